This is an optimization exercise on Yosys and OpenROAD, whose aim is small area, a short achievable clock period and few clock cycles per item, not a production implementation. Only simulation tests tie the RTL to the original design; equivalence was not proved. Order is by start time. A run may have started before the one above it ended, and the first run may already hold edits. The series may have gaps, and a smaller design here may also do less where the tests do not look.

$ cat flow/run.sh
#!/bin/bash
# synth_recipe.tcl (not shown) runs the flow's synth.tcl, then flattens the netlist and writes it again
# the make line also repeats each setting of config.mk as NAME=value (left out here)
make -C /OpenROAD-flow-scripts/flow DESIGN_CONFIG=/design/flow/config.mk WORK_HOME=/design/flow/orfs CLKGATE_MAP_FILE= SYNTH_SCRIPT=/design/flow/synth_recipe.tcl finish
$ cat flow/config.mk
export PLATFORM = sky130hd
export DESIGN_NAME = eq_biquad3
export DESIGN_NICKNAME = eq_biquad3
export VERILOG_FILES = /design/flow/design.v
export SDC_FILE = /design/flow/constraint.sdc
export NUM_CORES = 4
export LEC_CHECK = 0
export CAP_MARGIN = 20
export CORE_MARGIN = 2
export CORE_UTILIZATION = 40
export PLACE_DENSITY = 0.6
export SLEW_MARGIN = 20
$ cat flow/constraint.sdc
create_clock -name core_clock -period 22.0 [get_ports {clk}]
set_input_delay 4.4000 -clock core_clock [delete_from_list [all_inputs] [get_ports {clk}]]
set_output_delay 4.4000 -clock core_clock [all_outputs]
set_load 0.01 [all_outputs]
$ cat flow/design.v
module fp32_mul (
    input  wire [31:0] a,
    input  wire [31:0] b,
    output reg  [31:0] y
);
    wire        sa = a[31];
    wire        sb = b[31];
    wire [7:0]  ea = a[30:23];
    wire [7:0]  eb = b[30:23];
    wire [22:0] fa = a[22:0];
    wire [22:0] fb = b[22:0];
    wire a_zero = (ea == 8'd0) && (fa == 23'd0);
    wire b_zero = (eb == 8'd0) && (fb == 23'd0);
    wire a_inf  = (ea == 8'hFF) && (fa == 23'd0);
    wire b_inf  = (eb == 8'hFF) && (fb == 23'd0);
    wire a_nan  = (ea == 8'hFF) && (fa != 23'd0);
    wire b_nan  = (eb == 8'hFF) && (fb != 23'd0);
    wire        sy = sa ^ sb;
    wire [23:0] ma = {(ea != 8'd0), fa};
    wire [23:0] mb = {(eb != 8'd0), fb};
    wire [9:0]  xa = (ea == 8'd0) ? 10'd1 : {2'b00, ea};
    wire [9:0]  xb = (eb == 8'd0) ? 10'd1 : {2'b00, eb};
    wire [47:0] prod = ma * mb;
    reg [5:0] lz;
    integer i;
    always @(*) begin
        lz = 6'd48;
        for (i = 0; i < 48; i = i + 1)
            if (prod[i]) lz = 6'd47 - i[5:0];
    end
    wire [47:0] pn = prod << lz;
    wire signed [11:0] e_norm = $signed({2'b00, xa}) + $signed({2'b00, xb})
                              - 12'sd126 - $signed({6'd0, lz});
    reg  [7:0]  e_field;
    reg  [23:0] m24;
    reg         g, st;
    reg  [31:0] packed_v;
    reg  [11:0] sh;
    reg  [71:0] wide;
    reg         ovf;
    always @(*) begin
        ovf   = 1'b0;
        wide  = 72'd0;
        sh    = 12'd0;
        if (e_norm >= 12'sd1) begin
            e_field = (e_norm >= 12'sd255) ? 8'hFF : e_norm[7:0];
            ovf     = (e_norm >= 12'sd255);
            m24     = pn[47:24];
            g       = pn[23];
            st      = |pn[22:0];
        end else begin
            sh      = 12'sd1 - e_norm;
            if (sh > 12'd50) sh = 12'd50;
            wide    = {pn, 24'd0} >> sh;
            e_field = 8'd0;
            m24     = wide[71:48];
            g       = wide[47];
            st      = |wide[46:0];
        end
        packed_v = {1'b0, e_field, m24[22:0]} + {31'd0, (g & (st | m24[0]))};
    end
    always @(*) begin
        if (a_nan || b_nan || (a_inf && b_zero) || (b_inf && a_zero))
            y = 32'h7FC00000;
        else if (a_inf || b_inf)
            y = {sy, 8'hFF, 23'd0};
        else if (a_zero || b_zero)
            y = {sy, 31'd0};
        else if (ovf)
            y = {sy, 8'hFF, 23'd0};
        else
            y = {sy, packed_v[30:0]};
    end
endmodule
module fp32_add (
    input  wire [31:0] a,
    input  wire [31:0] b,
    input  wire        sub,
    output reg  [31:0] y
);
    wire [31:0] bb = {b[31] ^ sub, b[30:0]};
    wire a_inf = (a[30:23] == 8'hFF) && (a[22:0] == 23'd0);
    wire b_inf = (bb[30:23] == 8'hFF) && (bb[22:0] == 23'd0);
    wire a_nan = (a[30:23] == 8'hFF) && (a[22:0] != 23'd0);
    wire b_nan = (bb[30:23] == 8'hFF) && (bb[22:0] != 23'd0);
    wire        swap = (bb[30:0] > a[30:0]);
    wire [31:0] x = swap ? bb : a;
    wire [31:0] z = swap ? a : bb;
    wire        sx = x[31];
    wire        sz = z[31];
    wire [7:0]  ex = (x[30:23] == 8'd0) ? 8'd1 : x[30:23];
    wire [7:0]  ez = (z[30:23] == 8'd0) ? 8'd1 : z[30:23];
    wire [23:0] mx = {(x[30:23] != 8'd0), x[22:0]};
    wire [23:0] mz = {(z[30:23] != 8'd0), z[22:0]};
    wire [7:0]  d = ex - ez;
    reg  [26:0] mz_al;
    reg  [50:0] tmp;
    always @(*) begin
        if (d > 8'd26) begin
            mz_al = {26'd0, (mz != 24'd0)};
            tmp   = 51'd0;
        end else begin
            tmp   = {mz, 27'd0} >> d;
            mz_al = {tmp[50:25], (|tmp[24:0])};
        end
    end
    wire [26:0] mx_al = {mx, 3'b000};
    wire        eff_sub = sx ^ sz;
    wire [27:0] sum = eff_sub ? ({1'b0, mx_al} - {1'b0, mz_al})
                              : ({1'b0, mx_al} + {1'b0, mz_al});
    reg [4:0] lz;
    integer i;
    always @(*) begin
        lz = 5'd27;
        for (i = 0; i < 27; i = i + 1)
            if (sum[i]) lz = 5'd26 - i[4:0];
    end
    reg  [26:0] r;
    reg  [8:0]  e_res;
    reg  [4:0]  shl;
    reg  [7:0]  e_field;
    reg  [31:0] packed_v;
    reg         g, st;
    always @(*) begin
        shl = 5'd0;
        if (sum[27]) begin
            r     = {sum[27:2], (sum[1] | sum[0])};
            e_res = {1'b0, ex} + 9'd1;
        end else begin
            if ({4'd0, lz} > (ex - 8'd1)) shl = ex[4:0] - 5'd1;
            else                          shl = lz;
            r     = sum[26:0] << shl;
            e_res = {1'b0, ex} - {4'd0, shl};
        end
        e_field  = r[26] ? e_res[7:0] : 8'd0;
        g        = r[2];
        st       = r[1] | r[0];
        packed_v = {1'b0, e_field, r[25:3]} + {31'd0, (g & (st | r[3]))};
    end
    always @(*) begin
        if (a_nan || b_nan || (a_inf && b_inf && (a[31] != bb[31])))
            y = 32'h7FC00000;
        else if (a_inf)
            y = a;
        else if (b_inf)
            y = bb;
        else if (sum == 28'd0)
            y = {a[31] & bb[31], 31'd0};
        else if (e_res >= 9'd255)
            y = {sx, 8'hFF, 23'd0};
        else
            y = {sx, packed_v[30:0]};
    end
endmodule
module eq_biquad3 (
    input  wire        clk,
    input  wire        rst,         
    input  wire        coef_we,
    input  wire [3:0]  coef_addr,
    input  wire [31:0] coef_wdata,
    input  wire        clear,
    input  wire        in_valid,
    output wire        in_ready,
    input  wire [31:0] in_data,
    output reg         out_valid,
    output reg  [31:0] out_data
);
    reg [31:0] coef [0:14];
    reg [31:0] s1 [0:2];
    reg [31:0] s2 [0:2];
    reg [31:0] v;         
    reg [31:0] yv;        
    reg [31:0] t;         
    reg [31:0] u;
    reg [1:0]  sec;       
    reg [3:0]  step;      
    reg        busy;
    assign in_ready = !busy;
    wire [3:0] cbase = (sec == 2'd0) ? 4'd0 : (sec == 2'd1) ? 4'd5 : 4'd10;
    reg  [31:0] mul_a, mul_b;
    reg  [31:0] add_a, add_b;
    reg         add_sub;
    wire [31:0] mul_y, add_y;
    always @(*) begin
        mul_a   = v;
        mul_b   = coef[cbase];
        add_a   = t;
        add_b   = s1[sec];
        add_sub = 1'b0;
        case (step)
            4'd0: begin mul_a = coef[cbase];       mul_b = v;  end
            4'd2: begin mul_a = coef[cbase + 4'd1]; mul_b = v;  end
            4'd3: begin mul_a = coef[cbase + 4'd3]; mul_b = yv; end
            4'd6: begin mul_a = coef[cbase + 4'd2]; mul_b = v;  end
            4'd7: begin mul_a = coef[cbase + 4'd4]; mul_b = yv; end
            default: ;
        endcase
        case (step)
            4'd1: begin add_a = t; add_b = s1[sec]; add_sub = 1'b0; end
            4'd4: begin add_a = t; add_b = u;       add_sub = 1'b1; end
            4'd5: begin add_a = t; add_b = s2[sec]; add_sub = 1'b0; end
            4'd8: begin add_a = t; add_b = u;       add_sub = 1'b1; end
            default: ;
        endcase
    end
    fp32_mul u_mul (.a(mul_a), .b(mul_b), .y(mul_y));
    fp32_add u_add (.a(add_a), .b(add_b), .sub(add_sub), .y(add_y));
    integer k;
    always @(posedge clk) begin
        if (rst) begin
            coef[0]  <= 32'h3F7ED167; coef[1]  <= 32'hBFFED167; coef[2]  <= 32'h3F7ED167;
            coef[3]  <= 32'hBFFED0B4; coef[4]  <= 32'h3F7DA433;
            coef[5]  <= 32'h3C9255D1; coef[6]  <= 32'h3D1255D1; coef[7]  <= 32'h3C9255D1;
            coef[8]  <= 32'hBFCB4187; coef[9]  <= 32'h3F28CDC7;
            coef[10] <= 32'h3F824FC8; coef[11] <= 32'hBFF9344E; coef[12] <= 32'h3F721608;
            coef[13] <= 32'hBFF9344E; coef[14] <= 32'h3F76B59A;
            for (k = 0; k < 3; k = k + 1) begin
                s1[k] <= 32'd0;
                s2[k] <= 32'd0;
            end
            v         <= 32'd0;
            yv        <= 32'd0;
            t         <= 32'd0;
            u         <= 32'd0;
            sec       <= 2'd0;
            step      <= 4'd0;
            busy      <= 1'b0;
            out_valid <= 1'b0;
            out_data  <= 32'd0;
        end else begin
            out_valid <= 1'b0;
            if (!busy) begin
                if (coef_we && coef_addr < 4'd15)
                    coef[coef_addr] <= coef_wdata;
                if (clear) begin
                    for (k = 0; k < 3; k = k + 1) begin
                        s1[k] <= 32'd0;
                        s2[k] <= 32'd0;
                    end
                end
                if (in_valid) begin
                    v    <= in_data;
                    sec  <= 2'd0;
                    step <= 4'd0;
                    busy <= 1'b1;
                end
            end else begin
                case (step)
                    4'd0, 4'd2, 4'd6: t  <= mul_y;
                    4'd1:             yv <= add_y;
                    4'd3, 4'd7:       u  <= mul_y;
                    4'd4:             t  <= add_y;
                    4'd5:             s1[sec] <= add_y;
                    4'd8:             s2[sec] <= add_y;
                    default: ;
                endcase
                if (step == 4'd8) begin
                    step <= 4'd0;
                    v    <= yv;
                    if (sec == 2'd2) begin
                        busy      <= 1'b0;
                        out_valid <= 1'b1;
                        out_data  <= yv;
                        sec       <= 2'd0;
                    end else begin
                        sec <= sec + 2'd1;
                    end
                end else begin
                    step <= step + 4'd1;
                end
            end
        end
    end
endmodule
==> run_results.csv, run 1 <==
group,metric,value,unit
status,outcome,"no timing/DRC/antenna violations",
global_routing,grt_pass1_vias,71324,
timing,worst_pin_slew,1.23,ns
worst_hold_path,hold_class,"reg2reg",
logic_synthesis,netlist_instances,9011,
detailed_routing,drc,0,
timing,rsz0062_at_grt,"no",
logic_synthesis,async_flop_share,0,%
detailed_routing,drtIter0Drc,9366,
logic_synthesis,yosysWarnings,3,
detailed_routing,wirelength,335,mm
timing,max-slew-margin-rel,17.6,%
global_routing,use_met2,49.0,%
global_routing,busiest_layer,"met2",
logic_synthesis,ys_ff_latch,906,
global_routing,globalRoute.totalOverflow,0,
die,start_util,40.2,%
clocking,worstSkewPairLatency,0.73,ns
logic_synthesis,synth_cell_types,127,
timing,drv_slew,0,
die,core-area,0.202,mm2
clocking,post_cts_buffers,0,
logic_synthesis,synth-edff-count,736,
clocking,clkTransAtPathRegs,0.06,ns
clocking,cts_buffer_depth,3,
cells_and_area,nets,9796,
detailed_routing,wl_per_cell,28.7,um
cells_and_area,drive_gt1_share,8.45,%
logic_synthesis,synth.avg_cell_area,9.00,um2
cells_and_area,mostFrequentLayoutCells,"nand2_1, nor2_1, edfxtp_1",
cells_and_area,final_common_cell,"nand2_1",
clocking,cts_buffers,92,
die,io_pins,107,
detailed_routing,vias,74295,
setup_path,crit_slowest_cell,"xnor2_1",
detailed_routing,via_per_inst,6.36,
global_routing,grt_pass1_wl,491,mm
place,gp_congestion,1.03,
clocking,postCtsHoldBufs,0,
cells_and_area,final_core_util,44.0,%
place,port_buffers,106,
setup_path,worst-path-max-fanout,46,
clocking,cts_tree,"built",
timing,min_period,20.49,ns
clocking,cts_root_buf,"clkbuf_16",
timing,finalHoldViolCount,0,
timing,hold_ws,0.455,ns
timing,fmaxAchievable,48.8,MHz
global_routing,grt_max_degree,88,
global_routing,grt_usage,31.8,%
detailed_routing,antenna_left,0,
timing,setup_viol,0,
setup_path,critPathLaunchType,"flop",
clocking,htreeDepth,3,
die,die-height,454,um
clocking,cts_sinks,906,
logic_synthesis,syn_nets,9878,
setup_path,slowest_delay,0.70,ns
setup_path,end_kind,"flop",
timing,fin_skew,0.0341,ns
logic_synthesis,synth_ff_type,"edfxtp_1",
cells_and_area,areaGrowthSynthToFinish,9.64,%
setup_path,worstPathRequired,22.43,ns
die,dieArea,0.206,mm2
global_routing,use_met1,42.1,%
flow_run,maxCapViolCount,0,
die,num_rows,165,
timing,setup_tns,0,ns
place,dpl.hpwl,248,mm
global_routing,gr-usage-met3,5.67,%
detailed_routing,firstDrtPassIters,9,
logic_synthesis,seq_area_frac_synth,31.4,%
setup_path,worstSetupPathType,"reg2reg",
clocking,cts_resized,0,
global_routing,antenna_found_initial,10,
logic_synthesis,syn_area,0.0811,mm2
timing,period_share,93.1,%
die,die_x,454,um
setup_path,worstPathArrival,20.93,ns
==> worst paths after layout <==
path,slack (ns),end,start,cells past startpoint
min reg2reg,0.45,out_data[4]$_SDFFE_PP0P_,out_data[4]$_SDFFE_PP0P_,2
min,0.45,out_data[4]$_SDFFE_PP0P_,out_data[4]$_SDFFE_PP0P_,2
max reg2reg,1.51,s2[2][16]$_SDFFCE_PN0P_,step[0]$_SDFFE_PP0P_,72
max,1.51,s2[2][16]$_SDFFCE_PN0P_,step[0]$_SDFFE_PP0P_,72
==> stage by stage <==
step | area [um2] | std cells | worst slack [ns]
6_report | 88900 | 11681 | 1.51
4_1_cts | 88900 | 11676 | 2.03
3_3_place_gp | 86000 | 11505 | 2.18
5_1_grt | 88900 | 11680 | 0.429
2_1_floorplan | 81100 | 9011 | 3.83
3_5_place_dp | 86000 | 11506 | 2.15
==> cell families (layout without fill, tap and decap cells) <==
logic type               after synthesis  after routing  synth area share, %
flip-flops                           906            906                 31.4
AND/OR/NAND/NOR                     3430           3430                 20.5
other                                  0              4                    0
buffers and inverters               1190           1184                 5.87
multiplexers                         384            384                 5.47
AO/OA/AOI/OAI                       2152           2152                 18.3
XOR/XNOR                             155            155                 1.70
adder cells (fa/ha/maj)              794            794                 16.8
==> cells in the mapped netlist, types with 85 or more instances <==
cell         n  area (um2)
nand2_1   1068        4010
nor2_1     833        3130
edfxtp_1   736       22100
inv_1      542        2030
fa_1       487        9750
clkbuf_1   486        1820
a21oi_1    475        2380
and2_1     360        2250
o21ai_0    321        1610
mux2i_1    308        3080
ha_1       307        3840
or3_1      241        1510
nor3_1     190         951
a211oi_1   173        1300
dfxtp_1    170        3400
nand3_1    170         851
nand2b_1   162        1010
o22ai_1    128         801
xnor2_1    104         911
a22oi_1     99         743
a21o_1      85         638
==> registers in the layout, indices dropped and copies added (netlist names), named ones only <==
signal	cells
busy	1
u	32
t	32
coef	480
out_data	32
s2	128
sec	2
yv	32
v	32
step	4
s1	128
out_valid	1
==> metal layers <==
| layer | up-vias | part of all wire (%) |
|---|---|---|
| li1 | 32270 | - |
| met3 | 762 | 9.9 |
| met4 | 8 | 6.4 |
| met1 | 36765 | 39 |
| met5 | - | 0.014 |
| met2 | 4490 | 44 |
==> critical path: cells and delay by family (launching register included) <==
| kind | cells | cell delay (ns) |
|---|---|---|
| compound gates | 28 | 7.58 |
| xor+xnor | 3 | 1.60 |
| fa+ha+maj | 5 | 1.68 |
| buf+inv | 9 | 1.91 |
| flops | 1 | 0.36 |
| mux | 1 | 0.52 |
| simple gates | 26 | 6.49 |
==> area by class of cell <==
cell class              instances  area, um2
clock buffers                 126       2460
clock inverters                44        398
diodes                          4       10.0
flip-flops and latches        906      25500
inverters                     554       2080
repair buffers                460       3860
multi-input cells            6915      51300
fillers                     19656     113000
well taps                    2672       3340
Testbench counts, summed over its fixed seeds: cycles 229,440, items 8,192.
Power of run 1 is not shown: default switching activity piles up to over one toggle a cycle in this logic, so the estimate is an artifact.
==> run 2: changes to the inputs <==
==> flow/design.v (replaced) <==
module fp32_mul (
    input  wire        clk,
    input  wire [31:0] a,
    input  wire [31:0] b,
    output reg  [31:0] y
);
    wire        ea_z = (a[30:23] == 8'd0);
    wire        eb_z = (b[30:23] == 8'd0);
    wire        ea_m = (a[30:23] == 8'hFF);
    wire        eb_m = (b[30:23] == 8'hFF);
    wire        fa_z = (a[22:0] == 23'd0);
    wire        fb_z = (b[22:0] == 23'd0);
    wire a_zero = ea_z & fa_z;
    wire b_zero = eb_z & fb_z;
    wire a_sub  = ea_z & ~fa_z;
    wire b_sub  = eb_z & ~fb_z;
    wire a_inf  = ea_m & fa_z;
    wire b_inf  = eb_m & fb_z;
    wire a_nan  = ea_m & ~fa_z;
    wire b_nan  = eb_m & ~fb_z;
    wire is_nan  = a_nan | b_nan | (a_inf & b_zero) | (b_inf & a_zero);
    wire is_inf  = a_inf | b_inf;
    wire is_zero = a_zero | b_zero | (a_sub & b_sub);
    wire [23:0] ma = {~ea_z, a[22:0]};
    wire [23:0] mb = {~eb_z, b[22:0]};
    wire [9:0]  e0 = {2'b00, a[30:23]} + {2'b00, b[30:23]} + {9'd0, ea_z} + {9'd0, eb_z} - 10'd126;
    reg  [47:0] p_r;
    reg  [9:0]  e0_r;
    reg         s_r;
    reg  [1:0]  cls_r;    
    always @(posedge clk) begin
        p_r   <= ma * mb;
        e0_r  <= e0;
        s_r   <= a[31] ^ b[31];
        cls_r <= is_nan ? 2'd3 : is_inf ? 2'd2 : is_zero ? 2'd1 : 2'd0;
    end
    reg [4:0] lz;
    integer i;
    always @(*) begin
        lz = 5'd24;
        for (i = 23; i < 48; i = i + 1)
            if (p_r[i]) lz = 5'd47 - i[4:0];
    end
    wire signed [10:0] e0s   = {e0_r[9], e0_r};
    wire signed [10:0] enorm = e0s - $signed({6'd0, lz});
    wire        norm   = (enorm >= 11'sd1);
    wire        e0pos  = (e0s >= 11'sd1);
    wire [4:0]  shl    = norm ? lz : (e0pos ? (e0_r[4:0] - 5'd1) : 5'd0);
    wire [10:0] rsh    = 11'sd1 - e0s;
    wire [4:0]  shr    = (rsh > 11'd31) ? 5'd31 : rsh[4:0];
    wire [47:0] pl  = p_r << shl;
    wire [25:0] wl  = {pl[47:23], |pl[22:0]};
    wire [25:0] w0  = {p_r[47:23], |p_r[22:0]};
    wire [51:0] wx  = {w0, 26'd0} >> shr;
    wire [25:0] wr  = {wx[51:27], |wx[26:0]};
    wire [25:0] w   = e0pos ? wl : wr;
    wire [23:0] m24 = w[25:2];
    wire        g   = w[1];
    wire        st  = w[0];
    wire [7:0]  ef  = norm ? enorm[7:0] : 8'd0;
    wire        ovf = norm & (enorm >= 11'sd255);
    wire [30:0] pk  = {ef, m24[22:0]} + {30'd0, g & (st | m24[0])};
    always @(*) begin
        case (cls_r)
            2'd3:    y = 32'h7FC00000;
            2'd2:    y = {s_r, 8'hFF, 23'd0};
            2'd1:    y = {s_r, 31'd0};
            default: y = ovf ? {s_r, 8'hFF, 23'd0} : {s_r, pk};
        endcase
    end
endmodule
module fp32_add (
    input  wire        clk,
    input  wire [31:0] a,
    input  wire [31:0] b,
    input  wire        sub,
    output reg  [31:0] y
);
    wire [31:0] bb = {b[31] ^ sub, b[30:0]};
    wire a_em = (a[30:23] == 8'hFF);
    wire b_em = (bb[30:23] == 8'hFF);
    wire a_fz = (a[22:0] == 23'd0);
    wire b_fz = (bb[22:0] == 23'd0);
    wire a_inf = a_em & a_fz;
    wire b_inf = b_em & b_fz;
    wire a_nan = a_em & ~a_fz;
    wire b_nan = b_em & ~b_fz;
    wire        swap = (bb[30:0] > a[30:0]);
    wire [31:0] x = swap ? bb : a;
    wire [31:0] z = swap ? a : bb;
    wire        ae_z = (a[30:23] == 8'd0);
    wire        be_z = (bb[30:23] == 8'd0);
    wire [7:0]  ea = {a[30:24], a[23] | ae_z};
    wire [7:0]  eb = {bb[30:24], bb[23] | be_z};
    wire [7:0]  dab = ea - eb;
    wire [7:0]  dba = eb - ea;
    wire        xe_z = swap ? be_z : ae_z;
    wire        ze_z = swap ? ae_z : be_z;
    wire [7:0]  ex = swap ? eb : ea;
    wire [23:0] mx = {~xe_z, x[22:0]};
    wire [23:0] mz = {~ze_z, z[22:0]};
    wire [7:0]  d  = swap ? dba : dab;
    wire [50:0] tmp = {mz, 27'd0} >> ((d > 8'd26) ? 5'd27 : d[4:0]);
    wire [26:0] mz_al = {tmp[50:25], |tmp[24:0]};
    reg  [23:0] mx_r;
    reg  [26:0] mz_r;
    reg  [7:0]  ex_r;
    reg         sx_r, es_r, zs_r;
    reg  [1:0]  sp_r;    
    always @(posedge clk) begin
        mx_r <= mx;
        mz_r <= mz_al;
        ex_r <= ex;
        sx_r <= x[31];
        es_r <= x[31] ^ z[31];
        zs_r <= a[31] & bb[31];
        sp_r <= (a_nan | b_nan | (a_inf & b_inf & (a[31] ^ bb[31]))) ? 2'd3 :
                (a_inf | b_inf) ? 2'd2 : 2'd0;
    end
    wire [27:0] sum = es_r ? ({1'b0, mx_r, 3'b000} - {1'b0, mz_r})
                           : ({1'b0, mx_r, 3'b000} + {1'b0, mz_r});
    reg [4:0] lz;
    integer i;
    always @(*) begin
        lz = 5'd27;
        for (i = 0; i < 27; i = i + 1)
            if (sum[i]) lz = 5'd26 - i[4:0];
    end
    wire [7:0]  exm1 = ex_r - 8'd1;
    wire [4:0]  shl  = ({3'd0, lz} > exm1) ? exm1[4:0] : lz;
    reg  [27:0] sum_r;
    reg  [4:0]  shl_r;
    reg  [7:0]  ex2_r;
    reg         sx2_r, zs2_r, z2_r;
    reg  [1:0]  sp2_r;
    always @(posedge clk) begin
        sum_r <= sum;
        shl_r <= shl;
        ex2_r <= ex_r;
        sx2_r <= sx_r;
        zs2_r <= zs_r;
        z2_r  <= (sum == 28'd0);
        sp2_r <= sp_r;
    end
    reg  [26:0] r;
    reg  [8:0]  e_res;
    always @(*) begin
        if (sum_r[27]) begin
            r     = {sum_r[27:2], sum_r[1] | sum_r[0]};
            e_res = {1'b0, ex2_r} + 9'd1;
        end else begin
            r     = sum_r[26:0] << shl_r;
            e_res = {1'b0, ex2_r} - {4'd0, shl_r};
        end
    end
    wire [7:0]  ef = r[26] ? e_res[7:0] : 8'd0;
    wire        g  = r[2];
    wire        st = r[1] | r[0];
    wire [30:0] pk = {ef, r[25:3]} + {30'd0, g & (st | r[3])};
    always @(*) begin
        if (sp2_r == 2'd3)
            y = 32'h7FC00000;
        else if (sp2_r == 2'd2)
            y = {sx2_r, 8'hFF, 23'd0};
        else if (z2_r)
            y = {zs2_r, 31'd0};
        else if (e_res >= 9'd255)
            y = {sx2_r, 8'hFF, 23'd0};
        else
            y = {sx2_r, pk};
    end
endmodule
module eq_biquad3 (
    input  wire        clk,
    input  wire        rst,         
    input  wire        coef_we,
    input  wire [3:0]  coef_addr,
    input  wire [31:0] coef_wdata,
    input  wire        clear,
    input  wire        in_valid,
    output wire        in_ready,
    input  wire [31:0] in_data,
    output reg         out_valid,
    output wire [31:0] out_data
);
    reg [31:0] coef [0:14];
    reg [31:0] s1 [0:2];
    reg [31:0] s2 [0:2];
    reg [31:0] xr;        
    reg [31:0] dr;        
    reg [31:0] ob;        
    reg [31:0] cr;        
    reg [31:0] mr;        
    reg [31:0] p1r;       
    reg [31:0] p2r;       
    reg [31:0] tr;        
    reg        w_en;
    reg [3:0]  w_addr;
    reg [31:0] w_data;
    reg        rst_d, clr_d;
    reg [3:0]  ph;
    reg        va, vb;    
    reg        xfull;     
    reg        xbusy;     
    reg [7:0]  sel_a;     
    reg        sel_bt;    
    reg        sel_sub;
    wire busy   = va | vb;
    wire accept = in_valid & ~xfull & ~xbusy;
    assign in_ready = ~(xfull | xbusy);
    assign out_data = dr;
    wire       wrap    = busy & (ph == 4'd14);
    wire       start   = busy ? (wrap & (xfull | accept)) : accept;
    wire       va_next = clear ? 1'b0 : (wrap | ~busy) ? start : va;
    wire       vb_next = clear ? 1'b0 : wrap ? va : vb;
    wire [3:0] ph_next = (busy & ~wrap & ~clear) ? ph + 4'd1 : 4'd0;
    function [3:0] cidx;
        input [3:0] p;
        case (p)
            4'd0:  cidx = 4'd0;    
            4'd1:  cidx = 4'd13;   
            4'd2:  cidx = 4'd14;   
            4'd3:  cidx = 4'd2;    
            4'd4:  cidx = 4'd1;    
            4'd5:  cidx = 4'd5;    
            4'd6:  cidx = 4'd3;    
            4'd7:  cidx = 4'd4;    
            4'd8:  cidx = 4'd7;    
            4'd9:  cidx = 4'd6;    
            4'd10: cidx = 4'd10;   
            4'd11: cidx = 4'd8;    
            4'd12: cidx = 4'd9;    
            4'd13: cidx = 4'd12;   
            default: cidx = 4'd11;  
        endcase
    endfunction
    wire [3:0] cnext = (busy & ~wrap) ? cidx(ph + 4'd1) : 4'd0;
    wire [31:0] mul_y;
    fp32_mul u_mul (.clk(clk), .a(cr), .b(ob), .y(mul_y));
    wire [31:0] add_a = ({32{sel_a[0]}} & s1[0]) | ({32{sel_a[1]}} & s1[1]) |
                        ({32{sel_a[2]}} & s1[2]) | ({32{sel_a[3]}} & s2[0]) |
                        ({32{sel_a[4]}} & s2[1]) | ({32{sel_a[5]}} & s2[2]) |
                        ({32{sel_a[6]}} & p1r)   | ({32{sel_a[7]}} & p2r);
    wire [31:0] add_b = sel_bt ? tr : mr;
    wire [31:0] add_y;
    fp32_add u_add (.clk(clk), .a(add_a), .b(add_b), .sub(sel_sub), .y(add_y));
    wire wr_d   = (ph == 4'd4) | (ph == 4'd9) | (ph == 4'd14);
    wire wr_t   = (ph == 4'd10) | (ph == 4'd0) | (ph == 4'd5);
    wire wr_p2  = (ph == 4'd4) | (ph == 4'd9) | (ph == 4'd14);
    wire wr_p1  = (ph == 4'd5) | (ph == 4'd10) | (ph == 4'd0);
    wire wr_s20 = va & (ph == 4'd11);
    wire wr_s21 = vb & (ph == 4'd1);
    wire wr_s22 = vb & (ph == 4'd6);
    wire wr_s10 = va & (ph == 4'd13);
    wire wr_s11 = vb & (ph == 4'd3);
    wire wr_s12 = vb & (ph == 4'd8);
    wire zap    = rst_d | clr_d;
    wire ux_next = (ph_next == 4'd0) | (ph_next == 4'd3) | (ph_next == 4'd4);
    wire ob_add  = (ph == 4'd4) | (ph == 4'd9);    
    function [31:0] coef_rst;
        input [3:0] i;
        case (i)
            4'd0:  coef_rst = 32'h3F7ED167;
            4'd1:  coef_rst = 32'hBFFED167;
            4'd2:  coef_rst = 32'h3F7ED167;
            4'd3:  coef_rst = 32'hBFFED0B4;
            4'd4:  coef_rst = 32'h3F7DA433;
            4'd5:  coef_rst = 32'h3C9255D1;
            4'd6:  coef_rst = 32'h3D1255D1;
            4'd7:  coef_rst = 32'h3C9255D1;
            4'd8:  coef_rst = 32'hBFCB4187;
            4'd9:  coef_rst = 32'h3F28CDC7;
            4'd10: coef_rst = 32'h3F824FC8;
            4'd11: coef_rst = 32'hBFF9344E;
            4'd12: coef_rst = 32'h3F721608;
            4'd13: coef_rst = 32'hBFF9344E;
            default: coef_rst = 32'h3F76B59A;
        endcase
    endfunction
    integer k;
    always @(posedge clk) begin
        w_en   <= coef_we & ~rst & (coef_addr != 4'd15);
        w_addr <= coef_addr;
        w_data <= coef_wdata;
        rst_d  <= rst;
        clr_d  <= clear;
        for (k = 0; k < 15; k = k + 1)
            if (rst_d || (w_en && w_addr == k))
                coef[k] <= rst_d ? coef_rst(k[3:0]) : w_data;
        if (rst_d)
            cr <= coef_rst(4'd0);
        else if (w_en && w_addr == cnext)
            cr <= w_data;
        else
            cr <= coef[cnext];
        if (zap | wr_s10) s1[0] <= zap ? 32'd0 : add_y;
        if (zap | wr_s11) s1[1] <= zap ? 32'd0 : add_y;
        if (zap | wr_s12) s1[2] <= zap ? 32'd0 : add_y;
        if (zap | wr_s20) s2[0] <= zap ? 32'd0 : add_y;
        if (zap | wr_s21) s2[1] <= zap ? 32'd0 : add_y;
        if (zap | wr_s22) s2[2] <= zap ? 32'd0 : add_y;
        if (accept) xr <= in_data;
        if (wr_d)   dr <= add_y;
        if (wr_t)   tr <= add_y;
        mr <= mul_y;
        if (wr_p1)  p1r <= mul_y;
        if (wr_p2)  p2r <= mul_y;
        if (ob_add)
            ob <= add_y;
        else if (ux_next)
            ob <= accept ? in_data : xr;
        else
            ob <= dr;
        sel_a[0] <= (ph_next == 4'd2);
        sel_a[1] <= (ph_next == 4'd7);
        sel_a[2] <= (ph_next == 4'd12);
        sel_a[3] <= (ph_next == 4'd11);
        sel_a[4] <= (ph_next == 4'd1);
        sel_a[5] <= (ph_next == 4'd6);
        sel_a[6] <= (ph_next == 4'd8) | (ph_next == 4'd13) | (ph_next == 4'd3);
        sel_a[7] <= (ph_next == 4'd9) | (ph_next == 4'd14) | (ph_next == 4'd4);
        sel_bt   <= (ph_next == 4'd11) | (ph_next == 4'd1) | (ph_next == 4'd6);
        sel_sub  <= (ph_next == 4'd8) | (ph_next == 4'd13) | (ph_next == 4'd3) |
                    (ph_next == 4'd9) | (ph_next == 4'd14) | (ph_next == 4'd4);
        if (rst) begin
            ph        <= 4'd0;
            va        <= 1'b0;
            vb        <= 1'b0;
            xfull     <= 1'b0;
            xbusy     <= 1'b0;
            out_valid <= 1'b0;
        end else begin
            ph        <= ph_next;
            va        <= va_next;
            vb        <= vb_next;
            out_valid <= vb & (ph == 4'd3);
            if (start)
                xfull <= 1'b0;
            else if (accept)
                xfull <= 1'b1;
            if (start)
                xbusy <= 1'b1;
            else if (va & (ph == 4'd4))
                xbusy <= 1'b0;
        end
    end
endmodule
==> run_results.csv, run 2 <==
group,metric,value,unit
timing,fin_skew,0.0702,ns
worst_hold_path,hold_class,"reg2reg",
setup_path,reg2reg_slack,12.84,ns
status,outcome,"no timing/DRC/antenna violations",
die,start_util,40.3,%
cells_and_area,multi_input_area,0.0390,mm2
detailed_routing,wl_met3,19.3,mm
place,gp_congestion,0.967,
clocking,post_cts_buffers,0,
logic_synthesis,syn_nets,7872,
flow_run,maxCapViolCount,0,
global_routing,antenna_found_initial,15,
timing,fmaxAchievable,109,MHz
cells_and_area,biggestRegsByFlops,"coef (480), s1 (96), s2 (96)",
clocking,cts_root_buf,"clkbuf_16",
clocking,htreeDepth,3,
clocking,cts_sinks,1157,
setup_path,worstPathRequired,22.50,ns
setup_path,critPathLaunchType,"flop",
cells_and_area,seqCellArea,0.0312,mm2
detailed_routing,wl_per_cell,26.0,um
logic_synthesis,yosysWarnings,7,
timing,setup_tns,0,ns
cells_and_area,final_common_cell,"edfxtp_1",
clocking,cts_tree,"built",
detailed_routing,via_per_inst,5.89,
setup_path,end_kind,"flop",
cells_and_area,largest_register_ffs,480,
setup_path,worst-path-max-fanout,41,
timing,period_share,41.6,%
cells_and_area,largest_register,"coef",
setup_path,cp_common_cell,"buf_4",
logic_synthesis,yosys-top-cells-area,"edfxtp_1, fa_1, dfxtp_1",
setup_path,crit_family,"compound AO/OA/AOI/OAI gates",
cells_and_area,areaGrowthSynthToFinish,11.4,%
clocking,worstSkewPairLatency,0.80,ns
place,dpl.hpwl,176,mm
detailed_routing,topRoutingLayerUsed,"met5",
logic_synthesis,synth_xor_area_share,1.60,%
detailed_routing,wl_met1,101,mm
setup_path,worstSetupPathType,"reg2reg",
setup_path,r2r.worst_path.cells,25,
timing,setup_viol,0,
timing,max-slew-margin-rel,26.0,%
detailed_routing,firstDrtPassIters,6,
clocking,clkTransAtPathRegs,0.06,ns
die,die_x,434,um
timing,rsz0062_at_grt,"no",
place,port_buffers,106,
logic_synthesis,seq_area_frac_synth,42.2,%
clocking,postCtsHoldBufs,0,
die,dieArea,0.188,mm2
setup_path,slowest_delay,0.64,ns
detailed_routing,antenna_left,0,
detailed_routing,drc,0,
detailed_routing,vias,56428,
global_routing,grt_usage,26.1,%
global_routing,grt_max_degree,75,
timing,worst_pin_slew,1.10,ns
logic_synthesis,netlist_instances,7005,
setup_path,crit_end,"p2r[23]$_DFFE_PP_",
cells_and_area,fillers,17094,
setup_path,worst-path-buf-inv,3,
timing,drv_slew,0,
setup_path,crit_slowest_cell,"or4_1",
clocking,cts_resized,0,
detailed_routing,wirelength,249,mm
logic_synthesis,synth_cell_types,106,
logic_synthesis,async_flop_share,0,%
cells_and_area,drive_gt1_share,8.43,%
setup_path,startpoint,"u_mul.p_r[34]$_DFF_P_",
global_routing,grt_pass1_wl,367,mm
logic_synthesis,synth.avg_cell_area,10.6,um2
logic_synthesis,ys_top_cells_by_count,"edfxtp_1, nand2_1, inv_1",
setup_path,regToRegEndpoint,"p2r[23]$_DFFE_PP_",
setup_path,crit-reg2reg-launch,"u_mul.p_r[34]$_DFF_P_",
die,core-area,0.183,mm2
logic_synthesis,synth_top_area_share,32.5,%
logic_synthesis,synth_compound_area_share,13.1,%
logic_synthesis,synth_ff_type,"edfxtp_1",
setup_path,crit_cells,25,
detailed_routing,drtIter0Drc,5678,
global_routing,grt_pass1_vias,55381,
setup_path,worstPathArrival,9.66,ns
global_routing,globalRoute.totalOverflow,0,
logic_synthesis,ys_ff_latch,1157,
timing,finalHoldViolCount,0,
logic_synthesis,synth-edff-count,800,
clocking,cts_buffers,121,
cells_and_area,mostFrequentLayoutCells,"edfxtp_1, nand2_1, inv_1",
clocking,cts_buffer_depth,3,
logic_synthesis,synthAdderAreaFrac,18.4,%
logic_synthesis,synthMuxAreaShare,5.15,%
logic_synthesis,yosysTopAreaCell,"edfxtp_1",
logic_synthesis,synth_comb_area_leader,"adder cells",
die,num_rows,157,
die,die-height,434,um
logic_synthesis,synth.most_common_cell,"edfxtp_1",
die,io_pins,107,
detailed_routing,dr_wl_met2,118,mm
timing,min_period,9.16,ns
logic_synthesis,synthSimpleGateAreaFrac,13.9,%
logic_synthesis,syn_area,0.0739,mm2
worst_hold_path,min-delay-start,"u_add.sp_r[1]$_SDFF_PP1_",
cells_and_area,nets,7865,
[run 2: cell count changes after synthesis, sizes merged, moves of 143 or more]
cell,previous run,this run
or3,241,38
a21oi,487,284
dfxtp,170,357
inv,549,692
a22oi,99,254
o21ai,362,185
nor2,839,384
clkbuf,487,337
nand2,1070,734
[run 2: kinds of logic (layout without fill, tap and decap cells)]
family,count (synthesis),in the layout
adders and majority gates,794,794
other,0,6
muxes,342,342
xor gates and xnor gates,135,135
DFF,1157,1157
AOI/OAI and AO/OA,1383,1383
and+or+nand+nor,2105,2105
buffers and inverters,1089,1191
[run 2: layout make-up]
class | instances | share of cell area [%]
Tap cell | 2464 | 3.74
Timing Repair Buffer | 263 | 2.73
Clock buffer | 162 | 4.13
Sequential cell | 1157 | 37.9
Multi-Input combinational cell | 4759 | 47.3
Inverter | 696 | 3.17
Clock inverter | 70 | 0.997
Antenna cell | 6 | 0.0182
[run 2: per-stage QoR]
stage	hold WS (ns)	std cells	util [%]	worst slack (ns)	area (um2)
floorplan	0.310	7005	-	14.11	73900
global placement	0.312	9337	42.6	13.04	78100
detailed placement	0.315	9338	42.6	12.99	78100
CTS	0.330	9570	44.9	12.97	82300
global route	0.332	9574	44.9	12.50	82300
finish	0.330	9577	44.9	12.84	82300
[run 2: metal layers]
layer,vias to the layer above,GRT usage [%]
met5,-,0
met4,2,10.0
met3,483,3.68
met2,2524,43.2
met1,28508,34.7
li1,24911,-
[run 2: worst min path at each step]
| stage | end | slack, ns | depth (start not counted) |
|---|---|---|---|
| 3_3_place_gp | u_add.sp2_r[1]$_DFF_P_ | 0.31 | 0 |
| 5_1_grt | u_add.zs2_r$_DFF_P_ | 0.33 | 0 |
| 4_1_cts | u_add.sp2_r[1]$_DFF_P_ | 0.33 | 0 |
| 6_report | u_add.sp2_r[1]$_DFF_P_ | 0.33 | 0 |
| 3_5_place_dp | u_add.sx2_r$_DFF_P_ | 0.31 | 0 |
| 2_1_floorplan | u_add.sp2_r[0]$_DFF_P_ | 0.31 | 0 |
Testbench counts for the RTL of run 2, summed over its fixed seeds: cycles 123,264, items 8,192.
Power of run 2 is left out for the same reason.
==> run 3: changes to the inputs <==
--- a/flow/design.v
+++ b/flow/design.v
@@ -25,14 +25,16 @@
     wire [23:0] mb = {~eb_z, b[22:0]};
     wire [9:0]  e0 = {2'b00, a[30:23]} + {2'b00, b[30:23]} + {9'd0, ea_z} + {9'd0, eb_z} - 10'd126;
-    reg  [47:0] p_r;
+    reg  [35:0] pl_r, ph_r;
     reg  [9:0]  e0_r;
     reg         s_r;
     reg  [1:0]  cls_r;    
     always @(posedge clk) begin
-        p_r   <= ma * mb;
+        pl_r  <= ma * mb[11:0];
+        ph_r  <= ma * mb[23:12];
         e0_r  <= e0;
         s_r   <= a[31] ^ b[31];
         cls_r <= is_nan ? 2'd3 : is_inf ? 2'd2 : is_zero ? 2'd1 : 2'd0;
     end
+    wire [47:0] prod = {ph_r, 12'd0} + {12'd0, pl_r};
     reg [4:0] lz;
     integer i;
@@ -40,5 +42,5 @@
         lz = 5'd24;
         for (i = 23; i < 48; i = i + 1)
-            if (p_r[i]) lz = 5'd47 - i[4:0];
+            if (prod[i]) lz = 5'd47 - i[4:0];
     end
     wire signed [10:0] e0s   = {e0_r[9], e0_r};
@@ -49,22 +51,35 @@
     wire [10:0] rsh    = 11'sd1 - e0s;
     wire [4:0]  shr    = (rsh > 11'd31) ? 5'd31 : rsh[4:0];
-    wire [47:0] pl  = p_r << shl;
+    reg  [47:0] p2_r;
+    reg  [4:0]  shl_r, shr_r;
+    reg         e0pos_r, ovf_r, s2_r;
+    reg  [7:0]  ef_r;
+    reg  [1:0]  cls2_r;
+    always @(posedge clk) begin
+        p2_r    <= prod;
+        shl_r   <= shl;
+        shr_r   <= shr;
+        e0pos_r <= e0pos;
+        ef_r    <= norm ? enorm[7:0] : 8'd0;
+        ovf_r   <= norm & (enorm >= 11'sd255);
+        s2_r    <= s_r;
+        cls2_r  <= cls_r;
+    end
+    wire [47:0] pl  = p2_r << shl_r;
     wire [25:0] wl  = {pl[47:23], |pl[22:0]};
-    wire [25:0] w0  = {p_r[47:23], |p_r[22:0]};
-    wire [51:0] wx  = {w0, 26'd0} >> shr;
+    wire [25:0] w0  = {p2_r[47:23], |p2_r[22:0]};
+    wire [51:0] wx  = {w0, 26'd0} >> shr_r;
     wire [25:0] wr  = {wx[51:27], |wx[26:0]};
-    wire [25:0] w   = e0pos ? wl : wr;
+    wire [25:0] w   = e0pos_r ? wl : wr;
     wire [23:0] m24 = w[25:2];
     wire        g   = w[1];
     wire        st  = w[0];
-    wire [7:0]  ef  = norm ? enorm[7:0] : 8'd0;
-    wire        ovf = norm & (enorm >= 11'sd255);
-    wire [30:0] pk  = {ef, m24[22:0]} + {30'd0, g & (st | m24[0])};
+    wire [30:0] pk  = {ef_r, m24[22:0]} + {30'd0, g & (st | m24[0])};
     always @(*) begin
-        case (cls_r)
+        case (cls2_r)
             2'd3:    y = 32'h7FC00000;
-            2'd2:    y = {s_r, 8'hFF, 23'd0};
-            2'd1:    y = {s_r, 31'd0};
-            default: y = ovf ? {s_r, 8'hFF, 23'd0} : {s_r, pk};
+            2'd2:    y = {s2_r, 8'hFF, 23'd0};
+            2'd1:    y = {s2_r, 31'd0};
+            default: y = ovf_r ? {s2_r, 8'hFF, 23'd0} : {s2_r, pk};
         endcase
     end
@@ -101,6 +116,12 @@
     wire [23:0] mz = {~ze_z, z[22:0]};
     wire [7:0]  d  = swap ? dba : dab;
-    wire [50:0] tmp = {mz, 27'd0} >> ((d > 8'd26) ? 5'd27 : d[4:0]);
-    wire [26:0] mz_al = {tmp[50:25], |tmp[24:0]};
+    wire [4:0]  sh = (d > 8'd26) ? 5'd27 : d[4:0];
+    wire [25:0] mz_hi = {mz, 2'b00} >> sh;
+    reg  [23:0] smask;
+    integer j;
+    always @(*)
+        for (j = 0; j < 24; j = j + 1)
+            smask[j] = (j + 3 <= sh);
+    wire [26:0] mz_al = {mz_hi, |(mz & smask)};
     reg  [23:0] mx_r;
     reg  [26:0] mz_r;
@@ -219,18 +240,18 @@
         case (p)
             4'd0:  cidx = 4'd0;    
-            4'd1:  cidx = 4'd13;   
-            4'd2:  cidx = 4'd14;   
-            4'd3:  cidx = 4'd2;    
+            4'd1:  cidx = 4'd11;   
+            4'd2:  cidx = 4'd12;   
+            4'd3:  cidx = 4'd13;   
             4'd4:  cidx = 4'd1;    
-            4'd5:  cidx = 4'd5;    
-            4'd6:  cidx = 4'd3;    
-            4'd7:  cidx = 4'd4;    
-            4'd8:  cidx = 4'd7;    
-            4'd9:  cidx = 4'd6;    
-            4'd10: cidx = 4'd10;   
-            4'd11: cidx = 4'd8;    
-            4'd12: cidx = 4'd9;    
-            4'd13: cidx = 4'd12;   
-            default: cidx = 4'd11;  
+            4'd5:  cidx = 4'd14;   
+            4'd6:  cidx = 4'd5;    
+            4'd7:  cidx = 4'd3;    
+            4'd8:  cidx = 4'd2;    
+            4'd9:  cidx = 4'd4;    
+            4'd10: cidx = 4'd6;    
+            4'd11: cidx = 4'd7;    
+            4'd12: cidx = 4'd10;   
+            4'd13: cidx = 4'd8;    
+            default: cidx = 4'd9;  
         endcase
     endfunction
@@ -245,17 +266,18 @@
     wire [31:0] add_y;
     fp32_add u_add (.clk(clk), .a(add_a), .b(add_b), .sub(sel_sub), .y(add_y));
-    wire wr_d   = (ph == 4'd4) | (ph == 4'd9) | (ph == 4'd14);
-    wire wr_t   = (ph == 4'd10) | (ph == 4'd0) | (ph == 4'd5);
-    wire wr_p2  = (ph == 4'd4) | (ph == 4'd9) | (ph == 4'd14);
-    wire wr_p1  = (ph == 4'd5) | (ph == 4'd10) | (ph == 4'd0);
-    wire wr_s20 = va & (ph == 4'd11);
-    wire wr_s21 = vb & (ph == 4'd1);
-    wire wr_s22 = vb & (ph == 4'd6);
-    wire wr_s10 = va & (ph == 4'd13);
-    wire wr_s11 = vb & (ph == 4'd3);
-    wire wr_s12 = vb & (ph == 4'd8);
+    wire wr_d   = (ph == 4'd2) | (ph == 4'd5) | (ph == 4'd11);
+    wire wr_t   = (ph == 4'd3) | (ph == 4'd8) | (ph == 4'd13);
+    wire wr_p1  = (ph == 4'd3) | (ph == 4'd6) | (ph == 4'd12);
+    wire wr_p2  = (ph == 4'd4) | (ph == 4'd10) | (ph == 4'd13);
+    wire wr_m   = ~(wr_p1 | wr_p2 | (ph == 4'd10));
+    wire wr_s20 = va & (ph == 4'd14);
+    wire wr_s21 = vb & (ph == 4'd4);
+    wire wr_s22 = vb & (ph == 4'd10);
+    wire wr_s10 = vb & (ph == 4'd1);
+    wire wr_s11 = vb & (ph == 4'd6);
+    wire wr_s12 = vb & (ph == 4'd12);
     wire zap    = rst_d | clr_d;
-    wire ux_next = (ph_next == 4'd0) | (ph_next == 4'd3) | (ph_next == 4'd4);
-    wire ob_add  = (ph == 4'd4) | (ph == 4'd9);    
+    wire ux_next = (ph_next == 4'd0) | (ph_next == 4'd4) | (ph_next == 4'd8);
+    wire ob_add  = (ph == 4'd2) | (ph == 4'd5) | (ph == 4'd11);    
     function [31:0] coef_rst;
         input [3:0] i;
@@ -300,8 +322,8 @@
         if (zap | wr_s21) s2[1] <= zap ? 32'd0 : add_y;
         if (zap | wr_s22) s2[2] <= zap ? 32'd0 : add_y;
-        if (accept) xr <= in_data;
+        if (in_ready) xr <= in_data;
         if (wr_d)   dr <= add_y;
         if (wr_t)   tr <= add_y;
-        mr <= mul_y;
+        if (wr_m)   mr <= mul_y;
         if (wr_p1)  p1r <= mul_y;
         if (wr_p2)  p2r <= mul_y;
@@ -309,18 +331,18 @@
             ob <= add_y;
         else if (ux_next)
-            ob <= accept ? in_data : xr;
+            ob <= in_ready ? in_data : xr;
         else
             ob <= dr;
-        sel_a[0] <= (ph_next == 4'd2);
-        sel_a[1] <= (ph_next == 4'd7);
-        sel_a[2] <= (ph_next == 4'd12);
-        sel_a[3] <= (ph_next == 4'd11);
-        sel_a[4] <= (ph_next == 4'd1);
-        sel_a[5] <= (ph_next == 4'd6);
-        sel_a[6] <= (ph_next == 4'd8) | (ph_next == 4'd13) | (ph_next == 4'd3);
-        sel_a[7] <= (ph_next == 4'd9) | (ph_next == 4'd14) | (ph_next == 4'd4);
-        sel_bt   <= (ph_next == 4'd11) | (ph_next == 4'd1) | (ph_next == 4'd6);
-        sel_sub  <= (ph_next == 4'd8) | (ph_next == 4'd13) | (ph_next == 4'd3) |
-                    (ph_next == 4'd9) | (ph_next == 4'd14) | (ph_next == 4'd4);
+        sel_a[0] <= (ph_next == 4'd3);
+        sel_a[1] <= (ph_next == 4'd9);
+        sel_a[2] <= (ph_next == 4'd0);
+        sel_a[3] <= (ph_next == 4'd14);
+        sel_a[4] <= (ph_next == 4'd4);
+        sel_a[5] <= (ph_next == 4'd10);
+        sel_a[6] <= (ph_next == 4'd1) | (ph_next == 4'd6) | (ph_next == 4'd11);
+        sel_a[7] <= (ph_next == 4'd2) | (ph_next == 4'd8) | (ph_next == 4'd12);
+        sel_bt   <= (ph_next == 4'd4) | (ph_next == 4'd10) | (ph_next == 4'd14);
+        sel_sub  <= (ph_next == 4'd1) | (ph_next == 4'd6) | (ph_next == 4'd11) |
+                    (ph_next == 4'd2) | (ph_next == 4'd8) | (ph_next == 4'd12);
         if (rst) begin
             ph        <= 4'd0;
@@ -334,5 +356,5 @@
             va        <= va_next;
             vb        <= vb_next;
-            out_valid <= vb & (ph == 4'd3);
+            out_valid <= vb & (ph == 4'd4);
             if (start)
                 xfull <= 1'b0;
@@ -341,5 +363,5 @@
             if (start)
                 xbusy <= 1'b1;
-            else if (va & (ph == 4'd4))
+            else if (va & (ph == 4'd8))
                 xbusy <= 1'b0;
         end
==> run_results.csv, run 3 <==
group,metric,value,unit
cells_and_area,biggestRegsByFlops,"coef (480), s1 (96), s2 (96)",
place,dpl.hpwl,158,mm
timing,setup_tns,0,ns
clocking,clkTransAtPathRegs,0.06,ns
timing,max-slew-margin-rel,27.0,%
logic_synthesis,netlist_instances,6927,
status,outcome,"no timing/DRC/antenna violations",
worst_hold_path,hold_depth,0,
clocking,postCtsHoldBufs,0,
setup_path,regToRegEndpoint,"u_mul.shl_r[0]$_DFF_P_",
die,die-height,439,um
logic_synthesis,synth_ff_type,"edfxtp_1",
detailed_routing,drc,0,
worst_hold_path,min_to,"u_mul.s2_r$_DFF_P_",
cells_and_area,largest_register_ffs,480,
detailed_routing,firstDrtPassIters,19,
setup_path,worstPathArrival,8.48,ns
global_routing,grt_usage,24.0,%
timing,drv_slew,0,
die,dieArea,0.192,mm2
global_routing,gr-usage-met3,3.43,%
timing,rsz0062_at_grt,"no",
timing,period_share,35.6,%
logic_synthesis,syn_area,0.0756,mm2
setup_path,worst-path-max-fanout,12,
cells_and_area,mostFrequentLayoutCells,"edfxtp_1, nand2_1, inv_1",
die,io_pins,107,
detailed_routing,vias,55178,
cells_and_area,largest_register,"coef",
clocking,cts_root_buf,"clkbuf_16",
logic_synthesis,async_flop_share,0,%
global_routing,use_met2,40.2,%
setup_path,reg2reg_slack,14.17,ns
detailed_routing,antenna_left,0,
worst_hold_path,min-delay-start,"u_mul.s_r$_DFF_P_",
global_routing,grt_pass1_wl,350,mm
setup_path,critPathLaunchType,"flop",
timing,worst_pin_slew,1.09,ns
setup_path,worstSetupPathType,"reg2reg",
clocking,post_cts_buffers,0,
timing,fin_skew,0.0481,ns
worst_hold_path,hold_class,"reg2reg",
cells_and_area,drive_gt1_share,9.29,%
clocking,htreeDepth,4,
die,start_util,40.2,%
clocking,cts_sinks,1252,
detailed_routing,wirelength,233,mm
cells_and_area,nets,7757,
global_routing,grt_max_degree,72,
detailed_routing,drtIter0Drc,5152,
global_routing,antenna_found_initial,9,
logic_synthesis,synth.avg_cell_area,10.9,um2
setup_path,crit-reg2reg-launch,"u_mul.ph_r[0]$_DFF_P_",
logic_synthesis,synth.most_common_cell,"edfxtp_1",
timing,fmaxAchievable,128,MHz
clocking,cts_tree,"built",
logic_synthesis,synth-edff-count,832,
logic_synthesis,synth_cell_types,107,
flow_run,maxCapViolCount,0,
setup_path,end_kind,"flop",
clocking,cts_buffers,136,
die,die_x,439,um
logic_synthesis,yosysWarnings,7,
logic_synthesis,yosysTopAreaCell,"edfxtp_1",
detailed_routing,wl_per_cell,24.4,um
detailed_routing,via_per_inst,5.78,
logic_synthesis,ys_top_cells_by_count,"edfxtp_1, nand2_1, inv_1",
clocking,cts_buffer_depth,3,
logic_synthesis,yosys-top-cells-area,"edfxtp_1, fa_1, dfxtp_1",
clocking,cts_resized,0,
cells_and_area,areaGrowthSynthToFinish,11.4,%
place,gp_congestion,0.926,
cells_and_area,final_common_cell,"edfxtp_1",
logic_synthesis,synth_top_area_share,33.1,%
global_routing,grt_pass1_vias,55466,
die,core-area,0.188,mm2
global_routing,globalRoute.totalOverflow,0,
logic_synthesis,ys_ff_latch,1252,
die,num_rows,159,
global_routing,use_met1,30.6,%
clocking,worstSkewPairLatency,0.80,ns
setup_path,worstPathRequired,22.66,ns
timing,min_period,7.83,ns
logic_synthesis,seq_area_frac_synth,44.2,%
global_routing,busiest_layer,"met2",
timing,setup_viol,0,
logic_synthesis,syn_nets,7750,
setup_path,r2r.worst_path.cells,27,
place,port_buffers,106,
timing,finalHoldViolCount,0,
run 3: cell types whose count changed in the layout (fill, tap and decap cells not counted), sizes merged, moves of 44 or more:
cell   previous run  this run
a22oi           254       311
and2            242       198
mux2i           258       149
dfxtp           357       420
xnor2            95       152
o21ai           185       239
mux4             24       114
run 3: cells by family (layout without fill, tap and decap cells):
family / after synthesis / in the layout / synth area share, %
buf+inv: 1058 / 1179 / 5.45
flops: 1252 / 1252 / 44.2
simple gates: 1972 / 1972 / 12.5
compound gates: 1338 / 1338 / 12.0
other cells: 0 / 2 / 0
fa+ha+maj: 750 / 750 / 16.9
mux: 334 / 334 / 6.45
xor+xnor: 223 / 223 / 2.61
run 3: final cells by class:
| class | count | area [um2] |
|---|---|---|
| fillers | 17393 | 104000 |
| multi-input cells | 4617 | 38400 |
| flip-flops and latches | 1252 | 33400 |
| clock buffers | 194 | 3780 |
| well taps | 2495 | 3120 |
| inverters | 680 | 2550 |
| repair buffers | 247 | 2130 |
| clock inverters | 58 | 778 |
| diodes | 2 | 5.00 |
run 3: per-stage QoR:
stage | setup slack (ns) | hold WS [ns] | instance area, um2 | std cells | utilization (%)
after floorplan | 15.74 | 0.310 | 75600 | 6927 | -
after global placement | 14.02 | 0.311 | 79600 | 9290 | 42.4
after detailed placement | 14.04 | 0.312 | 79600 | 9290 | 42.4
after CTS | 14.00 | 0.320 | 84200 | 9542 | 44.8
after global routing | 13.56 | 0.323 | 84200 | 9544 | 44.8
final | 14.17 | 0.322 | 84200 | 9545 | 44.8
run 3: worst max path at each step:
stage / cells after the start / startpoint / end
floorplan: 23 / ob[15]$_DFF_P_ / u_mul.ph_r[33]$_DFF_P_
global placement: 27 / u_mul.ph_r[0]$_DFF_P_ / u_mul.shl_r[0]$_DFF_P_
detailed placement: 27 / u_mul.ph_r[0]$_DFF_P_ / u_mul.shl_r[0]$_DFF_P_
CTS: 27 / u_mul.ph_r[0]$_DFF_P_ / u_mul.shl_r[0]$_DFF_P_
global route: 27 / u_mul.ph_r[0]$_DFF_P_ / u_mul.shl_r[0]$_DFF_P_
finish: 27 / u_mul.ph_r[0]$_DFF_P_ / u_mul.shl_r[0]$_DFF_P_
run 3: worst max-delay path, stage by stage (launching register included):
cell and delay [ns]:
dfxtp_1 0.31, ha_1 0.22, fa_1 0.40, a21o_1 0.17, a21oi_1 0.25, o21ai_1 0.17
a31oi_1 0.44, a211oi_1 0.18, or2_2 0.32, a31oi_1 0.34, nor3_1 0.11, a2111oi_0 0.60
o221a_2 0.31, o22ai_1 0.08, a221oi_1 0.82, ha_1 0.28, inv_1 0.07, fa_1 0.42
a21o_1 0.20, a21oi_1 0.22, inv_1 0.06, a21oi_1 0.35, xor2_1 0.14, nor2_1 0.12
a22oi_1 0.08, nor4_1 0.28, a21o_1 0.38, mux2_2 0.37
run 3: metal layers:
| metal | vias up | share of wire [%] |
|---|---|---|
| met2 | 2370 | 48 |
| met1 | 27731 | 40 |
| met4 | 2 | 5.0 |
| met5 | - | 0.0056 |
| met3 | 478 | 7.2 |
| li1 | 24597 | - |
Testbench counts for the RTL of run 3, summed over its fixed seeds: cycles 123,328, items 8,192.
Power of run 3 is left out for the same reason.
==> run 4: changes to the inputs <==
--- a/flow/config.mk
+++ b/flow/config.mk
@@ -6,7 +6,7 @@
 export NUM_CORES = 4
 export LEC_CHECK = 0
-export CAP_MARGIN = 20
+export CAP_MARGIN = 50
 export CORE_MARGIN = 2
-export CORE_UTILIZATION = 40
-export PLACE_DENSITY = 0.6
-export SLEW_MARGIN = 20
+export CORE_UTILIZATION = 55
+export PLACE_DENSITY = 0.72
+export SLEW_MARGIN = 60
==> run_results.csv, run 4 <==
group,metric,value,unit
status,outcome,"no timing/DRC/antenna violations",
place,dpl.hpwl,156,mm
logic_synthesis,synth-edff-count,832,
timing,setup_tns,0,ns
timing,min_period,7.25,ns
detailed_routing,drc,0,
logic_synthesis,synth_top_area_share,33.1,%
global_routing,grt_pass1_vias,56060,
logic_synthesis,yosys-top-cells-area,"edfxtp_1, fa_1, dfxtp_1",
logic_synthesis,async_flop_share,0,%
detailed_routing,wirelength,226,mm
die,num_rows,136,
cells_and_area,final_area,0.0839,mm2
logic_synthesis,ys_ff_latch,1252,
clocking,cts_buffer_depth,3,
logic_synthesis,synth_ff_type,"edfxtp_1",
cells_and_area,multi_input_area,0.0389,mm2
timing,hold_ws,0.304,ns
timing,setup_viol,0,
die,dieArea,0.140,mm2
detailed_routing,wl_per_cell,25.5,um
die,io_pins,107,
timing,period_share,32.9,%
die,core-area,0.137,mm2
die,die_x,375,um
clocking,clkTransAtPathRegs,0.06,ns
timing,finalHoldViolCount,0,
timing,max-slew-margin-rel,58.0,%
detailed_routing,via_per_inst,6.30,
place,gp_congestion,0.967,
global_routing,grt_usage,32.0,%
setup_path,crit_slowest_cell,"a2111oi_1",
logic_synthesis,yosysTopAreaCell,"edfxtp_1",
global_routing,grt_max_degree,72,
cells_and_area,largest_register_ffs,480,
worst_hold_path,hold_class,"reg2reg",
die,start_util,55.2,%
clocking,worstSkewPairLatency,0.81,ns
detailed_routing,firstDrtPassIters,6,
detailed_routing,drtIter0Drc,6079,
timing,fin_skew,0.0770,ns
setup_path,worst-path-max-fanout,12,
logic_synthesis,yosysWarnings,7,
setup_path,end_kind,"flop",
logic_synthesis,syn_nets,7750,
cells_and_area,largest_register,"coef",
place,port_buffers,106,
cells_and_area,final_core_util,61.3,%
flow_run,maxCapViolCount,0,
detailed_routing,wl_met3,20.0,mm
detailed_routing,vias,55837,
setup_path,slowest_delay,0.54,ns
detailed_routing,topRoutingLayerUsed,"met5",
cells_and_area,final_common_cell,"edfxtp_1",
cells_and_area,drive_gt1_share,10.8,%
cells_and_area,nets,7772,
logic_synthesis,synth.most_common_cell,"edfxtp_1",
detailed_routing,dr_wl_met2,108,mm
cells_and_area,mostFrequentLayoutCells,"edfxtp_1, nand2_1, inv_1",
clocking,post_cts_buffers,0,
detailed_routing,antenna_left,0,
setup_path,critPathLaunchType,"flop",
setup_path,worstSetupPathType,"reg2reg",
clocking,cts_tree,"built",
cells_and_area,biggestRegsByFlops,"coef (480), s1 (96), s2 (96)",
detailed_routing,wl_met1,84.7,mm
clocking,cts_sinks,1252,
clocking,cts_buffers,121,
timing,worst_pin_slew,0.613,ns
timing,rsz0062_at_grt,"no",
timing,drv_slew,0,
timing,fmaxAchievable,138,MHz
cells_and_area,seqCellArea,0.0334,mm2
global_routing,globalRoute.totalOverflow,0,
logic_synthesis,ys_top_cells_by_count,"edfxtp_1, nand2_1, inv_1",
logic_synthesis,synth_cell_types,107,
global_routing,antenna_found_initial,8,
cells_and_area,fillers,10837,
cells_and_area,areaGrowthSynthToFinish,11.0,%
place,placedInstanceArea,0.0794,mm2
logic_synthesis,synth.avg_cell_area,10.9,um2
clocking,postCtsHoldBufs,0,
clocking,cts_root_buf,"clkbuf_16",
die,die-height,375,um
clocking,htreeDepth,3,
clocking,cts_resized,0,
setup_path,worstPathRequired,22.66,ns
logic_synthesis,syn_area,0.0756,mm2
logic_synthesis,netlist_instances,6927,
logic_synthesis,seq_area_frac_synth,44.2,%
setup_path,worstPathArrival,7.90,ns
global_routing,grt_pass1_wl,341,mm
run 4: final timing paths:
| check | from | endpoint | slack [ns] | cells past startpoint |
|---|---|---|---|---|
| max | u_mul.ph_r[0]$_DFF_P_ | u_mul.shl_r[0]$_DFF_P_ | 14.75 | 28 |
| min reg2reg | u_mul.pl_r[10]$_DFF_P_ | u_mul.p2_r[10]$_DFF_P_ | 0.30 | 0 |
| min | u_mul.pl_r[10]$_DFF_P_ | u_mul.p2_r[10]$_DFF_P_ | 0.30 | 0 |
| max reg2reg | u_mul.ph_r[0]$_DFF_P_ | u_mul.shl_r[0]$_DFF_P_ | 14.75 | 28 |
run 4: worst max-delay path: cells and delay by family (launching register included):
kind                       cells  cell delay, ns
DFF                            1            0.30
and+or+nand+nor                4            0.88
xor gates and xnor gates       1            0.12
buffers and inverters          3            0.35
AOI/OAI and AO/OA             15            3.92
adders and majority gates      4            1.21
muxes                          1            0.38
run 4: metrics by stage:
| step | std cells | worst slack (ns) |
|---|---|---|
| 2_1_floorplan | 6927 | 15.74 |
| 3_3_place_gp | 8589 | 14.14 |
| 3_5_place_dp | 8614 | 14.71 |
| 4_1_cts | 8844 | 14.69 |
| 5_1_grt | 8852 | 14.33 |
| 6_report | 8856 | 14.75 |
run 4: cells by family after synthesis:
logic type	synth area share, %
mux	6.45
flops	44.2
fa+ha+maj	16.9
xor+xnor	2.61
compound gates	12.0
buf+inv	5.45
simple gates	12.5
run 4: cell type report:
cell class / count / area share [%]
flip-flops and latches: 1252 / 39.8
repair buffers: 277 / 3.13
clock inverters: 50 / 0.728
inverters: 680 / 3.05
diodes: 6 / 0.0179
well taps: 1794 / 2.68
clock buffers: 180 / 4.26
multi-input cells: 4617 / 46.3
run 4: per-layer routing:
metal	up-vias	track usage [%]
met5	-	0
met4	4	17.4
met3	618	4.86
met2	2996	52.6
met1	27624	40.8
li1	24595	-
Power of run 4 is left out for the same reason.
==> run 5: changes to the inputs <==
--- a/flow/design.v
+++ b/flow/design.v
@@ -2,17 +2,17 @@
     input  wire        clk,
     input  wire [31:0] a,
+    input  wire        ha,
     input  wire [31:0] b,
+    input  wire        hb,
     output reg  [31:0] y
 );
-    wire        ea_z = (a[30:23] == 8'd0);
-    wire        eb_z = (b[30:23] == 8'd0);
     wire        ea_m = (a[30:23] == 8'hFF);
     wire        eb_m = (b[30:23] == 8'hFF);
     wire        fa_z = (a[22:0] == 23'd0);
     wire        fb_z = (b[22:0] == 23'd0);
-    wire a_zero = ea_z & fa_z;
-    wire b_zero = eb_z & fb_z;
-    wire a_sub  = ea_z & ~fa_z;
-    wire b_sub  = eb_z & ~fb_z;
+    wire a_zero = ~ha & fa_z;
+    wire b_zero = ~hb & fb_z;
+    wire a_sub  = ~ha & ~fa_z;
+    wire b_sub  = ~hb & ~fb_z;
     wire a_inf  = ea_m & fa_z;
     wire b_inf  = eb_m & fb_z;
@@ -22,47 +22,66 @@
     wire is_inf  = a_inf | b_inf;
     wire is_zero = a_zero | b_zero | (a_sub & b_sub);
-    wire [23:0] ma = {~ea_z, a[22:0]};
-    wire [23:0] mb = {~eb_z, b[22:0]};
-    wire [9:0]  e0 = {2'b00, a[30:23]} + {2'b00, b[30:23]} + {9'd0, ea_z} + {9'd0, eb_z} - 10'd126;
-    reg  [35:0] pl_r, ph_r;
-    reg  [9:0]  e0_r;
+    wire [23:0] ma = {ha, a[22:0]};
+    wire [23:0] mb = {hb, b[22:0]};
+    reg [4:0] la, lb;
+    integer i;
+    always @(*) begin
+        la = 5'd23;
+        lb = 5'd23;
+        for (i = 0; i < 24; i = i + 1) begin
+            if (ma[i]) la = 5'd23 - i[4:0];
+            if (mb[i]) lb = 5'd23 - i[4:0];
+        end
+    end
+    wire [5:0]  L  = {1'b0, la} + {1'b0, lb};
+    wire signed [10:0] e0 = {3'b000, a[30:23]} + {3'b000, b[30:23]} + {10'd0, ~ha} + {10'd0, ~hb} - 11'sd126;
+    wire signed [10:0] e1 = e0 - $signed({5'd0, L});
+    wire signed [10:0] e1m = e1 - 11'sd1;
+    wire [10:0] rsh = 11'sd1 - e0;
+    reg  [31:0] q0_r, q1_r, q2_r;
+    reg  [5:0]  L_r, L1_r;
+    reg  [7:0]  e1_r, e1m_r;
+    reg         n1_r, n2_r, o1_r, o2_r;
+    reg         e0pos_r;
+    reg  [4:0]  e0m1_r, shr1_r;
     reg         s_r;
     reg  [1:0]  cls_r;    
     always @(posedge clk) begin
-        pl_r  <= ma * mb[11:0];
-        ph_r  <= ma * mb[23:12];
-        e0_r  <= e0;
-        s_r   <= a[31] ^ b[31];
-        cls_r <= is_nan ? 2'd3 : is_inf ? 2'd2 : is_zero ? 2'd1 : 2'd0;
-    end
-    wire [47:0] prod = {ph_r, 12'd0} + {12'd0, pl_r};
-    reg [4:0] lz;
-    integer i;
-    always @(*) begin
-        lz = 5'd24;
-        for (i = 23; i < 48; i = i + 1)
-            if (prod[i]) lz = 5'd47 - i[4:0];
+        q0_r    <= ma * mb[7:0];
+        q1_r    <= ma * mb[15:8];
+        q2_r    <= ma * mb[23:16];
+        L_r     <= (L > 6'd24) ? 6'd24 : L;
+        L1_r    <= (L > 6'd24) ? 6'd25 : L + 6'd1;
+        e1_r    <= e1[7:0];
+        e1m_r   <= e1m[7:0];
+        n1_r    <= (e1 >= 11'sd1);
+        n2_r    <= (e1 >= 11'sd2);
+        o1_r    <= (e1 >= 11'sd255);
+        o2_r    <= (e1 >= 11'sd256);
+        e0pos_r <= (e0 >= 11'sd1);
+        e0m1_r  <= e0[4:0] - 5'd1;
+        shr1_r  <= (e0 >= 11'sd1) ? 5'd0 : (rsh > 11'd31) ? 5'd31 : rsh[4:0];
+        s_r     <= a[31] ^ b[31];
+        cls_r   <= is_nan ? 2'd3 : is_inf ? 2'd2 : is_zero ? 2'd1 : 2'd0;
     end
-    wire signed [10:0] e0s   = {e0_r[9], e0_r};
-    wire signed [10:0] enorm = e0s - $signed({6'd0, lz});
-    wire        norm   = (enorm >= 11'sd1);
-    wire        e0pos  = (e0s >= 11'sd1);
-    wire [4:0]  shl    = norm ? lz : (e0pos ? (e0_r[4:0] - 5'd1) : 5'd0);
-    wire [10:0] rsh    = 11'sd1 - e0s;
-    wire [4:0]  shr    = (rsh > 11'd31) ? 5'd31 : rsh[4:0];
+    wire [47:0] prod = {q2_r, 16'd0} + {8'd0, q1_r, 8'd0} + {16'd0, q0_r};
+    wire [24:0] ptop = prod[47:23];
+    wire        top  = ptop[5'd24 - L_r[4:0]];    
+    wire        norm = top ? n1_r : n2_r;
+    wire [4:0]  shl  = norm ? (top ? L_r[4:0] : L1_r[4:0]) : (e0pos_r ? e0m1_r : 5'd0);
     reg  [47:0] p2_r;
     reg  [4:0]  shl_r, shr_r;
-    reg         e0pos_r, ovf_r, s2_r;
+    reg         e0pos2_r, ovf_r, s2_r;
     reg  [7:0]  ef_r;
     reg  [1:0]  cls2_r;
     always @(posedge clk) begin
-        p2_r    <= prod;
-        shl_r   <= shl;
-        shr_r   <= shr;
-        e0pos_r <= e0pos;
-        ef_r    <= norm ? enorm[7:0] : 8'd0;
-        ovf_r   <= norm & (enorm >= 11'sd255);
-        s2_r    <= s_r;
-        cls2_r  <= cls_r;
+        p2_r     <= prod;
+        shl_r    <= shl;
+        shr_r    <= shr1_r;
+        e0pos2_r <= e0pos_r;
+        ef_r     <= norm ? (top ? e1_r : e1m_r) : 8'd0;
+        ovf_r    <= norm & (top ? o1_r : o2_r);
+        s2_r     <= s_r;
+        cls2_r   <= cls_r;
     end
     wire [47:0] pl  = p2_r << shl_r;
@@ -71,5 +90,5 @@
     wire [51:0] wx  = {w0, 26'd0} >> shr_r;
     wire [25:0] wr  = {wx[51:27], |wx[26:0]};
-    wire [25:0] w   = e0pos_r ? wl : wr;
+    wire [25:0] w   = e0pos2_r ? wl : wr;
     wire [23:0] m24 = w[25:2];
     wire        g   = w[1];
@@ -200,5 +219,5 @@
     input  wire        clear,
     input  wire        in_valid,
-    output wire        in_ready,
+    output reg         in_ready,
     input  wire [31:0] in_data,
     output reg         out_valid,
@@ -211,5 +230,7 @@
     reg [31:0] dr;        
     reg [31:0] ob;        
+    reg        ob_h;      
     reg [31:0] cr;        
+    reg        cr_h;      
     reg [31:0] mr;        
     reg [31:0] p1r;       
@@ -228,6 +249,5 @@
     reg        sel_sub;
     wire busy   = va | vb;
-    wire accept = in_valid & ~xfull & ~xbusy;
-    assign in_ready = ~(xfull | xbusy);
+    wire accept = in_valid & in_ready;    
     assign out_data = dr;
     wire       wrap    = busy & (ph == 4'd14);
@@ -235,5 +255,5 @@
     wire       va_next = clear ? 1'b0 : (wrap | ~busy) ? start : va;
     wire       vb_next = clear ? 1'b0 : wrap ? va : vb;
-    wire [3:0] ph_next = (busy & ~wrap & ~clear) ? ph + 4'd1 : 4'd0;
+    wire [3:0] ph_next = (busy & ~wrap) ? ph + 4'd1 : 4'd0;
     function [3:0] cidx;
         input [3:0] p;
@@ -258,5 +278,5 @@
     wire [3:0] cnext = (busy & ~wrap) ? cidx(ph + 4'd1) : 4'd0;
     wire [31:0] mul_y;
-    fp32_mul u_mul (.clk(clk), .a(cr), .b(ob), .y(mul_y));
+    fp32_mul u_mul (.clk(clk), .a(cr), .ha(cr_h), .b(ob), .hb(ob_h), .y(mul_y));
     wire [31:0] add_a = ({32{sel_a[0]}} & s1[0]) | ({32{sel_a[1]}} & s1[1]) |
                         ({32{sel_a[2]}} & s1[2]) | ({32{sel_a[3]}} & s2[0]) |
@@ -300,4 +320,9 @@
         endcase
     endfunction
+    wire xfull_next = start ? 1'b0 : (accept | xfull);
+    wire xbusy_next = start ? 1'b1 : (xbusy & ~(va & (ph == 4'd8)));
+    wire [31:0] cr_next = rst_d ? coef_rst(4'd0) :
+                          (w_en && w_addr == cnext) ? w_data : coef[cnext];
+    wire [31:0] ob_next = ob_add ? add_y : ux_next ? (in_ready ? in_data : xr) : dr;
     integer k;
     always @(posedge clk) begin
@@ -310,10 +335,6 @@
             if (rst_d || (w_en && w_addr == k))
                 coef[k] <= rst_d ? coef_rst(k[3:0]) : w_data;
-        if (rst_d)
-            cr <= coef_rst(4'd0);
-        else if (w_en && w_addr == cnext)
-            cr <= w_data;
-        else
-            cr <= coef[cnext];
+        cr   <= cr_next;
+        cr_h <= |cr_next[30:23];
         if (zap | wr_s10) s1[0] <= zap ? 32'd0 : add_y;
         if (zap | wr_s11) s1[1] <= zap ? 32'd0 : add_y;
@@ -328,10 +349,6 @@
         if (wr_p1)  p1r <= mul_y;
         if (wr_p2)  p2r <= mul_y;
-        if (ob_add)
-            ob <= add_y;
-        else if (ux_next)
-            ob <= in_ready ? in_data : xr;
-        else
-            ob <= dr;
+        ob   <= ob_next;
+        ob_h <= |ob_next[30:23];
         sel_a[0] <= (ph_next == 4'd3);
         sel_a[1] <= (ph_next == 4'd9);
@@ -351,4 +368,5 @@
             xfull     <= 1'b0;
             xbusy     <= 1'b0;
+            in_ready  <= 1'b1;
             out_valid <= 1'b0;
         end else begin
@@ -357,12 +375,7 @@
             vb        <= vb_next;
             out_valid <= vb & (ph == 4'd4);
-            if (start)
-                xfull <= 1'b0;
-            else if (accept)
-                xfull <= 1'b1;
-            if (start)
-                xbusy <= 1'b1;
-            else if (va & (ph == 4'd8))
-                xbusy <= 1'b0;
+            xfull    <= xfull_next;
+            xbusy    <= xbusy_next;
+            in_ready <= ~(xfull_next | xbusy_next);
         end
     end
--- a/flow/config.mk
+++ b/flow/config.mk
@@ -6,7 +6,7 @@
 export NUM_CORES = 4
 export LEC_CHECK = 0
-export CAP_MARGIN = 50
+export CAP_MARGIN = 20
 export CORE_MARGIN = 2
-export CORE_UTILIZATION = 55
-export PLACE_DENSITY = 0.72
-export SLEW_MARGIN = 60
+export CORE_UTILIZATION = 40
+export PLACE_DENSITY = 0.6
+export SLEW_MARGIN = 20
==> run_results.csv, run 5 <==
group,metric,value,unit
global_routing,antenna_found_initial,6,
cells_and_area,seqCellArea,0.0346,mm2
die,num_rows,162,
die,core-area,0.195,mm2
global_routing,grt_pass1_vias,57888,
clocking,post_cts_buffers,0,
setup_path,crit-reg2reg-launch,"sel_bt$_DFF_P_",
cells_and_area,fillers,18154,
clocking,cts_tree,"built",
logic_synthesis,synth.most_common_cell,"edfxtp_1",
timing,worst_pin_slew,1.30,ns
clocking,cts_resized,0,
global_routing,grt_pass1_wl,368,mm
logic_synthesis,ys_top_cells_by_count,"edfxtp_1, nand2_1, inv_1",
detailed_routing,via_per_inst,5.79,
timing,fin_skew,0.0660,ns
global_routing,grt_max_degree,64,
place,post-place-ws,14.66,ns
detailed_routing,vias,57438,
cells_and_area,final_common_cell,"edfxtp_1",
timing,finalHoldViolCount,0,
logic_synthesis,syn_area,0.0788,mm2
timing,rsz0062_at_grt,"no",
logic_synthesis,yosysWarnings,6,
logic_synthesis,seq_area_frac_synth,43.9,%
cells_and_area,mostFrequentLayoutCells,"edfxtp_1, nand2_1, inv_1",
logic_synthesis,synth_cell_types,96,
timing,min_period,7.55,ns
setup_path,worstPathRequired,22.68,ns
setup_path,crit_end,"u_add.mz_r[1]$_DFF_P_",
global_routing,grt_usage,24.4,%
clocking,postCtsHoldBufs,0,
die,io_pins,107,
cells_and_area,nets,8014,
setup_path,crit_slowest_cell,"dfxtp_2",
global_routing,globalRoute.totalOverflow,0,
timing,drv_slew,0,
setup_path,worstSetupPathType,"reg2reg",
clocking,htreeDepth,4,
setup_path,worstPathArrival,8.23,ns
cells_and_area,biggestRegsByFlops,"coef (480), s1 (96), s2 (96)",
detailed_routing,antenna_left,0,
status,outcome,"no timing/DRC/antenna violations",
setup_path,regToRegEndpoint,"u_add.mz_r[1]$_DFF_P_",
cells_and_area,areaGrowthSynthToFinish,11.9,%
logic_synthesis,synth-edff-count,832,
timing,setup_tns,0,ns
detailed_routing,drtIter0Drc,5465,
cells_and_area,largest_register_ffs,480,
place,gp_congestion,0.937,
place,place_inst,9652,
place,dpl.hpwl,168,mm
setup_path,startpoint,"sel_bt$_DFF_P_",
clocking,cts_sinks,1310,
worst_hold_path,hold_class,"reg2reg",
setup_path,critPathLaunchType,"flop",
die,die_x,448,um
logic_synthesis,yosys-top-cells-area,"edfxtp_1, dfxtp_1, fa_1",
timing,setup_viol,0,
flow_run,maxCapViolCount,0,
clocking,cts_buffer_depth,3,
logic_synthesis,async_flop_share,0,%
clocking,clkTransAtPathRegs,0.06,ns
clocking,cts_buffers,143,
logic_synthesis,syn_nets,8011,
setup_path,worst-path-buf-inv,1,
detailed_routing,wirelength,246,mm
setup_path,reg2reg_slack,14.45,ns
setup_path,crit_family,"simple AND/OR/NAND/NOR gates",
cells_and_area,multi_input_area,0.0408,mm2
logic_synthesis,yosysTopAreaCell,"edfxtp_1",
cells_and_area,layout.cells.non_filler,9920,
setup_path,crit_cells,16,
cells_and_area,final_area,0.0882,mm2
setup_path,end_kind,"flop",
setup_path,crit_chain,"mux2i_1 > inv_1 > ha_1 > nand4_1 > or4_1 > or4_4 > o31ai_1 > nand3_4 > mux2i_1 > xnor2_1 > and3_1 > nand2_1 > mux4_2 > mux2_2 > mux2_2 > a211oi_2",
die,start_util,40.3,%
setup_path,r2r.worst_path.cells,16,
timing,finalWorstSetupSlack,14.45,ns
clocking,cts_root_buf,"clkbuf_16",
cells_and_area,largest_register,"coef",
die,dieArea,0.201,mm2
logic_synthesis,synth_ff_type,"edfxtp_1",
logic_synthesis,netlist_instances,7170,
setup_path,slowest_delay,1.01,ns
detailed_routing,firstDrtPassIters,6,
setup_path,worst-path-max-fanout,32,
die,die-height,448,um
detailed_routing,drc,0,
timing,fmaxAchievable,133,MHz
timing,max-slew-margin-rel,12.7,%
clocking,worstSkewPairLatency,0.82,ns
cells_and_area,drive_gt1_share,10.1,%
place,port_buffers,106,
logic_synthesis,synth_top_area_share,31.7,%
logic_synthesis,synth.avg_cell_area,11.0,um2
detailed_routing,wl_per_cell,24.8,um
logic_synthesis,ys_ff_latch,1310,
place,placedInstanceArea,0.0831,mm2
timing,period_share,34.3,%
-- run 5: final cells by class --
cell class / instances / area share [%]
inverters: 600 / 2.56
clock inverters: 87 / 1.41
repair buffers: 249 / 2.42
diodes: 2 / 0.00567
well taps: 2624 / 3.72
multi-input cells: 4869 / 46.3
flip-flops and latches: 1310 / 39.2
clock buffers: 179 / 4.39
-- run 5: worst min path at each step --
stage | start | slack (ns) | cells after the start | to
after floorplan | u_add.sp_r[0]$_SDFF_PP1_ | 0.31 | 0 | u_add.sp2_r[0]$_DFF_P_
after global placement | u_mul.s_r$_DFF_P_ | 0.31 | 0 | u_mul.s2_r$_DFF_P_
after detailed placement | u_add.sp_r[1]$_SDFF_PP1_ | 0.31 | 0 | u_add.sp2_r[1]$_DFF_P_
after CTS | u_add.sp_r[1]$_SDFF_PP1_ | 0.31 | 0 | u_add.sp2_r[1]$_DFF_P_
after global routing | u_add.sp_r[1]$_SDFF_PP1_ | 0.32 | 0 | u_add.sp2_r[1]$_DFF_P_
final | u_add.sp_r[1]$_SDFF_PP1_ | 0.31 | 0 | u_add.sp2_r[1]$_DFF_P_
-- run 5: worst reg2reg max path: stages, from the launching register on --
cell      delay [ns]
dfxtp_2         1.01
mux2i_1         0.60
inv_1           0.16
ha_1            0.36
nand4_1         0.15
or4_1           0.58
or4_4           0.45
o31ai_1         0.13
nand3_4         0.44
mux2i_1         0.26
xnor2_1         0.45
and3_1          0.85
nand2_1         0.70
mux4_2          0.49
mux2_2          0.29
mux2_2          0.28
a211oi_2        0.21
-- run 5: routing by layer --
| metal | track usage, % | wire (um) |
|---|---|---|
| met1 | 31.4 | 98900 |
| met2 | 40.6 | 117000 |
| met3 | 3.57 | 18000 |
| met4 | 11.3 | 12400 |
| met5 | 0 | 33 |
-- run 5: cell families after synthesis --
group / synth area share (%)
XOR/XNOR: 2.91
flip-flops: 43.9
adder cells (fa/ha/maj): 16.3
multiplexers: 7.42
buffers and inverters: 4.78
AND/OR/NAND/NOR: 12.9
AO/OA/AOI/OAI: 11.8
-- run 5: metrics by stage --
step	utilization [%]	hold WS, ns
2_1_floorplan	-	0.310
3_3_place_gp	42.5	0.312
3_5_place_dp	42.5	0.312
4_1_cts	45.1	0.310
5_1_grt	45.1	0.320
6_report	45.1	0.313
Testbench counts for the RTL of run 5, summed over its fixed seeds: cycles 123,328, items 8,192.
Power of run 5 is left out for the same reason.
==> run 6: changes to the inputs <==
--- a/flow/config.mk
+++ b/flow/config.mk
@@ -6,7 +6,7 @@
 export NUM_CORES = 4
 export LEC_CHECK = 0
-export CAP_MARGIN = 20
+export CAP_MARGIN = 70
 export CORE_MARGIN = 2
-export CORE_UTILIZATION = 40
-export PLACE_DENSITY = 0.6
-export SLEW_MARGIN = 20
+export CORE_UTILIZATION = 62
+export PLACE_DENSITY = 0.78
+export SLEW_MARGIN = 75
==> run_results.csv, run 6 <==
group,metric,value,unit
detailed_routing,wl_met3,25.4,mm
setup_path,end_kind,"flop",
clocking,post_cts_buffers,0,
detailed_routing,drc,0,
die,num_rows,130,
timing,worst_pin_slew,0.399,ns
setup_path,worstSetupPathType,"reg2reg",
logic_synthesis,seq_area_frac_synth,43.9,%
detailed_routing,vias,60150,
timing,setup_tns,0,ns
die,start_util,62.6,%
logic_synthesis,synth-edff-count,832,
flow_run,maxCapViolCount,0,
cells_and_area,multi_input_area,0.0434,mm2
detailed_routing,dr_wl_met2,116,mm
cells_and_area,nets,8164,
global_routing,globalRoute.totalOverflow,0,
place,gp_congestion,0.980,
cells_and_area,fillers,8339,
global_routing,grt_usage,37.5,%
cells_and_area,layout.cells.non_filler,9093,
die,core-area,0.126,mm2
setup_path,worstPathRequired,22.70,ns
detailed_routing,topRoutingLayerUsed,"met5",
detailed_routing,drtIter0Drc,7606,
logic_synthesis,async_flop_share,0,%
logic_synthesis,yosys-top-cells-area,"edfxtp_1, dfxtp_1, fa_1",
logic_synthesis,synth_cell_types,96,
clocking,cts_tree,"built",
timing,finalHoldViolCount,0,
logic_synthesis,synth.avg_cell_area,11.0,um2
timing,fin_skew,0.0629,ns
setup_path,cp_common_cell,"buf_8",
clocking,postCtsHoldBufs,0,
logic_synthesis,yosysWarnings,6,
cells_and_area,drive_gt1_share,17.1,%
cells_and_area,biggestRegsByFlops,"coef (480), s1 (96), s2 (96)",
status,outcome,"no timing/DRC/antenna violations",
logic_synthesis,netlist_instances,7170,
timing,drv_slew,0,
logic_synthesis,synth.most_common_cell,"edfxtp_1",
detailed_routing,wl_per_cell,27.1,um
die,io_pins,107,
clocking,worstSkewPairLatency,0.79,ns
cells_and_area,largest_register,"coef",
clocking,cts_buffers,136,
setup_path,critPathLaunchType,"flop",
timing,min_period,6.86,ns
die,die-height,360,um
clocking,clkTransAtPathRegs,0.06,ns
logic_synthesis,syn_nets,8011,
logic_synthesis,synth_top_area_share,31.7,%
detailed_routing,firstDrtPassIters,7,
detailed_routing,wl_met1,89.9,mm
clocking,cts_sinks,1310,
detailed_routing,wirelength,247,mm
setup_path,worstPathArrival,7.55,ns
cells_and_area,final_common_cell,"edfxtp_1",
timing,max-slew-margin-rel,72.6,%
setup_path,crit_chain,"buf_8 > buf_8 > a22oi_1 > nand4_1 > ha_1 > nand4_1 > or4_1 > or4_4 > o211ai_1 > nand3_4 > buf_8 > buf_8 > mux2i_1 > xnor2_2 > clkdlybuf4s18_2 > buf_2 > and3_4 > nand3_4 > mux4_2 > mux2_2 > mux2_2 > a211oi_2",
cells_and_area,areaGrowthSynthToFinish,16.4,%
setup_path,worst-path-max-fanout,24,
timing,period_share,31.2,%
cells_and_area,seqCellArea,0.0346,mm2
die,die_x,360,um
cells_and_area,mostFrequentLayoutCells,"edfxtp_1, nand2_1, inv_1",
cells_and_area,largest_register_ffs,480,
clocking,htreeDepth,4,
detailed_routing,antenna_left,0,
global_routing,grt_pass1_vias,60239,
clocking,cts_buffer_depth,3,
clocking,cts_root_buf,"clkbuf_16",
logic_synthesis,ys_top_cells_by_count,"edfxtp_1, nand2_1, inv_1",
worst_hold_path,hold_class,"reg2reg",
timing,rsz0062_at_grt,"no",
place,place_inst,8805,
global_routing,grt_pass1_wl,369,mm
logic_synthesis,synth_ff_type,"edfxtp_1",
setup_path,slowest_delay,0.61,ns
place,dpl.hpwl,172,mm
global_routing,antenna_found_initial,12,
timing,setup_viol,0,
logic_synthesis,syn_area,0.0788,mm2
setup_path,crit_slowest_cell,"or4_1",
detailed_routing,via_per_inst,6.61,
clocking,cts_resized,0,
place,port_buffers,106,
logic_synthesis,yosysTopAreaCell,"edfxtp_1",
logic_synthesis,ys_ff_latch,1310,
global_routing,grt_max_degree,53,
timing,fmaxAchievable,146,MHz
die,dieArea,0.130,mm2
run 6: cell counts after synthesis:
Identical to the previous run, type by type.
run 6: worst paths after layout:
check,from,to,slack [ns],depth (start not counted)
worst max-delay path,sel_a[7]$_DFF_P_,u_add.mz_r[1]$_DFF_P_,15.14,22
worst min-delay path,u_mul.shr1_r[1]$_SDFF_PP0_,u_mul.shr_r[1]$_DFF_P_,0.28,0
worst max register to register,sel_a[7]$_DFF_P_,u_add.mz_r[1]$_DFF_P_,15.14,22
worst min register to register,u_mul.shr1_r[1]$_SDFF_PP0_,u_mul.shr_r[1]$_DFF_P_,0.28,0
run 6: worst max-delay path, delay by kind of cell, from the launching register on:
kind | cells | cell delay (ns)
AND/OR/NAND/NOR | 7 | 2.53
multiplexers | 4 | 1.34
buffers and inverters | 6 | 1.17
AO/OA/AOI/OAI | 3 | 0.59
adder cells (fa/ha/maj) | 1 | 0.59
flip-flops | 1 | 0.41
XOR/XNOR | 1 | 0.14
run 6: routing by layer:
layer | GRT usage [%] | vias up
li1 | - | 25936
met1 | 47.8 | 29517
met2 | 60.6 | 3906
met3 | 7.34 | 789
met4 | 20.6 | 2
met5 | 0 | -
run 6: logic make-up after synthesis:
kind of cell	share of synthesized area [%]
and+or+nand+nor	12.9
muxes	7.42
AOI/OAI and AO/OA	11.8
DFF	43.9
xor gates and xnor gates	2.91
adders and majority gates	16.3
buffers and inverters	4.78
run 6: stage by stage:
step / setup WS, ns / hold slack (ns) / utilization (%) / instance area [um2]
after floorplan: 16.16 / 0.310 / - / 78800
after global routing: 14.88 / 0.313 / 72.9 / 91700
after CTS: 15.20 / 0.289 / 71.9 / 90500
after detailed placement: 15.26 / 0.312 / 68.2 / 85800
final: 15.14 / 0.283 / 72.9 / 91700
after global placement: 13.86 / 0.311 / 64.9 / 81700
run 6: area by class of cell:
cell class	count	area share [%]
clock inverter	73	0.926
timing repair buffer	406	5.02
tap	1650	2.25
antenna	5	0.0136
multi-input combinational	4869	47.4
clock buffer	180	4.17
inverter	600	2.50
sequential	1310	37.8
Power of run 6 is left out for the same reason.
==> run 7: changes to the inputs <==
--- a/flow/design.v
+++ b/flow/design.v
@@ -222,5 +222,5 @@
     input  wire [31:0] in_data,
     output reg         out_valid,
-    output wire [31:0] out_data
+    output reg  [31:0] out_data
 );
     reg [31:0] coef [0:14];
@@ -249,6 +249,6 @@
     reg        sel_sub;
     wire busy   = va | vb;
-    wire accept = in_valid & in_ready;    
-    assign out_data = dr;
+    wire rdy    = ~(xfull | xbusy);
+    wire accept = in_valid & rdy;
     wire       wrap    = busy & (ph == 4'd14);
     wire       start   = busy ? (wrap & (xfull | accept)) : accept;
@@ -324,5 +324,5 @@
     wire [31:0] cr_next = rst_d ? coef_rst(4'd0) :
                           (w_en && w_addr == cnext) ? w_data : coef[cnext];
-    wire [31:0] ob_next = ob_add ? add_y : ux_next ? (in_ready ? in_data : xr) : dr;
+    wire [31:0] ob_next = ob_add ? add_y : ux_next ? (rdy ? in_data : xr) : dr;
     integer k;
     always @(posedge clk) begin
@@ -343,6 +343,7 @@
         if (zap | wr_s21) s2[1] <= zap ? 32'd0 : add_y;
         if (zap | wr_s22) s2[2] <= zap ? 32'd0 : add_y;
-        if (in_ready) xr <= in_data;
+        if (rdy) xr <= in_data;
         if (wr_d)   dr <= add_y;
+        out_data <= dr;      
         if (wr_t)   tr <= add_y;
         if (wr_m)   mr <= mul_y;
--- a/flow/config.mk
+++ b/flow/config.mk
@@ -6,7 +6,7 @@
 export NUM_CORES = 4
 export LEC_CHECK = 0
-export CAP_MARGIN = 70
+export CAP_MARGIN = 50
 export CORE_MARGIN = 2
-export CORE_UTILIZATION = 62
-export PLACE_DENSITY = 0.78
-export SLEW_MARGIN = 75
+export CORE_UTILIZATION = 55
+export PLACE_DENSITY = 0.72
+export SLEW_MARGIN = 60
==> run_results.csv, run 7 <==
group,metric,value,unit
status,outcome,"no timing/DRC/antenna violations",
place,dpl.hpwl,166,mm
logic_synthesis,syn_area,0.0791,mm2
clocking,cts_resized,0,
logic_synthesis,yosys-top-cells-area,"edfxtp_1, dfxtp_1, fa_1",
logic_synthesis,synth-edff-count,832,
setup_path,critPathLaunchType,"flop",
logic_synthesis,syn_nets,8144,
detailed_routing,drc,0,
global_routing,grt_pass1_vias,59426,
detailed_routing,drtIter0Drc,6279,
clocking,cts_tree,"built",
place,port_buffers,106,
logic_synthesis,ys_top_cells_by_count,"edfxtp_1, nand2_1, inv_1",
die,die-height,383,um
timing,rsz0062_at_grt,"no",
die,start_util,55.2,%
worst_hold_path,hold_class,"reg2reg",
clocking,htreeDepth,4,
global_routing,grt_usage,33.0,%
logic_synthesis,yosysTopAreaCell,"edfxtp_1",
global_routing,antenna_found_initial,2,
logic_synthesis,netlist_instances,7303,
logic_synthesis,ys_ff_latch,1342,
cells_and_area,final_area,0.0881,mm2
cells_and_area,final_common_cell,"edfxtp_1",
global_routing,grt_max_degree,81,
setup_path,slowest_delay,0.63,ns
place,gp_congestion,0.985,
worst_hold_path,hold_depth,0,
detailed_routing,wl_per_cell,26.0,um
setup_path,crit_cells,1,
setup_path,worstSetupPathType,"reg2out",
cells_and_area,fillers,11411,
clocking,cts_buffers,141,
setup_path,r2r.worst_path.cells,26,
logic_synthesis,yosysWarnings,6,
die,dieArea,0.147,mm2
setup_path,end_kind,"output port",
die,die_x,383,um
detailed_routing,wirelength,243,mm
cells_and_area,largest_register_ffs,480,
timing,worst_pin_slew,0.605,ns
setup_path,crit_chain,"clkdlybuf4s50_1",
setup_path,worstPathArrival,2.00,ns
cells_and_area,drive_gt1_share,10.9,%
clocking,post_cts_buffers,0,
logic_synthesis,async_flop_share,0,%
cells_and_area,biggestRegsByFlops,"coef (480), s1 (96), s2 (96)",
setup_path,worstPathRequired,17.60,ns
logic_synthesis,seq_area_frac_synth,44.5,%
timing,setup_viol,0,
setup_path,crit_slowest_cell,"clkdlybuf4s50_1",
timing,fin_skew,0.0712,ns
global_routing,globalRoute.totalOverflow,0,
clocking,postCtsHoldBufs,0,
place,placedInstanceArea,0.0831,mm2
place,post-place-ws,15.63,ns
logic_synthesis,synth.avg_cell_area,10.8,um2
logic_synthesis,synth_top_area_share,31.6,%
clocking,cts_sinks,1342,
timing,setup_tns,0,ns
timing,finalWorstSetupSlack,15.60,ns
logic_synthesis,synth_cell_types,110,
timing,fmaxAchievable,156,MHz
global_routing,grt_pass1_wl,366,mm
setup_path,startpoint,"out_data[16]$_DFF_P_",
detailed_routing,antenna_left,0,
clocking,cts_root_buf,"clkbuf_16",
flow_run,maxCapViolCount,0,
detailed_routing,firstDrtPassIters,9,
setup_path,crit-reg2reg-launch,"cr[2]$_SDFF_PP1_",
clocking,worstSkewPairLatency,0.82,ns
die,core-area,0.143,mm2
detailed_routing,via_per_inst,6.29,
timing,max-slew-margin-rel,59.7,%
detailed_routing,vias,58823,
clocking,cts_buffer_depth,3,
setup_path,worst-path-max-fanout,1,
timing,min_period,6.40,ns
timing,period_share,29.1,%
cells_and_area,largest_register,"coef",
timing,finalHoldViolCount,0,
worst_hold_path,min-delay-start,"u_mul.shr1_r[0]$_SDFF_PP0_",
die,num_rows,139,
cells_and_area,mostFrequentLayoutCells,"edfxtp_1, nand2_1, inv_1",
logic_synthesis,synth_ff_type,"edfxtp_1",
clocking,clkTransAtPathRegs,0.06,ns
timing,drv_slew,0,
setup_path,worst-path-buf-inv,1,
die,io_pins,107,
logic_synthesis,synth.most_common_cell,"edfxtp_1",
cells_and_area,areaGrowthSynthToFinish,11.3,%
setup_path,crit_family,"buffers and inverters",
cells_and_area,nets,8163,
run 7: cell count changes in the layout (fill, tap and decap cells not counted), sizes merged, moves of 14 or more:
cell and change:
a222oi +26, a21o -29, o22a -18, buf -122
mux4 -32, a22oi -35, o21ai +49, nor2 +48
a21oi +48, a211oi +20, dfxtp +32, nand3 +23
nand2 +60, a31oi -14
run 7: per-layer routing:
metal / global-route usage, % / vias up / part of all wire [%] / wire length [um]
met5: 0 / - / 0.0049 / 12
met4: 15.0 / 2 / 5.1 / 12500
met3: 6.30 / 573 / 9.3 / 22600
met2: 53.9 / 3075 / 47 / 115000
met1: 42.8 / 29220 / 38 / 93400
li1: - / 25953 / - / -
run 7: layout make-up:
type | instances | area, um2 | share of cell area, %
sequential | 1342 | 35200 | 40.0
timing repair buffer | 254 | 2390 | 2.71
multi-input combinational | 4986 | 41000 | 46.5
antenna | 3 | 7.51 | 0.00852
tap | 1903 | 2380 | 2.70
clock inverter | 78 | 986 | 1.12
inverter | 597 | 2250 | 2.55
clock buffer | 184 | 3840 | 4.36
run 7: cells by family after synthesis:
family | Yosys count | synth area share, %
compound gates | 1405 | 11.9
xor+xnor | 256 | 2.87
fa+ha+maj | 772 | 16.2
buf+inv | 975 | 4.74
flops | 1342 | 44.5
mux | 357 | 6.26
simple gates | 2196 | 13.6
run 7: per-stage QoR:
step	util, %	std cells	hold slack, ns
floorplan	-	7303	0.310
global placement	57.5	9070	0.311
detailed placement	58.0	9081	0.312
CTS	61.3	9343	0.324
global route	61.5	9344	0.331
finish	61.5	9347	0.322
run 7: path summary, 6_finish.rpt:
path	end	slack (ns)
setup / recovery	out_data[16]	15.60
setup reg to reg	u_mul.q0_r[31]$_DFF_P_	15.67
hold / removal	u_mul.shr_r[0]$_DFF_P_	0.32
hold reg to reg	u_mul.shr_r[0]$_DFF_P_	0.32
Testbench counts for the RTL of run 7, summed over its fixed seeds: cycles 123,328, items 8,192.
Power of run 7 is not shown: the default activity estimate is doubtful for this run.
==> run 8: changes to the inputs <==
--- a/flow/design.v
+++ b/flow/design.v
@@ -134,7 +134,10 @@
     wire [23:0] mx = {~xe_z, x[22:0]};
     wire [23:0] mz = {~ze_z, z[22:0]};
-    wire [7:0]  d  = swap ? dba : dab;
+    wire        swap_e = (eb > ea);
+    wire        eq_e   = (eb == ea);
+    wire [23:0] ms = swap_e ? {~ae_z, a[22:0]} : {~be_z, bb[22:0]};
+    wire [7:0]  d  = swap_e ? dba : dab;
     wire [4:0]  sh = (d > 8'd26) ? 5'd27 : d[4:0];
-    wire [25:0] mz_hi = {mz, 2'b00} >> sh;
+    wire [25:0] ms_hi = {ms, 2'b00} >> sh;
     reg  [23:0] smask;
     integer j;
@@ -142,5 +145,5 @@
         for (j = 0; j < 24; j = j + 1)
             smask[j] = (j + 3 <= sh);
-    wire [26:0] mz_al = {mz_hi, |(mz & smask)};
+    wire [26:0] mz_al = eq_e ? {mz, 3'b000} : {ms_hi, |(ms & smask)};
     reg  [23:0] mx_r;
     reg  [26:0] mz_r;
==> run_results.csv, run 8 <==
group,metric,value,unit
status,outcome,"no timing/DRC/antenna violations",
logic_synthesis,synth_cell_types,101,
detailed_routing,wirelength,252,mm
die,die_x,387,um
cells_and_area,largest_register,"coef",
logic_synthesis,synth-edff-count,832,
worst_hold_path,min-delay-start,"u_mul.shr1_r[0]$_SDFF_PP0_",
setup_path,crit-reg2reg-launch,"sel_a[7]$_DFF_P_",
die,die-height,387,um
clocking,worstSkewPairLatency,0.84,ns
cells_and_area,largest_register_ffs,480,
global_routing,grt_max_degree,86,
setup_path,worstPathRequired,22.67,ns
logic_synthesis,syn_area,0.0805,mm2
die,core-area,0.146,mm2
cells_and_area,fillers,11454,
setup_path,startpoint,"sel_a[7]$_DFF_P_",
setup_path,worstSetupPathType,"reg2reg",
logic_synthesis,async_flop_share,0,%
timing,min_period,7.05,ns
logic_synthesis,synth_top_area_share,31.0,%
logic_synthesis,yosys-top-cells-area,"edfxtp_1, dfxtp_1, fa_1",
cells_and_area,biggestRegsByFlops,"coef (480), s1 (96), s2 (96)",
detailed_routing,wl_per_cell,26.7,um
detailed_routing,firstDrtPassIters,9,
timing,worst_pin_slew,0.623,ns
clocking,cts_buffers,140,
detailed_routing,drc,0,
cells_and_area,nets,8213,
detailed_routing,drtIter0Drc,7212,
place,dpl.hpwl,177,mm
place,gp_congestion,0.978,
cells_and_area,mostFrequentLayoutCells,"edfxtp_1, nand2_1, inv_1",
setup_path,worst-path-max-fanout,36,
logic_synthesis,synth.avg_cell_area,10.9,um2
clocking,cts_resized,0,
timing,drv_slew,0,
global_routing,globalRoute.totalOverflow,0,
clocking,clkTransAtPathRegs,0.06,ns
logic_synthesis,synth.most_common_cell,"edfxtp_1",
detailed_routing,antenna_left,0,
global_routing,grt_pass1_vias,60666,
timing,fin_skew,0.0792,ns
clocking,cts_buffer_depth,3,
logic_synthesis,syn_nets,8211,
timing,max-slew-margin-rel,57.3,%
clocking,cts_tree,"built",
detailed_routing,via_per_inst,6.44,
logic_synthesis,netlist_instances,7370,
place,port_buffers,106,
cells_and_area,multi_input_area,0.0423,mm2
cells_and_area,areaGrowthSynthToFinish,11.3,%
clocking,postCtsHoldBufs,0,
flow_run,maxCapViolCount,0,
global_routing,grt_pass1_wl,376,mm
detailed_routing,vias,60643,
global_routing,grt_usage,33.3,%
timing,hold_ws,0.290,ns
global_routing,antenna_found_initial,16,
cells_and_area,drive_gt1_share,11.4,%
timing,fmaxAchievable,142,MHz
timing,period_share,32.0,%
logic_synthesis,seq_area_frac_synth,43.7,%
die,num_rows,140,
logic_synthesis,synth_ff_type,"edfxtp_1",
timing,rsz0062_at_grt,"no",
logic_synthesis,yosysTopAreaCell,"edfxtp_1",
clocking,htreeDepth,4,
logic_synthesis,ys_top_cells_by_count,"edfxtp_1, nand2_1, inv_1",
die,io_pins,107,
logic_synthesis,yosysWarnings,6,
clocking,cts_root_buf,"clkbuf_16",
timing,finalHoldViolCount,0,
worst_hold_path,hold_class,"reg2reg",
logic_synthesis,ys_ff_latch,1342,
die,start_util,55.3,%
cells_and_area,final_common_cell,"edfxtp_1",
cells_and_area,final_area,0.0896,mm2
setup_path,end_kind,"flop",
setup_path,worstPathArrival,7.71,ns
clocking,cts_sinks,1342,
timing,setup_viol,0,
cells_and_area,final_core_util,61.6,%
cells_and_area,seqCellArea,0.0352,mm2
die,dieArea,0.149,mm2
place,placedInstanceArea,0.0844,mm2
setup_path,critPathLaunchType,"flop",
timing,setup_tns,0,ns
clocking,post_cts_buffers,0,
-- run 8: logic make-up after synthesis --
logic type	Yosys count	synth area share, %
and+or+nand+nor	2104	12.8
xor gates and xnor gates	249	2.71
adders and majority gates	772	15.9
buffers and inverters	1003	4.82
DFF	1342	43.7
muxes	417	7.23
AOI/OAI and AO/OA	1483	12.8
-- run 8: area by class of cell --
| class | instances | area share, % |
|---|---|---|
| Timing Repair Buffer | 276 | 2.92 |
| Inverter | 587 | 2.46 |
| Clock buffer | 189 | 4.28 |
| Multi-Input combinational cell | 5025 | 47.1 |
| Sequential cell | 1342 | 39.3 |
| Antenna cell | 16 | 0.0447 |
| Clock inverter | 69 | 1.17 |
| Tap cell | 1917 | 2.68 |
-- run 8: worst max-delay path, cell delays in order (launching register included) --
cell and delay, ns:
dfxtp_2 0.42, buf_4 0.26, a22oi_1 0.19, nand4_1 0.26
inv_1 0.22, nand4_1 0.10, nor2_1 0.31, nor2_1 0.13
inv_1 0.08, ha_1 0.17, inv_1 0.06, fa_1 0.45
a21o_1 0.21, a21o_1 0.23, a221oi_1 0.47, buf_1 0.20
nor2_2 0.04, buf_4 0.29, mux2i_1 0.34, xor2_1 0.11
buf_4 0.22, a2111o_1 0.59, nand2_1 0.49, a221oi_1 0.18
dlymetal6s2s_1 0.22, mux2_2 0.31, o22a_1 0.17, o21ai_0 0.18
-- run 8: worst paths after layout --
check                                end  slack (ns)  depth (start not counted)
setup / recovery   u_add.mz_r[3]$_DFF_P_       14.95                         27
hold / removal    u_mul.shr_r[0]$_DFF_P_        0.29                          0
setup reg to reg   u_add.mz_r[3]$_DFF_P_       14.95                         27
hold reg to reg   u_mul.shr_r[0]$_DFF_P_        0.29                          0
-- run 8: routing by layer --
layer	global-route usage, %	wire length [um]
met1	42.5	94500
met2	54.2	119000
met3	6.32	24900
met4	17.3	14000
met5	0	13
-- run 8: stage by stage --
| stage | setup slack (ns) | std cells |
|---|---|---|
| finish | 14.95 | 9421 |
| global route | 14.57 | 9410 |
| CTS | 15.06 | 9396 |
| detailed placement | 15.11 | 9138 |
| global placement | 14.62 | 9120 |
| floorplan | 16.04 | 7370 |
Testbench counts for the RTL of run 8, summed over its fixed seeds: cycles 123,328, items 8,192.
Power of run 8 is not shown: the default activity estimate is doubtful for this run.
==> run 9: changes to the inputs <==
--- a/flow/config.mk
+++ b/flow/config.mk
@@ -8,5 +8,6 @@
 export CAP_MARGIN = 50
 export CORE_MARGIN = 2
-export CORE_UTILIZATION = 55
-export PLACE_DENSITY = 0.72
+export CORE_UTILIZATION = 62
+export CTS_BUF_LIST = sky130_fd_sc_hd__clkbuf_8
+export PLACE_DENSITY = 0.78
 export SLEW_MARGIN = 60
==> run_results.csv, run 9 <==
group,metric,value,unit
status,outcome,"no timing/DRC/antenna violations",
detailed_routing,wl_per_cell,26.8,um
setup_path,crit_family,"compound AO/OA/AOI/OAI gates",
timing,drv_slew,0,
global_routing,antenna_found_initial,13,
setup_path,critPathLaunchType,"flop",
logic_synthesis,synthAdderAreaFrac,15.9,%
timing,fin_skew,0.0598,ns
logic_synthesis,seq_area_frac_synth,43.7,%
cells_and_area,largest_register,"coef",
detailed_routing,firstDrtPassIters,7,
place,port_buffers,106,
logic_synthesis,async_flop_share,0,%
setup_path,slowest_delay,0.59,ns
timing,setup_viol,0,
die,die_x,364,um
logic_synthesis,synth-edff-count,832,
die,io_pins,107,
setup_path,worstPathArrival,7.70,ns
logic_synthesis,synth_cell_types,101,
logic_synthesis,ys_top_cells_by_count,"edfxtp_1, nand2_1, inv_1",
setup_path,crit_slowest_cell,"a2111o_1",
logic_synthesis,synth_ff_type,"edfxtp_1",
setup_path,worstPathRequired,22.78,ns
clocking,cts_buffer_depth,3,
timing,fmaxAchievable,144,MHz
logic_synthesis,synth_comb_area_leader,"adder cells",
cells_and_area,multi_input_area,0.0423,mm2
cells_and_area,final_common_cell,"edfxtp_1",
cells_and_area,nets,8271,
die,dieArea,0.133,mm2
detailed_routing,drtIter0Drc,7723,
cells_and_area,areaGrowthSynthToFinish,10.5,%
clocking,cts_root_buf,"clkbuf_8",
worst_hold_path,hold_class,"reg2reg",
global_routing,grt_usage,37.7,%
setup_path,crit-reg2reg-launch,"sel_a[2]$_DFF_P_",
detailed_routing,vias,61208,
cells_and_area,drive_gt1_share,12.5,%
clocking,cts_buffers,205,
detailed_routing,via_per_inst,6.54,
setup_path,end_kind,"flop",
logic_synthesis,synth.most_common_cell,"edfxtp_1",
logic_synthesis,synth_compound_area_share,12.8,%
clocking,post_cts_buffers,0,
clocking,clkTransAtPathRegs,0.06,ns
logic_synthesis,synth_xor_area_share,2.71,%
logic_synthesis,syn_nets,8211,
logic_synthesis,synth_top_area_share,31.0,%
global_routing,grt_pass1_vias,61499,
timing,min_period,6.92,ns
clocking,htreeDepth,4,
detailed_routing,drc,0,
logic_synthesis,yosysWarnings,6,
die,num_rows,132,
setup_path,worstSetupPathType,"reg2reg",
global_routing,globalRoute.totalOverflow,0,
logic_synthesis,yosysTopAreaCell,"edfxtp_1",
logic_synthesis,netlist_instances,7370,
die,die-height,364,um
clocking,worstSkewPairLatency,0.93,ns
worst_hold_path,min-delay-start,"u_mul.cls_r[1]$_SDFF_PP1_",
logic_synthesis,synthSimpleGateAreaFrac,12.8,%
flow_run,maxCapViolCount,0,
detailed_routing,antenna_left,0,
clocking,cts_resized,0,
logic_synthesis,synth.avg_cell_area,10.9,um2
cells_and_area,fillers,9473,
setup_path,worst-path-buf-inv,7,
cells_and_area,biggestRegsByFlops,"coef (480), s1 (96), s2 (96)",
clocking,cts_sinks,1342,
logic_synthesis,ys_ff_latch,1342,
global_routing,grt_pass1_wl,375,mm
place,dpl.hpwl,176,mm
place,gp_congestion,1.01,
logic_synthesis,synthMuxAreaShare,7.23,%
cells_and_area,mostFrequentLayoutCells,"edfxtp_1, nand2_1, inv_1",
place,placedInstanceArea,0.0840,mm2
setup_path,worst-path-max-fanout,36,
logic_synthesis,syn_area,0.0805,mm2
timing,worst_pin_slew,0.631,ns
timing,period_share,31.5,%
timing,hold_ws,0.314,ns
timing,max-slew-margin-rel,57.9,%
logic_synthesis,yosys-top-cells-area,"edfxtp_1, dfxtp_1, fa_1",
timing,rsz0062_at_grt,"no",
setup_path,startpoint,"sel_a[2]$_DFF_P_",
clocking,cts_tree,"built",
clocking,postCtsHoldBufs,0,
die,start_util,62.4,%
die,core-area,0.129,mm2
global_routing,grt_max_degree,80,
detailed_routing,wirelength,251,mm
cells_and_area,seqCellArea,0.0352,mm2
cells_and_area,final_area,0.0890,mm2
cells_and_area,final_core_util,68.9,%
timing,finalHoldViolCount,0,
cells_and_area,largest_register_ffs,480,
timing,setup_tns,0,ns
==> run 9: worst paths after layout <==
check | endpoint | slack, ns | cells after the start
setup / recovery | u_add.mz_r[9]$_DFF_P_ | 15.08 | 26
hold / removal | u_mul.cls2_r[1]$_DFF_P_ | 0.31 | 0
setup reg to reg | u_add.mz_r[9]$_DFF_P_ | 15.08 | 26
hold reg to reg | u_mul.cls2_r[1]$_DFF_P_ | 0.31 | 0
==> run 9: cell families after synthesis <==
family	Yosys count
AND/OR/NAND/NOR	2104
AO/OA/AOI/OAI	1483
flip-flops	1342
buffers and inverters	1003
adder cells (fa/ha/maj)	772
multiplexers	417
XOR/XNOR	249
==> run 9: routing by layer <==
metal | routed length (um) | global-route usage (%)
met1 | 89900 | 46.8
met2 | 117000 | 60.5
met3 | 28100 | 9.11
met4 | 16200 | 22.0
met5 | 87 | 0
==> run 9: area by class of cell <==
type                       count  area share [%]
clock inverter               142            1.25
tap                         1742            2.45
timing repair buffer         269            2.89
multi-input combinational   5025            47.5
antenna                        5          0.0141
clock buffer                 244            3.77
sequential                  1342            39.6
inverter                     587            2.48
==> run 9: stage by stage <==
stage	setup slack, ns	cells
global placement	14.45	8941
detailed placement	15.39	8953
finish	15.08	9356
global route	14.58	9354
floorplan	16.04	7370
CTS	15.33	9339
==> run 9: worst register-to-register path, cell delays in order, from the launching register on <==
cell            delay, ns
dfxtp_1              0.30
buf_4                0.27
a22oi_1              0.26
nand4_1              0.31
inv_1                0.22
nand4_1              0.11
nor2_1               0.35
nor2_1               0.15
inv_1                0.08
ha_1                 0.16
inv_1                0.05
fa_1                 0.47
a21o_1               0.21
a21o_1               0.25
a221oi_2             0.45
nor2_2               0.05
buf_4                0.30
mux2i_1              0.32
xor2_1               0.10
buf_4                0.22
a2111o_1             0.59
nand3_1              0.37
a221oi_1             0.15
dlymetal6s2s_1       0.21
o311ai_0             0.39
o21ai_0              0.15
a211oi_1             0.28
Power of run 9 is not shown: default switching activity piles up to over one toggle a cycle in this logic, so the estimate is an artifact.
==> run 10: changes to the inputs <==
--- a/flow/design.v
+++ b/flow/design.v
@@ -39,5 +39,5 @@
     wire signed [10:0] e1m = e1 - 11'sd1;
     wire [10:0] rsh = 11'sd1 - e0;
-    reg  [31:0] q0_r, q1_r, q2_r;
+    reg  [29:0] q0_r, q1_r, q2_r, q3_r;
     reg  [5:0]  L_r, L1_r;
     reg  [7:0]  e1_r, e1m_r;
@@ -48,7 +48,8 @@
     reg  [1:0]  cls_r;    
     always @(posedge clk) begin
-        q0_r    <= ma * mb[7:0];
-        q1_r    <= ma * mb[15:8];
-        q2_r    <= ma * mb[23:16];
+        q0_r    <= ma * mb[5:0];
+        q1_r    <= ma * mb[11:6];
+        q2_r    <= ma * mb[17:12];
+        q3_r    <= ma * mb[23:18];
         L_r     <= (L > 6'd24) ? 6'd24 : L;
         L1_r    <= (L > 6'd24) ? 6'd25 : L + 6'd1;
@@ -65,5 +66,5 @@
         cls_r   <= is_nan ? 2'd3 : is_inf ? 2'd2 : is_zero ? 2'd1 : 2'd0;
     end
-    wire [47:0] prod = {q2_r, 16'd0} + {8'd0, q1_r, 8'd0} + {16'd0, q0_r};
+    wire [47:0] prod = {q3_r, 18'd0} + {6'd0, q2_r, 12'd0} + {12'd0, q1_r, 6'd0} + {18'd0, q0_r};
     wire [24:0] ptop = prod[47:23];
     wire        top  = ptop[5'd24 - L_r[4:0]];    
@@ -134,10 +135,7 @@
     wire [23:0] mx = {~xe_z, x[22:0]};
     wire [23:0] mz = {~ze_z, z[22:0]};
-    wire        swap_e = (eb > ea);
-    wire        eq_e   = (eb == ea);
-    wire [23:0] ms = swap_e ? {~ae_z, a[22:0]} : {~be_z, bb[22:0]};
-    wire [7:0]  d  = swap_e ? dba : dab;
+    wire [7:0]  d  = swap ? dba : dab;
     wire [4:0]  sh = (d > 8'd26) ? 5'd27 : d[4:0];
-    wire [25:0] ms_hi = {ms, 2'b00} >> sh;
+    wire [25:0] mz_hi = {mz, 2'b00} >> sh;
     reg  [23:0] smask;
     integer j;
@@ -145,5 +143,5 @@
         for (j = 0; j < 24; j = j + 1)
             smask[j] = (j + 3 <= sh);
-    wire [26:0] mz_al = eq_e ? {mz, 3'b000} : {ms_hi, |(ms & smask)};
+    wire [26:0] mz_al = {mz_hi, |(mz & smask)};
     reg  [23:0] mx_r;
     reg  [26:0] mz_r;
@@ -248,5 +246,5 @@
     reg        xfull;     
     reg        xbusy;     
-    reg [7:0]  sel_a;     
+    reg [31:0] ar;        
     reg        sel_bt;    
     reg        sel_sub;
@@ -282,8 +280,17 @@
     wire [31:0] mul_y;
     fp32_mul u_mul (.clk(clk), .a(cr), .ha(cr_h), .b(ob), .hb(ob_h), .y(mul_y));
-    wire [31:0] add_a = ({32{sel_a[0]}} & s1[0]) | ({32{sel_a[1]}} & s1[1]) |
-                        ({32{sel_a[2]}} & s1[2]) | ({32{sel_a[3]}} & s2[0]) |
-                        ({32{sel_a[4]}} & s2[1]) | ({32{sel_a[5]}} & s2[2]) |
-                        ({32{sel_a[6]}} & p1r)   | ({32{sel_a[7]}} & p2r);
+    wire [7:0]  sa = {(ph_next == 4'd2) | (ph_next == 4'd8) | (ph_next == 4'd12),    
+                      (ph_next == 4'd1) | (ph_next == 4'd6) | (ph_next == 4'd11),    
+                      (ph_next == 4'd10),   
+                      (ph_next == 4'd4),    
+                      (ph_next == 4'd14),   
+                      (ph_next == 4'd0),    
+                      (ph_next == 4'd9),    
+                      (ph_next == 4'd3)};   
+    wire [31:0] ar_next = ({32{sa[0]}} & s1[0]) | ({32{sa[1]}} & s1[1]) |
+                          ({32{sa[2]}} & s1[2]) | ({32{sa[3]}} & s2[0]) |
+                          ({32{sa[4]}} & s2[1]) | ({32{sa[5]}} & s2[2]) |
+                          ({32{sa[6]}} & p1r)   | ({32{sa[7]}} & p2r);
+    wire [31:0] add_a = ar;
     wire [31:0] add_b = sel_bt ? tr : mr;
     wire [31:0] add_y;
@@ -355,12 +362,5 @@
         ob   <= ob_next;
         ob_h <= |ob_next[30:23];
-        sel_a[0] <= (ph_next == 4'd3);
-        sel_a[1] <= (ph_next == 4'd9);
-        sel_a[2] <= (ph_next == 4'd0);
-        sel_a[3] <= (ph_next == 4'd14);
-        sel_a[4] <= (ph_next == 4'd4);
-        sel_a[5] <= (ph_next == 4'd10);
-        sel_a[6] <= (ph_next == 4'd1) | (ph_next == 4'd6) | (ph_next == 4'd11);
-        sel_a[7] <= (ph_next == 4'd2) | (ph_next == 4'd8) | (ph_next == 4'd12);
+        ar       <= ar_next;
         sel_bt   <= (ph_next == 4'd4) | (ph_next == 4'd10) | (ph_next == 4'd14);
         sel_sub  <= (ph_next == 4'd1) | (ph_next == 4'd6) | (ph_next == 4'd11) |
--- a/flow/config.mk
+++ b/flow/config.mk
@@ -8,6 +8,5 @@
 export CAP_MARGIN = 50
 export CORE_MARGIN = 2
-export CORE_UTILIZATION = 62
-export CTS_BUF_LIST = sky130_fd_sc_hd__clkbuf_8
-export PLACE_DENSITY = 0.78
+export CORE_UTILIZATION = 55
+export PLACE_DENSITY = 0.72
 export SLEW_MARGIN = 60
==> run_results.csv, run 10 <==
group,metric,value,unit
status,outcome,"no timing/DRC/antenna violations",
detailed_routing,drc,0,
flow_run,maxCapViolCount,0,
detailed_routing,firstDrtPassIters,9,
setup_path,critPathLaunchType,"flop",
logic_synthesis,syn_area,0.0801,mm2
timing,fmaxAchievable,159,MHz
setup_path,worstPathArrival,7.04,ns
logic_synthesis,seq_area_frac_synth,45.1,%
cells_and_area,biggestRegsByFlops,"coef (480), s1 (96), s2 (96)",
setup_path,worst-path-max-fanout,27,
timing,setup_viol,0,
place,port_buffers,106,
logic_synthesis,synth-edff-count,832,
cells_and_area,largest_register,"coef",
clocking,cts_resized,0,
detailed_routing,via_per_inst,6.31,
place,dpl.hpwl,166,mm
logic_synthesis,syn_nets,8281,
logic_synthesis,synth_cell_types,99,
cells_and_area,areaGrowthSynthToFinish,11.4,%
setup_path,worstSetupPathType,"reg2reg",
logic_synthesis,yosysWarnings,6,
worst_hold_path,hold_class,"reg2reg",
clocking,cts_sinks,1390,
detailed_routing,vias,59821,
timing,setup_tns,0,ns
clocking,cts_root_buf,"clkbuf_16",
global_routing,grt_usage,32.2,%
setup_path,end_kind,"flop",
timing,fin_skew,0.0873,ns
timing,worst_pin_slew,0.666,ns
timing,rsz0062_at_grt,"no",
logic_synthesis,synth_ff_type,"edfxtp_1",
logic_synthesis,synth.avg_cell_area,10.8,um2
clocking,post_cts_buffers,0,
logic_synthesis,ys_top_cells_by_count,"nand2_1, edfxtp_1, inv_1",
die,die_x,386,um
logic_synthesis,ys_ff_latch,1390,
clocking,cts_buffer_depth,3,
logic_synthesis,yosysTopAreaCell,"edfxtp_1",
die,die-height,386,um
global_routing,globalRoute.totalOverflow,0,
die,start_util,55.2,%
timing,drv_slew,0,
cells_and_area,largest_register_ffs,480,
logic_synthesis,yosys-top-cells-area,"edfxtp_1, dfxtp_1, fa_1",
timing,finalHoldViolCount,0,
global_routing,grt_max_degree,92,
cells_and_area,nets,8279,
detailed_routing,wl_per_cell,25.2,um
clocking,worstSkewPairLatency,0.83,ns
clocking,cts_buffers,146,
die,io_pins,107,
clocking,postCtsHoldBufs,0,
timing,period_share,28.6,%
clocking,clkTransAtPathRegs,0.06,ns
clocking,htreeDepth,4,
detailed_routing,wirelength,239,mm
clocking,cts_tree,"built",
logic_synthesis,netlist_instances,7440,
global_routing,grt_pass1_wl,360,mm
cells_and_area,drive_gt1_share,11.1,%
die,core-area,0.145,mm2
timing,min_period,6.28,ns
logic_synthesis,synth_top_area_share,31.2,%
timing,max-slew-margin-rel,55.4,%
detailed_routing,antenna_left,0,
cells_and_area,final_common_cell,"nand2_1",
die,dieArea,0.149,mm2
logic_synthesis,synth.most_common_cell,"nand2_1",
global_routing,grt_pass1_vias,59688,
detailed_routing,drtIter0Drc,6579,
die,num_rows,140,
cells_and_area,mostFrequentLayoutCells,"nand2_1, edfxtp_1, inv_1",
place,gp_congestion,1.02,
global_routing,antenna_found_initial,6,
logic_synthesis,async_flop_share,0,%
setup_path,worstPathRequired,22.76,ns
run 10: layout make-up:
class                           count  area, um2
Antenna cell                        2       5.00
Clock buffer                      200       4000
Clock inverter                     73        876
Fill cell                       11461      55900
Inverter                          567       2130
Multi-Input combinational cell   5072      41200
Sequential cell                  1390      36200
Tap cell                         1917       2400
Timing Repair Buffer              261       2450
run 10: cells by family after synthesis:
logic type / synth area share [%]
mux: 6.36
simple gates: 13.1
flops: 45.1
compound gates: 11.9
buf+inv: 4.71
xor+xnor: 2.97
fa+ha+maj: 15.8
run 10: worst paths after layout:
| check | start | to | slack (ns) | depth (start not counted) |
|---|---|---|---|---|
| worst min-delay path | u_mul.shr1_r[2]$_SDFF_PP0_ | u_mul.shr_r[2]$_DFF_P_ | 0.32 | 0 |
| worst max-delay path | ob[18]$_DFF_P_ | u_mul.q3_r[28]$_DFF_P_ | 15.72 | 21 |
| worst min register to register | u_mul.shr1_r[2]$_SDFF_PP0_ | u_mul.shr_r[2]$_DFF_P_ | 0.32 | 0 |
| worst max register to register | ob[18]$_DFF_P_ | u_mul.q3_r[28]$_DFF_P_ | 15.72 | 21 |
run 10: critical path, stage by stage (launching register included):
cell and delay [ns]:
dfxtp_1 0.32, buf_4 0.26, and2_1 0.23, fa_1 0.54, inv_1 0.06, fa_1 0.49, fa_1 0.51, inv_1 0.05
ha_1 0.31, a21oi_1 0.22, o21bai_1 0.09, a21oi_1 0.35, a21oi_1 0.18, o31a_1 0.28, o41a_1 0.35, a41o_1 0.32
o41ai_1 0.42, o21ai_0 0.23, or4_1 0.47, a31o_2 0.25, a21oi_1 0.17, xnor2_1 0.13
run 10: layer usage:
layer / track usage [%] / share of wire (%) / vias up
met1: 40.7 / 38 / 29515
met3: 6.49 / 9.8 / 634
met4: 15.4 / 5.1 / 4
met2: 52.9 / 48 / 3189
met5: 0 / 0.010 / -
li1: - / - / 26479
run 10: stage by stage:
stage / hold WS, ns / utilization, % / std cells / cell area (um2) / worst slack (ns)
CTS: 0.324 / 61.3 / 9476 / 89000 / 15.80
floorplan: 0.310 / - / 7440 / 80100 / 15.96
detailed placement: 0.312 / 57.9 / 9203 / 84100 / 15.35
finish: 0.322 / 61.5 / 9482 / 89300 / 15.72
global route: 0.328 / 61.5 / 9481 / 89300 / 15.27
global placement: 0.311 / 57.4 / 9189 / 83400 / 15.31
Testbench counts for the RTL of run 10, summed over its fixed seeds: cycles 123,328, items 8,192.
Power of run 10 is not shown: the default activity estimate is doubtful for this run.
==> run 11: changes to the inputs <==
--- a/flow/design.v
+++ b/flow/design.v
@@ -234,5 +234,5 @@
     reg [31:0] cr;        
     reg        cr_h;      
-    reg [31:0] mr;        
+    reg [31:0] br;        
     reg [31:0] p1r;       
     reg [31:0] p2r;       
@@ -247,6 +247,5 @@
     reg        xbusy;     
     reg [31:0] ar;        
-    reg        sel_bt;    
-    reg        sel_sub;
+    reg        sel_sub;   
     wire busy   = va | vb;
     wire rdy    = ~(xfull | xbusy);
@@ -293,12 +292,15 @@
                           ({32{sa[6]}} & p1r)   | ({32{sa[7]}} & p2r);
     wire [31:0] add_a = ar;
-    wire [31:0] add_b = sel_bt ? tr : mr;
+    wire        b_add = (ph == 4'd3) | (ph == 4'd13);
+    wire        b_t   = (ph == 4'd9);
+    wire        b_p2  = (ph == 4'd10);
+    wire [31:0] br_next = b_add ? add_y : b_t ? tr : b_p2 ? p2r : mul_y;
+    wire [31:0] add_b = br;
     wire [31:0] add_y;
     fp32_add u_add (.clk(clk), .a(add_a), .b(add_b), .sub(sel_sub), .y(add_y));
     wire wr_d   = (ph == 4'd2) | (ph == 4'd5) | (ph == 4'd11);
-    wire wr_t   = (ph == 4'd3) | (ph == 4'd8) | (ph == 4'd13);
+    wire wr_t   = (ph == 4'd8);
     wire wr_p1  = (ph == 4'd3) | (ph == 4'd6) | (ph == 4'd12);
-    wire wr_p2  = (ph == 4'd4) | (ph == 4'd10) | (ph == 4'd13);
-    wire wr_m   = ~(wr_p1 | wr_p2 | (ph == 4'd10));
+    wire wr_p2  = (ph == 4'd4) | (ph == 4'd9) | (ph == 4'd10) | (ph == 4'd13);
     wire wr_s20 = va & (ph == 4'd14);
     wire wr_s21 = vb & (ph == 4'd4);
@@ -357,5 +359,5 @@
         out_data <= dr;      
         if (wr_t)   tr <= add_y;
-        if (wr_m)   mr <= mul_y;
+        br <= br_next;
         if (wr_p1)  p1r <= mul_y;
         if (wr_p2)  p2r <= mul_y;
@@ -363,5 +365,4 @@
         ob_h <= |ob_next[30:23];
         ar       <= ar_next;
-        sel_bt   <= (ph_next == 4'd4) | (ph_next == 4'd10) | (ph_next == 4'd14);
         sel_sub  <= (ph_next == 4'd1) | (ph_next == 4'd6) | (ph_next == 4'd11) |
                     (ph_next == 4'd2) | (ph_next == 4'd8) | (ph_next == 4'd12);
--- a/flow/config.mk
+++ b/flow/config.mk
@@ -8,5 +8,6 @@
 export CAP_MARGIN = 50
 export CORE_MARGIN = 2
-export CORE_UTILIZATION = 55
-export PLACE_DENSITY = 0.72
+export CORE_UTILIZATION = 62
+export CTS_BUF_LIST = sky130_fd_sc_hd__clkbuf_8
+export PLACE_DENSITY = 0.78
 export SLEW_MARGIN = 60
==> run_results.csv, run 11 <==
group,metric,value,unit
status,outcome,"no timing/DRC/antenna violations",
timing,period_share,29.1,%
flow_run,maxCapViolCount,0,
timing,worst_pin_slew,0.606,ns
cells_and_area,final_core_util,68.8,%
logic_synthesis,netlist_instances,7513,
logic_synthesis,synth.avg_cell_area,10.7,um2
cells_and_area,areaGrowthSynthToFinish,10.5,%
clocking,post_cts_buffers,0,
clocking,cts_buffers,215,
logic_synthesis,synthMuxAreaShare,6.27,%
global_routing,globalRoute.totalOverflow,0,
clocking,htreeDepth,4,
logic_synthesis,synthSimpleGateAreaFrac,13.3,%
logic_synthesis,synth_cell_types,98,
setup_path,reg2reg_slack,15.83,ns
setup_path,worstSetupPathType,"reg2out",
worst_hold_path,hold_class,"reg2reg",
logic_synthesis,syn_nets,8354,
detailed_routing,wirelength,236,mm
global_routing,grt_pass1_wl,360,mm
place,gp_congestion,1.00,
logic_synthesis,synth_compound_area_share,12.7,%
logic_synthesis,ys_top_cells_by_count,"nand2_1, edfxtp_1, dfxtp_1",
timing,fin_skew,0.102,ns
setup_path,worst-path-buf-inv,1,
setup_path,regToRegEndpoint,"u_mul.q0_r[29]$_DFF_P_",
detailed_routing,firstDrtPassIters,8,
timing,rsz0062_at_grt,"no",
setup_path,crit_family,"buffers and inverters",
logic_synthesis,async_flop_share,0,%
place,dpl.hpwl,162,mm
cells_and_area,fillers,9258,
setup_path,crit_slowest_cell,"clkdlybuf4s50_1",
die,dieArea,0.132,mm2
timing,drv_slew,0,
logic_synthesis,synthAdderAreaFrac,15.8,%
global_routing,grt_usage,35.7,%
logic_synthesis,synth_comb_area_leader,"adder cells",
clocking,cts_root_buf,"clkbuf_8",
logic_synthesis,syn_area,0.0803,mm2
clocking,cts_sinks,1389,
setup_path,worstPathRequired,17.60,ns
timing,setup_tns,0,ns
logic_synthesis,synth_top_area_share,29.9,%
cells_and_area,drive_gt1_share,12.1,%
setup_path,critPathLaunchType,"flop",
logic_synthesis,yosysWarnings,6,
timing,hold_ws,0.326,ns
clocking,postCtsHoldBufs,0,
die,num_rows,132,
worst_hold_path,min_to,"u_mul.cls2_r[1]$_DFF_P_",
worst_hold_path,min-delay-start,"u_mul.cls_r[1]$_SDFF_PP1_",
timing,max-slew-margin-rel,58.5,%
detailed_routing,drtIter0Drc,7577,
cells_and_area,biggestRegsByFlops,"coef (480), s1 (96), s2 (96)",
global_routing,grt_pass1_vias,60966,
setup_path,worst-path-max-fanout,1,
cells_and_area,nets,8409,
global_routing,antenna_found_initial,9,
clocking,clkTransAtPathRegs,0.06,ns
logic_synthesis,yosysTopAreaCell,"edfxtp_1",
logic_synthesis,synth-edff-count,800,
logic_synthesis,synth.most_common_cell,"nand2_1",
timing,finalHoldViolCount,0,
die,die-height,364,um
logic_synthesis,ys_ff_latch,1389,
logic_synthesis,synth_ff_type,"edfxtp_1",
clocking,cts_tree,"built",
setup_path,crit_chain,"clkdlybuf4s50_1",
cells_and_area,largest_register,"coef",
timing,min_period,6.39,ns
detailed_routing,vias,61566,
detailed_routing,antenna_left,0,
die,core-area,0.129,mm2
clocking,cts_resized,0,
die,start_util,62.2,%
setup_path,r2r.worst_path.cells,23,
cells_and_area,mostFrequentLayoutCells,"nand2_1, edfxtp_1, inv_1",
place,placedInstanceArea,0.0838,mm2
detailed_routing,drc,0,
place,port_buffers,106,
global_routing,grt_max_degree,85,
timing,fmaxAchievable,156,MHz
cells_and_area,final_common_cell,"nand2_1",
setup_path,end_kind,"output port",
detailed_routing,via_per_inst,6.48,
detailed_routing,wl_per_cell,24.9,um
logic_synthesis,synth_xor_area_share,2.79,%
worst_hold_path,hold_depth,0,
clocking,cts_buffer_depth,3,
cells_and_area,largest_register_ffs,480,
logic_synthesis,yosys-top-cells-area,"edfxtp_1, dfxtp_1, fa_1",
die,io_pins,107,
setup_path,slowest_delay,0.69,ns
setup_path,startpoint,"out_data[31]$_DFF_P_",
cells_and_area,final_area,0.0887,mm2
timing,setup_viol,0,
logic_synthesis,seq_area_frac_synth,44.6,%
setup_path,crit-reg2reg-launch,"ob[2]$_DFF_P_",
die,die_x,364,um
setup_path,worstPathArrival,1.99,ns
clocking,worstSkewPairLatency,1.00,ns
==> run 11: worst max-delay path by stage <==
stage / end / slack [ns] / cells after the start
floorplan: ob_h$_DFF_P_ / 16.24 / 6
global placement: u_mul.q0_r[29]$_DFF_P_ / 15.66 / 23
detailed placement: ob_h$_DFF_P_ / 15.68 / 7
CTS: out_data[31] / 15.53 / 1
global route: u_mul.q0_r[29]$_DFF_P_ / 15.46 / 23
finish: out_data[31] / 15.61 / 1
==> run 11: cells by family after synthesis <==
family,count (synthesis)
flip-flops,1389
adder cells (fa/ha/maj),771
buffers and inverters,972
multiplexers,364
XOR/XNOR,254
AO/OA/AOI/OAI,1458
AND/OR/NAND/NOR,2305
==> run 11: layout make-up <==
| cell class | count | area [um2] | area share (%) |
|---|---|---|---|
| clock buffers | 252 | 3470 | 3.91 |
| flip-flops and latches | 1389 | 35900 | 40.4 |
| clock inverters | 149 | 1160 | 1.31 |
| well taps | 1742 | 2180 | 2.46 |
| multi-input cells | 5152 | 41500 | 46.8 |
| repair buffers | 251 | 2450 | 2.77 |
| inverters | 559 | 2100 | 2.37 |
| diodes | 4 | 10.0 | 0.0113 |
==> run 11: routing by layer <==
metal / share of wire (%) / track usage, % / routed length, um
met1: 37 / 44.8 / 86400
met2: 47 / 58.2 / 112000
met3: 10 / 7.10 / 24300
met4: 5.9 / 19.9 / 14000
met5: 0 / 0 / 0
==> run 11: metrics by stage <==
stage / cells / setup slack (ns)
2_1_floorplan: 7513 / 16.24
6_report: 9498 / 15.61
3_3_place_gp: 9076 / 15.66
4_1_cts: 9490 / 15.53
5_1_grt: 9497 / 15.46
3_5_place_dp: 9089 / 15.68
Testbench counts for the RTL of run 11, summed over its fixed seeds: cycles 123,328, items 8,192.
Power of run 11 is not shown: the default activity estimate is doubtful for this run.
==> run 12: changes to the inputs <==
--- a/flow/design.v
+++ b/flow/design.v
@@ -24,18 +24,18 @@
     wire [23:0] ma = {ha, a[22:0]};
     wire [23:0] mb = {hb, b[22:0]};
-    reg [4:0] la, lb;
+    wire [23:0] msub = ha ? mb : ma;
+    reg  [4:0]  lz;
     integer i;
     always @(*) begin
-        la = 5'd23;
-        lb = 5'd23;
-        for (i = 0; i < 24; i = i + 1) begin
-            if (ma[i]) la = 5'd23 - i[4:0];
-            if (mb[i]) lb = 5'd23 - i[4:0];
-        end
+        lz = 5'd24;
+        for (i = 0; i < 24; i = i + 1)
+            if (msub[i]) lz = 5'd23 - i[4:0];
     end
-    wire [5:0]  L  = {1'b0, la} + {1'b0, lb};
+    wire [5:0]  L  = {1'b0, lz};
     wire signed [10:0] e0 = {3'b000, a[30:23]} + {3'b000, b[30:23]} + {10'd0, ~ha} + {10'd0, ~hb} - 11'sd126;
     wire signed [10:0] e1 = e0 - $signed({5'd0, L});
     wire signed [10:0] e1m = e1 - 11'sd1;
+    wire signed [10:0] Ls  = $signed({5'd0, L});
+    wire signed [10:0] e0o = e0 - 11'sd255;
     wire [10:0] rsh = 11'sd1 - e0;
     reg  [29:0] q0_r, q1_r, q2_r, q3_r;
@@ -56,8 +56,8 @@
         e1_r    <= e1[7:0];
         e1m_r   <= e1m[7:0];
-        n1_r    <= (e1 >= 11'sd1);
-        n2_r    <= (e1 >= 11'sd2);
-        o1_r    <= (e1 >= 11'sd255);
-        o2_r    <= (e1 >= 11'sd256);
+        n1_r    <= (e0 > Ls);               
+        n2_r    <= (e0 > Ls + 11'sd1);      
+        o1_r    <= (e0o >= Ls);             
+        o2_r    <= (e0o > Ls);              
         e0pos_r <= (e0 >= 11'sd1);
         e0m1_r  <= e0[4:0] - 5'd1;
@@ -237,5 +237,4 @@
     reg [31:0] p1r;       
     reg [31:0] p2r;       
-    reg [31:0] tr;        
     reg        w_en;
     reg [3:0]  w_addr;
@@ -293,12 +292,11 @@
     wire [31:0] add_a = ar;
     wire        b_add = (ph == 4'd3) | (ph == 4'd13);
-    wire        b_t   = (ph == 4'd9);
-    wire        b_p2  = (ph == 4'd10);
-    wire [31:0] br_next = b_add ? add_y : b_t ? tr : b_p2 ? p2r : mul_y;
+    wire        b_p2  = (ph == 4'd9) | (ph == 4'd10);
+    wire [31:0] br_next = b_add ? add_y : b_p2 ? p2r : mul_y;
     wire [31:0] add_b = br;
     wire [31:0] add_y;
     fp32_add u_add (.clk(clk), .a(add_a), .b(add_b), .sub(sel_sub), .y(add_y));
     wire wr_d   = (ph == 4'd2) | (ph == 4'd5) | (ph == 4'd11);
-    wire wr_t   = (ph == 4'd8);
+    wire wr_t   = (ph == 4'd8);     
     wire wr_p1  = (ph == 4'd3) | (ph == 4'd6) | (ph == 4'd12);
     wire wr_p2  = (ph == 4'd4) | (ph == 4'd9) | (ph == 4'd10) | (ph == 4'd13);
@@ -358,8 +356,7 @@
         if (wr_d)   dr <= add_y;
         out_data <= dr;      
-        if (wr_t)   tr <= add_y;
         br <= br_next;
         if (wr_p1)  p1r <= mul_y;
-        if (wr_p2)  p2r <= mul_y;
+        if (wr_p2 | wr_t) p2r <= wr_t ? add_y : mul_y;
         ob   <= ob_next;
         ob_h <= |ob_next[30:23];
==> run_results.csv, run 12 <==
group,metric,value,unit
worst_hold_path,min_to,"u_mul.p2_r[1]$_DFF_P_",
clocking,cts_buffer_depth,3,
detailed_routing,wl_per_cell,26.7,um
logic_synthesis,synth_top_area_share,28.9,%
status,outcome,"no timing/DRC/antenna violations",
setup_path,reg2reg_slack,16.07,ns
setup_path,crit-reg2reg-launch,"ob[0]$_DFF_P_",
logic_synthesis,yosysWarnings,6,
clocking,postCtsHoldBufs,0,
worst_hold_path,min-delay-start,"u_mul.q0_r[1]$_DFF_P_",
setup_path,regToRegEndpoint,"u_mul.q0_r[28]$_DFF_P_",
global_routing,grt_max_degree,88,
clocking,htreeDepth,4,
timing,fmaxAchievable,151,MHz
detailed_routing,drc,0,
detailed_routing,via_per_inst,6.64,
setup_path,crit_chain,"clkdlybuf4s50_1",
logic_synthesis,ys_ff_latch,1357,
cells_and_area,areaGrowthSynthToFinish,10.3,%
setup_path,crit_slowest_cell,"clkdlybuf4s50_1",
die,core-area,0.128,mm2
logic_synthesis,synth.avg_cell_area,10.7,um2
detailed_routing,antenna_left,0,
setup_path,worst-path-max-fanout,1,
cells_and_area,final_common_cell,"nand2_1",
die,start_util,62.5,%
logic_synthesis,ys_top_cells_by_count,"nand2_1, edfxtp_1, inv_1",
logic_synthesis,syn_area,0.0797,mm2
cells_and_area,drive_gt1_share,11.8,%
logic_synthesis,synthSimpleGateAreaFrac,13.0,%
die,die-height,363,um
timing,setup_viol,0,
cells_and_area,largest_register,"coef",
logic_synthesis,seq_area_frac_synth,43.7,%
setup_path,end_kind,"output port",
cells_and_area,mostFrequentLayoutCells,"nand2_1, edfxtp_1, inv_1",
setup_path,critPathLaunchType,"flop",
clocking,cts_sinks,1357,
logic_synthesis,synthMuxAreaShare,6.97,%
clocking,cts_resized,0,
detailed_routing,vias,62361,
setup_path,worst-path-buf-inv,1,
cells_and_area,nets,8385,
logic_synthesis,synth_ff_type,"edfxtp_1",
clocking,cts_buffers,212,
detailed_routing,wirelength,251,mm
logic_synthesis,syn_nets,8311,
clocking,post_cts_buffers,0,
timing,finalHoldViolCount,0,
timing,fin_skew,0.0697,ns
setup_path,worstPathArrival,2.23,ns
place,place_inst,8982,
logic_synthesis,synth-edff-count,768,
timing,rsz0062_at_grt,"no",
global_routing,use_met2,56.5,%
die,num_rows,131,
logic_synthesis,yosys-top-cells-area,"edfxtp_1, dfxtp_1, fa_1",
die,dieArea,0.132,mm2
setup_path,r2r.worst_path.cells,20,
timing,setup_tns,0,ns
timing,period_share,30.2,%
logic_synthesis,netlist_instances,7465,
die,io_pins,107,
global_routing,grt_pass1_vias,61418,
setup_path,startpoint,"in_ready$_SDFF_PP1_",
cells_and_area,biggestRegsByFlops,"coef (480), s1 (96), s2 (96)",
worst_hold_path,hold_class,"reg2reg",
clocking,clkTransAtPathRegs,0.06,ns
cells_and_area,largest_register_ffs,480,
timing,max-slew-margin-rel,52.4,%
logic_synthesis,synth_cell_types,109,
global_routing,grt_usage,38.1,%
setup_path,slowest_delay,0.66,ns
cells_and_area,layout.cells.non_filler,9393,
global_routing,antenna_found_initial,15,
global_routing,grt_pass1_wl,375,mm
timing,min_period,6.63,ns
logic_synthesis,synth.most_common_cell,"nand2_1",
global_routing,gr-usage-met3,11.8,%
setup_path,worstPathRequired,17.60,ns
timing,drv_slew,0,
die,die_x,363,um
place,dpl.hpwl,174,mm
detailed_routing,firstDrtPassIters,10,
setup_path,crit_family,"buffers and inverters",
logic_synthesis,synth_compound_area_share,12.5,%
logic_synthesis,yosysTopAreaCell,"edfxtp_1",
detailed_routing,drtIter0Drc,9074,
worst_hold_path,hold_depth,0,
clocking,worstSkewPairLatency,0.99,ns
place,gp_congestion,0.999,
clocking,cts_root_buf,"clkbuf_8",
timing,worst_pin_slew,0.707,ns
global_routing,globalRoute.totalOverflow,0,
global_routing,busiest_layer,"met2",
logic_synthesis,synth_xor_area_share,2.84,%
logic_synthesis,synth_comb_area_leader,"adder cells",
global_routing,use_met1,52.4,%
clocking,cts_tree,"built",
place,port_buffers,106,
flow_run,maxCapViolCount,0,
setup_path,worstSetupPathType,"reg2out",
logic_synthesis,synthAdderAreaFrac,15.9,%
logic_synthesis,async_flop_share,0,%
==> run 12: changes by cell type after synthesis, moves of 36 or more <==
cell and change:
or2_2 -46, nand4_1 +44, inv_1 +74, a22oi_1 +36
o21ai_0 +51, nand3_1 -36, nand2_1 -65
==> run 12: logic make-up (layout without fill, tap and decap cells) <==
kind of cell / count (synthesis) / in the layout
compound gates: 1442 / 1442
xor+xnor: 259 / 259
fa+ha+maj: 773 / 773
buf+inv: 1036 / 1296
flops: 1357 / 1357
mux: 372 / 372
other cells: 1 / 7
simple gates: 2225 / 2225
==> run 12: layout make-up <==
cell class                      count  area, um2
Multi-Input combinational cell   5072      41800
Timing Repair Buffer              267       2390
Tap cell                         1662       2080
Antenna cell                        6       15.0
Fill cell                        9251      39600
Sequential cell                  1357      34900
Inverter                          629       2370
Clock buffer                      251       3450
Clock inverter                    149       1010
==> run 12: routing by layer <==
metal / share of wire [%] / vias up
li1: - / 26905
met1: 38 / 30459
met2: 43 / 4271
met3: 14 / 718
met4: 4.3 / 8
met5: 0.068 / -
==> run 12: worst register-to-register path, cell delays in order (launching register included) <==
cell and delay, ns:
dfxtp_1 0.43, buf_4 0.41, and2_1 0.26, fa_1 0.42
inv_1 0.09, fa_1 0.44, fa_1 0.54, inv_1 0.04
ha_1 0.33, a21oi_1 0.32, nand2b_1 0.19, a21oi_1 0.12
a2111o_1 0.42, nand2_1 0.08, o21ai_0 0.16, o41a_1 0.39
a41o_1 0.27, o211ai_1 0.30, o2111ai_1 0.18, a21oi_1 0.20
xnor2_1 0.16
==> run 12: how the worst max path moves through the flow <==
stage | depth (start not counted) | to | slack, ns
after floorplan | 5 | ob_h$_DFF_P_ | 16.25
after global placement | 6 | ob_h$_DFF_P_ | 15.30
after detailed placement | 6 | ob_h$_DFF_P_ | 15.32
after CTS | 1 | in_ready | 15.34
after global routing | 1 | in_ready | 15.36
final | 1 | in_ready | 15.37
==> run 12: stage by stage <==
step                worst slack [ns]  area, um2  util, %  hold WS, ns
CTS                            15.34      87700     68.8        0.299
detailed placement             15.32      83200     65.3        0.312
global placement               15.30      82700     64.9        0.310
finish                         15.37      88000     69.0        0.297
floorplan                      16.25      79700        -        0.310
global route                   15.36      88000     69.0        0.310
Testbench counts for the RTL of run 12, summed over its fixed seeds: cycles 123,328, items 8,192.
Power of run 12 is not shown: the default activity estimate is doubtful for this run.
==> run 13: changes to the inputs <==
--- a/flow/config.mk
+++ b/flow/config.mk
@@ -9,5 +9,4 @@
 export CORE_MARGIN = 2
 export CORE_UTILIZATION = 62
-export CTS_BUF_LIST = sky130_fd_sc_hd__clkbuf_8
 export PLACE_DENSITY = 0.78
 export SLEW_MARGIN = 60
==> run_results.csv, run 13 <==
group,metric,value,unit
worst_hold_path,min_to,"u_mul.p2_r[1]$_DFF_P_",
clocking,htreeDepth,4,
clocking,worstSkewPairLatency,0.81,ns
status,outcome,"no timing/DRC/antenna violations",
cells_and_area,fillers,9113,
cells_and_area,nets,8316,
global_routing,grt_max_degree,88,
cells_and_area,drive_gt1_share,10.8,%
worst_hold_path,hold_class,"reg2reg",
logic_synthesis,syn_area,0.0797,mm2
die,die_x,363,um
clocking,clkTransAtPathRegs,0.06,ns
timing,period_share,29.2,%
flow_run,maxCapViolCount,0,
detailed_routing,wirelength,253,mm
cells_and_area,mostFrequentLayoutCells,"nand2_1, edfxtp_1, inv_1",
worst_hold_path,min-delay-start,"u_mul.q0_r[1]$_DFF_P_",
setup_path,r2r.worst_path.cells,22,
setup_path,worst-path-buf-inv,1,
global_routing,antenna_found_initial,17,
place,gp_congestion,0.999,
global_routing,grt_usage,38.4,%
clocking,cts_resized,0,
setup_path,reg2reg_slack,16.06,ns
logic_synthesis,synth_top_area_share,28.9,%
detailed_routing,firstDrtPassIters,10,
place,dpl.hpwl,174,mm
detailed_routing,via_per_inst,6.75,
logic_synthesis,ys_ff_latch,1357,
setup_path,regToRegEndpoint,"u_add.shl_r[0]$_DFF_P_",
detailed_routing,antenna_left,0,
timing,drv_slew,0,
die,start_util,62.5,%
clocking,cts_buffer_depth,3,
logic_synthesis,async_flop_share,0,%
setup_path,crit_cells,1,
worst_hold_path,hold_depth,0,
setup_path,crit-reg2reg-launch,"u_add.mz_r[3]$_DFF_P_",
timing,worst_pin_slew,0.678,ns
clocking,cts_buffers,140,
timing,hold_ws,0.309,ns
cells_and_area,final_core_util,69.3,%
die,die-height,363,um
logic_synthesis,synth_cell_types,109,
cells_and_area,largest_register,"coef",
cells_and_area,seqCellArea,0.0349,mm2
setup_path,worstSetupPathType,"reg2out",
logic_synthesis,yosys-top-cells-area,"edfxtp_1, dfxtp_1, fa_1",
logic_synthesis,yosysWarnings,6,
cells_and_area,areaGrowthSynthToFinish,10.8,%
timing,rsz0062_at_grt,"no",
die,num_rows,131,
logic_synthesis,netlist_instances,7465,
detailed_routing,wl_per_cell,27.3,um
setup_path,end_kind,"output port",
logic_synthesis,synth_ff_type,"edfxtp_1",
global_routing,grt_pass1_vias,61380,
clocking,cts_tree,"built",
timing,max-slew-margin-rel,54.3,%
logic_synthesis,synth.avg_cell_area,10.7,um2
detailed_routing,drc,0,
setup_path,crit_family,"buffers and inverters",
detailed_routing,drtIter0Drc,9392,
die,dieArea,0.132,mm2
cells_and_area,multi_input_area,0.0418,mm2
timing,fin_skew,0.0525,ns
timing,setup_tns,0,ns
setup_path,worst-path-max-fanout,1,
timing,finalHoldViolCount,0,
timing,fmaxAchievable,155,MHz
logic_synthesis,seq_area_frac_synth,43.7,%
setup_path,critPathLaunchType,"flop",
logic_synthesis,ys_top_cells_by_count,"nand2_1, edfxtp_1, inv_1",
cells_and_area,final_common_cell,"nand2_1",
die,core-area,0.128,mm2
logic_synthesis,yosysTopAreaCell,"edfxtp_1",
clocking,post_cts_buffers,0,
cells_and_area,layout.cells.non_filler,9251,
global_routing,globalRoute.totalOverflow,0,
logic_synthesis,syn_nets,8311,
clocking,cts_root_buf,"clkbuf_16",
timing,min_period,6.43,ns
die,io_pins,107,
setup_path,worstPathRequired,17.60,ns
clocking,cts_sinks,1357,
timing,setup_viol,0,
setup_path,slowest_delay,0.65,ns
place,port_buffers,106,
logic_synthesis,synth-edff-count,768,
detailed_routing,vias,62437,
clocking,postCtsHoldBufs,0,
logic_synthesis,synth.most_common_cell,"nand2_1",
place,place_inst,8982,
global_routing,grt_pass1_wl,379,mm
cells_and_area,largest_register_ffs,480,
cells_and_area,biggestRegsByFlops,"coef (480), s1 (96), s2 (96)",
setup_path,worstPathArrival,2.03,ns
setup_path,crit_chain,"clkdlybuf4s50_1",
setup_path,crit_slowest_cell,"clkdlybuf4s50_1",
[run 13: changes by cell type in the layout (fill, tap and decap cells not counted), sizes merged]
cell    before  now
inv        707  633
clkbuf     255  200
clkinv      58   44
buf        157  160
diode        6    3
bufinv       7    8
[run 13: cell families (layout without fill, tap and decap cells)]
group | after synthesis | count (layout) | synth area share [%]
and+or+nand+nor | 2225 | 2225 | 13.0
AOI/OAI and AO/OA | 1442 | 1442 | 12.5
DFF | 1357 | 1357 | 43.7
buffers and inverters | 1036 | 1157 | 5.04
adders and majority gates | 773 | 773 | 15.9
muxes | 372 | 372 | 6.97
xor gates and xnor gates | 259 | 259 | 2.84
other | 1 | 4 | 0.00470
[run 13: metal layers]
layer	vias to the layer above	part of all wire (%)	GRT usage, %
met4	6	4.5	15.4
met3	682	14	10.9
met5	-	0.013	0
met2	4365	43	57.2
met1	30687	38	53.1
li1	26697	-	-
[run 13: cell type report]
class / instances / area share (%)
multi-input cells: 5072 / 47.3
flip-flops and latches: 1357 / 39.5
clock buffers: 196 / 4.51
repair buffers: 270 / 2.78
inverters: 629 / 2.68
well taps: 1662 / 2.35
clock inverters: 62 / 0.912
diodes: 3 / 0.00850
[run 13: worst reg2reg max path, cell delays in order, from the launching register on]
cell	delay, ns
dfxtp_1	0.31
ha_1	0.23
fa_1	0.44
nor2b_1	0.14
o21a_1	0.19
o311a_1	0.33
o41a_1	0.35
a221oi_1	0.26
dlymetal6s2s_1	0.23
a211oi_1	0.12
o211ai_1	0.30
a211oi_1	0.15
o31ai_1	0.33
xor2_1	0.22
or3_1	0.45
or3b_2	0.47
nor2_1	0.13
ha_1	0.25
a21oi_1	0.13
nor2b_1	0.06
o211ai_1	0.32
inv_1	0.16
o31a_1	0.26
[run 13: metrics by stage]
stage | setup slack (ns) | area, um2
global placement | 15.30 | 82700
detailed placement | 15.32 | 83200
finish | 15.57 | 88300
floorplan | 16.25 | 79700
global route | 15.54 | 88300
CTS | 15.53 | 88000
[run 13: worst max path at each step]
| stage | startpoint | slack (ns) | to |
|---|---|---|---|
| finish | in_ready$_SDFF_PP1_ | 15.57 | in_ready |
| global route | in_ready$_SDFF_PP1_ | 15.54 | in_ready |
| CTS | in_ready$_SDFF_PP1_ | 15.53 | in_ready |
| detailed placement | in_data[24] | 15.32 | ob_h$_DFF_P_ |
| global placement | in_data[24] | 15.30 | ob_h$_DFF_P_ |
| floorplan | in_data[24] | 16.25 | ob_h$_DFF_P_ |
Power of run 13 is not shown: the default activity estimate is doubtful for this run.
==> run 14: changes to the inputs <==
--- a/flow/config.mk
+++ b/flow/config.mk
@@ -8,5 +8,5 @@
 export CAP_MARGIN = 50
 export CORE_MARGIN = 2
-export CORE_UTILIZATION = 62
-export PLACE_DENSITY = 0.78
+export CORE_UTILIZATION = 55
+export PLACE_DENSITY = 0.72
 export SLEW_MARGIN = 60
==> run_results.csv, run 14 <==
group,metric,value,unit
setup_path,end_kind,"output port",
clocking,worstSkewPairLatency,0.82,ns
timing,drv_slew,0,
logic_synthesis,synth_top_area_share,28.9,%
die,core-area,0.144,mm2
timing,setup_tns,0,ns
logic_synthesis,ys_top_cells_by_count,"nand2_1, edfxtp_1, inv_1",
clocking,cts_sinks,1357,
logic_synthesis,seq_area_frac_synth,43.7,%
clocking,clkTransAtPathRegs,0.06,ns
timing,fin_skew,0.0774,ns
detailed_routing,vias,60660,
cells_and_area,mostFrequentLayoutCells,"nand2_1, edfxtp_1, inv_1",
clocking,cts_resized,0,
detailed_routing,wirelength,239,mm
logic_synthesis,synth_cell_types,109,
timing,min_period,6.21,ns
logic_synthesis,synth_ff_type,"edfxtp_1",
global_routing,globalRoute.totalOverflow,0,
logic_synthesis,synth.avg_cell_area,10.7,um2
setup_path,worstPathRequired,17.60,ns
setup_path,worst-path-buf-inv,1,
timing,worst_pin_slew,0.646,ns
setup_path,crit_chain,"clkdlybuf4s50_1",
detailed_routing,drtIter0Drc,7718,
cells_and_area,biggestRegsByFlops,"coef (480), s1 (96), s2 (96)",
detailed_routing,wl_per_cell,25.1,um
worst_hold_path,hold_class,"reg2reg",
clocking,post_cts_buffers,0,
timing,period_share,28.2,%
global_routing,grt_usage,32.2,%
die,num_rows,139,
detailed_routing,antenna_left,0,
cells_and_area,largest_register_ffs,480,
cells_and_area,final_core_util,61.6,%
logic_synthesis,netlist_instances,7465,
logic_synthesis,syn_nets,8311,
place,post-place-ws,15.77,ns
timing,setup_viol,0,
place,gp_congestion,0.952,
setup_path,worst-path-max-fanout,1,
logic_synthesis,synth-edff-count,768,
place,placedInstanceArea,0.0834,mm2
clocking,cts_buffers,141,
cells_and_area,final_common_cell,"nand2_1",
setup_path,slowest_delay,0.59,ns
timing,max-slew-margin-rel,56.5,%
logic_synthesis,syn_area,0.0797,mm2
timing,finalHoldViolCount,0,
detailed_routing,drc,0,
cells_and_area,seqCellArea,0.0349,mm2
place,port_buffers,106,
clocking,htreeDepth,4,
die,dieArea,0.148,mm2
detailed_routing,firstDrtPassIters,12,
setup_path,worstPathArrival,1.81,ns
timing,fmaxAchievable,161,MHz
logic_synthesis,yosys-top-cells-area,"edfxtp_1, dfxtp_1, fa_1",
die,die_x,385,um
clocking,cts_root_buf,"clkbuf_16",
cells_and_area,drive_gt1_share,10.6,%
cells_and_area,areaGrowthSynthToFinish,11.2,%
setup_path,crit_family,"buffers and inverters",
timing,finalWorstSetupSlack,15.79,ns
cells_and_area,fillers,11293,
logic_synthesis,yosysWarnings,6,
clocking,cts_buffer_depth,3,
logic_synthesis,async_flop_share,0,%
cells_and_area,nets,8308,
die,io_pins,107,
detailed_routing,via_per_inst,6.39,
logic_synthesis,synth.most_common_cell,"nand2_1",
timing,rsz0062_at_grt,"no",
die,start_util,55.4,%
setup_path,critPathLaunchType,"flop",
clocking,cts_tree,"built",
setup_path,crit_slowest_cell,"clkdlybuf4s50_1",
die,die-height,385,um
status,outcome,"no timing/DRC/antenna violations",
global_routing,antenna_found_initial,9,
cells_and_area,largest_register,"coef",
logic_synthesis,yosysTopAreaCell,"edfxtp_1",
logic_synthesis,ys_ff_latch,1357,
cells_and_area,multi_input_area,0.0416,mm2
setup_path,worstSetupPathType,"reg2out",
global_routing,grt_pass1_vias,59725,
global_routing,grt_pass1_wl,363,mm
cells_and_area,final_area,0.0887,mm2
global_routing,grt_max_degree,91,
place,dpl.hpwl,165,mm
clocking,postCtsHoldBufs,0,
flow_run,maxCapViolCount,0,
run 14: cell counts after synthesis:
No cell type changed its count.
run 14: logic make-up (layout without fill, tap and decap cells):
logic type                 Yosys count  count (layout)  share of synthesized area [%]
and+or+nand+nor                   2225            2225                           13.0
DFF                               1357            1357                           43.7
buffers and inverters             1036            1151                           5.04
other                                1               4                        0.00470
AOI/OAI and AO/OA                 1442            1442                           12.5
xor gates and xnor gates           259             259                           2.84
muxes                              372             372                           6.97
adders and majority gates          773             773                           15.9
run 14: per-stage QoR:
step	hold WS (ns)	instances
finish	0.322	9486
global route	0.328	9483
CTS	0.325	9475
detailed placement	0.312	9214
global placement	0.312	9207
floorplan	0.310	7465
run 14: routing by layer:
metal  global-route usage (%)  share of wire [%]
met1                     44.5                 40
met2                     50.2                 45
met3                     6.86                 11
met4                     11.6                3.9
met5                        0             0.0096
run 14: worst paths after layout:
kind	depth (start not counted)	endpoint	slack, ns	start
worst max-delay path	1	in_ready	15.79	in_ready$_SDFF_PP1_
worst min-delay path	0	u_mul.shr_r[0]$_DFF_P_	0.32	u_mul.shr1_r[0]$_SDFF_PP0_
worst max register to register	23	u_add.shl_r[3]$_DFF_P_	16.04	u_add.mz_r[3]$_DFF_P_
worst min register to register	0	u_mul.shr_r[0]$_DFF_P_	0.32	u_mul.shr1_r[0]$_SDFF_PP0_
run 14: area by class of cell:
class,instances,area share [%]
tap,1903,2.69
sequential,1357,39.3
inverter,629,2.67
timing repair buffer,261,2.63
antenna,3,0.00847
multi-input combinational,5072,47.0
clock buffer,198,4.48
clock inverter,63,1.23
Power of run 14 is not shown: the default activity estimate is doubtful for this run.
==> run 15: changes to the inputs <==
--- a/flow/config.mk
+++ b/flow/config.mk
@@ -9,4 +9,6 @@
 export CORE_MARGIN = 2
 export CORE_UTILIZATION = 55
+export CTS_CLUSTER_DIAMETER = 50
+export CTS_CLUSTER_SIZE = 16
 export PLACE_DENSITY = 0.72
 export SLEW_MARGIN = 60
==> run_results.csv, run 15 <==
group,metric,value,unit
status,outcome,"no timing/DRC/antenna violations",
die,dieArea,0.148,mm2
logic_synthesis,synthSimpleGateAreaFrac,13.0,%
place,port_buffers,106,
setup_path,slowest_delay,0.60,ns
setup_path,critPathLaunchType,"flop",
clocking,htreeDepth,4,
cells_and_area,largest_register,"coef",
worst_hold_path,hold_class,"reg2reg",
clocking,cts_buffers,134,
clocking,cts_tree,"built",
logic_synthesis,syn_nets,8311,
setup_path,worstPathArrival,1.82,ns
logic_synthesis,ys_top_cells_by_count,"nand2_1, edfxtp_1, inv_1",
timing,setup_viol,0,
logic_synthesis,netlist_instances,7465,
timing,period_share,28.3,%
clocking,cts_root_buf,"clkbuf_16",
detailed_routing,firstDrtPassIters,13,
logic_synthesis,syn_area,0.0797,mm2
logic_synthesis,synth-edff-count,768,
flow_run,maxCapViolCount,0,
die,die_x,385,um
timing,finalHoldViolCount,0,
clocking,clkTransAtPathRegs,0.07,ns
cells_and_area,final_common_cell,"nand2_1",
timing,rsz0062_at_grt,"no",
detailed_routing,vias,60662,
clocking,postCtsHoldBufs,0,
cells_and_area,biggestRegsByFlops,"coef (480), s1 (96), s2 (96)",
logic_synthesis,yosysWarnings,6,
timing,hold_ws,0.322,ns
logic_synthesis,synth_comb_area_leader,"adder cells",
global_routing,grt_pass1_vias,59593,
timing,drv_slew,0,
die,num_rows,139,
place,placedInstanceArea,0.0834,mm2
global_routing,globalRoute.totalOverflow,0,
clocking,cts_buffer_depth,3,
timing,min_period,6.22,ns
logic_synthesis,synth_ff_type,"edfxtp_1",
cells_and_area,final_area,0.0882,mm2
clocking,cts_sinks,1357,
global_routing,grt_pass1_wl,362,mm
cells_and_area,final_core_util,61.3,%
timing,fin_skew,0.0645,ns
detailed_routing,via_per_inst,6.40,
clocking,worstSkewPairLatency,0.81,ns
cells_and_area,drive_gt1_share,10.5,%
detailed_routing,wirelength,238,mm
logic_synthesis,yosys-top-cells-area,"edfxtp_1, dfxtp_1, fa_1",
timing,worst_pin_slew,0.662,ns
global_routing,grt_max_degree,91,
global_routing,grt_usage,32.1,%
logic_synthesis,synth_top_area_share,28.9,%
logic_synthesis,ys_ff_latch,1357,
timing,max-slew-margin-rel,55.4,%
logic_synthesis,synth.avg_cell_area,10.7,um2
logic_synthesis,synthAdderAreaFrac,15.9,%
global_routing,antenna_found_initial,10,
setup_path,worstPathRequired,17.60,ns
setup_path,worstSetupPathType,"reg2out",
place,dpl.hpwl,165,mm
setup_path,end_kind,"output port",
setup_path,worst-path-buf-inv,1,
logic_synthesis,synth_cell_types,109,
die,io_pins,107,
timing,fmaxAchievable,161,MHz
die,start_util,55.4,%
logic_synthesis,yosysTopAreaCell,"edfxtp_1",
die,die-height,385,um
detailed_routing,wl_per_cell,25.2,um
logic_synthesis,synthMuxAreaShare,6.97,%
logic_synthesis,async_flop_share,0,%
cells_and_area,largest_register_ffs,480,
setup_path,crit_family,"buffers and inverters",
die,core-area,0.144,mm2
logic_synthesis,synth_compound_area_share,12.5,%
detailed_routing,drc,0,
setup_path,worst-path-max-fanout,1,
detailed_routing,antenna_left,0,
clocking,cts_resized,0,
cells_and_area,mostFrequentLayoutCells,"nand2_1, edfxtp_1, inv_1",
setup_path,crit_slowest_cell,"clkdlybuf4s50_1",
logic_synthesis,seq_area_frac_synth,43.7,%
logic_synthesis,synth_xor_area_share,2.84,%
setup_path,crit_chain,"clkdlybuf4s50_1",
timing,setup_tns,0,ns
place,gp_congestion,0.952,
detailed_routing,drtIter0Drc,7652,
cells_and_area,areaGrowthSynthToFinish,10.6,%
cells_and_area,nets,8303,
logic_synthesis,synth.most_common_cell,"nand2_1",
clocking,post_cts_buffers,0,
==> run 15: cell counts after synthesis <==
No cell type changed its count.
==> run 15: final timing paths <==
check	startpoint	to	slack (ns)	cells after the start
hold / removal	u_mul.shr1_r[2]$_SDFF_PP0_	u_mul.shr_r[2]$_DFF_P_	0.32	0
setup / recovery	in_ready$_SDFF_PP1_	in_ready	15.78	1
hold reg to reg	u_mul.shr1_r[2]$_SDFF_PP0_	u_mul.shr_r[2]$_DFF_P_	0.32	0
setup reg to reg	u_add.mz_r[3]$_DFF_P_	u_add.shl_r[3]$_DFF_P_	16.00	23
==> run 15: kinds of logic after synthesis <==
logic type,count (synthesis)
and+or+nand+nor,2225
AOI/OAI and AO/OA,1442
DFF,1357
buffers and inverters,1036
adders and majority gates,773
muxes,372
xor gates and xnor gates,259
other,1
==> run 15: cell type report <==
| type | instances | area, um2 |
|---|---|---|
| diodes | 2 | 5.00 |
| multi-input cells | 5072 | 41600 |
| clock inverters | 68 | 887 |
| clock buffers | 179 | 3650 |
| flip-flops and latches | 1357 | 34900 |
| well taps | 1903 | 2380 |
| repair buffers | 263 | 2360 |
| fillers | 11364 | 55700 |
| inverters | 629 | 2370 |
==> run 15: through the flow <==
stage / setup slack [ns] / std cells
2_1_floorplan: 16.25 / 7465
3_3_place_gp: 15.74 / 9207
3_5_place_dp: 15.77 / 9214
4_1_cts: 15.78 / 9461
5_1_grt: 15.67 / 9471
6_report: 15.78 / 9473
==> run 15: layer usage <==
| metal | GRT usage, % | part of all wire (%) | vias to the layer above |
|---|---|---|---|
| li1 | - | - | 26683 |
| met1 | 44.3 | 40 | 29681 |
| met2 | 50.0 | 45 | 3698 |
| met3 | 6.93 | 12 | 594 |
| met4 | 11.8 | 3.8 | 6 |
| met5 | 0 | 0.015 | - |
Power of run 15 is not shown: the default activity estimate is doubtful for this run.
==> run 16: changes to the inputs <==
--- a/flow/config.mk
+++ b/flow/config.mk
@@ -6,9 +6,7 @@
 export NUM_CORES = 4
 export LEC_CHECK = 0
-export CAP_MARGIN = 50
+export CAP_MARGIN = 35
 export CORE_MARGIN = 2
 export CORE_UTILIZATION = 55
-export CTS_CLUSTER_DIAMETER = 50
-export CTS_CLUSTER_SIZE = 16
 export PLACE_DENSITY = 0.72
-export SLEW_MARGIN = 60
+export SLEW_MARGIN = 45
==> run_results.csv, run 16 <==
group,metric,value,unit
status,outcome,"no timing/DRC/antenna violations",
setup_path,worstPathRequired,22.66,ns
detailed_routing,drtIter0Drc,7646,
setup_path,startpoint,"u_add.mz_r[3]$_DFF_P_",
logic_synthesis,ys_ff_latch,1357,
timing,min_period,6.24,ns
setup_path,worstSetupPathType,"reg2reg",
logic_synthesis,yosysWarnings,6,
setup_path,worstPathArrival,6.90,ns
setup_path,worst-path-max-fanout,8,
place,gp_congestion,0.952,
logic_synthesis,synth_cell_types,109,
setup_path,crit-reg2reg-launch,"u_add.mz_r[3]$_DFF_P_",
timing,setup_viol,0,
place,port_buffers,106,
cells_and_area,drive_gt1_share,9.82,%
die,die-height,385,um
detailed_routing,antenna_left,0,
cells_and_area,nets,8296,
clocking,cts_buffer_depth,3,
timing,fmaxAchievable,160,MHz
cells_and_area,biggestRegsByFlops,"coef (480), s1 (96), s2 (96)",
clocking,cts_buffers,142,
detailed_routing,via_per_inst,6.44,
clocking,worstSkewPairLatency,0.82,ns
setup_path,critPathLaunchType,"flop",
die,start_util,55.4,%
detailed_routing,wl_per_cell,25.2,um
die,io_pins,107,
timing,period_share,28.4,%
global_routing,antenna_found_initial,6,
logic_synthesis,async_flop_share,0,%
logic_synthesis,synth_ff_type,"edfxtp_1",
setup_path,end_kind,"flop",
place,dpl.hpwl,165,mm
logic_synthesis,syn_area,0.0797,mm2
logic_synthesis,synth.most_common_cell,"nand2_1",
cells_and_area,largest_register,"coef",
logic_synthesis,yosysTopAreaCell,"edfxtp_1",
die,die_x,385,um
die,dieArea,0.148,mm2
clocking,cts_tree,"built",
detailed_routing,firstDrtPassIters,9,
logic_synthesis,synth_top_area_share,28.9,%
cells_and_area,mostFrequentLayoutCells,"nand2_1, edfxtp_1, inv_1",
timing,rsz0062_at_grt,"no",
global_routing,globalRoute.totalOverflow,0,
global_routing,grt_usage,32.1,%
timing,max-slew-margin-rel,42.8,%
clocking,post_cts_buffers,0,
clocking,clkTransAtPathRegs,0.06,ns
setup_path,reg2reg_slack,15.76,ns
logic_synthesis,seq_area_frac_synth,43.7,%
setup_path,regToRegEndpoint,"u_add.shl_r[0]$_DFF_P_",
worst_hold_path,hold_class,"reg2reg",
global_routing,grt_pass1_vias,59724,
detailed_routing,wirelength,238,mm
cells_and_area,areaGrowthSynthToFinish,10.5,%
timing,fin_skew,0.0685,ns
global_routing,grt_max_degree,91,
cells_and_area,final_common_cell,"nand2_1",
logic_synthesis,netlist_instances,7465,
logic_synthesis,synth-edff-count,768,
logic_synthesis,yosys-top-cells-area,"edfxtp_1, dfxtp_1, fa_1",
clocking,cts_root_buf,"clkbuf_16",
logic_synthesis,synth.avg_cell_area,10.7,um2
cells_and_area,largest_register_ffs,480,
setup_path,r2r.worst_path.cells,21,
die,num_rows,139,
logic_synthesis,syn_nets,8311,
die,core-area,0.144,mm2
timing,drv_slew,0,
timing,hold_ws,0.325,ns
detailed_routing,vias,60995,
logic_synthesis,ys_top_cells_by_count,"nand2_1, edfxtp_1, inv_1",
global_routing,grt_pass1_wl,363,mm
timing,setup_tns,0,ns
timing,worst_pin_slew,0.849,ns
setup_path,crit_end,"u_add.shl_r[0]$_DFF_P_",
clocking,postCtsHoldBufs,0,
timing,finalHoldViolCount,0,
flow_run,maxCapViolCount,0,
clocking,cts_sinks,1357,
clocking,htreeDepth,4,
clocking,cts_resized,0,
detailed_routing,drc,0,
-- run 16: cell counts after synthesis --
Identical to the previous run, type by type.
-- run 16: how the worst min path moves through the flow --
| stage | from | end | slack (ns) | depth (start not counted) |
|---|---|---|---|---|
| CTS | u_mul.q0_r[0]$_DFF_P_ | u_mul.p2_r[0]$_DFF_P_ | 0.33 | 0 |
| floorplan | u_add.sp_r[0]$_SDFF_PP1_ | u_add.sp2_r[0]$_DFF_P_ | 0.31 | 0 |
| detailed placement | u_add.sx_r$_DFF_P_ | u_add.sx2_r$_DFF_P_ | 0.31 | 0 |
| finish | u_mul.q0_r[0]$_DFF_P_ | u_mul.p2_r[0]$_DFF_P_ | 0.32 | 0 |
| global placement | u_mul.s_r$_DFF_P_ | u_mul.s2_r$_DFF_P_ | 0.31 | 0 |
| global route | u_mul.shr1_r[2]$_SDFF_PP0_ | u_mul.shr_r[2]$_DFF_P_ | 0.33 | 0 |
-- run 16: through the flow --
| step | utilization, % | instances | setup WS (ns) | instance area [um2] |
|---|---|---|---|---|
| 3_5_place_dp | 57.8 | 9209 | 15.74 | 83100 |
| 3_3_place_gp | 57.7 | 9207 | 15.74 | 83000 |
| 6_report | 61.3 | 9477 | 15.76 | 88100 |
| 4_1_cts | 61.2 | 9473 | 15.76 | 88000 |
| 2_1_floorplan | - | 7465 | 16.25 | 79700 |
| 5_1_grt | 61.2 | 9473 | 15.36 | 88100 |
-- run 16: worst max-delay path, stage by stage (launching register included) --
cell	delay, ns
dfxtp_1	0.31
ha_1	0.23
fa_1	0.46
nor2b_1	0.15
o21a_1	0.19
o311a_1	0.33
o41a_1	0.37
a221oi_1	0.49
a211oi_1	0.20
o211ai_1	0.29
a211oi_1	0.14
o31ai_1	0.28
xor2_1	0.21
or3_1	0.45
or3b_2	0.48
nor2_1	0.13
ha_1	0.26
a21oi_1	0.18
nor2b_1	0.07
o211ai_1	0.46
inv_1	0.18
o31a_1	0.27
-- run 16: per-layer routing --
layer / global-route usage, % / share of wire (%) / vias to the layer above
li1: - / - / 26671
met5: 0 / 0.013 / -
met4: 12.1 / 4.0 / 4
met1: 44.4 / 40 / 29980
met2: 49.6 / 45 / 3733
met3: 7.31 / 12 / 607
-- run 16: logic make-up after synthesis --
group	count (synthesis)	share of synthesized area (%)
and+or+nand+nor	2225	13.0
xor gates and xnor gates	259	2.84
buffers and inverters	1036	5.04
adders and majority gates	773	15.9
muxes	372	6.97
AOI/OAI and AO/OA	1442	12.5
DFF	1357	43.7
other	1	0.00470
-- run 16: area by class of cell --
class                   count  area [um2]
diodes                      4        10.0
clock buffers             199        3990
clock inverters            65         957
fillers                 11383       55700
inverters                 629        2360
multi-input cells        5072       41400
flip-flops and latches   1357       34900
well taps                1903        2380
repair buffers            248        2140
Power of run 16 is not shown: the default activity estimate is doubtful for this run.

static timing again, ports no longer ideal:
No port has a modelled driver above. Below, the same layouts with a new extraction and two added sets of constraints.
Step 1 sets driving cells, clkbuf_16 on the clock port and buf_2 on the other inputs (assumed; they add their load-dependent delay and slew).
Step 2 adds t to the input delays and takes it off the output delays; t is the mean of the earliest and latest rising clock arrival at the registers after step 1. Input paths then give back, and output paths get back, about the clock's delay inside the block.
a / b / c = ideal ports / drivers / drivers and shift; a / b = the first two.
run | t, ns | setup slack, ns | worst setup path at the end
run 1 | 0.790 | 1.507 / 1.507 / 1.507 | register to register
run 2 | 0.845 | 12.844 / 12.844 / 12.844 | register to register
run 3 | 0.862 | 14.171 / 14.171 / 14.171 | register to register
run 4 | 0.839 | 14.755 / 14.755 / 14.755 | register to register
run 5 | 0.873 | 14.455 / 14.455 / 14.455 | register to register
run 6 | 0.834 | 15.144 / 15.144 / 15.144 | register to register
run 7 | 0.865 | 15.599 / 15.522 / 15.653 | input to register
run 8 | 0.871 | 14.954 / 14.954 / 14.954 | register to register
run 9 | 0.979 | 15.075 / 15.075 / 15.075 | register to register
run 10 | 0.867 | 15.716 / 15.716 / 15.320 | input to register
run 11 | 1.030 | 15.608 / 15.531 / 15.689 | input to register
run 12 | 1.039 | 15.366 / 15.287 / 15.261 | input to register
run 13 | 0.863 | 15.566 / 15.487 / 15.270 | input to register
run 14 | 0.869 | 15.792 / 15.705 / 15.762 | input to register
run 15 | 0.859 | 15.780 / 15.697 / 15.795 | input to register
run 16 | 0.868 | 15.755 / 15.677 / 15.747 | input to register
After both steps setup and hold are still met in every run listed. The setup slack of run 10, which loses most, moves by 0.000 ns with the drivers and by -0.396 ns with both steps.
